What follows belongs to an exercise in optimizing a design on an open flow for small area; a production flow would make more cautious choices. RTL that was checked went through simulation tests only; none was proved equivalent to the original. Runs are listed by start time; runs that overlapped did not see each other's results, and the first one shown may already differ from the original design. Not every run is shown, and edits may drop behaviour that the tests do not exercise. Only the layout flow was run in runs 10 and 11; the RTL was not checked for function there. Power and IR drop assume default switching activity.

### config.mk
export PLATFORM = sky130hd
export DESIGN_NAME = smcore_monitor
export DESIGN_NICKNAME = smcore_monitor
export VERILOG_FILES = /design/flow/design.v
export SDC_FILE = /design/flow/constraint.sdc
export NUM_CORES = 4
export LEC_CHECK = 0
export CAP_MARGIN = 20
export CORE_MARGIN = 2
export CORE_UTILIZATION = 40
export PLACE_DENSITY = 0.6
export SLEW_MARGIN = 20
### constraint.sdc
create_clock -name core_clock -period 17.0 [get_ports {clk}]
set_input_delay 3.4000 -clock core_clock [delete_from_list [all_inputs] [get_ports {clk}]]
set_output_delay 3.4000 -clock core_clock [all_outputs]
set_load 0.01 [all_outputs]
### design.v
module smcore_monitor (
    input  wire        clk,
    input  wire        rst,             
    input  wire        ms_tick,         
    input  wire        start,           
    input  wire        clear_latch,     
    input  wire [47:0] ain,             
    input  wire [3:0]  din,             
    input  wire [15:0] cfg_gain,
    input  wire [15:0] cfg_offset,
    input  wire [15:0] cfg_z1,
    input  wire [15:0] cfg_z2,
    input  wire [15:0] cfg_z3,
    input  wire [15:0] cfg_z4,
    input  wire [15:0] cfg_prox,
    input  wire [3:0]  cfg_ai_en,
    input  wire [3:0]  cfg_di_en,
    input  wire [3:0]  cfg_di_high,
    input  wire        cfg_auto_reset,
    output wire        ready,
    output reg         done,
    output reg         relay,
    output reg         indicator,
    output reg  [2:0]  safety_status,
    output reg  [4:0]  zone_status,
    output reg         prox_alert,
    output reg  [3:0]  safety_error,
    output reg  [47:0] ai_mv,           
    output reg  [3:0]  di_status
);
    localparam [2:0] ST_OK   = 3'd0;
    localparam [2:0] ST_WARN = 3'd1;
    localparam [2:0] ST_CRIT = 3'd2;
    localparam [2:0] ST_ERR  = 3'd4;
    localparam [4:0] AF_ERROR     = 5'h01;
    localparam [4:0] AF_CRITICAL  = 5'h02;
    localparam [4:0] AF_WARN_HIGH = 5'h04;
    localparam [4:0] AF_WARN_LOW  = 5'h08;
    localparam [4:0] AF_LOW_ALERT = 5'h10;
    localparam [31:0] DEBOUNCE_MS = 32'd50;
    localparam [23:0] V_REF_MV    = 24'd3300;
    localparam signed [13:0] LOG2_FULL_SCALE = 14'sd5623;   
    reg [31:0] uptime;
    always @(posedge clk) begin
        if (rst)
            uptime <= 32'd0;
        else if (ms_tick)
            uptime <= uptime + 32'd1;
    end
    localparam [2:0] S_IDLE = 3'd0;
    localparam [2:0] S_LOG  = 3'd1;
    localparam [2:0] S_EXP  = 3'd2;
    localparam [2:0] S_DIST = 3'd3;
    localparam [2:0] S_UPD  = 3'd4;
    reg [2:0] state;
    assign ready = (state == S_IDLE);
    reg [31:0] now;
    reg [47:0] raw_q;
    reg [3:0]  din_q;
    always @(posedge clk) begin
        if (rst) begin
            state <= S_IDLE;
            now   <= 32'd0;
            raw_q <= 48'd0;
            din_q <= 4'd0;
        end else begin
            case (state)
                S_IDLE: if (start) begin
                    state <= S_LOG;
                    now   <= uptime;
                    raw_q <= ain;
                    din_q <= din;
                end
                S_LOG:  state <= S_EXP;
                S_EXP:  state <= S_DIST;
                S_DIST: state <= S_UPD;
                default: state <= S_IDLE;
            endcase
        end
    end
    reg signed [13:0] lv_q   [0:3];
    reg               inact_q[0:3];
    reg [11:0]        mv_q   [0:3];
    reg signed [25:0] e_q    [0:3];
    reg [31:0]        m_q    [0:3];
    genvar g;
    generate
        for (g = 0; g < 4; g = g + 1) begin : ach
            wire [11:0] raw = raw_q[12*g +: 12];
            wire [23:0] x      = {12'd0, raw} * V_REF_MV;
            wire        inact  = (x < 24'd409600);
            reg  [4:0]  p;
            integer k;
            always @(*) begin
                p = 5'd0;
                for (k = 0; k < 24; k = k + 1)
                    if (x[k]) p = k[4:0];
            end
            wire [23:0] norm   = x << (5'd23 - p);
            wire [7:0]  frac   = norm[22:15];
            wire [12:0] l2     = {p, frac};
            wire signed [13:0] lv = $signed({1'b0, l2}) - LOG2_FULL_SCALE;
            wire signed [30:0] prod  = $signed({1'b0, cfg_offset}) * lv_q[g];
            wire signed [43:0] scl   = -(prod * 44'sd2621);
            wire signed [25:0] e     = scl[43:18];        
            wire signed [17:0] ei    = e_q[g][25:8];      
            wire [7:0]         ef    = e_q[g][7:0];
            wire [24:0]        gm    = cfg_gain * {1'b1, ef};
            wire [63:0]        up    = {39'd0, gm} << ei[5:0];
            wire [24:0]        dn    = gm >> (-ei);
            reg  [31:0]        m;
            always @(*) begin
                if (ei >= 0) begin
                    if (gm != 25'd0 && (ei > 18'sd39 || up[63:32] != 32'd0))
                        m = 32'hFFFF_FFFF;
                    else
                        m = up[31:0];
                end else begin
                    if (ei < -18'sd24)
                        m = 32'd0;
                    else
                        m = {7'd0, dn};
                end
            end
            always @(posedge clk) begin
                if (rst) begin
                    lv_q[g]    <= 14'sd0;
                    inact_q[g] <= 1'b0;
                    mv_q[g]    <= 12'd0;
                    e_q[g]     <= 26'sd0;
                    m_q[g]     <= 32'd0;
                end else begin
                    if (state == S_LOG) begin
                        lv_q[g]    <= lv;
                        inact_q[g] <= inact;
                        mv_q[g]    <= x[23:12];
                    end
                    if (state == S_EXP)
                        e_q[g] <= e;
                    if (state == S_DIST)
                        m_q[g] <= inact_q[g] ? 32'd0 : m;
                end
            end
        end
    endgenerate
    wire [31:0] z1_s   = cfg_z1   * 32'd25600;
    wire [31:0] z2_s   = cfg_z2   * 32'd25600;
    wire [31:0] z3_s   = cfg_z3   * 32'd25600;
    wire [31:0] z4_s   = cfg_z4   * 32'd25600;
    wire [31:0] prox_s = cfg_prox * 32'd25600;
    reg [2:0]  a_st  [0:3];
    reg [4:0]  a_fl  [0:3];
    reg        a_prox[0:3];
    integer i;
    always @(*) begin
        for (i = 0; i < 4; i = i + 1) begin
            a_prox[i] = 1'b0;
            if (m_q[i] == 32'd0) begin
                a_st[i] = ST_ERR;  a_fl[i] = AF_ERROR;
            end else if (m_q[i] <= z1_s) begin
                a_st[i] = ST_CRIT; a_fl[i] = AF_CRITICAL;
            end else if (m_q[i] <= z2_s) begin
                a_st[i] = ST_WARN; a_fl[i] = AF_WARN_HIGH;
            end else if (m_q[i] <= z3_s) begin
                a_st[i] = ST_WARN; a_fl[i] = AF_WARN_LOW;
            end else if (m_q[i] <= z4_s) begin
                a_st[i] = ST_OK;   a_fl[i] = AF_LOW_ALERT;
            end else begin
                a_st[i] = ST_OK;   a_fl[i] = 5'h00;
            end
            if (m_q[i] != 32'd0 && m_q[i] <= prox_s)
                a_prox[i] = 1'b1;
        end
    end
    reg [3:0]  di_prev;
    reg [31:0] di_edge [0:3];
    reg [3:0]  di_state;
    reg [3:0]  di_state_n;
    reg [3:0]  di_edge_now;
    reg [31:0] elapsed;
    reg        act;
    always @(*) begin
        for (i = 0; i < 4; i = i + 1) begin
            di_state_n[i]  = di_state[i];
            di_edge_now[i] = 1'b0;
            elapsed        = 32'd0;
            act            = 1'b0;
            if (cfg_di_en[i]) begin
                di_edge_now[i] = (din_q[i] != di_prev[i]);
                elapsed = di_edge_now[i] ? 32'd0 : (now - di_edge[i]);
                act = (din_q[i] == cfg_di_high[i]);
                if (act != di_state[i] && elapsed > DEBOUNCE_MS)
                    di_state_n[i] = act;
            end
        end
    end
    reg        any_crit, any_warn, any_err;
    reg [2:0]  agg;
    reg [4:0]  zone_n;
    reg        prox_n;
    reg [3:0]  serr_n;
    always @(*) begin
        any_crit = 1'b0; any_warn = 1'b0; any_err = 1'b0;
        zone_n = 5'd0; prox_n = 1'b0; serr_n = 4'd0;
        for (i = 0; i < 4; i = i + 1) begin
            if (cfg_ai_en[i]) begin
                if (a_st[i] == ST_CRIT) any_crit = 1'b1;
                if (a_st[i] == ST_WARN) any_warn = 1'b1;
                if (a_st[i] == ST_ERR)  any_err  = 1'b1;
                zone_n = zone_n | a_fl[i];
                if (a_prox[i]) prox_n = 1'b1;
                if (a_st[i] == ST_ERR) serr_n[i] = 1'b1;
            end
            if (cfg_di_en[i] && di_state_n[i]) any_crit = 1'b1;
        end
        if (any_crit)      agg = ST_CRIT;
        else if (any_warn) agg = ST_WARN;
        else if (any_err)  agg = ST_ERR;
        else               agg = ST_OK;
    end
    reg reset_required;
    wire upd = (state == S_UPD);
    always @(posedge clk) begin
        if (rst) begin
            di_prev        <= 4'd0;
            di_state       <= 4'd0;
            for (i = 0; i < 4; i = i + 1)
                di_edge[i] <= 32'd0;
            reset_required <= 1'b0;
            done           <= 1'b0;
            relay          <= 1'b0;
            indicator      <= 1'b0;
            safety_status  <= 3'd0;
            zone_status    <= 5'd0;
            prox_alert     <= 1'b0;
            safety_error   <= 4'd0;
            ai_mv          <= 48'd0;
            di_status      <= 4'd0;
        end else begin
            done <= upd;
            if (state == S_IDLE && clear_latch)
                reset_required <= 1'b0;
            if (upd) begin
                for (i = 0; i < 4; i = i + 1)
                    if (cfg_ai_en[i] && a_st[i] != ST_ERR)
                        ai_mv[12*i +: 12] <= mv_q[i];
                for (i = 0; i < 4; i = i + 1)
                    if (cfg_di_en[i]) begin
                        if (di_edge_now[i]) begin
                            di_edge[i] <= now;
                            di_prev[i] <= din_q[i];
                        end
                        di_state[i]  <= di_state_n[i];
                        di_status[i] <= di_state_n[i];
                    end
                if (agg == ST_CRIT) begin
                    relay          <= 1'b1;
                    indicator      <= 1'b1;
                    reset_required <= 1'b1;
                end else if (agg == ST_OK) begin
                    if (cfg_auto_reset || !reset_required) begin
                        relay     <= 1'b0;
                        indicator <= 1'b0;
                    end
                    if (cfg_auto_reset)
                        reset_required <= 1'b0;
                end
                safety_status <= agg;
                zone_status   <= zone_n;
                prox_alert    <= prox_n;
                safety_error  <= serr_n;
            end
        end
    end
endmodule
### run.sh
#!/bin/bash
# synth_recipe.tcl (not shown) runs the flow's synth.tcl, then flattens the netlist and writes it again
# the make line also repeats each setting of config.mk as NAME=value (left out here)
make -C /OpenROAD-flow-scripts/flow DESIGN_CONFIG=/design/flow/config.mk WORK_HOME=/design/flow/orfs CLKGATE_MAP_FILE= SYNTH_SCRIPT=/design/flow/synth_recipe.tcl finish
==> impl_metrics.csv, run 1 <==
group,metric,value,unit
run_status,status,"no timing/DRC/antenna violations",
timing,fin_crit_sh,93.0,%
drt,drc,0,
clock_tree,cts.repair.resized,0,
setup_path,cp_slowest_cell,"xnor2_1",
drt,ant_nets,0,
global_routing,gr-usage-met1,34.0,%
clock_tree,path_clk_slew,50,ps
cells_and_area,fillCellCount,39500,
drt,vias,134000,
global_routing,grtUsageMet2,38.4,%
setup_path,cpMostUsedCell,"fa_1",
global_routing,grt_pass1_vias,133000,
yosys,syn_inst,19300,
clock_tree,post_cts_buffers,0,
floorplanning,die_height,630,microns
yosys,ys_top_cells_by_area,"fa_1 24%, ha_1 19%, dfxtp_1 8.4%",
placed_design,place_hpwl,392000,microns
floorplanning,rows,230,
cells_and_area,multiInputGateArea,129000,sq um
timing,tns,0,ps
setup_path,crit_path_max_fanout,28,
timing,period_minus_slack,15820,ps
global_routing,grt-ovfl-total,0,
floorplanning,num_io_pins,251,
yosys,syn_avg_cell_area,8.13,sq um
timing,maxSlewViolCount,0,
yosys,ys_seq_elements,659,
setup_path,crit_type,"in -> reg",
setup_path,worstPathRequired,17650,ps
yosys,synth_top_area_share,23.6,%
drt,drt-pass1-iter-count,8,
timing,finalHoldViolations,0,
cells_and_area,postLayoutCellArea,168000,sq um
timing,setup_viol,0,
cells_and_area,regArea,13200,sq um
cells_and_area,nNetsFinal,23600,
timing,fin_skew,121,ps
cells_and_area,drive_gt1_share,4.17,%
yosys,synthArstFlopShare,0,%
cells_and_area,area_growth,7.35,%
run,cap_violations,0,
timing,rsz0062_at_grt,"false",
timing,slew-limit-headroom,8.70,%
drt,routedWlPerCell,19.9,microns
drt,via_per_inst,5.46,
clock_tree,numCtsBuffers,90,
timing,worst_pin_slew,1370,ps
drt,routed_wl,486000,microns
setup_path,cp-end-kind,"flop",
clock_tree,ctsHoldBuffers,0,
yosys,synth_top_area_cell,"fa_1",
global_routing,grt_pass1_wl,769000,microns
timing,holdWs,435,ps
worst_hold_path,hp-class,"reg -> reg",
global_routing,track_usage,24.2,%
placed_design,gp_congestion,0.969,
floorplanning,core,392000,sq um
floorplanning,start_util,40.1,%
clock_tree,cts.htree.levels,3,
yosys,yosysWarnings,10,
cells_and_area,layout_common_cells,"3,270 x inv_1, 2,334 x ha_1, 2,024 x nand2_1, 1,848 x fa_1, 1,244 x a21oi_1",
clock_tree,ctsLongestPathBuffers,4,
drt,first_iter_violations,10200,
clock_tree,cts_tree,"built",
timing,timing.fmax,0.0632,GHz
global_routing,grt.busiest_layer,"met2",
yosys,synthesis.area,157000,sq um
setup_path,timing.critical_path.buf_inv,9,
floorplanning,die_w,630,microns
cells_and_area,final_common_cell,"inv_1",
placed_design,placed_area,165000,sq um
clock_tree,insertion_delay,910,ps
clock_tree,cts-root-buf,"clkbuf_16",
clock_tree,cts.sinks,659,
yosys,synth_ff_type,"dfxtp_1",
global_routing,grt_max_degree,170,
placed_design,io_buffers,250,
yosys,yosys.cell_types.count,137,
floorplanning,dieArea,397000,sq um
setup_path,start_kind,"primary input",
yosys,synth-edff-count,0,
global_routing,grt_use_met3,2.87,%
setup_path,cpPeakStageDelay,750,ps
setup_path,crit_family,"adder cells",
yosys,yosysSeqAreaShare,8.41,%
setup_path,reg2reg_setup_slack,3680,ps
global_routing,antenna_found_initial,24,
setup_path,arrival,16470,ps
[final timing paths]
path	from	to	cells after the start
hold / removal	m_q[1][0]$_SDFFE_PP0P_	m_q[1][0]$_SDFFE_PP0P_	2
setup reg to reg	lv_q[1][5]$_SDFFE_PP0P_	e_q[1][22]$_SDFFE_PP0N_	43
hold reg to reg	m_q[1][0]$_SDFFE_PP0P_	m_q[1][0]$_SDFFE_PP0P_	2
setup / recovery	cfg_offset[7]	e_q[1][22]$_SDFFE_PP0N_	45
[worst min-delay path, delay by kind of cell (launching register included)]
kind             cells  cell delay (ps)
flip-flops           1              300
AND/OR/NAND/NOR      2               90
[Yosys cell counts, types with 39 or more instances]
master	number
or2_2	53
inv_1	3271
xnor2_1	501
nor2_1	954
a21oi_1	1244
nor4_1	107
nor3_1	296
a31oi_1	135
o31ai_1	125
a22oi_1	44
xor2_1	233
mux2_2	54
nand3_1	340
mux2i_1	228
nor2b_1	157
nand4_1	158
or3_1	92
o22ai_1	56
and2_1	883
nand2_1	2026
o21bai_1	85
o21ai_0	658
o221ai_1	39
clkbuf_1	695
buf_1	53
mux4_2	64
a2111oi_0	41
a211o_1	51
a211oi_1	215
a21o_1	305
ha_1	2334
o2111ai_1	39
o211ai_1	105
fa_1	1848
dfxtp_1	659
and3_1	98
o21a_1	125
or4_1	50
a221oi_1	55
nand2b_1	157
[cells by family after synthesis]
kind of cell / after synthesis / synth area share (%)
other: 1 / 0.00239
xor gates and xnor gates: 738 / 4.14
muxes: 349 / 2.79
AOI/OAI and AO/OA: 3756 / 15.5
adders and majority gates: 4200 / 42.3
DFF: 659 / 8.41
and+or+nand+nor: 5533 / 17.1
buffers and inverters: 4074 / 9.80
[final cells by class]
cell class | instances | area share, %
multi-input cells | 14600 | 76.3
flip-flops and latches | 659 | 7.83
clock inverters | 44 | 0.357
clock buffers | 112 | 1.44
inverters | 3286 | 7.32
diodes | 10 | 0.0149
well taps | 5220 | 3.88
repair buffers | 572 | 2.85
[layer usage]
| layer | up-vias | routed length (microns) |
|---|---|---|
| met5 | - | 103 |
| met4 | 16 | 19600 |
| met1 | 65200 | 226000 |
| met2 | 3672 | 213000 |
| met3 | 752 | 28200 |
| li1 | 64100 | - |
[metrics by stage]
step / setup slack, ps / cells / util, %
after CTS: 1270 / 24500 / 43.0
after global routing: 344 / 24500 / 43.0
final: 1180 / 24500 / 43.0
after global placement: 635 / 24300 / 42.2
after floorplan: 593 / 19300 / -
after detailed placement: 408 / 24300 / 42.2
[sequential cells by signal (all words and copies together), names as in the netlist]
name and flops:
safety_status 3, m_q 128, uptime 32, inact_q 4, prox_alert 1, di_edge 128, e_q 104, lv_q 56
mv_q 48, indicator 1, di_state 4, din_q 4, safety_error 4, raw_q 48, di_prev 4, zone_status 5
now 32, state 3, done 1, ai_mv 48, reset_required 1
Power of run 1 is not shown: default switching activity piles up to over one toggle a cycle in this logic, so the estimate is an artifact.
==> run 2: changes to the inputs <==
==> design.v (replaced) <==
module smcore_monitor (
    input  wire        clk,
    input  wire        rst,             
    input  wire        ms_tick,         
    input  wire        start,           
    input  wire        clear_latch,     
    input  wire [47:0] ain,             
    input  wire [3:0]  din,             
    input  wire [15:0] cfg_gain,
    input  wire [15:0] cfg_offset,
    input  wire [15:0] cfg_z1,
    input  wire [15:0] cfg_z2,
    input  wire [15:0] cfg_z3,
    input  wire [15:0] cfg_z4,
    input  wire [15:0] cfg_prox,
    input  wire [3:0]  cfg_ai_en,
    input  wire [3:0]  cfg_di_en,
    input  wire [3:0]  cfg_di_high,
    input  wire        cfg_auto_reset,
    output wire        ready,
    output reg         done,
    output wire        relay,
    output wire        indicator,
    output reg  [2:0]  safety_status,
    output reg  [4:0]  zone_status,
    output reg         prox_alert,
    output reg  [3:0]  safety_error,
    output reg  [47:0] ai_mv,           
    output wire [3:0]  di_status
);
    integer i;
    reg [4:0] ph;
    reg       zeroing;
    reg       busy;
    wire      phz  = (ph == 5'd0);
    wire      ph31 = (ph == 5'd31);
    assign ready = ~busy & ~zeroing;
    wire go = ready & start;
    reg [5:0] a1;
    reg [2:0] ch1;
    reg [5:0] a3;
    reg [2:0] ch3;
    wire pub = busy & (ch3 == 3'd4) & (a3 == 6'd33);
    always @(posedge clk) begin
        if (rst)
            busy <= 1'b0;
        else if (go)
            busy <= 1'b1;
        else if (pub)
            busy <= 1'b0;
        if (go) begin
            a1  <= 6'd0;
            ch1 <= 3'd0;
            a3  <= 6'd35;
            ch3 <= 3'd7;
        end else if (busy) begin
            if (a1 == 6'd35) begin
                a1  <= 6'd0;
                ch1 <= ch1 + 3'd1;
            end else
                a1 <= a1 + 6'd1;
            if (a3 == 6'd47) begin
                a3  <= 6'd0;
                ch3 <= ch3 + 3'd1;
            end else
                a3 <= a3 + 6'd1;
        end
    end
    wire        s1act = busy & ~ch1[2] & (a1 < 6'd24);
    wire [11:0] raw1  = ain[12*ch1[1:0] +: 12];
    reg         dig;
    always @(*) begin
        case (a1)
            6'd2, 6'd5, 6'd6, 6'd7, 6'd10, 6'd11: dig = 1'b1;
            default: dig = 1'b0;
        endcase
    end
    reg  [11:0] acc1;
    reg         e1, e2;
    wire [12:0] sum1 = {1'b0, acc1} + ((s1act & dig) ? {1'b0, raw1} : 13'd0);
    wire        xb   = sum1[0];
    always @(posedge clk) begin
        if (rst)
            acc1 <= 12'd0;
        else
            acc1 <= sum1[12:1];
        e1 <= xb;
        e2 <= e1;
    end
    reg [2:0] up;
    reg [7:0] fr;
    always @(*) begin
        casez (acc1[11:6])
            6'b1?????: begin up = 3'd5; fr = acc1[10:3]; end
            6'b01????: begin up = 3'd4; fr = acc1[9:2];  end
            6'b001???: begin up = 3'd3; fr = acc1[8:1];  end
            6'b0001??: begin up = 3'd2; fr = acc1[7:0];  end
            6'b00001?: begin up = 3'd1; fr = {acc1[6:0], e1}; end
            default:   begin up = 3'd0; fr = {acc1[5:0], e1, e2}; end
        endcase
    end
    wire inact = (acc1 < 12'd100);       
    reg  [47:0] ring;
    wire        rwr = s1act & (a1 >= 6'd12);
    always @(posedge clk)
        ring <= {ring[46:0], rwr ? xb : ring[47]};
    reg  [10:0] U;
    reg         inact1, inact3;
    wire        s3act = busy & (a3 <= 6'd32);
    wire        t3z   = (a3 == 6'd0);
    always @(posedge clk) begin
        if (s1act && a1 == 6'd12) begin
            U      <= {up, fr};
            inact1 <= inact;
        end else if (s3act && a3 <= 6'd10)
            U <= {1'b0, U[10:1]};
        if (s3act && t3z)
            inact3 <= inact1;
    end
    reg        bv;
    wire       uin   = (a3 <= 6'd10) & U[0];
    wire       c1015 = (a3 < 6'd10) & (a3 != 6'd3);
    wire       bvin  = ~t3z & bv;
    wire [1:0] dv    = {1'b0, c1015} - {1'b0, uin} - {1'b0, bvin};
    wire       vb    = dv[0];
    reg  [15:0] accP;
    wire [16:0] sum3 = (t3z ? 17'd0 : {1'b0, accP}) + (vb ? {1'b0, cfg_offset} : 17'd0);
    wire        pb   = sum3[0];
    reg  [10:0] dl;                      
    reg  [2:0]  cy;
    wire        op2  = (a3 >= 6'd2)  & ~dl[1];
    wire        op6  = (a3 >= 6'd6)  &  dl[5];
    wire        op9  = (a3 >= 6'd9)  &  dl[8];
    wire        op11 = (a3 >= 6'd11) &  dl[10];
    wire        inj  = (a3 == 6'd2);
    wire [2:0]  cyin = t3z ? 3'd0 : cy;
    wire [3:0]  ps   = {3'd0, pb} + {3'd0, op2} + {3'd0, op6} + {3'd0, op9}
                     + {3'd0, op11} + {3'd0, inj} + {1'b0, cyin};
    wire        prb  = ps[0];
    reg         s20, neq;
    reg  [14:0] E;                       
    always @(posedge clk) begin
        bv   <= dv[1];
        accP <= sum3[16:1];
        dl   <= {dl[9:0], pb};
        cy   <= ps[3:1];
        if (s3act) begin
            if (a3 == 6'd20) begin
                s20 <= pb;
                neq <= 1'b0;
            end else if (a3 > 6'd20 && a3 < 6'd26) begin
                neq <= neq | (pb ^ s20);
            end else if (a3 == 6'd26) begin
                neq <= neq | (pb ^ s20) | inact3;
                s20 <= pb | inact3;
            end
            if (a3 >= 6'd18)
                E <= {prb, E[14:1]};
        end
    end
    wire signed [6:0] ei = E[14:8];
    wire        [7:0] ef = E[7:0];
    wire              gnz = |cfg_gain;
    wire s5start = busy & ~ch3[2] & (a3 == 6'd33);
    wire ei_big  = (ei >= 7'sd23);
    wire ei_err  = (ei <= -7'sd25);
    wire ei_noh  = (ei >= -7'sd24) & (ei <= -7'sd15);
    wire ei_nrm  = (ei >= -7'sd14) & (ei <= 7'sd22);
    wire bigcase = neq ? ~s20 : ei_big;
    wire md_big  = bigcase & gnz;
    wire md_noh  = ~neq & ei_noh;
    wire md_nrm  = ~neq & ei_nrm;
    reg  [5:0]  c5;                      
    reg         act5, nrm, noh, hs, end10;
    reg  [4:0]  r5;
    reg         big, nz, sticky;
    reg  [4:0]  lt, gt;                  
    reg  [24:0] R;
    wire fin5 = act5 & (c5 == (end10 ? 6'd15 : 6'd5));
    wire step = act5 & ~fin5;
    wire signed [7:0] hx = $signed({2'b00, c5}) - (noh ? 8'sd47 : 8'sd31) - {ei[6], ei};
    wire eok   = (a3 >= 6'd33) | (a3 < 6'd18);
    wire hact  = step & (nrm | noh) & eok & (hx >= 8'sd0) & (hx <= 8'sd8);
    wire hfst  = hact & (hx == 8'sd8);
    wire hb    = hfst | (hact & ef[hx[2:0]]);
    wire mr    = R[24] & hs & step;
    wire m     = mr & nrm;
    wire       rdiv = (c5 >= 6'd16) & (c5 <= 6'd37);
    wire       rcmp = (c5 >= 6'd16) & (c5 <= 6'd31);
    wire [5:0] r2   = {r5, m};
    wire       qd   = (r2 >= 6'd25);
    wire [5:0] r2s  = r2 - 6'd25;
    wire [4:0] rn   = qd ? r2s[4:0] : r2[4:0];
    wire [3:0] kz = c5[3:0];
    wire [4:0] zb = {cfg_prox[kz], cfg_z4[kz], cfg_z3[kz], cfg_z2[kz], cfg_z1[kz]};
    always @(posedge clk) begin
        R <= (hfst ? 25'd0 : {R[23:0], 1'b0}) + (hb ? {9'd0, cfg_gain} : 25'd0);
        if (rst)
            act5 <= 1'b0;
        else if (s5start)
            act5 <= 1'b1;
        else if (fin5)
            act5 <= 1'b0;
        if (s5start) begin
            c5     <= (md_nrm & (ei > 7'sd7)) ? (6'd39 + ei[5:0]) : 6'd46;
            end10  <= md_nrm & (ei >= 7'sd10);
            nrm    <= md_nrm;
            noh    <= md_noh;
            hs     <= 1'b0;
            r5     <= 5'd0;
            lt     <= 5'd0;
            gt     <= 5'd0;
            big    <= md_big;
            nz     <= md_big;
            sticky <= 1'b0;
        end else if (act5) begin
            c5 <= c5 - 6'd1;
            if (hfst) hs <= 1'b1;
            if (step) begin
                if (m) nz <= 1'b1;
                if (c5 >= 6'd38 && m) big <= 1'b1;
                if (rdiv) r5 <= rn;
                if (rdiv && !rcmp && qd) big <= 1'b1;
                if (rcmp) begin
                    for (i = 0; i < 5; i = i + 1)
                        if (!lt[i] && !gt[i]) begin
                            if (qd && !zb[i]) gt[i] <= 1'b1;
                            if (!qd && zb[i]) lt[i] <= 1'b1;
                        end
                end
                if (c5 <= 6'd15 && m) sticky <= 1'b1;
                if (noh && mr && c5 >= 6'd22) begin
                    nz     <= 1'b1;
                    sticky <= 1'b1;
                end
            end
        end
    end
    wire       incq = (r5 != 5'd0) | sticky;
    wire [4:0] le   = {5{~big}} & (lt | (~gt & {5{~incq}}));
    wire       aerr = ~nz;
    wire       f_cr = ~aerr & le[0];
    wire       f_wh = ~aerr & ~le[0] & le[1];
    wire       f_wl = ~aerr & ~le[0] & ~le[1] & le[2];
    wire       f_la = ~aerr & ~le[0] & ~le[1] & ~le[2] & le[3];
    wire       f_px = ~aerr & le[4];
    wire [1:0] ch5  = ch3[1:0] - 2'd1;
    reg  [3:0] zacc;                     
    reg        pacc;
    reg  [3:0] aer;                      
    always @(posedge clk) begin
        if (go) begin
            zacc <= 4'd0;
            pacc <= 1'b0;
        end else if (fin5) begin
            if (cfg_ai_en[ch5]) begin
                zacc <= zacc | {f_la, f_wl, f_wh, f_cr};
                pacc <= pacc | f_px;
            end
            aer[ch5] <= aerr;
        end
    end
    reg  [31:0] ur;
    reg  [4:0]  P;
    reg  [5:0]  A;
    reg         cu;
    wire [5:0]  Pn   = {1'b0, P} + {5'd0, ms_tick};
    wire        ab   = (ph < 5'd6) & A[ph[2:0]];
    wire        uo   = ur[31] & ~zeroing;
    wire        cuin = ~phz & cu;
    wire [1:0]  us   = {1'b0, uo} + {1'b0, ab} + {1'b0, cuin};
    always @(posedge clk) begin
        if (rst) begin
            ph      <= 5'd0;
            zeroing <= 1'b1;
            P       <= 5'd0;
            A       <= 6'd0;
        end else begin
            ph <= ph + 5'd1;
            if (ph31) begin
                zeroing <= 1'b0;
                A       <= Pn;
                P       <= 5'd0;
            end else
                P <= Pn[4:0];
        end
        ur <= {ur[30:0], us[0]};
        cu <= us[1];
    end
    reg         rd, rdp;
    reg  [4:0]  S;
    reg         cn;
    wire        sb   = (ph < 5'd5) & S[ph[2:0]];
    wire        cnin = ~phz & cn;
    wire [1:0]  ns   = {1'b0, ur[31]} + {1'b0, sb} + {1'b0, cnin};
    wire        nowb = ns[0];
    always @(posedge clk) begin
        if (rst) begin
            rd  <= 1'b0;
            rdp <= 1'b0;
        end else if (ph31) begin
            rd  <= rdp | go;
            rdp <= 1'b0;
        end else if (go)
            rdp <= 1'b1;
        if (go)
            S <= P;
        cn <= ns[1];
    end
    reg  [31:0] er [0:3];
    reg  [3:0]  bw, gtd;
    reg  [3:0]  di_prev, di_state;
    wire        c50 = (ph == 5'd1) | (ph == 5'd4) | (ph == 5'd5);
    wire [3:0]  edn = cfg_di_en & (din ^ di_prev);
    genvar g;
    generate
        for (g = 0; g < 4; g = g + 1) begin : dch
            wire       eo  = er[g][31];
            wire       wr  = rd & edn[g];
            wire       bin = ~phz & bw[g];
            wire [1:0] ds  = {1'b0, nowb} - {1'b0, eo} - {1'b0, bin};
            wire       gin = ~phz & gtd[g];
            always @(posedge clk) begin
                er[g] <= {er[g][30:0], zeroing ? 1'b0 : (wr ? nowb : eo)};
                if (rd) begin
                    bw[g]  <= ds[1];
                    gtd[g] <= (ds[0] != c50) ? ds[0] : gin;
                end
            end
        end
    endgenerate
    wire [3:0] act = ~(din ^ cfg_di_high);
    wire [3:0] dsn = (cfg_di_en & ~edn & gtd & act) | (~(cfg_di_en & ~edn & gtd) & di_state);
    assign di_status = di_state;
    wire [3:0] serr = cfg_ai_en & aer;
    wire [3:0] good = cfg_ai_en & ~aer;
    wire       any_crit = zacc[0] | (|(cfg_di_en & dsn));
    wire       any_warn = zacc[1] | zacc[2];
    wire       any_err  = |serr;
    wire [2:0] agg = any_crit ? 3'd2 : any_warn ? 3'd1 : any_err ? 3'd4 : 3'd0;
    function integer rpos(input integer ch, input integer k);
        integer s;
        begin
            s = 36 * ch;
            rpos = (225 - s - k + 96) % 48;
        end
    endfunction
    reg rel, latch;
    assign relay     = rel;
    assign indicator = rel;
    integer k;
    always @(posedge clk) begin
        if (rst) begin
            done          <= 1'b0;
            rel           <= 1'b0;
            latch         <= 1'b0;
            safety_status <= 3'd0;
            zone_status   <= 5'd0;
            prox_alert    <= 1'b0;
            safety_error  <= 4'd0;
            ai_mv         <= 48'd0;
            di_prev       <= 4'd0;
            di_state      <= 4'd0;
        end else begin
            done <= pub;
            if (!busy && clear_latch)
                latch <= 1'b0;
            if (pub) begin
                for (i = 0; i < 4; i = i + 1)
                    if (good[i])
                        for (k = 0; k < 12; k = k + 1)
                            ai_mv[12*i + k] <= ring[rpos(i, k)];
                di_prev  <= (cfg_di_en & din) | (~cfg_di_en & di_prev);
                di_state <= dsn;
                if (agg == 3'd2) begin
                    rel   <= 1'b1;
                    latch <= 1'b1;
                end else if (agg == 3'd0) begin
                    if (cfg_auto_reset || !latch)
                        rel <= 1'b0;
                    if (cfg_auto_reset)
                        latch <= 1'b0;
                end
                safety_status <= agg;
                zone_status   <= {zacc[3:1], zacc[0], any_err};
                prox_alert    <= pacc;
                safety_error  <= serr;
            end
        end
    end
endmodule
==> impl_metrics.csv, run 2 <==
group,metric,value,unit
clock_tree,cts.repair.resized,0,
run_status,status,"no timing/DRC/antenna violations",
placed_design,io_buffers,250,
yosys,ys_seq_elements,471,
clock_tree,post_cts_buffers,0,
yosys,synth-edff-count,58,
timing,slew-limit-headroom,30.9,%
placed_design,place_hpwl,29600,microns
setup_path,cp_cell_sequence,"clkdlybuf4s50_1, and2_1, ha_1, inv_1, fa_1, fa_1, inv_1, fa_1, fa_1, xor2_1",
yosys,synthAdderAreaFrac,7.09,%
global_routing,grt_pass1_wl,67800,microns
floorplanning,start_util,40.6,%
clock_tree,cts-root-buf,"clkbuf_16",
cells_and_area,reg.largest.list,"er x128, ai_mv x48, ring x48",
global_routing,track_usage,16.6,%
power,p_leak,9.29,nW
yosys,synthMuxAreaShare,5.92,%
run,cap_violations,0,
clock_tree,cts.htree.levels,2,
floorplanning,core,46600,sq um
timing,setup_viol,0,
setup_path,cp_slowest_cell,"fa_1",
worst_hold_path,min_from,"er[2][18]$_DFF_P_",
timing,timing.fmax,0.166,GHz
drt,ant_nets,0,
setup_path,cpMostUsedCell,"fa_1",
setup_path,crit_type,"in -> reg",
cells_and_area,largest_reg_flops,128,
yosys,synth_top_area_share,43.8,%
cells_and_area,largest-register,"er",
yosys,synth_xor_area_share,3.38,%
placed_design,gp_congestion,0.821,
timing,period_minus_slack,6020,ps
setup_path,cpPeakStageDelay,510,ps
yosys,yosysWarnings,2,
cells_and_area,layout_common_cells,"413 x dfxtp_1, 249 x clkdlybuf4s50_1, 198 x nand2_1, 142 x a21oi_1, 135 x nor2_1",
cells_and_area,area_growth,24.8,%
clock_tree,path_clk_slew,60,ps
clock_tree,ctsHoldBuffers,0,
yosys,synth_compound_area_share,12.3,%
drt,vias,13600,
floorplanning,num_io_pins,251,
worst_hold_path,hp-class,"reg -> reg",
setup_path,arrival,6480,ps
yosys,yosysSeqAreaShare,53.0,%
drt,first_iter_violations,934,
clock_tree,ctsLongestPathBuffers,3,
timing,finalHoldViolations,0,
yosys,synth_top_area_cell,"dfxtp_1",
drt,routedWlPerCell,15.3,microns
cells_and_area,drive_gt1_share,7.22,%
setup_path,worst_r2r_startpoint,"c5[0]$_DFFE_PP_",
global_routing,grt_pass1_vias,13300,
clock_tree,numCtsBuffers,48,
yosys,synth.most_common_cell,"dfxtp_1",
floorplanning,rows,79,
timing,fin_crit_sh,35.4,%
timing,maxSlewViolCount,0,
yosys,synthTopCellsByCount,"413 x dfxtp_1, 198 x nand2_1, 142 x a21oi_1",
setup_path,cp-end-kind,"flop",
setup_path,start_kind,"primary input",
yosys,syn_avg_cell_area,10.4,sq um
drt,drt-pass1-iter-count,4,
timing,rsz0062_at_grt,"false",
drt,via_per_inst,5.02,
yosys,synth_comb_area_leader,"simple AND/OR/NAND/NOR gates",
setup_path,crit_path_max_fanout,3,
yosys,synthesis.area,18900,sq um
timing,worst_pin_slew,1040,ps
yosys,synth_ff_type,"dfxtp_1",
yosys,yosys.cell_types.count,76,
clock_tree,insertion_delay,590,ps
yosys,synthArstFlopShare,0,%
setup_path,worstReg2RegEnd,"R[17]$_DFF_P_",
floorplanning,die_w,221,microns
clock_tree,cts_tree,"built",
clock_tree,cts.sinks,471,
yosys,syn_inst,1818,
setup_path,worstPathRequired,17470,ps
placed_design,placed_area,21900,sq um
yosys,ys_top_cells_by_area,"dfxtp_1 44%, edfxtp_1 9.2%, ha_1 5.5%",
cells_and_area,final_common_cell,"dfxtp_1",
timing,tns,0,ps
drt,routed_wl,41200,microns
global_routing,grt_max_degree,94,
floorplanning,dieArea,49000,sq um
power,irDropWorstVdd,0.0953,mV
setup_path,r2r_cells,21,
drt,drc,0,
floorplanning,die_height,221,microns
cells_and_area,nNetsFinal,2333,
worst_hold_path,min_path_cells,0,
setup_path,reg2reg_setup_slack,11510,ps
cells_and_area,postLayoutCellArea,23600,sq um
yosys,yosys.area_share.simple,15.2,%
worst_hold_path,hold_end,"er[2][19]$_DFF_P_",
global_routing,antenna_found_initial,0,
global_routing,grt-ovfl-total,0,
power,pwr_density_cell,117,nW/um^2
timing,fin_skew,19.2,ps
run 2: cell types whose count changed in the layout (fill, tap and decap cells not counted), moves of 241 or more:
cell / delta
a21oi_1: -1102
xnor2_1: -452
a21o_1: -283
nand2_1: -1826
dfxtp_1: -241
and2_1: -827
ha_1: -2251
fa_1: -1833
nor3_1: -255
inv_1: -3199
buf_4: -310
nand3_1: -304
o21ai_0: -599
nor2_1: -816
run 2: worst max-delay path: cells and delay by family:
family	cells	cell delay, ps
XOR/XNOR	1	170
adder cells (fa/ha/maj)	5	2200
AND/OR/NAND/NOR	1	170
buffers and inverters	3	540
run 2: area by class of cell:
| type | count | area [sq um] |
|---|---|---|
| flip-flops and latches | 471 | 10000 |
| inverters | 74 | 278 |
| multi-input cells | 1199 | 8280 |
| clock inverters | 22 | 253 |
| clock buffers | 66 | 1420 |
| repair buffers | 259 | 2570 |
| fillers | 4169 | 23000 |
| diodes | 1 | 2.50 |
| well taps | 607 | 759 |
run 2: worst max-delay path by stage:
stage          cells past startpoint       endpoint  slack (ps)           from
6_report                          10  cy[1]$_DFF_P_       10980  cfg_offset[0]
5_1_grt                           10  cy[1]$_DFF_P_       10860  cfg_offset[0]
4_1_cts                           10  cy[1]$_DFF_P_       11000  cfg_offset[0]
3_5_place_dp                      10  cy[1]$_DFF_P_       10380  cfg_offset[0]
3_3_place_gp                      10  cy[1]$_DFF_P_       10390  cfg_offset[0]
2_1_floorplan                      9  cy[1]$_DFF_P_       10940  cfg_offset[0]
run 2: cells by family (layout without fill, tap and decap cells):
logic type / Yosys count / after routing
AOI/OAI and AO/OA: 368 / 368
xor gates and xnor gates: 73 / 73
adders and majority gates: 98 / 98
buffers and inverters: 148 / 421
DFF: 471 / 471
muxes: 60 / 60
other: 0 / 1
and+or+nand+nor: 600 / 600
run 2: metal layers:
| metal | vias to the layer above | share of wire, % | track usage (%) |
|---|---|---|---|
| met2 | 241 | 46 | 26.6 |
| met3 | 56 | 3.6 | 2.91 |
| met4 | 0 | 1.9 | 4.22 |
| li1 | 6844 | - | - |
| met1 | 6415 | 49 | 23.4 |
| met5 | - | 0 | 0 |
run 2: report_power, final:
group,switching [W],internal (W)
logic,0.000226,0.000235
clock network,0.000447,0.000637
registers,0.0000259,0.00118
total,0.000699,0.00205
run 2: through the flow:
stage	worst slack, ps	cells	utilization (%)	hold slack [ps]	total power [W]
after floorplan	10940	1818	-	310	0.00157
after global placement	10390	2610	47.0	310	0.00168
after detailed placement	10380	2610	47.0	312	0.00170
after CTS	11000	2698	50.6	308	0.00279
after global routing	10860	2698	50.6	325	0.00290
final	10980	2699	50.6	309	0.00275
==> run 3: changes to the inputs <==
--- a/config.mk
+++ b/config.mk
@@ -8,5 +8,6 @@
 export CAP_MARGIN = 20
 export CORE_MARGIN = 2
 export CORE_UTILIZATION = 40
+export CTS_BUF_LIST = sky130_fd_sc_hd__clkbuf_4
 export PLACE_DENSITY = 0.6
 export SLEW_MARGIN = 20
==> impl_metrics.csv, run 3 <==
group,metric,value,unit
cells_and_area,drive_gt1_share,11.6,%
setup_path,crit_path_max_fanout,3,
setup_path,start_kind,"primary input",
cells_and_area,nNetsFinal,2403,
global_routing,grt_max_degree,94,
clock_tree,post_cts_buffers,0,
yosys,synthesis.area,18900,sq um
drt,routed_wl,41600,microns
placed_design,gp_congestion,0.821,
timing,timing.fmax,0.173,GHz
cells_and_area,layout_common_cells,"413 x dfxtp_1, 249 x clkdlybuf4s50_1, 198 x nand2_1, 179 x clkbuf_4, 142 x a21oi_1",
yosys,yosysWarnings,2,
floorplanning,num_io_pins,251,
drt,routedWlPerCell,14.7,microns
drt,vias,14000,
yosys,ys_seq_elements,471,
timing,period_minus_slack,5770,ps
yosys,synth_ff_type,"dfxtp_1",
timing,fin_skew,38.8,ps
clock_tree,cts-root-buf,"clkbuf_4",
floorplanning,rows,79,
floorplanning,die_w,221,microns
power,irDropWorstVdd,0.0892,mV
timing,maxSlewViolCount,0,
placed_design,placed_area,21900,sq um
timing,rsz0062_at_grt,"false",
yosys,ys_top_cells_by_area,"dfxtp_1 44%, edfxtp_1 9.2%, ha_1 5.5%",
floorplanning,start_util,40.6,%
cells_and_area,fillCellCount,4249,
yosys,syn_inst,1818,
cells_and_area,reg.largest.list,"er x128, ai_mv x48, ring x48",
timing,slew-limit-headroom,31.4,%
worst_hold_path,hp-class,"reg -> reg",
global_routing,grt_pass1_wl,69000,microns
placed_design,dp_cells,2610,
cells_and_area,final_cells,2826,
clock_tree,ctsHoldBuffers,0,
clock_tree,cts.repair.resized,0,
yosys,synth.most_common_cell,"dfxtp_1",
power,p_leak,9.37,nW
placed_design,io_buffers,250,
clock_tree,numCtsBuffers,118,
drt,drt-pass1-iter-count,7,
global_routing,track_usage,17.0,%
timing,tns,0,ps
setup_path,crit_type,"in -> reg",
cells_and_area,fin_util,50.3,%
cells_and_area,largest_reg_flops,128,
floorplanning,core,46600,sq um
clock_tree,cts.sinks,471,
cells_and_area,area_growth,24.0,%
yosys,yosys.cell_types.count,76,
global_routing,grt_pass1_vias,13900,
cells_and_area,postLayoutCellArea,23400,sq um
yosys,synth_top_area_share,43.8,%
global_routing,grt-ovfl-total,0,
run_status,status,"no timing/DRC/antenna violations",
setup_path,arrival,6480,ps
clock_tree,insertion_delay,840,ps
yosys,synthTopCellsByCount,"413 x dfxtp_1, 198 x nand2_1, 142 x a21oi_1",
clock_tree,ctsLongestPathBuffers,3,
placed_design,place_hpwl,29600,microns
drt,ant_nets,0,
yosys,yosysSeqAreaShare,53.0,%
drt,first_iter_violations,902,
clock_tree,path_clk_slew,70,ps
floorplanning,die_height,221,microns
yosys,syn_avg_cell_area,10.4,sq um
run,cap_violations,0,
setup_path,worstPathRequired,17710,ps
power,power,0.00260,W
drt,drc,0,
yosys,synth_top_area_cell,"dfxtp_1",
yosys,synth-edff-count,58,
clock_tree,cts.htree.levels,3,
floorplanning,dieArea,49000,sq um
global_routing,antenna_found_initial,2,
setup_path,cp-end-kind,"flop",
timing,worst_pin_slew,1030,ps
cells_and_area,largest-register,"er",
drt,via_per_inst,4.95,
cells_and_area,final_common_cell,"dfxtp_1",
yosys,synthArstFlopShare,0,%
timing,finalHoldViolations,0,
clock_tree,cts_tree,"built",
timing,fin_crit_sh,34.0,%
power,pwr_density_cell,111,nW/um^2
timing,setup_viol,0,
-- run 3: cell counts after synthesis --
Identical to the previous run, type by type.
-- run 3: worst max-delay path: stages --
cell,delay (ps)
clkdlybuf4s50_1,400
and2_1,170
ha_1,330
inv_1,90
fa_1,500
fa_1,510
inv_1,50
fa_1,460
fa_1,400
xor2_1,170
-- run 3: worst paths after layout --
kind | from | end | slack [ps] | cells after the start
worst max-delay path | cfg_offset[0] | cy[1]$_DFF_P_ | 11230 | 10
worst min-delay path | er[1][1]$_DFF_P_ | er[1][2]$_DFF_P_ | 300 | 0
worst max register to register | c5[0]$_DFFE_PP_ | R[17]$_DFF_P_ | 11500 | 21
worst min register to register | er[1][1]$_DFF_P_ | er[1][2]$_DFF_P_ | 300 | 0
-- run 3: cell families after synthesis --
| family | Yosys count | share of synthesized area (%) |
|---|---|---|
| simple gates | 600 | 15.2 |
| fa+ha+maj | 98 | 7.09 |
| compound gates | 368 | 12.3 |
| xor+xnor | 73 | 3.38 |
| buf+inv | 148 | 3.17 |
| mux | 60 | 5.92 |
| flops | 471 | 53.0 |
-- run 3: metal layers --
metal  global-route usage [%]  routed length [microns]
met4                     5.41                      739
met3                     4.13                     1960
met2                     26.4                    18800
met5                        0                        0
met1                     23.2                    20100
-- run 3: layout make-up --
type,count,area [sq um],area share [%]
multi-input cells,1199,8280,35.3
flip-flops and latches,471,10000,42.7
inverters,74,278,1.19
repair buffers,259,2570,11.0
clock buffers,179,1340,5.74
well taps,607,759,3.24
diodes,5,12.5,0.0534
clock inverters,32,176,0.753
-- run 3: power breakdown --
group,switching [W],internal [W],leakage (nW),total [W]
Combinational,0.000225,0.000235,4.60,0.000461
Clock,0.000450,0.000483,0.903,0.000933
Sequential,0.0000260,0.00118,3.87,0.00121
-- run 3: per-stage QoR --
| step | setup WS (ps) | hold slack, ps |
|---|---|---|
| 6_report | 11230 | 299 |
| 5_1_grt | 11000 | 314 |
| 4_1_cts | 11120 | 288 |
| 3_5_place_dp | 10380 | 312 |
| 3_3_place_gp | 10390 | 310 |
| 2_1_floorplan | 10940 | 310 |
==> run 4: changes to the inputs <==
--- a/config.mk
+++ b/config.mk
@@ -7,7 +7,7 @@
 export LEC_CHECK = 0
 export CAP_MARGIN = 20
 export CORE_MARGIN = 2
-export CORE_UTILIZATION = 40
-export CTS_BUF_LIST = sky130_fd_sc_hd__clkbuf_4
-export PLACE_DENSITY = 0.6
+export CORE_UTILIZATION = 60
+export CTS_BUF_LIST = sky130_fd_sc_hd__clkbuf_2
+export PLACE_DENSITY = 0.75
 export SLEW_MARGIN = 20
==> impl_metrics.csv, run 4 <==
group,metric,value,unit
setup_path,reg2reg_setup_slack,10910,ps
cells_and_area,reg.largest.list,"er x128, ai_mv x48, ring x48",
power,p_leak,9.23,nW
timing,fin_crit_sh,35.8,%
global_routing,track_usage,24.2,%
setup_path,crit_path_max_fanout,27,
worst_hold_path,hp-class,"reg -> reg",
yosys,synth_top_area_share,43.8,%
yosys,synthMuxAreaShare,5.92,%
cells_and_area,fillCellCount,2319,
setup_path,cp_cell_sequence,"inv_1, ha_1, inv_1, fa_1, nor2b_1, o21ai_0, a21oi_1, mux2i_1, and4b_1, nor2b_1, ha_1, fa_1, a211oi_1, o21bai_1, o311a_1, a21boi_1, a31o_2, xor2_1, nor2_1",
timing,tns,0,ps
yosys,syn_inst,1818,
cells_and_area,largest-register,"er",
floorplanning,start_util,61.3,%
power,pwr_density_cell,106,nW/um^2
placed_design,dp_cells,2396,
cells_and_area,layout_common_cells,"413 x dfxtp_1, 249 x clkdlybuf4s50_1, 198 x nand2_1, 151 x clkbuf_2, 142 x a21oi_1",
floorplanning,core,30800,sq um
yosys,synthAdderAreaFrac,7.09,%
yosys,synthesis.area,18900,sq um
yosys,synth_ff_type,"dfxtp_1",
power,irDropWorstVdd,0.0944,mV
timing,setup_viol,0,
yosys,synth_xor_area_share,3.38,%
yosys,ys_seq_elements,471,
yosys,synth_top_area_cell,"dfxtp_1",
setup_path,worstReg2RegEnd,"R[17]$_DFF_P_",
timing,worst_pin_slew,1040,ps
yosys,synthTopCellsByCount,"413 x dfxtp_1, 198 x nand2_1, 142 x a21oi_1",
yosys,synthArstFlopShare,0,%
run_status,status,"no timing/DRC/antenna violations",
clock_tree,cts.repair.resized,0,
floorplanning,die_height,181,microns
clock_tree,numCtsBuffers,111,
clock_tree,ctsLongestPathBuffers,3,
clock_tree,cts-root-buf,"clkbuf_2",
clock_tree,cts_tree,"built",
cells_and_area,nNetsFinal,2393,
floorplanning,die_w,181,microns
setup_path,crit_start,"c5[1]$_DFFE_PP_",
timing,finalHoldViolations,0,
drt,drc,0,
setup_path,start_kind,"flop",
floorplanning,dieArea,32900,sq um
placed_design,gp_congestion,0.848,
timing,rsz0062_at_grt,"false",
global_routing,grt_max_degree,94,
setup_path,worst_r2r_startpoint,"c5[1]$_DFFE_PP_",
timing,timing.fmax,0.164,GHz
drt,first_iter_violations,817,
yosys,yosys.area_share.simple,15.2,%
yosys,synth-edff-count,58,
drt,ant_nets,0,
clock_tree,cts.sinks,471,
drt,routedWlPerCell,15.2,microns
setup_path,worstSetupEndpoint,"R[17]$_DFF_P_",
yosys,synth.most_common_cell,"dfxtp_1",
setup_path,worstPathRequired,17830,ps
timing,period_minus_slack,6090,ps
cells_and_area,largest_reg_flops,128,
cells_and_area,drive_gt1_share,10.6,%
power,power,0.00239,W
drt,routed_wl,39600,microns
placed_design,io_buffers,250,
worst_hold_path,min_from,"er[0][19]$_DFF_P_",
yosys,yosysWarnings,2,
timing,fin_skew,52.4,ps
clock_tree,cts.htree.levels,3,
drt,vias,14100,
yosys,syn_avg_cell_area,10.4,sq um
global_routing,grt-ovfl-total,0,
cells_and_area,final_common_cell,"dfxtp_1",
run,cap_violations,0,
clock_tree,path_clk_slew,110,ps
setup_path,cp_slowest_cell,"edfxtp_1",
drt,drt-pass1-iter-count,5,
floorplanning,rows,64,
timing,maxSlewViolCount,0,
yosys,yosysSeqAreaShare,53.0,%
setup_path,cpPeakStageDelay,1050,ps
yosys,synth_compound_area_share,12.3,%
cells_and_area,final_cells,2605,
setup_path,arrival,6920,ps
yosys,ys_top_cells_by_area,"dfxtp_1 44%, edfxtp_1 9.2%, ha_1 5.5%",
floorplanning,num_io_pins,251,
clock_tree,post_cts_buffers,0,
drt,via_per_inst,5.42,
yosys,synth_comb_area_leader,"simple AND/OR/NAND/NOR gates",
setup_path,cp-end-kind,"flop",
cells_and_area,area_growth,20.0,%
global_routing,grt_pass1_vias,13900,
yosys,yosys.cell_types.count,76,
timing,slew-limit-headroom,30.5,%
setup_path,r2r_cells,19,
global_routing,antenna_found_initial,1,
clock_tree,insertion_delay,990,ps
setup_path,crit_type,"reg -> reg",
placed_design,place_hpwl,27800,microns
global_routing,grt_pass1_wl,66000,microns
clock_tree,ctsHoldBuffers,0,
run 4: cell types whose count changed in the layout (fill, tap and decap cells not counted), moves of 2 or more:
| cell | delta |
|---|---|
| diode_2 | -3 |
| bufinv_16 | +2 |
| clkbuf_2 | +151 |
| clkinv_1 | +15 |
| buf_4 | -3 |
| clkinv_8 | -3 |
| clkbuf_4 | -179 |
| clkinv_2 | +7 |
run 4: kinds of logic (layout without fill, tap and decap cells):
family	after synthesis	count (layout)
simple gates	600	600
fa+ha+maj	98	98
flops	471	471
other cells	0	2
xor+xnor	73	73
compound gates	368	368
buf+inv	148	537
mux	60	60
run 4: layer usage:
metal / share of wire (%) / GRT usage (%) / vias to the layer above
li1: - / - / 7053
met2: 46 / 39.2 / 372
met4: 1.3 / 8.23 / 0
met5: 0 / 0 / -
met3: 5.0 / 4.21 / 39
met1: 47 / 33.1 / 6668
run 4: layout make-up:
cell class                 instances  area [sq um]  area share, %
sequential                       471         10000           44.2
multi-input combinational       1199          8280           36.5
timing repair buffer             256          2540           11.2
clock buffer                     151           756           3.33
tap                              396           495           2.19
clock inverter                    56           303           1.34
inverter                          74           278           1.23
antenna                            2          5.00         0.0221
run 4: worst min path at each step:
stage,to,slack (ps),cells past startpoint
after global placement,er[2][31]$_DFF_P_,310,0
after floorplan,dl[10]$_DFF_P_,310,0
final,er[0][20]$_DFF_P_,310,0
after global routing,er[2][29]$_DFF_P_,320,0
after CTS,er[0][20]$_DFF_P_,280,0
after detailed placement,dl[10]$_DFF_P_,310,0
run 4: critical path: cells and delay by family, from the launching register on:
family                     cells  cell delay (ps)
muxes                          1              230
DFF                            1             1050
adders and majority gates      4             1510
xor gates and xnor gates       1              160
AOI/OAI and AO/OA              7             1600
and+or+nand+nor                4             1080
buffers and inverters          2              280
run 4: per-stage QoR:
| step | instance area, sq um | hold WS, ps | worst slack (ps) | utilization, % |
|---|---|---|---|---|
| global route | 22700 | 321 | 10470 | 73.5 |
| detailed placement | 21600 | 312 | 10400 | 70.1 |
| finish | 22700 | 307 | 10910 | 73.5 |
| floorplan | 18900 | 310 | 10940 | - |
| global placement | 21600 | 311 | 10440 | 70.1 |
| CTS | 22700 | 285 | 10890 | 73.5 |
run 4: report_power, final:
part | total [W] | internal (W) | switching [W]
Sequential | 0.00121 | 0.00118 | 0.0000270
Combinational | 0.000460 | 0.000235 | 0.000225
Clock | 0.000726 | 0.000282 | 0.000444
==> run 5: changes to the inputs <==
--- a/config.mk
+++ b/config.mk
@@ -8,6 +8,8 @@
 export CAP_MARGIN = 20
 export CORE_MARGIN = 2
 export CORE_UTILIZATION = 60
-export CTS_BUF_LIST = sky130_fd_sc_hd__clkbuf_2
+export CTS_BUF_LIST = sky130_fd_sc_hd__clkbuf_16
+export CTS_CLUSTER_DIAMETER = 80
+export CTS_CLUSTER_SIZE = 24
 export PLACE_DENSITY = 0.75
 export SLEW_MARGIN = 20
==> impl_metrics.csv, run 5 <==
group,metric,value,unit
cells_and_area,regArea,10000,sq um
cells_and_area,drive_gt1_share,4.66,%
clock_tree,ctsLongestPathBuffers,3,
run_status,status,"no timing/DRC/antenna violations",
floorplanning,rows,64,
setup_path,cp-end-kind,"flop",
setup_path,worst_r2r_startpoint,"c5[1]$_DFFE_PP_",
timing,timing.fmax,0.165,GHz
global_routing,grt_max_degree,94,
clock_tree,cts.htree.levels,1,
clock_tree,cts-root-buf,"clkbuf_16",
cells_and_area,fillCellCount,2304,
timing,slew-limit-headroom,31.3,%
run,cap_violations,0,
timing,rsz0062_at_grt,"false",
floorplanning,core,30800,sq um
drt,first_iter_violations,860,
setup_path,arrival,6480,ps
timing,period_minus_slack,6070,ps
timing,tns,0,ps
global_routing,grt-ovfl-total,0,
yosys,synthTopCellsByCount,"413 x dfxtp_1, 198 x nand2_1, 142 x a21oi_1",
yosys,syn_inst,1818,
yosys,yosys.cell_types.count,76,
global_routing,track_usage,23.2,%
cells_and_area,final_cells,2436,
setup_path,worstReg2RegEnd,"R[17]$_DFF_P_",
yosys,synth.most_common_cell,"dfxtp_1",
clock_tree,insertion_delay,560,ps
setup_path,start_kind,"flop",
clock_tree,ctsHoldBuffers,0,
cells_and_area,reg.largest.list,"er x128, ai_mv x48, ring x48",
power,power.net_switching,0.000592,W
yosys,yosysSeqAreaShare,53.0,%
clock_tree,cts.repair.resized,0,
drt,routedWlPerCell,15.8,microns
placed_design,dp_cells,2396,
timing,setup_viol,0,
cells_and_area,n_antenna_cell,0,
setup_path,crit_path_max_fanout,27,
floorplanning,dieArea,32900,sq um
placed_design,place_hpwl,27800,microns
worst_hold_path,min_path_cells,0,
yosys,ys_seq_elements,471,
floorplanning,num_io_pins,251,
cells_and_area,multiInputGateArea,8280,sq um
cells_and_area,nNetsFinal,2306,
yosys,synthesis.area,18900,sq um
drt,drt-pass1-iter-count,5,
floorplanning,die_height,181,microns
yosys,synth-edff-count,58,
clock_tree,post_cts_buffers,0,
timing,finalHoldViolations,0,
drt,routed_wl,38400,microns
cells_and_area,final_common_cell,"dfxtp_1",
power,pwr_density_cell,102,nW/um^2
cells_and_area,area_growth,18.1,%
drt,ant_nets,0,
timing,worst_pin_slew,1030,ps
worst_hold_path,hp-class,"reg -> reg",
drt,vias,13500,
worst_hold_path,min_from,"er[2][30]$_DFF_P_",
yosys,ys_top_cells_by_area,"dfxtp_1 44%, edfxtp_1 9.2%, ha_1 5.5%",
power,p_leak,8.83,nW
clock_tree,path_clk_slew,100,ps
yosys,synthArstFlopShare,0,%
setup_path,worstPathRequired,17410,ps
global_routing,grt_pass1_wl,63900,microns
placed_design,io_buffers,250,
drt,drc,0,
power,p_clk_share,26.9,%
power,irDropWorstVdd,0.0988,mV
global_routing,grt_pass1_vias,13100,
power,p_comb_share,20.1,%
setup_path,r2r_cells,19,
cells_and_area,largest_reg_flops,128,
yosys,synth_top_area_share,43.8,%
power,seqPwrFrac,53.0,%
floorplanning,start_util,61.3,%
clock_tree,cts_tree,"built",
placed_design,gp_congestion,0.848,
clock_tree,numCtsBuffers,24,
drt,via_per_inst,5.54,
clock_tree,cts.sinks,471,
power,p_int,0.00168,W
yosys,synth_ff_type,"dfxtp_1",
yosys,synth_top_area_cell,"dfxtp_1",
floorplanning,die_w,181,microns
yosys,yosysWarnings,2,
timing,fin_skew,18.7,ps
setup_path,crit_type,"reg -> reg",
worst_hold_path,hold_end,"er[2][31]$_DFF_P_",
cells_and_area,layout_common_cells,"413 x dfxtp_1, 249 x clkdlybuf4s50_1, 198 x nand2_1, 142 x a21oi_1, 135 x nor2_1",
setup_path,reg2reg_setup_slack,10930,ps
power,p_sw_share,26.0,%
timing,fin_crit_sh,35.7,%
cells_and_area,fin_util,72.4,%
global_routing,antenna_found_initial,0,
timing,maxSlewViolCount,0,
cells_and_area,largest-register,"er",
yosys,syn_avg_cell_area,10.4,sq um
==> run 5: layout make-up <==
class | instances | area share (%)
sequential | 471 | 44.9
multi-input combinational | 1199 | 37.1
timing repair buffer | 256 | 11.4
clock buffer | 25 | 2.80
tap | 396 | 2.22
inverter | 74 | 1.24
clock inverter | 15 | 0.376
==> run 5: per-stage QoR <==
step	setup slack [ps]	hold slack, ps	cell area, sq um	power, W
final	10930	319	22300	0.00228
after CTS	10910	327	22300	0.00230
after global placement	10440	311	21600	0.00167
after global routing	10500	330	22300	0.00240
after detailed placement	10400	312	21600	0.00169
after floorplan	10940	310	18900	0.00157
==> run 5: kinds of logic after synthesis <==
logic type	synth area share, %
AO/OA/AOI/OAI	12.3
XOR/XNOR	3.38
adder cells (fa/ha/maj)	7.09
buffers and inverters	3.17
flip-flops	53.0
multiplexers	5.92
AND/OR/NAND/NOR	15.2
==> run 5: routing by layer <==
layer	vias up	global-route usage (%)	routed length (microns)
met3	40	2.29	1650
met4	0	4.52	527
li1	6767	-	-
met2	275	38.9	18000
met1	6421	33.0	18200
met5	-	0	0
==> run 5: worst max-delay path by stage <==
| stage | from | end | depth (start not counted) |
|---|---|---|---|
| floorplan | cfg_offset[0] | cy[1]$_DFF_P_ | 9 |
| global placement | cfg_offset[0] | cy[1]$_DFF_P_ | 10 |
| detailed placement | cfg_offset[0] | cy[1]$_DFF_P_ | 10 |
| CTS | c5[1]$_DFFE_PP_ | R[17]$_DFF_P_ | 19 |
| global route | c5[1]$_DFFE_PP_ | R[23]$_DFF_P_ | 19 |
| finish | c5[1]$_DFFE_PP_ | R[17]$_DFF_P_ | 19 |
==> run 5: power groups by stage <==
stage | sequential (W) | combinational, W | clock [W]
4_1_cts | 0.00121 | 0.000461 | 0.000627
5_1_grt | 0.00121 | 0.000519 | 0.000665
6_report | 0.00121 | 0.000457 | 0.000613
2_1_floorplan | 0.00122 | 0.000356 | 0
3_5_place_dp | 0.00123 | 0.000458 | 0
3_3_place_gp | 0.00123 | 0.000443 | 0
==> run 5: critical path, cell delays in order, from the launching register on <==
cell and delay (ps):
edfxtp_1 1030, inv_1 190, ha_1 400, inv_1 80, fa_1 430, nor2b_1 170
o21ai_0 170, a21oi_1 210, mux2i_1 230, and4b_1 750, nor2b_1 120, ha_1 250
fa_1 430, a211oi_1 230, o21bai_1 140, o311a_1 330, a21boi_1 280, a31o_2 280
xor2_1 160, nor2_1 50
==> run 6: changes to the inputs <==
--- a/config.mk
+++ b/config.mk
@@ -8,8 +8,8 @@
 export CAP_MARGIN = 20
 export CORE_MARGIN = 2
 export CORE_UTILIZATION = 60
-export CTS_BUF_LIST = sky130_fd_sc_hd__clkbuf_16
-export CTS_CLUSTER_DIAMETER = 80
-export CTS_CLUSTER_SIZE = 24
+export CTS_BUF_LIST = sky130_fd_sc_hd__clkbuf_8
+export CTS_CLUSTER_DIAMETER = 60
+export CTS_CLUSTER_SIZE = 18
 export PLACE_DENSITY = 0.75
 export SLEW_MARGIN = 20
==> impl_metrics.csv, run 6 <==
group,metric,value,unit
clock_tree,path_clk_slew,110,ps
setup_path,cp-end-kind,"flop",
setup_path,start_kind,"flop",
power,p_leak,8.86,nW
clock_tree,ctsHoldBuffers,0,
setup_path,crit_type,"reg -> reg",
floorplanning,die_height,181,microns
floorplanning,num_io_pins,251,
clock_tree,cts.sinks,471,
power,pwr_density_cell,102,nW/um^2
cells_and_area,fillCellCount,2299,
global_routing,grt_pass1_wl,63400,microns
yosys,synthesis.area,18900,sq um
cells_and_area,largest-register,"er",
worst_hold_path,min_path_cells,0,
cells_and_area,layout_common_cells,"413 x dfxtp_1, 249 x clkdlybuf4s50_1, 198 x nand2_1, 142 x a21oi_1, 135 x nor2_1",
cells_and_area,largest_reg_flops,128,
yosys,synth-edff-count,58,
placed_design,gp_congestion,0.848,
power,power,0.00229,W
setup_path,worstPathRequired,17440,ps
drt,routedWlPerCell,15.6,microns
cells_and_area,nNetsFinal,2318,
yosys,synth_top_area_share,43.8,%
cells_and_area,reg.largest.list,"er x128, ai_mv x48, ring x48",
timing,fin_skew,17.1,ps
cells_and_area,area_growth,18.3,%
timing,setup_viol,0,
yosys,yosys.cell_types.count,76,
timing,finalHoldViolations,0,
cells_and_area,multiInputGateArea,8280,sq um
yosys,synthTopCellsByCount,"413 x dfxtp_1, 198 x nand2_1, 142 x a21oi_1",
cells_and_area,postLayoutCellArea,22400,sq um
yosys,synthArstFlopShare,0,%
floorplanning,die_w,181,microns
global_routing,track_usage,23.1,%
clock_tree,cts_tree,"built",
global_routing,grt_pass1_vias,13000,
drt,first_iter_violations,832,
floorplanning,core,30800,sq um
timing,timing.fmax,0.165,GHz
timing,rsz0062_at_grt,"false",
setup_path,arrival,6510,ps
timing,worst_pin_slew,1030,ps
cells_and_area,n_antenna_cell,0,
global_routing,grt-ovfl-total,0,
drt,ant_nets,0,
yosys,syn_avg_cell_area,10.4,sq um
setup_path,r2r_cells,19,
drt,drc,0,
timing,tns,0,ps
timing,slew-limit-headroom,31.2,%
floorplanning,rows,64,
yosys,yosysSeqAreaShare,53.0,%
clock_tree,cts.repair.resized,0,
floorplanning,dieArea,32900,sq um
drt,routed_wl,38300,microns
worst_hold_path,hp-class,"reg -> reg",
drt,drt-pass1-iter-count,5,
yosys,ys_top_cells_by_area,"dfxtp_1 44%, edfxtp_1 9.2%, ha_1 5.5%",
yosys,yosysWarnings,2,
drt,via_per_inst,5.52,
clock_tree,post_cts_buffers,0,
setup_path,crit_path_max_fanout,27,
placed_design,placed_area,21600,sq um
yosys,syn_inst,1818,
yosys,ys_seq_elements,471,
yosys,synth_top_area_cell,"dfxtp_1",
clock_tree,numCtsBuffers,36,
power,irDropWorstVdd,0.0956,mV
yosys,synth.most_common_cell,"dfxtp_1",
placed_design,io_buffers,250,
run,cap_violations,0,
global_routing,antenna_found_initial,0,
clock_tree,cts-root-buf,"clkbuf_8",
clock_tree,insertion_delay,570,ps
timing,maxSlewViolCount,0,
cells_and_area,fin_util,72.5,%
placed_design,place_hpwl,27800,microns
cells_and_area,drive_gt1_share,5.58,%
timing,period_minus_slack,6070,ps
cells_and_area,final_common_cell,"dfxtp_1",
drt,vias,13600,
global_routing,grt_max_degree,94,
yosys,synth_ff_type,"dfxtp_1",
floorplanning,start_util,61.3,%
cells_and_area,regArea,10000,sq um
clock_tree,ctsLongestPathBuffers,3,
run_status,status,"no timing/DRC/antenna violations",
clock_tree,cts.htree.levels,2,
timing,fin_crit_sh,35.7,%
==> run 6: cell types whose count changed in the layout (fill, tap and decap cells not counted), sizes merged <==
cell and delta:
clkbuf +12, inv +5, bufinv +3
==> run 6: cells by family after synthesis <==
family	share of synthesized area (%)
simple gates	15.2
flops	53.0
compound gates	12.3
buf+inv	3.17
fa+ha+maj	7.09
xor+xnor	3.38
mux	5.92
==> run 6: final timing paths <==
check	slack, ps	end	from
max	10930	R[17]$_DFF_P_	c5[1]$_DFFE_PP_
min	330	er[3][2]$_DFF_P_	er[3][1]$_DFF_P_
max reg2reg	10930	R[17]$_DFF_P_	c5[1]$_DFFE_PP_
min reg2reg	330	er[3][2]$_DFF_P_	er[3][1]$_DFF_P_
==> run 6: layout make-up <==
type                            instances  area share (%)
Tap cell                              396            2.22
Inverter                               74            1.24
Timing Repair Buffer                  256            11.4
Multi-Input combinational cell       1199            37.0
Sequential cell                       471            44.8
Clock buffer                           37            2.28
Clock inverter                         23            1.06
==> run 6: metal layers <==
metal | up-vias | part of all wire [%] | routed length, microns | global-route usage (%)
met4 | 0 | 1.4 | 555 | 4.91
met3 | 50 | 4.8 | 1820 | 3.17
met1 | 6397 | 48 | 18300 | 33.4
li1 | 6795 | - | - | -
met5 | - | 0 | 0 | 0
met2 | 310 | 46 | 17600 | 37.4
==> run 6: worst max-delay path, cell delays in order, from the launching register on <==
cell	delay, ps
edfxtp_1	1040
inv_1	190
ha_1	400
inv_1	80
fa_1	430
nor2b_1	180
o21ai_0	170
a21oi_1	200
mux2i_1	230
and4b_1	750
nor2b_1	120
ha_1	250
fa_1	430
a211oi_1	230
o21bai_1	140
o311a_1	330
a21boi_1	270
a31o_2	280
xor2_1	160
nor2_1	50
==> run 6: metrics by stage <==
step	std cells	hold WS, ps	setup slack (ps)
finish	2456	326	10930
global route	2456	318	10500
CTS	2456	315	10910
detailed placement	2396	312	10400
global placement	2396	311	10440
floorplan	1818	310	10940
==> run 6: power breakdown <==
group | switching, W | internal, W | total (W)
clock | 0.000363 | 0.000261 | 0.000624
combinational | 0.000224 | 0.000234 | 0.000458
sequential | 0.0000271 | 0.00118 | 0.00121
==> run 7: changes to the inputs <==
==> flow/run.sh (new file) <==
#!/bin/bash
# Layout flow: the standard ORFS flow (standard.sh), with two changes:
#  - ports are buffered with the smallest buffer (sky130_fd_sc_hd__buf_1)
#  - clock tree: clkbuf_8 leaf clusters of at most 16 sinks, no dummy loads
# The full make/OpenROAD/Yosys output goes to flow_make.log in this folder.
set -euo pipefail
export BUFFER_PORTS_ARGS="-buffer_cell sky130_fd_sc_hd__buf_1"
export CTS_ARGS="-sink_clustering_enable -repair_clock_nets -dont_use_dummy_load -buf_list sky130_fd_sc_hd__clkbuf_8 -sink_clustering_size 16 -sink_clustering_max_diameter 60"
bash standard.sh > flow_make.log 2>&1
==> standard.sh (new file) <==
#!/bin/bash
# synth_recipe.tcl (not shown) runs the flow's synth.tcl, then flattens the netlist and writes it again
# the make line also repeats each setting of config.mk as NAME=value (left out here)
make -C /OpenROAD-flow-scripts/flow DESIGN_CONFIG=/design/flow/config.mk WORK_HOME=/design/flow/orfs CLKGATE_MAP_FILE= SYNTH_SCRIPT=/design/flow/synth_recipe.tcl "${@:-finish}"
--- a/config.mk
+++ b/config.mk
@@ -8,8 +8,5 @@
 export CAP_MARGIN = 20
 export CORE_MARGIN = 2
 export CORE_UTILIZATION = 60
-export CTS_BUF_LIST = sky130_fd_sc_hd__clkbuf_8
-export CTS_CLUSTER_DIAMETER = 60
-export CTS_CLUSTER_SIZE = 18
 export PLACE_DENSITY = 0.75
 export SLEW_MARGIN = 20
removed: run.sh
==> impl_metrics.csv, run 7 <==
group,metric,value,unit
run_status,status,"no timing/DRC/antenna violations",
drt,routedWlPerCell,15.6,microns
floorplanning,dieArea,32900,sq um
yosys,ys_top_cells_by_area,"dfxtp_1 44%, edfxtp_1 9.2%, ha_1 5.5%",
drt,drc,0,
timing,slew-limit-headroom,30.8,%
yosys,synth_top_area_share,43.8,%
cells_and_area,drive_gt1_share,5.15,%
timing,maxSlewViolCount,0,
setup_path,worst_r2r_startpoint,"c5[1]$_DFFE_PP_",
cells_and_area,area_growth,9.00,%
setup_path,start_kind,"flop",
global_routing,grt_pass1_wl,62600,microns
cells_and_area,largest-register,"er",
clock_tree,cts_tree,"built",
timing,timing.fmax,0.173,GHz
setup_path,worstPathRequired,17390,ps
timing,fin_crit_sh,34.0,%
yosys,yosysSeqAreaShare,53.0,%
setup_path,cp-end-kind,"flop",
yosys,syn_avg_cell_area,10.4,sq um
cells_and_area,n_antenna_cell,0,
yosys,synth_top_area_cell,"dfxtp_1",
clock_tree,post_cts_buffers,0,
floorplanning,core,30800,sq um
drt,vias,13700,
clock_tree,path_clk_slew,100,ps
cells_and_area,final_cells,2436,
cells_and_area,nNetsFinal,2322,
yosys,synth-edff-count,58,
cells_and_area,largest_reg_flops,128,
timing,rsz0062_at_grt,"false",
drt,via_per_inst,5.63,
yosys,synth_ff_type,"dfxtp_1",
placed_design,gp_congestion,0.853,
placed_design,dp_cells,2398,
clock_tree,cts-root-buf,"clkbuf_8",
power,pwr_density_cell,106,nW/um^2
worst_hold_path,hp-class,"reg -> reg",
yosys,synthesis.area,18900,sq um
clock_tree,numCtsBuffers,38,
timing,finalHoldViolations,0,
clock_tree,cts.sinks,471,
clock_tree,ctsHoldBuffers,0,
yosys,synth.most_common_cell,"dfxtp_1",
setup_path,worstReg2RegEnd,"R[17]$_DFF_P_",
floorplanning,num_io_pins,251,
clock_tree,insertion_delay,560,ps
setup_path,worstSetupEndpoint,"R[17]$_DFF_P_",
setup_path,crit_type,"reg -> reg",
drt,ant_nets,0,
floorplanning,rows,64,
cells_and_area,reg.largest.list,"er x128, ai_mv x48, ring x48",
global_routing,grt_max_degree,77,
timing,period_minus_slack,5770,ps
global_routing,antenna_found_initial,0,
setup_path,crit_path_max_fanout,27,
floorplanning,die_w,181,microns
drt,first_iter_violations,1007,
drt,routed_wl,38000,microns
timing,tns,0,ps
setup_path,reg2reg_setup_slack,11230,ps
yosys,yosys.cell_types.count,76,
cells_and_area,layout_common_cells,"413 x dfxtp_1, 249 x buf_1, 198 x nand2_1, 142 x a21oi_1, 135 x nor2_1",
timing,fin_skew,58.8,ps
yosys,synthTopCellsByCount,"413 x dfxtp_1, 198 x nand2_1, 142 x a21oi_1",
global_routing,grt-ovfl-total,0,
yosys,yosysWarnings,2,
placed_design,io_buffers,250,
clock_tree,cts.htree.levels,2,
drt,drt-pass1-iter-count,5,
yosys,syn_inst,1818,
placed_design,place_hpwl,27600,microns
floorplanning,die_height,181,microns
global_routing,grt_pass1_vias,13200,
timing,worst_pin_slew,1040,ps
floorplanning,start_util,61.3,%
setup_path,arrival,6160,ps
timing,setup_viol,0,
global_routing,track_usage,22.7,%
cells_and_area,fin_util,66.8,%
power,irDropWorstVdd,0.103,mV
clock_tree,cts.repair.resized,0,
yosys,synthArstFlopShare,0,%
setup_path,crit_start,"c5[1]$_DFFE_PP_",
yosys,ys_seq_elements,471,
power,p_leak,8.09,nW
setup_path,r2r_cells,20,
clock_tree,ctsLongestPathBuffers,3,
run,cap_violations,0,
cells_and_area,final_common_cell,"dfxtp_1",
run 7: final cells by class:
| cell class | count | area [sq um] |
|---|---|---|
| Clock buffer | 38 | 523 |
| Fill cell | 2431 | 10200 |
| Inverter | 74 | 278 |
| Multi-Input combinational cell | 1199 | 8280 |
| Sequential cell | 471 | 10000 |
| Tap cell | 396 | 495 |
| Timing Repair Buffer | 258 | 1000 |
run 7: worst min-delay path by stage:
stage / startpoint / end / slack (ps) / cells after the start
after floorplan: dl[9]$_DFF_P_ / dl[10]$_DFF_P_ / 310 / 0
final: er[3][30]$_DFF_P_ / er[3][31]$_DFF_P_ / 300 / 0
after global placement: ur[29]$_DFF_P_ / ur[30]$_DFF_P_ / 310 / 0
after detailed placement: er[0][13]$_DFF_P_ / er[0][14]$_DFF_P_ / 310 / 0
after CTS: er[3][10]$_DFF_P_ / er[3][11]$_DFF_P_ / 300 / 0
after global routing: er[3][10]$_DFF_P_ / er[3][11]$_DFF_P_ / 300 / 0
run 7: kinds of logic after synthesis:
group | Yosys count | synth area share [%]
AND/OR/NAND/NOR | 600 | 15.2
buffers and inverters | 148 | 3.17
adder cells (fa/ha/maj) | 98 | 7.09
flip-flops | 471 | 53.0
multiplexers | 60 | 5.92
XOR/XNOR | 73 | 3.38
AO/OA/AOI/OAI | 368 | 12.3
run 7: critical path, stage by stage, from the launching register on:
cell,delay (ps)
edfxtp_1,1040
inv_1,190
ha_1,400
inv_1,70
fa_1,430
nor2b_1,160
o21ai_0,170
a211o_1,300
a211o_1,300
nand3_1,150
a21oi_2,130
and2_1,220
ha_1,230
fa_1,430
a211oi_1,230
o21bai_1,130
o311a_1,320
a21boi_1,280
a31o_2,270
xor2_1,160
nor2_1,50
run 7: power by group:
| part | internal, W | switching, W |
|---|---|---|
| Combinational | 0.000212 | 0.000230 |
| Clock | 0.000201 | 0.000326 |
| Sequential | 0.00118 | 0.0000268 |
| Total | 0.00159 | 0.000583 |
run 7: through the flow:
stage               hold slack (ps)  instance area [sq um]  setup WS [ps]  total power, W
finish                          302                  20600          11230         0.00218
global route                    298                  20600          10790         0.00230
CTS                             303                  20600          11220         0.00220
detailed placement              312                  20100          10710         0.00167
global placement                310                  20100          10780         0.00165
floorplan                       310                  18900          10940         0.00157
run 7: routing by layer:
| layer | routed length [microns] | GRT usage, % | part of all wire, % |
|---|---|---|---|
| met1 | 17700 | 31.7 | 47 |
| met5 | 0 | 0 | 0 |
| met3 | 2060 | 4.05 | 5.4 |
| met2 | 17700 | 37.0 | 47 |
| met4 | 517 | 5.30 | 1.4 |
==> run 8: changes to the inputs <==
--- a/design.v
+++ b/design.v
@@ -21,8 +21,8 @@
     output reg         done,
     output wire        relay,
     output wire        indicator,
-    output reg  [2:0]  safety_status,
-    output reg  [4:0]  zone_status,
+    output wire [2:0]  safety_status,
+    output wire [4:0]  zone_status,
     output reg         prox_alert,
     output reg  [3:0]  safety_error,
     output reg  [47:0] ai_mv,           
@@ -36,8 +36,6 @@
     wire      ph31 = (ph == 5'd31);
     assign ready = ~busy & ~zeroing;
     wire go = ready & start;
-    reg [5:0] a1;
-    reg [2:0] ch1;
     reg [5:0] a3;
     reg [2:0] ch3;
     wire pub = busy & (ch3 == 3'd4) & (a3 == 6'd33);
@@ -49,16 +47,9 @@
         else if (pub)
             busy <= 1'b0;
         if (go) begin
-            a1  <= 6'd0;
-            ch1 <= 3'd0;
             a3  <= 6'd35;
             ch3 <= 3'd7;
         end else if (busy) begin
-            if (a1 == 6'd35) begin
-                a1  <= 6'd0;
-                ch1 <= ch1 + 3'd1;
-            end else
-                a1 <= a1 + 6'd1;
             if (a3 == 6'd47) begin
                 a3  <= 6'd0;
                 ch3 <= ch3 + 3'd1;
@@ -66,12 +57,14 @@
                 a3 <= a3 + 6'd1;
         end
     end
-    wire        s1act = busy & ~ch1[2] & (a1 < 6'd24);
+    wire        a3hi  = (a3 >= 6'd35);
+    wire [2:0]  ch1   = ch3 + {2'd0, a3hi};
+    wire        s1act = busy & ~ch1[2] & (a3hi | (a3 <= 6'd10));
     wire [11:0] raw1  = ain[12*ch1[1:0] +: 12];
     reg         dig;
     always @(*) begin
-        case (a1)
-            6'd2, 6'd5, 6'd6, 6'd7, 6'd10, 6'd11: dig = 1'b1;
+        case (a3)
+            6'd37, 6'd40, 6'd41, 6'd42, 6'd45, 6'd46: dig = 1'b1;
             default: dig = 1'b0;
         endcase
     end
@@ -100,23 +93,15 @@
         endcase
     end
     wire inact = (acc1 < 12'd100);       
-    reg  [47:0] ring;
-    wire        rwr = s1act & (a1 >= 6'd12);
+    reg  [59:0] ring;
+    wire        rwr = s1act & ((a3 == 6'd47) | (a3 <= 6'd10));
     always @(posedge clk)
-        ring <= {ring[46:0], rwr ? xb : ring[47]};
+        ring <= {ring[58:0], rwr ? xb : ring[59]};
     reg  [10:0] U;
-    reg         inact1, inact3;
+    reg         inact1;
     wire        s3act = busy & (a3 <= 6'd32);
     wire        t3z   = (a3 == 6'd0);
-    always @(posedge clk) begin
-        if (s1act && a1 == 6'd12) begin
-            U      <= {up, fr};
-            inact1 <= inact;
-        end else if (s3act && a3 <= 6'd10)
-            U <= {1'b0, U[10:1]};
-        if (s3act && t3z)
-            inact3 <= inact1;
-    end
+    wire        uld   = s1act & (a3 == 6'd47);
     reg        bv;
     wire       uin   = (a3 <= 6'd10) & U[0];
     wire       c1015 = (a3 < 6'd10) & (a3 != 6'd3);
@@ -126,12 +111,11 @@
     reg  [15:0] accP;
     wire [16:0] sum3 = (t3z ? 17'd0 : {1'b0, accP}) + (vb ? {1'b0, cfg_offset} : 17'd0);
     wire        pb   = sum3[0];
-    reg  [10:0] dl;                      
     reg  [2:0]  cy;
-    wire        op2  = (a3 >= 6'd2)  & ~dl[1];
-    wire        op6  = (a3 >= 6'd6)  &  dl[5];
-    wire        op9  = (a3 >= 6'd9)  &  dl[8];
-    wire        op11 = (a3 >= 6'd11) &  dl[10];
+    wire        op2  = (a3 >= 6'd2)  & ~U[9];
+    wire        op6  = (a3 >= 6'd6)  &  U[5];
+    wire        op9  = (a3 >= 6'd9)  &  U[2];
+    wire        op11 = (a3 >= 6'd11) &  U[0];
     wire        inj  = (a3 == 6'd2);
     wire [2:0]  cyin = t3z ? 3'd0 : cy;
     wire [3:0]  ps   = {3'd0, pb} + {3'd0, op2} + {3'd0, op6} + {3'd0, op9}
@@ -142,7 +126,11 @@
     always @(posedge clk) begin
         bv   <= dv[1];
         accP <= sum3[16:1];
-        dl   <= {dl[9:0], pb};
+        if (uld) begin
+            U      <= {up, fr};
+            inact1 <= inact;
+        end else
+            U <= {pb, U[10:1]};
         cy   <= ps[3:1];
         if (s3act) begin
             if (a3 == 6'd20) begin
@@ -151,8 +139,8 @@
             end else if (a3 > 6'd20 && a3 < 6'd26) begin
                 neq <= neq | (pb ^ s20);
             end else if (a3 == 6'd26) begin
-                neq <= neq | (pb ^ s20) | inact3;
-                s20 <= pb | inact3;
+                neq <= neq | (pb ^ s20) | inact1;
+                s20 <= pb | inact1;
             end
             if (a3 >= 6'd18)
                 E <= {prb, E[14:1]};
@@ -341,10 +329,17 @@
     function integer rpos(input integer ch, input integer k);
         integer s;
         begin
-            s = 36 * ch;
-            rpos = (225 - s - k + 96) % 48;
+            s = 48 * ch;
+            rpos = (225 - s - k + 240) % 60;
         end
     endfunction
+    reg  [3:0] zs;
+    reg        dcrit;
+    wire       p_crit = zs[0] | dcrit;
+    wire       p_warn = zs[1] | zs[2];
+    wire       p_err  = |safety_error;
+    assign zone_status   = {zs, p_err};
+    assign safety_status = p_crit ? 3'd2 : p_warn ? 3'd1 : p_err ? 3'd4 : 3'd0;
     reg rel, latch;
     assign relay     = rel;
     assign indicator = rel;
@@ -354,8 +349,8 @@
             done          <= 1'b0;
             rel           <= 1'b0;
             latch         <= 1'b0;
-            safety_status <= 3'd0;
-            zone_status   <= 5'd0;
+            zs            <= 4'd0;
+            dcrit         <= 1'b0;
             prox_alert    <= 1'b0;
             safety_error  <= 4'd0;
             ai_mv         <= 48'd0;
@@ -381,8 +376,8 @@
                     if (cfg_auto_reset)
                         latch <= 1'b0;
                 end
-                safety_status <= agg;
-                zone_status   <= {zacc[3:1], zacc[0], any_err};
+                zs            <= zacc;
+                dcrit         <= |(cfg_di_en & dsn);
                 prox_alert    <= pacc;
                 safety_error  <= serr;
             end
==> impl_metrics.csv, run 8 <==
group,metric,value,unit
yosys,synthesis.area,18200,sq um
yosys,synthTopCellsByCount,"413 x dfxtp_1, 195 x nand2_1, 162 x a21oi_1",
floorplanning,num_io_pins,251,
drt,vias,13400,
clock_tree,cts.htree.levels,2,
placed_design,io_buffers,250,
cells_and_area,reg.largest.list,"er x128, ring x60, ai_mv x48",
drt,routed_wl,37300,microns
yosys,synth-edff-count,46,
clock_tree,ctsLongestPathBuffers,3,
timing,setup_viol,0,
setup_path,cpPeakStageDelay,820,ps
clock_tree,cts-root-buf,"clkbuf_8",
drt,ant_nets,0,
setup_path,arrival,6860,ps
yosys,synth_ff_type,"dfxtp_1",
power,p_clk_share,23.5,%
cells_and_area,n_antenna_cell,0,
timing,worst_pin_slew,871,ps
yosys,yosysSeqAreaShare,52.9,%
cells_and_area,fin_util,66.9,%
floorplanning,start_util,61.2,%
timing,period_minus_slack,6440,ps
clock_tree,numCtsBuffers,37,
yosys,yosys.cell_types.count,74,
global_routing,grt_pass1_wl,60200,microns
yosys,synth.most_common_cell,"dfxtp_1",
timing,fin_skew,58.9,ps
timing,finalHoldViolations,0,
yosys,syn_inst,1786,
cells_and_area,nNetsFinal,2289,
timing,rsz0062_at_grt,"false",
setup_path,crit_family,"simple AND/OR/NAND/NOR gates",
floorplanning,rows,63,
cells_and_area,final_common_cell,"dfxtp_1",
floorplanning,die_w,178,microns
clock_tree,cts.sinks,459,
cells_and_area,area_growth,9.25,%
cells_and_area,multiInputGateArea,8010,sq um
clock_tree,post_cts_buffers,0,
setup_path,cp_cell_sequence,"and2_0, nand2_1, xnor2_1, ha_1, a21boi_0, nor2_1, xnor2_1, or4_1, a211oi_2, and2_1, ha_1, inv_1, fa_1, nor2b_1, o31a_1, o211a_1, nor3_1, o31ai_1, nand4_1, mux2i_1",
run_status,status,"no timing/DRC/antenna violations",
global_routing,grt_pass1_vias,12800,
placed_design,gp_congestion,0.846,
cells_and_area,regArea,9650,sq um
setup_path,start_kind,"flop",
yosys,ys_seq_elements,459,
global_routing,track_usage,23.1,%
yosys,syn_avg_cell_area,10.2,sq um
timing,slew-limit-headroom,41.8,%
yosys,ys_top_cells_by_area,"dfxtp_1 45%, edfxtp_1 7.6%, ha_1 5.6%",
cells_and_area,layout_common_cells,"413 x dfxtp_1, 249 x buf_1, 195 x nand2_1, 162 x a21oi_1, 106 x nor2_1",
cells_and_area,fillCellCount,2392,
setup_path,cp_slowest_cell,"edfxtp_1",
setup_path,worstPathRequired,17420,ps
drt,via_per_inst,5.59,
yosys,synth_top_area_cell,"dfxtp_1",
yosys,synthArstFlopShare,0,%
setup_path,cp-end-kind,"flop",
clock_tree,cts_tree,"built",
floorplanning,core,29800,sq um
cells_and_area,largest_reg_flops,128,
power,p_leak,7.91,nW
yosys,yosysWarnings,2,
drt,first_iter_violations,832,
timing,tns,0,ps
timing,maxSlewViolCount,0,
drt,routedWlPerCell,15.6,microns
power,p_int,0.00159,W
cells_and_area,largest-register,"er",
power,seqPwrFrac,53.3,%
yosys,synth_top_area_share,45.3,%
drt,drc,0,
drt,drt-pass1-iter-count,5,
global_routing,grt_max_degree,80,
setup_path,timing.critical_path.buf_inv,1,
global_routing,grt-ovfl-total,0,
cells_and_area,drive_gt1_share,4.78,%
timing,fin_crit_sh,37.9,%
clock_tree,path_clk_slew,90,ps
worst_hold_path,hp-class,"reg -> reg",
timing,timing.fmax,0.155,GHz
timing,worst_slack,10560,ps
power,p_comb_share,23.1,%
clock_tree,insertion_delay,550,ps
setup_path,crit_path_max_fanout,18,
floorplanning,die_height,178,microns
power,pwr_density_cell,110,nW/um^2
setup_path,crit_type,"reg -> reg",
power,power.net_switching,0.000599,W
run,cap_violations,0,
global_routing,antenna_found_initial,0,
floorplanning,dieArea,31800,sq um
placed_design,dp_slack,10610,ps
clock_tree,cts.repair.resized,0,
clock_tree,ctsHoldBuffers,0,
placed_design,place_hpwl,27300,microns
power,p_sw_share,27.4,%
power,irDropWorstVdd,0.0913,mV
[run 8: metal layers]
layer / vias up / share of wire [%] / global-route usage [%]
li1: 6666 / - / -
met1: 6253 / 46 / 31.5
met2: 425 / 45 / 38.2
met3: 57 / 6.8 / 4.09
met4: 0 / 2.0 / 6.20
met5: - / 0 / 0
[run 8: worst reg2reg max path, delay by kind of cell, from the launching register on]
family	cells	cell delay, ps
buf+inv	1	50
compound gates	5	1920
flops	1	820
fa+ha+maj	3	950
simple gates	8	2120
mux	1	140
xor+xnor	2	310
[run 8: logic make-up after synthesis]
logic type / after synthesis / synth area share [%]
adder cells (fa/ha/maj): 96 / 7.20
XOR/XNOR: 59 / 2.83
flip-flops: 459 / 52.9
multiplexers: 61 / 5.20
AO/OA/AOI/OAI: 391 / 13.3
buffers and inverters: 148 / 3.21
AND/OR/NAND/NOR: 572 / 15.4
[run 8: path summary, 6_finish.rpt]
check	startpoint	to	slack, ps	depth (start not counted)
max	c5[1]$_DFFE_PP_	R[23]$_DFF_P_	10560	20
min	er[3][27]$_DFF_P_	er[3][28]$_DFF_P_	310	0
max reg2reg	c5[1]$_DFFE_PP_	R[23]$_DFF_P_	10560	20
min reg2reg	er[3][27]$_DFF_P_	er[3][28]$_DFF_P_	310	0
[run 8: area by class of cell]
type / instances / area share, %
Clock buffer: 37 / 2.55
Sequential cell: 459 / 48.4
Inverter: 79 / 1.49
Multi-Input combinational cell: 1179 / 40.2
Tap cell: 390 / 2.45
Timing Repair Buffer: 255 / 4.91
[run 8: per-stage QoR]
stage | hold slack, ps | instances | cell area [sq um] | power (W)
floorplan | 310 | 1786 | 18200 | 0.00160
global placement | 310 | 2362 | 19400 | 0.00168
detailed placement | 312 | 2362 | 19400 | 0.00170
CTS | 315 | 2399 | 19900 | 0.00221
global route | 324 | 2399 | 19900 | 0.00232
finish | 309 | 2399 | 19900 | 0.00219
[run 8: power by group through the flow]
stage | clock [W] | combinational, W | sequential, W
2_1_floorplan | 0 | 0.000417 | 0.00118
3_3_place_gp | 0 | 0.000490 | 0.00119
3_5_place_dp | 0 | 0.000507 | 0.00119
4_1_cts | 0.000529 | 0.000511 | 0.00117
5_1_grt | 0.000566 | 0.000579 | 0.00117
6_report | 0.000514 | 0.000506 | 0.00117
==> run 9: changes to the inputs <==
==> run.sh (new file) <==
#!/bin/bash
# synth_recipe.tcl (not shown) runs the flow's synth.tcl, then flattens the netlist and writes it again
# the make line also repeats each setting of config.mk as NAME=value (left out here)
make -C /OpenROAD-flow-scripts/flow DESIGN_CONFIG=/design/flow/config.mk WORK_HOME=/design/flow/orfs CLKGATE_MAP_FILE= SYNTH_SCRIPT=/design/flow/synth_recipe.tcl finish
--- a/config.mk
+++ b/config.mk
@@ -8,5 +8,8 @@
 export CAP_MARGIN = 20
 export CORE_MARGIN = 2
 export CORE_UTILIZATION = 60
+export CTS_BUF_LIST = sky130_fd_sc_hd__clkbuf_16
+export CTS_CLUSTER_DIAMETER = 80
+export CTS_CLUSTER_SIZE = 24
 export PLACE_DENSITY = 0.75
 export SLEW_MARGIN = 20
removed: flow/run.sh
removed: standard.sh
==> impl_metrics.csv, run 9 <==
group,metric,value,unit
cells_and_area,final_cells,2401,
drt,drt-pass1-iter-count,8,
power,pwr_density_cell,107,nW/um^2
setup_path,crit_type,"reg -> reg",
clock_tree,insertion_delay,550,ps
cells_and_area,multiInputGateArea,8010,sq um
global_routing,grt_max_degree,79,
timing,fin_crit_sh,38.1,%
worst_hold_path,min_from,"er[3][18]$_DFF_P_",
global_routing,grt.busiest_layer,"met2",
clock_tree,cts.htree.levels,1,
cells_and_area,layout_common_cells,"413 x dfxtp_1, 249 x clkdlybuf4s50_1, 195 x nand2_1, 162 x a21oi_1, 106 x nor2_1",
power,seqPwrFrac,50.1,%
cells_and_area,regArea,9650,sq um
run,cap_violations,0,
cells_and_area,n_antenna_cell,0,
power,irDropWorstVdd,0.118,mV
clock_tree,ctsHoldBuffers,0,
setup_path,start_kind,"flop",
global_routing,antenna_found_initial,1,
yosys,synthesis.area,18200,sq um
clock_tree,cts.sinks,459,
clock_tree,post_cts_buffers,0,
yosys,yosys.cell_types.count,74,
yosys,ys_top_cells_by_area,"dfxtp_1 45%, edfxtp_1 7.6%, ha_1 5.6%",
yosys,syn_inst,1786,
cells_and_area,largest_reg_flops,128,
cells_and_area,reg.largest.list,"er x128, ring x60, ai_mv x48",
timing,slew-limit-headroom,40.8,%
setup_path,worst_r2r_startpoint,"c5[1]$_DFFE_PP_",
cells_and_area,fillCellCount,2183,
yosys,ys_seq_elements,459,
drt,routed_wl,39200,microns
floorplanning,num_io_pins,251,
setup_path,arrival,6910,ps
timing,rsz0062_at_grt,"false",
global_routing,track_usage,24.2,%
power,p_int,0.00170,W
global_routing,grt-ovfl-total,0,
global_routing,gr-usage-met1,31.8,%
global_routing,grt_use_met3,5.26,%
placed_design,place_hpwl,28400,microns
yosys,yosysSeqAreaShare,52.9,%
floorplanning,die_height,178,microns
drt,ant_nets,0,
setup_path,crit_path_max_fanout,18,
timing,tns,0,ps
yosys,synth_top_area_cell,"dfxtp_1",
timing,maxSlewViolCount,0,
cells_and_area,drive_gt1_share,4.48,%
cells_and_area,largest-register,"er",
drt,vias,13500,
placed_design,dp_cells,2362,
global_routing,grt_pass1_wl,63200,microns
yosys,synthArstFlopShare,0,%
power,power,0.00233,W
power,p_comb_share,23.2,%
yosys,synth.most_common_cell,"dfxtp_1",
yosys,synth-edff-count,46,
floorplanning,dieArea,31800,sq um
global_routing,grt_pass1_vias,13000,
cells_and_area,final_common_cell,"dfxtp_1",
timing,timing.fmax,0.154,GHz
drt,drc,0,
yosys,synthTopCellsByCount,"413 x dfxtp_1, 195 x nand2_1, 162 x a21oi_1",
yosys,synth_top_area_share,45.3,%
clock_tree,ctsLongestPathBuffers,3,
floorplanning,die_w,178,microns
power,p_sw_share,27.0,%
timing,worst_pin_slew,881,ps
timing,setup_viol,0,
drt,routedWlPerCell,16.3,microns
timing,fin_skew,20.6,ps
worst_hold_path,hp-class,"reg -> reg",
cells_and_area,area_growth,19.0,%
floorplanning,start_util,61.2,%
clock_tree,cts.repair.resized,0,
floorplanning,rows,63,
yosys,yosysWarnings,2,
run_status,status,"no timing/DRC/antenna violations",
setup_path,cp-end-kind,"flop",
timing,holdWs,331,ps
setup_path,crit_start,"c5[1]$_DFFE_PP_",
timing,period_minus_slack,6480,ps
power,p_leak,8.67,nW
timing,finalHoldViolations,0,
clock_tree,cts-root-buf,"clkbuf_16",
placed_design,gp_congestion,0.861,
global_routing,grtUsageMet2,41.1,%
floorplanning,core,29800,sq um
power,power.net_switching,0.000629,W
power,p_clk_share,26.7,%
drt,first_iter_violations,995,
yosys,syn_avg_cell_area,10.2,sq um
cells_and_area,nNetsFinal,2277,
clock_tree,numCtsBuffers,24,
setup_path,worstPathRequired,17420,ps
placed_design,io_buffers,250,
clock_tree,cts_tree,"built",
yosys,synth_ff_type,"dfxtp_1",
clock_tree,path_clk_slew,90,ps
drt,via_per_inst,5.60,
==> run 9: cell counts after synthesis <==
Identical to the previous run, type by type.
==> run 9: layout make-up <==
class / instances / area share, %
Multi-Input combinational cell: 1179 / 36.9
Inverter: 79 / 1.37
Tap cell: 390 / 2.25
Timing Repair Buffer: 256 / 11.7
Clock inverter: 12 / 0.363
Clock buffer: 26 / 3.00
Sequential cell: 459 / 44.4
==> run 9: cells by family (layout without fill, tap and decap cells) <==
logic type,count (synthesis),count (layout),share of synthesized area (%)
adder cells (fa/ha/maj),96,96,7.20
AND/OR/NAND/NOR,572,572,15.4
buffers and inverters,148,373,3.21
multiplexers,61,61,5.20
AO/OA/AOI/OAI,391,391,13.3
XOR/XNOR,59,59,2.83
flip-flops,459,459,52.9
==> run 9: path summary, 6_finish.rpt <==
check | cells after the start | endpoint | slack (ps)
setup reg to reg | 19 | R[23]$_DFF_P_ | 10520
hold / removal | 0 | er[3][19]$_DFF_P_ | 330
hold reg to reg | 0 | er[3][19]$_DFF_P_ | 330
setup / recovery | 19 | R[23]$_DFF_P_ | 10520
==> run 9: stage by stage <==
step	worst slack [ps]	cell area [sq um]	util, %
finish	10520	21700	72.9
global route	10060	21700	72.9
CTS	10550	21700	72.9
detailed placement	10390	21000	70.4
global placement	10430	21000	70.4
floorplan	10830	18200	-
==> run 9: worst max-delay path: stages (launching register included) <==
cell and delay (ps):
edfxtp_1 830, and2_0 560, a41oi_1 220, xnor2_1 200, ha_1 250, o41ai_1 340, o2111ai_1 180, or4_1 660
a211oi_2 710, and2_1 230, ha_1 170, inv_1 50, fa_1 400, nor2b_1 160, o31a_1 220, o211a_1 180
nor3_1 70, o31ai_1 580, nand4_1 210, mux2i_1 150
==> run 9: routing by layer <==
layer | share of wire, % | up-vias | wire [microns]
met3 | 7.4 | 46 | 2890
met5 | 0.033 | - | 13
met4 | 1.8 | 2 | 689
met2 | 46 | 394 | 18100
li1 | - | 6668 | -
met1 | 45 | 6340 | 17500
==> run 9: power groups by stage <==
stage / logic, W / clock network, W / registers (W)
floorplan: 0.000417 / 0 / 0.00118
global placement: 0.000519 / 0 / 0.00119
detailed placement: 0.000541 / 0 / 0.00119
CTS: 0.000546 / 0.000636 / 0.00117
global route: 0.000611 / 0.000669 / 0.00117
finish: 0.000541 / 0.000622 / 0.00117
==> run 10: changes to the inputs <==
--- a/design.v
+++ b/design.v
@@ -70,7 +70,16 @@
     end
     reg  [11:0] acc1;
     reg         e1, e2;
-    wire [12:0] sum1 = {1'b0, acc1} + ((s1act & dig) ? {1'b0, raw1} : 13'd0);
+    wire [11:0] pb1 = (s1act & dig) ? raw1 : 12'd0;
+    wire [12:0] c1;
+    wire [12:0] sum1;
+    assign c1[0] = 1'b0;
+    genvar g1;
+    generate for (g1 = 0; g1 < 12; g1 = g1 + 1) begin : fa1
+        assign sum1[g1]  = acc1[g1] ^ pb1[g1] ^ c1[g1];
+        assign c1[g1+1]  = (acc1[g1] & pb1[g1]) | (acc1[g1] & c1[g1]) | (pb1[g1] & c1[g1]);
+    end endgenerate
+    assign sum1[12] = c1[12];
     wire        xb   = sum1[0];
     always @(posedge clk) begin
         if (rst)
@@ -93,10 +102,14 @@
         endcase
     end
     wire inact = (acc1 < 12'd100);       
-    reg  [59:0] ring;
+    reg  [47:0] ring;
     wire        rwr = s1act & ((a3 == 6'd47) | (a3 <= 6'd10));
+    wire [3:0]  rwc = {4{rwr}} & (4'd1 << ch1[1:0]);
     always @(posedge clk)
-        ring <= {ring[58:0], rwr ? xb : ring[59]};
+        ring <= {ring[46:36], rwc[3] ? xb : ring[35],
+                 ring[34:24], rwc[2] ? xb : ring[23],
+                 ring[22:12], rwc[1] ? xb : ring[11],
+                 ring[10:0],  rwc[0] ? xb : ring[47]};
     reg  [10:0] U;
     reg         inact1;
     wire        s3act = busy & (a3 <= 6'd32);
@@ -109,7 +122,17 @@
     wire [1:0] dv    = {1'b0, c1015} - {1'b0, uin} - {1'b0, bvin};
     wire       vb    = dv[0];
     reg  [15:0] accP;
-    wire [16:0] sum3 = (t3z ? 17'd0 : {1'b0, accP}) + (vb ? {1'b0, cfg_offset} : 17'd0);
+    wire [15:0] pa3 = t3z ? 16'd0 : accP;
+    wire [15:0] pb3 = vb ? cfg_offset : 16'd0;
+    wire [16:0] c3;
+    wire [16:0] sum3;
+    assign c3[0] = 1'b0;
+    genvar gi;
+    generate for (gi = 0; gi < 16; gi = gi + 1) begin : fa3
+        assign sum3[gi]  = pa3[gi] ^ pb3[gi] ^ c3[gi];
+        assign c3[gi+1]  = (pa3[gi] & pb3[gi]) | (pa3[gi] & c3[gi]) | (pb3[gi] & c3[gi]);
+    end endgenerate
+    assign sum3[16] = c3[16];
     wire        pb   = sum3[0];
     reg  [2:0]  cy;
     wire        op2  = (a3 >= 6'd2)  & ~U[9];
@@ -173,6 +196,21 @@
     wire hb    = hfst | (hact & ef[hx[2:0]]);
     wire mr    = R[24] & hs & step;
     wire m     = mr & nrm;
+    wire [24:0] ra5 = hfst ? 25'd0 : {R[23:0], 1'b0};
+    wire [15:0] rb5 = hb ? cfg_gain : 16'd0;
+    wire [25:0] c5c;
+    wire [24:0] Rn;
+    assign c5c[0] = 1'b0;
+    genvar g5;
+    generate for (g5 = 0; g5 < 25; g5 = g5 + 1) begin : fa5
+        if (g5 < 16) begin : f
+            assign Rn[g5]    = ra5[g5] ^ rb5[g5] ^ c5c[g5];
+            assign c5c[g5+1] = (ra5[g5] & rb5[g5]) | (ra5[g5] & c5c[g5]) | (rb5[g5] & c5c[g5]);
+        end else begin : h
+            assign Rn[g5]    = ra5[g5] ^ c5c[g5];
+            assign c5c[g5+1] = ra5[g5] & c5c[g5];
+        end
+    end endgenerate
     wire       rdiv = (c5 >= 6'd16) & (c5 <= 6'd37);
     wire       rcmp = (c5 >= 6'd16) & (c5 <= 6'd31);
     wire [5:0] r2   = {r5, m};
@@ -182,7 +220,7 @@
     wire [3:0] kz = c5[3:0];
     wire [4:0] zb = {cfg_prox[kz], cfg_z4[kz], cfg_z3[kz], cfg_z2[kz], cfg_z1[kz]};
     always @(posedge clk) begin
-        R <= (hfst ? 25'd0 : {R[23:0], 1'b0}) + (hb ? {9'd0, cfg_gain} : 25'd0);
+        R <= Rn;
         if (rst)
             act5 <= 1'b0;
         else if (s5start)
@@ -329,8 +367,8 @@
     function integer rpos(input integer ch, input integer k);
         integer s;
         begin
-            s = 48 * ch;
-            rpos = (225 - s - k + 240) % 60;
+            s = 12 * ch;
+            rpos = (225 + s - k) % 48;
         end
     endfunction
     reg  [3:0] zs;
==> flow/run.sh (new file) <==
#!/bin/bash
# Layout flow: the standard ORFS flow (standard.sh), with two changes:
#  - ports are buffered with the smallest buffer (sky130_fd_sc_hd__buf_1)
#  - clock tree: clkbuf_8 leaf clusters of at most 16 sinks, no dummy loads
# The full make/OpenROAD/Yosys output goes to flow_make.log in this folder.
set -euo pipefail
export BUFFER_PORTS_ARGS="-buffer_cell sky130_fd_sc_hd__buf_1"
export CTS_ARGS="-sink_clustering_enable -repair_clock_nets -dont_use_dummy_load -buf_list sky130_fd_sc_hd__clkbuf_8 -sink_clustering_size 16 -sink_clustering_max_diameter 60"
bash standard.sh > flow_make.log 2>&1
==> standard.sh (new file) <==
#!/bin/bash
# synth_recipe.tcl (not shown) runs the flow's synth.tcl, then flattens the netlist and writes it again
# the make line also repeats each setting of config.mk as NAME=value (left out here)
make -C /OpenROAD-flow-scripts/flow DESIGN_CONFIG=/design/flow/config.mk WORK_HOME=/design/flow/orfs CLKGATE_MAP_FILE= SYNTH_SCRIPT=/design/flow/synth_recipe.tcl "${@:-finish}"
--- a/config.mk
+++ b/config.mk
@@ -8,8 +8,5 @@
 export CAP_MARGIN = 20
 export CORE_MARGIN = 2
 export CORE_UTILIZATION = 60
-export CTS_BUF_LIST = sky130_fd_sc_hd__clkbuf_16
-export CTS_CLUSTER_DIAMETER = 80
-export CTS_CLUSTER_SIZE = 24
 export PLACE_DENSITY = 0.75
 export SLEW_MARGIN = 20
removed: run.sh
==> impl_metrics.csv, run 10 <==
group,metric,value,unit
yosys,ys_top_cells_by_area,"dfxtp_1 46%, edfxtp_1 8.0%, fa_1 6.0%",
timing,period_minus_slack,10530,ps
drt,routed_wl,34300,microns
drt,via_per_inst,5.50,
timing,setup_viol,0,
floorplanning,rows,62,
timing,holdWs,309,ps
global_routing,track_usage,22.6,%
timing,slew-limit-headroom,27.2,%
clock_tree,cts.repair.resized,0,
timing,worst_pin_slew,1090,ps
setup_path,crit_type,"reg -> reg",
drt,vias,11800,
placed_design,io_buffers,250,
yosys,ys_seq_elements,447,
yosys,synthesis.area,17300,sq um
clock_tree,path_clk_slew,90,ps
setup_path,start_kind,"flop",
setup_path,arrival,10950,ps
clock_tree,insertion_delay,570,ps
clock_tree,cts_tree,"built",
clock_tree,ctsLongestPathBuffers,3,
timing,fin_crit_sh,62.0,%
setup_path,cp_slowest_cell,"edfxtp_1",
floorplanning,dieArea,30300,sq um
placed_design,place_hpwl,25100,microns
yosys,syn_inst,1539,
power,irDropWorstVdd,0.0729,mV
timing,finalHoldViolations,0,
floorplanning,num_io_pins,251,
placed_design,dp_cells,2100,
drt,ant_nets,0,
yosys,yosysWarnings,2,
floorplanning,die_height,174,microns
cells_and_area,final_cells,2135,
yosys,synthTopCellsByCount,"401 x dfxtp_1, 139 x nor2_1, 111 x nand2_1",
global_routing,grt_pass1_vias,11500,
power,p_leak,7.38,nW
cells_and_area,n_antenna_cell,0,
yosys,synth_ff_type,"dfxtp_1",
run_status,status,"no timing/DRC/antenna violations",
floorplanning,core,28500,sq um
global_routing,grt-ovfl-total,0,
cells_and_area,reg.largest.list,"er x128, ai_mv x48, ring x48",
clock_tree,post_cts_buffers,0,
global_routing,grt_max_degree,72,
yosys,synth.most_common_cell,"dfxtp_1",
setup_path,crit_path_max_fanout,28,
cells_and_area,largest_reg_flops,128,
yosys,synth_top_area_cell,"dfxtp_1",
timing,rsz0062_at_grt,"false",
yosys,synthArstFlopShare,0,%
clock_tree,ctsHoldBuffers,0,
setup_path,cpMostUsedCell,"fa_1",
drt,routedWlPerCell,16.1,microns
setup_path,cp-end-kind,"flop",
cells_and_area,area_growth,9.20,%
yosys,yosysSeqAreaShare,54.3,%
clock_tree,numCtsBuffers,35,
global_routing,grt_pass1_wl,56400,microns
cells_and_area,nNetsFinal,2036,
timing,tns,0,ps
drt,first_iter_violations,632,
yosys,synth-edff-count,46,
worst_hold_path,hp-class,"reg -> reg",
yosys,syn_avg_cell_area,11.3,sq um
global_routing,antenna_found_initial,0,
power,pwr_density_cell,100,nW/um^2
drt,drc,0,
cells_and_area,final_common_cell,"dfxtp_1",
timing,timing.fmax,0.0949,GHz
floorplanning,die_w,174,microns
cells_and_area,drive_gt1_share,6.28,%
yosys,synth_top_area_share,46.3,%
yosys,yosys.cell_types.count,69,
timing,maxSlewViolCount,0,
drt,drt-pass1-iter-count,4,
clock_tree,cts-root-buf,"clkbuf_8",
floorplanning,start_util,60.7,%
cells_and_area,largest-register,"er",
clock_tree,cts.htree.levels,2,
clock_tree,cts.sinks,447,
timing,fin_skew,66.1,ps
setup_path,worstPathRequired,17420,ps
setup_path,cpPeakStageDelay,1070,ps
cells_and_area,layout_common_cells,"401 x dfxtp_1, 249 x buf_1, 139 x nor2_1, 111 x nand2_1, 77 x inv_1",
run,cap_violations,0,
placed_design,gp_congestion,0.866,
==> run 10: layer usage <==
layer	GRT usage [%]	vias up	wire (microns)
met2	38.7	371	16500
met5	0	-	0
li1	-	5702	-
met1	29.7	5631	15100
met3	4.35	49	2030
met4	5.57	0	658
==> run 10: area by class of cell <==
| cell class | instances | area, sq um |
|---|---|---|
| Fill cell | 2270 | 9620 |
| Sequential cell | 447 | 9410 |
| Multi-Input combinational cell | 936 | 7290 |
| Timing Repair Buffer | 255 | 980 |
| Clock buffer | 35 | 482 |
| Tap cell | 384 | 480 |
| Inverter | 78 | 293 |
==> run 10: worst max-delay path, delay by kind of cell (launching register included) <==
family / cells / cell delay [ps]
fa+ha+maj: 25 / 7320
simple gates: 2 / 420
flops: 1 / 1070
xor+xnor: 1 / 70
compound gates: 4 / 990
buf+inv: 5 / 580
==> run 10: logic make-up (layout without fill, tap and decap cells) <==
| family | count (synthesis) | after routing | share of synthesized area (%) |
|---|---|---|---|
| muxes | 111 | 111 | 9.45 |
| xor gates and xnor gates | 33 | 33 | 1.67 |
| buffers and inverters | 156 | 368 | 3.69 |
| adders and majority gates | 101 | 101 | 9.54 |
| and+or+nand+nor | 469 | 469 | 13.3 |
| DFF | 447 | 447 | 54.3 |
| AOI/OAI and AO/OA | 222 | 222 | 8.10 |
==> run 10: final timing paths <==
| kind | start | end | slack [ps] | cells past startpoint |
|---|---|---|---|---|
| max | c5[1]$_DFFE_PP_ | R[24]$_DFF_P_ | 6470 | 37 |
| min | er[1][10]$_DFF_P_ | er[1][11]$_DFF_P_ | 310 | 0 |
| max reg2reg | c5[1]$_DFFE_PP_ | R[24]$_DFF_P_ | 6470 | 37 |
| min reg2reg | er[1][10]$_DFF_P_ | er[1][11]$_DFF_P_ | 310 | 0 |
==> run 10: power by group <==
| part | switching [W] | total (W) | internal [W] | leakage [nW] |
|---|---|---|---|---|
| clock network | 0.000308 | 0.000494 | 0.000186 | 0.252 |
| logic | 0.000143 | 0.000269 | 0.000126 | 3.47 |
| registers | 0.0000218 | 0.00113 | 0.00111 | 3.66 |
| total | 0.000473 | 0.00190 | 0.00142 | 7.38 |
==> run 10: stage by stage <==
step	utilization, %	cell area, sq um	worst slack, ps	total power, W
CTS	66.3	18900	6470	0.00192
global placement	64.6	18500	6710	0.00141
finish	66.3	18900	6470	0.00190
global route	66.3	18900	5890	0.00200
floorplan	-	17300	6970	0.00135
detailed placement	64.6	18500	6470	0.00143
==> run 11: changes to the inputs <==
==> flow/run.sh (replaced) <==
#!/bin/bash
# Layout flow: the standard ORFS flow (standard.sh), with two changes:
#  - ports are buffered with the smallest buffer (sky130_fd_sc_hd__buf_1)
#  - clock tree: clkbuf_8 leaf clusters of at most 16 sinks, no dummy loads
#  - power recovery (downsizing off-critical cells) at global routing
# The full make/OpenROAD/Yosys output goes to flow_make.log in this folder.
set -euo pipefail
export BUFFER_PORTS_ARGS="-buffer_cell sky130_fd_sc_hd__buf_1"
export CTS_ARGS="-sink_clustering_enable -repair_clock_nets -dont_use_dummy_load -buf_list sky130_fd_sc_hd__clkbuf_8 -sink_clustering_size 16 -sink_clustering_max_diameter 60"
export RECOVER_POWER=100
bash standard.sh > flow_make.log 2>&1
==> impl_metrics.csv, run 11 <==
group,metric,value,unit
yosys,ys_top_cells_by_area,"dfxtp_1 46%, edfxtp_1 8.0%, fa_1 6.0%",
timing,setup_viol,0,
clock_tree,ctsLongestPathBuffers,3,
floorplanning,rows,62,
global_routing,grt_pass1_wl,56400,microns
drt,vias,11700,
cells_and_area,area_growth,9.08,%
timing,fin_skew,67.1,ps
timing,tns,0,ps
floorplanning,core,28500,sq um
setup_path,cpMostUsedCell,"fa_1",
drt,drc,0,
yosys,yosys.cell_types.count,69,
timing,worst_slack,6090,ps
setup_path,cp-end-kind,"flop",
setup_path,arrival,11330,ps
setup_path,cp_slowest_cell,"edfxtp_1",
worst_hold_path,hp-class,"reg -> reg",
power,p_leak,7.36,nW
clock_tree,cts-root-buf,"clkbuf_8",
floorplanning,die_height,174,microns
setup_path,timing.critical_path.buf_inv,5,
drt,routed_wl,34300,microns
clock_tree,ctsHoldBuffers,0,
clock_tree,post_cts_buffers,0,
power,pwr_density_cell,100,nW/um^2
yosys,synth_ff_type,"dfxtp_1",
clock_tree,path_clk_slew,100,ps
cells_and_area,final_common_cell,"dfxtp_1",
floorplanning,start_util,60.7,%
cells_and_area,reg.largest.list,"er x128, ai_mv x48, ring x48",
yosys,synth_top_area_cell,"dfxtp_1",
drt,ant_nets,0,
global_routing,track_usage,22.6,%
drt,via_per_inst,5.49,
clock_tree,cts.htree.levels,2,
cells_and_area,drive_gt1_share,5.83,%
global_routing,grt-ovfl-total,0,
floorplanning,num_io_pins,251,
setup_path,worstPathRequired,17410,ps
yosys,synthArstFlopShare,0,%
yosys,synthTopCellsByCount,"401 x dfxtp_1, 139 x nor2_1, 111 x nand2_1",
run_status,so_faults,"capacitance limit, slew limit",
timing,finalHoldViolations,0,
setup_path,start_kind,"flop",
timing,timing.fmax,0.0916,GHz
timing,fin_crit_sh,64.2,%
global_routing,antenna_found_initial,0,
drt,routedWlPerCell,16.1,microns
power,irDropWorstVdd,0.0729,mV
clock_tree,numCtsBuffers,35,
drt,drt-pass1-iter-count,5,
floorplanning,die_w,174,microns
setup_path,cpPeakStageDelay,1050,ps
clock_tree,cts_tree,"built",
timing,period_minus_slack,10910,ps
timing,worst_pin_slew,3180,ps
yosys,yosysSeqAreaShare,54.3,%
placed_design,dp_slack,6470,ps
yosys,synth-edff-count,46,
setup_path,crit_type,"reg -> reg",
clock_tree,insertion_delay,560,ps
cells_and_area,largest-register,"er",
yosys,syn_avg_cell_area,11.3,sq um
placed_design,io_buffers,250,
setup_path,crit_path_max_fanout,28,
clock_tree,cts.sinks,447,
floorplanning,dieArea,30300,sq um
global_routing,grt_max_degree,72,
global_routing,grt_pass1_vias,11500,
yosys,synthesis.area,17300,sq um
placed_design,placed_area,18500,sq um
placed_design,gp_congestion,0.866,
cells_and_area,fin_util,66.2,%
yosys,ys_seq_elements,447,
cells_and_area,nNetsFinal,2036,
drt,first_iter_violations,616,
run,cap_violations,2,
run_status,status,"finished with violations",
yosys,synth.most_common_cell,"dfxtp_1",
yosys,yosysWarnings,2,
cells_and_area,postLayoutCellArea,18900,sq um
cells_and_area,fillCellCount,2276,
timing,rsz0062_at_grt,"false",
yosys,synth_top_area_share,46.3,%
placed_design,place_hpwl,25100,microns
setup_path,crit_family,"adder cells",
cells_and_area,largest_reg_flops,128,
cells_and_area,layout_common_cells,"401 x dfxtp_1, 246 x buf_1, 139 x nor2_1, 111 x nand2_1, 78 x inv_1",
timing,slew-limit-headroom,-112,%
clock_tree,cts.repair.resized,0,
timing,maxSlewViolCount,105,
cells_and_area,n_antenna_cell,0,
yosys,syn_inst,1539,
[run 11: cell counts after synthesis]
Identical to the previous run, type by type.
[run 11: worst paths after layout]
path / startpoint / end / slack (ps) / cells past startpoint
max: c5[1]$_DFFE_PP_ / R[24]$_DFF_P_ / 6090 / 37
min: er[1][10]$_DFF_P_ / er[1][11]$_DFF_P_ / 310 / 0
max reg2reg: c5[1]$_DFFE_PP_ / R[24]$_DFF_P_ / 6090 / 37
min reg2reg: er[1][10]$_DFF_P_ / er[1][11]$_DFF_P_ / 310 / 0
[run 11: stage by stage]
stage / total power [W] / std cells / hold WS (ps)
after floorplan: 0.00135 / 1539 / 310
after global placement: 0.00141 / 2100 / 310
after detailed placement: 0.00143 / 2100 / 312
after CTS: 0.00192 / 2135 / 312
after global routing: 0.00200 / 2135 / 313
final: 0.00190 / 2135 / 309
[run 11: kinds of logic (layout without fill, tap and decap cells)]
kind of cell    after synthesis  count (layout)  share of synthesized area [%]
compound gates              222             222                           8.10
xor+xnor                     33              33                           1.67
fa+ha+maj                   101             101                           9.54
buf+inv                     156             368                           3.69
flops                       447             447                           54.3
mux                         111             111                           9.45
simple gates                469             469                           13.3
[run 11: area by class of cell]
cell class                 count  area (sq um)  share of cell area (%)
timing repair buffer         255           968                    5.12
inverter                      78           293                    1.55
clock buffer                  35           482                    2.55
sequential                   447          9410                    49.8
multi-input combinational    936          7280                    38.5
tap                          384           480                    2.54
[run 11: power breakdown]
group          total [W]  leakage, nW  switching [W]  internal, W
logic           0.000270         3.45       0.000143     0.000126
clock network   0.000493        0.252       0.000308     0.000186
registers        0.00113         3.66      0.0000217      0.00111
total            0.00190         7.36       0.000473      0.00142
[run 11: metal layers]
metal,global-route usage (%),wire length [microns],vias to the layer above
li1,-,-,5699
met1,29.7,15100,5606
met2,38.7,16500,375
met3,4.35,2100,48
met4,5.57,654,0
met5,0,0,-
==> run 12: changes to the inputs <==
--- a/design.v
+++ b/design.v
@@ -106,10 +106,10 @@
     wire        rwr = s1act & ((a3 == 6'd47) | (a3 <= 6'd10));
     wire [3:0]  rwc = {4{rwr}} & (4'd1 << ch1[1:0]);
     always @(posedge clk)
-        ring <= {ring[46:36], rwc[3] ? xb : ring[35],
-                 ring[34:24], rwc[2] ? xb : ring[23],
-                 ring[22:12], rwc[1] ? xb : ring[11],
-                 ring[10:0],  rwc[0] ? xb : ring[47]};
+        ring <= {ring[46:36], rwc[3] ? ~xb : ring[35],
+                 ring[34:24], rwc[2] ? ~xb : ring[23],
+                 ring[22:12], rwc[1] ? ~xb : ring[11],
+                 ring[10:0],  rwc[0] ? ~xb : ring[47]};
     reg  [10:0] U;
     reg         inact1;
     wire        s3act = busy & (a3 <= 6'd32);
@@ -402,7 +402,7 @@
                 for (i = 0; i < 4; i = i + 1)
                     if (good[i])
                         for (k = 0; k < 12; k = k + 1)
-                            ai_mv[12*i + k] <= ring[rpos(i, k)];
+                            ai_mv[12*i + k] <= ~ring[rpos(i, k)];
                 di_prev  <= (cfg_di_en & din) | (~cfg_di_en & di_prev);
                 di_state <= dsn;
                 if (agg == 3'd2) begin
==> flow/run.sh (replaced) <==
#!/bin/bash
# Layout flow: the standard ORFS flow (standard.sh), with two changes:
#  - ports are buffered with the smallest buffer (sky130_fd_sc_hd__buf_1)
#  - clock tree: clkbuf_8 leaf clusters of at most 16 sinks, no dummy loads
# The full make/OpenROAD/Yosys output goes to flow_make.log in this folder.
set -euo pipefail
export BUFFER_PORTS_ARGS="-buffer_cell sky130_fd_sc_hd__buf_1"
export CTS_ARGS="-sink_clustering_enable -repair_clock_nets -dont_use_dummy_load -buf_list sky130_fd_sc_hd__clkbuf_8 -sink_clustering_size 16 -sink_clustering_max_diameter 60"
bash standard.sh > flow_make.log 2>&1
==> impl_metrics.csv, run 12 <==
group,metric,value,unit
clock_tree,cts-root-buf,"clkbuf_8",
timing,tns,0,ps
setup_path,cp_num_cells,37,
cells_and_area,largest_reg_flops,128,
cells_and_area,area_growth,9.55,%
clock_tree,insertion_delay,570,ps
timing,setup_viol,0,
setup_path,start_kind,"flop",
setup_path,cpMostUsedCell,"fa_1",
setup_path,crit_path_max_fanout,26,
timing,fin_crit_sh,64.4,%
placed_design,gp_congestion,0.899,
floorplanning,num_io_pins,251,
yosys,synthArstFlopShare,0,%
yosys,synthMuxAreaShare,6.32,%
cells_and_area,largest-register,"er",
timing,rsz0062_at_grt,"false",
cells_and_area,drive_gt1_share,5.75,%
drt,routed_wl,34700,microns
cells_and_area,reg.largest.list,"er x128, ai_mv x48, ring x48",
floorplanning,die_height,173,microns
drt,routedWlPerCell,16.4,microns
power,power,0.00190,W
yosys,synth_top_area_share,47.0,%
clock_tree,numCtsBuffers,36,
global_routing,grt_use_met3,5.15,%
clock_tree,cts_tree,"built",
drt,drt-pass1-iter-count,5,
timing,timing.fmax,0.0913,GHz
cells_and_area,nNetsFinal,2026,
yosys,ys_seq_elements,447,
clock_tree,cts.sinks,447,
run_status,status,"no timing/DRC/antenna violations",
drt,via_per_inst,5.50,
yosys,yosysWarnings,2,
setup_path,arrival,11430,ps
drt,first_iter_violations,812,
global_routing,grt_max_degree,69,
timing,slew-limit-headroom,30.5,%
placed_design,dp_cells,2082,
yosys,syn_avg_cell_area,11.2,sq um
setup_path,worstPathRequired,17480,ps
clock_tree,cts.repair.resized,0,
setup_path,cpPeakStageDelay,1050,ps
placed_design,place_hpwl,25000,microns
placed_design,io_buffers,250,
setup_path,crit_type,"reg -> reg",
yosys,synth_xor_area_share,1.69,%
cells_and_area,final_cells,2118,
setup_path,timing.critical_path.buf_inv,4,
yosys,synth-edff-count,46,
run,cap_violations,0,
yosys,synthTopCellsByCount,"401 x dfxtp_1, 134 x nor2_1, 114 x nand2_1",
cells_and_area,layout_common_cells,"401 x dfxtp_1, 249 x buf_1, 134 x nor2_1, 114 x nand2_1, 83 x a21oi_1",
global_routing,grt_pass1_vias,11300,
floorplanning,die_w,173,microns
global_routing,antenna_found_initial,0,
drt,ant_nets,0,
clock_tree,path_clk_slew,90,ps
global_routing,grt-ovfl-total,0,
worst_hold_path,min_path_cells,0,
drt,vias,11700,
timing,finalHoldViolations,0,
global_routing,gr-usage-met1,31.1,%
clock_tree,ctsHoldBuffers,0,
timing,worst_pin_slew,1040,ps
power,irDropWorstVdd,0.0880,mV
setup_path,crit_family,"adder cells",
timing,maxSlewViolCount,0,
yosys,synthAdderAreaFrac,9.75,%
drt,drc,0,
yosys,synthesis.area,17100,sq um
global_routing,grtUsageMet2,37.1,%
power,pwr_density_cell,101,nW/um^2
clock_tree,post_cts_buffers,0,
cells_and_area,n_antenna_cell,0,
power,p_leak,7.21,nW
yosys,synth_compound_area_share,10.5,%
clock_tree,ctsLongestPathBuffers,3,
placed_design,dp_slack,6070,ps
setup_path,reg2reg_setup_slack,6050,ps
yosys,synth_ff_type,"dfxtp_1",
setup_path,cp_slowest_cell,"edfxtp_1",
timing,worst_slack,6050,ps
cells_and_area,final_common_cell,"dfxtp_1",
setup_path,r2r_cells,37,
yosys,ys_top_cells_by_area,"dfxtp_1 47%, edfxtp_1 8.1%, fa_1 6.1%",
timing,period_minus_slack,10950,ps
floorplanning,start_util,61.2,%
global_routing,grt_pass1_wl,56300,microns
floorplanning,core,27900,sq um
yosys,yosys.cell_types.count,73,
setup_path,cp-end-kind,"flop",
yosys,synth_top_area_cell,"dfxtp_1",
clock_tree,cts.htree.levels,2,
timing,fin_skew,83.1,ps
yosys,yosysSeqAreaShare,55.0,%
yosys,yosys.area_share.simple,13.1,%
worst_hold_path,hp-class,"reg -> reg",
global_routing,track_usage,22.9,%
global_routing,grt.busiest_layer,"met2",
floorplanning,dieArea,29900,sq um
yosys,synth_comb_area_leader,"simple AND/OR/NAND/NOR gates",
yosys,syn_inst,1526,
yosys,synth.most_common_cell,"dfxtp_1",
floorplanning,rows,61,
run 12: cell types whose count changed in the layout (fill, tap and decap cells not counted), moves of 6 or more:
| cell | previous run | this run |
|---|---|---|
| mux2i_1 | 58 | 9 |
| a211oi_1 | 10 | 57 |
| and3_1 | 34 | 16 |
| nor2b_1 | 16 | 32 |
| a21oi_1 | 76 | 83 |
| a31oi_1 | 11 | 18 |
| nand4_1 | 10 | 3 |
| clkbuf_1 | 6 | 0 |
| mux2_2 | 12 | 6 |
| o21ai_0 | 47 | 41 |
| or3b_2 | 6 | 0 |
run 12: stage by stage:
| stage | hold WS (ps) | area [sq um] | utilization (%) |
|---|---|---|---|
| after CTS | 286 | 18700 | 67.0 |
| after detailed placement | 312 | 18200 | 65.2 |
| after global placement | 310 | 18200 | 65.2 |
| after floorplan | 310 | 17100 | - |
| final | 286 | 18700 | 67.0 |
| after global routing | 300 | 18700 | 67.0 |
run 12: layout make-up:
cell class | count | area (sq um)
Sequential cell | 447 | 9410
Fill cell | 2243 | 9210
Multi-Input combinational cell | 923 | 7070
Timing Repair Buffer | 256 | 987
Clock buffer | 36 | 495
Tap cell | 378 | 473
Inverter | 78 | 293
run 12: report_power, final:
group | internal, W | switching (W) | total, W
Combinational | 0.000127 | 0.000136 | 0.000262
Clock | 0.000191 | 0.000312 | 0.000502
Sequential | 0.00111 | 0.0000216 | 0.00113
Total | 0.00143 | 0.000469 | 0.00190
run 12: path summary, 6_finish.rpt:
kind                                       end             from
worst min register to register  ur[13]$_DFF_P_   ur[12]$_DFF_P_
worst max-delay path             R[24]$_DFF_P_  c5[1]$_DFFE_PP_
worst max register to register   R[24]$_DFF_P_  c5[1]$_DFFE_PP_
worst min-delay path            ur[13]$_DFF_P_   ur[12]$_DFF_P_
run 12: logic make-up after synthesis:
group	after synthesis
compound gates	275
xor+xnor	33
fa+ha+maj	102
buf+inv	156
flops	447
mux	56
simple gates	457
run 12: metal layers:
metal / share of wire [%] / routed length [microns]
met1: 44 / 15400
met2: 46 / 16000
met4: 2.5 / 860
met5: 0 / 0
met3: 7.1 / 2460
==> run 13: changes to the inputs <==
==> flow/run.sh (replaced) <==
#!/bin/bash
# Layout flow: the standard ORFS flow (standard.sh), with two changes:
#  - ports are buffered with the smallest buffer (sky130_fd_sc_hd__buf_1)
#  - clock tree: clkbuf_16 leaf clusters of at most 30 sinks, no dummy loads
# The full make/OpenROAD/Yosys output goes to flow_make.log in this folder.
set -euo pipefail
export BUFFER_PORTS_ARGS="-buffer_cell sky130_fd_sc_hd__buf_1"
export CTS_ARGS="-sink_clustering_enable -repair_clock_nets -dont_use_dummy_load -buf_list sky130_fd_sc_hd__clkbuf_16 -sink_clustering_size 30 -sink_clustering_max_diameter 100"
bash standard.sh > flow_make.log 2>&1
==> impl_metrics.csv, run 13 <==
group,metric,value,unit
cells_and_area,postLayoutCellArea,18700,sq um
setup_path,cp-end-kind,"flop",
floorplanning,die_height,173,microns
cells_and_area,largest_reg_flops,128,
timing,rsz0062_at_grt,"false",
worst_hold_path,hp-class,"reg -> reg",
global_routing,antenna_found_initial,0,
global_routing,grt-ovfl-total,0,
drt,vias,11600,
clock_tree,numCtsBuffers,19,
clock_tree,cts.htree.levels,1,
cells_and_area,fin_util,67.0,%
setup_path,cpPeakStageDelay,1050,ps
setup_path,worstReg2RegEnd,"R[24]$_DFF_P_",
power,irDropWorstVdd,0.0727,mV
timing,timing.fmax,0.0910,GHz
timing,maxSlewViolCount,0,
global_routing,grt_pass1_vias,11200,
setup_path,r2r_cells,37,
worst_hold_path,min_path_cells,0,
yosys,synthArstFlopShare,0,%
cells_and_area,n_antenna_cell,0,
clock_tree,ctsLongestPathBuffers,3,
cells_and_area,nNetsFinal,2009,
yosys,synth_comb_area_leader,"simple AND/OR/NAND/NOR gates",
timing,fin_skew,49.6,ps
timing,fin_crit_sh,64.6,%
timing,worst_pin_slew,1050,ps
clock_tree,cts.repair.resized,0,
power,p_leak,7.19,nW
placed_design,place_hpwl,25000,microns
placed_design,gp_congestion,0.899,
floorplanning,die_w,173,microns
yosys,syn_avg_cell_area,11.2,sq um
drt,drc,0,
cells_and_area,area_growth,9.43,%
yosys,synthMuxAreaShare,6.32,%
power,p_comb_share,13.8,%
global_routing,grt_max_degree,69,
setup_path,cpMostUsedCell,"fa_1",
drt,ant_nets,0,
clock_tree,path_clk_slew,110,ps
cells_and_area,reg.largest.list,"er x128, ai_mv x48, ring x48",
cells_and_area,largest-register,"er",
worst_hold_path,min_from,"ur[27]$_DFF_P_",
timing,period_minus_slack,10980,ps
floorplanning,dieArea,29900,sq um
cells_and_area,drive_gt1_share,4.82,%
yosys,ys_seq_elements,447,
setup_path,start_kind,"flop",
floorplanning,rows,61,
setup_path,reg2reg_setup_slack,6020,ps
global_routing,track_usage,22.7,%
cells_and_area,final_common_cell,"dfxtp_1",
yosys,yosys.area_share.simple,13.1,%
power,pwr_density_cell,101,nW/um^2
setup_path,crit_type,"reg -> reg",
drt,first_iter_violations,841,
timing,slew-limit-headroom,30.2,%
global_routing,grt_pass1_wl,56000,microns
setup_path,cp_slowest_cell,"edfxtp_1",
yosys,synth_ff_type,"dfxtp_1",
clock_tree,cts_tree,"built",
run,cap_violations,0,
setup_path,crit_path_max_fanout,26,
yosys,synth_compound_area_share,10.5,%
placed_design,io_buffers,250,
yosys,yosysWarnings,2,
setup_path,worst_r2r_startpoint,"c5[1]$_DFFE_PP_",
setup_path,arrival,11420,ps
yosys,syn_inst,1526,
power,p_sw_share,24.1,%
yosys,synthesis.area,17100,sq um
power,seqPwrFrac,59.7,%
yosys,ys_top_cells_by_area,"dfxtp_1 47%, edfxtp_1 8.1%, fa_1 6.1%",
yosys,synth_top_area_share,47.0,%
yosys,synth_top_area_cell,"dfxtp_1",
drt,routed_wl,34400,microns
clock_tree,post_cts_buffers,0,
yosys,yosysSeqAreaShare,55.0,%
cells_and_area,fillCellCount,2232,
clock_tree,ctsHoldBuffers,0,
power,p_clk_share,26.5,%
run_status,status,"no timing/DRC/antenna violations",
cells_and_area,layout_common_cells,"401 x dfxtp_1, 249 x buf_1, 134 x nor2_1, 114 x nand2_1, 83 x a21oi_1",
clock_tree,cts-root-buf,"clkbuf_16",
setup_path,worstPathRequired,17440,ps
yosys,synthTopCellsByCount,"401 x dfxtp_1, 134 x nor2_1, 114 x nand2_1",
yosys,synthAdderAreaFrac,9.75,%
drt,drt-pass1-iter-count,5,
yosys,synth.most_common_cell,"dfxtp_1",
drt,routedWlPerCell,16.4,microns
timing,finalHoldViolations,0,
worst_hold_path,hold_end,"ur[28]$_DFF_P_",
yosys,yosys.cell_types.count,73,
clock_tree,insertion_delay,530,ps
floorplanning,core,27900,sq um
yosys,synth_xor_area_share,1.69,%
drt,via_per_inst,5.51,
power,power.net_switching,0.000457,W
floorplanning,num_io_pins,251,
clock_tree,cts.sinks,447,
timing,tns,0,ps
floorplanning,start_util,61.2,%
timing,setup_viol,0,
power,p_int,0.00144,W
yosys,synth-edff-count,46,
placed_design,placed_area,18200,sq um
-- run 13: changes by cell type in the layout (fill, tap and decap cells not counted), sizes merged --
cell | previous run | this run
clkbuf | 37 | 20
-- run 13: power by group through the flow --
| stage | Combinational [W] | Clock [W] | Sequential (W) |
|---|---|---|---|
| after CTS | 0.000268 | 0.000517 | 0.00113 |
| after floorplan | 0.000204 | 0 | 0.00114 |
| final | 0.000263 | 0.000502 | 0.00113 |
| after detailed placement | 0.000268 | 0 | 0.00116 |
| after global placement | 0.000251 | 0 | 0.00116 |
| after global routing | 0.000308 | 0.000556 | 0.00114 |
-- run 13: kinds of logic (layout without fill, tap and decap cells) --
kind of cell    count (synthesis)  after routing
fa+ha+maj                     102            102
simple gates                  457            457
buf+inv                       156            353
xor+xnor                       33             33
flops                         447            447
mux                            56             56
compound gates                275            275
-- run 13: per-stage QoR --
stage | instances | hold WS [ps] | worst slack [ps] | total power [W]
floorplan | 1526 | 310 | 6970 | 0.00135
global placement | 2082 | 310 | 6420 | 0.00141
global route | 2101 | 328 | 5500 | 0.00200
finish | 2101 | 314 | 6020 | 0.00190
detailed placement | 2082 | 312 | 6070 | 0.00142
CTS | 2101 | 317 | 6060 | 0.00192
-- run 13: how the worst max path moves through the flow --
stage,startpoint,end,slack (ps)
3_5_place_dp,c5[1]$_DFFE_PP_,R[24]$_DFF_P_,6070
3_3_place_gp,c5[1]$_DFFE_PP_,R[24]$_DFF_P_,6420
2_1_floorplan,cfg_gain[1],R[23]$_DFF_P_,6970
4_1_cts,c5[1]$_DFFE_PP_,R[24]$_DFF_P_,6060
5_1_grt,c5[1]$_DFFE_PP_,R[24]$_DFF_P_,5500
6_report,c5[1]$_DFFE_PP_,R[24]$_DFF_P_,6020
-- run 13: cell type report --
type	instances	area, sq um	area share (%)
Sequential cell	447	9410	50.3
Multi-Input combinational cell	923	7070	37.8
Timing Repair Buffer	256	987	5.28
Clock buffer	19	475	2.54
Tap cell	378	473	2.53
Inverter	78	293	1.57
-- run 13: worst max-delay path: cells and delay by family (launching register included) --
family,cells,cell delay (ps)
adder cells (fa/ha/maj),25,7470
AND/OR/NAND/NOR,4,1190
buffers and inverters,4,370
flip-flops,1,1050
AO/OA/AOI/OAI,3,690
XOR/XNOR,1,140
-- run 13: layer usage --
| metal | up-vias | track usage, % | share of wire, % |
|---|---|---|---|
| met5 | - | 0 | 0 |
| met4 | 0 | 5.83 | 2.0 |
| met3 | 45 | 4.60 | 7.1 |
| met2 | 388 | 36.9 | 46 |
| met1 | 5478 | 31.3 | 45 |
| li1 | 5657 | - | - |
==> run 14: changes to the inputs <==
--- a/design.v
+++ b/design.v
@@ -49,7 +49,7 @@
         if (go) begin
             a3  <= 6'd35;
             ch3 <= 3'd7;
-        end else if (busy) begin
+        end else begin
             if (a3 == 6'd47) begin
                 a3  <= 6'd0;
                 ch3 <= ch3 + 3'd1;
@@ -57,19 +57,19 @@
                 a3 <= a3 + 6'd1;
         end
     end
-    wire        a3hi  = (a3 >= 6'd35);
+    wire        a3hi  = (a3 >= 6'd36);
     wire [2:0]  ch1   = ch3 + {2'd0, a3hi};
-    wire        s1act = busy & ~ch1[2] & (a3hi | (a3 <= 6'd10));
+    wire        s1act = busy & ~ch1[2] & (a3hi | (a3 <= 6'd11));
     wire [11:0] raw1  = ain[12*ch1[1:0] +: 12];
     reg         dig;
     always @(*) begin
         case (a3)
-            6'd37, 6'd40, 6'd41, 6'd42, 6'd45, 6'd46: dig = 1'b1;
+            6'd38, 6'd41, 6'd42, 6'd43, 6'd46, 6'd47: dig = 1'b1;
             default: dig = 1'b0;
         endcase
     end
-    reg  [11:0] acc1;
-    reg         e1, e2;
+    reg  [13:0] X;
+    wire [11:0] acc1 = (a3 == 6'd36) ? 12'd0 : X[13:2];
     wire [11:0] pb1 = (s1act & dig) ? raw1 : 12'd0;
     wire [12:0] c1;
     wire [12:0] sum1;
@@ -81,42 +81,33 @@
     end endgenerate
     assign sum1[12] = c1[12];
     wire        xb   = sum1[0];
-    always @(posedge clk) begin
-        if (rst)
-            acc1 <= 12'd0;
-        else
-            acc1 <= sum1[12:1];
-        e1 <= xb;
-        e2 <= e1;
-    end
     reg [2:0] up;
-    reg [7:0] fr;
     always @(*) begin
-        casez (acc1[11:6])
-            6'b1?????: begin up = 3'd5; fr = acc1[10:3]; end
-            6'b01????: begin up = 3'd4; fr = acc1[9:2];  end
-            6'b001???: begin up = 3'd3; fr = acc1[8:1];  end
-            6'b0001??: begin up = 3'd2; fr = acc1[7:0];  end
-            6'b00001?: begin up = 3'd1; fr = {acc1[6:0], e1}; end
-            default:   begin up = 3'd0; fr = {acc1[5:0], e1, e2}; end
+        casez (X[13:8])
+            6'b1?????: up = 3'd5;
+            6'b01????: up = 3'd4;
+            6'b001???: up = 3'd3;
+            6'b0001??: up = 3'd2;
+            6'b00001?: up = 3'd1;
+            default:   up = 3'd0;
         endcase
     end
-    wire inact = (acc1 < 12'd100);       
+    wire inact = (X[13:2] < 12'd100);    
     reg  [47:0] ring;
-    wire        rwr = s1act & ((a3 == 6'd47) | (a3 <= 6'd10));
+    wire        rwr = s1act & (a3 <= 6'd11);
     wire [3:0]  rwc = {4{rwr}} & (4'd1 << ch1[1:0]);
     always @(posedge clk)
         ring <= {ring[46:36], rwc[3] ? ~xb : ring[35],
                  ring[34:24], rwc[2] ? ~xb : ring[23],
                  ring[22:12], rwc[1] ? ~xb : ring[11],
                  ring[10:0],  rwc[0] ? ~xb : ring[47]};
-    reg  [10:0] U;
+    reg  [2:0]  upq;
     reg         inact1;
     wire        s3act = busy & (a3 <= 6'd32);
     wire        t3z   = (a3 == 6'd0);
-    wire        uld   = s1act & (a3 == 6'd47);
     reg        bv;
-    wire       uin   = (a3 <= 6'd10) & U[0];
+    wire [2:0] usel  = t3z ? up : upq;
+    wire       uin   = (a3 <= 6'd7) ? X[usel] : (a3 <= 6'd10) & upq[a3[1:0]];
     wire       c1015 = (a3 < 6'd10) & (a3 != 6'd3);
     wire       bvin  = ~t3z & bv;
     wire [1:0] dv    = {1'b0, c1015} - {1'b0, uin} - {1'b0, bvin};
@@ -135,10 +126,10 @@
     assign sum3[16] = c3[16];
     wire        pb   = sum3[0];
     reg  [2:0]  cy;
-    wire        op2  = (a3 >= 6'd2)  & ~U[9];
-    wire        op6  = (a3 >= 6'd6)  &  U[5];
-    wire        op9  = (a3 >= 6'd9)  &  U[2];
-    wire        op11 = (a3 >= 6'd11) &  U[0];
+    wire        op2  = (a3 >= 6'd2)  & ~X[12];
+    wire        op6  = (a3 >= 6'd6)  &  X[8];
+    wire        op9  = (a3 >= 6'd9)  &  X[5];
+    wire        op11 = (a3 >= 6'd11) &  X[3];
     wire        inj  = (a3 == 6'd2);
     wire [2:0]  cyin = t3z ? 3'd0 : cy;
     wire [3:0]  ps   = {3'd0, pb} + {3'd0, op2} + {3'd0, op6} + {3'd0, op9}
@@ -149,11 +140,11 @@
     always @(posedge clk) begin
         bv   <= dv[1];
         accP <= sum3[16:1];
-        if (uld) begin
-            U      <= {up, fr};
+        X <= {a3hi ? sum1[12] : pb, sum1[11:0], X[1]};
+        if (t3z) begin
+            upq    <= up;
             inact1 <= inact;
-        end else
-            U <= {pb, U[10:1]};
+        end
         cy   <= ps[3:1];
         if (s3act) begin
             if (a3 == 6'd20) begin
@@ -239,7 +230,7 @@
             big    <= md_big;
             nz     <= md_big;
             sticky <= 1'b0;
-        end else if (act5) begin
+        end else begin
             c5 <= c5 - 6'd1;
             if (hfst) hs <= 1'b1;
             if (step) begin
@@ -348,10 +339,9 @@
             wire       gin = ~phz & gtd[g];
             always @(posedge clk) begin
                 er[g] <= {er[g][30:0], zeroing ? 1'b0 : (wr ? nowb : eo)};
-                if (rd) begin
-                    bw[g]  <= ds[1];
+                bw[g] <= ds[1];
+                if (rd)
                     gtd[g] <= (ds[0] != c50) ? ds[0] : gin;
-                end
             end
         end
     endgenerate
@@ -368,7 +358,7 @@
         integer s;
         begin
             s = 12 * ch;
-            rpos = (225 + s - k) % 48;
+            rpos = (224 + s - k) % 48;
         end
     endfunction
     reg  [3:0] zs;
==> impl_metrics.csv, run 14 <==
group,metric,value,unit
yosys,synthArstFlopShare,0,%
yosys,ys_seq_elements,439,
power,pwr_density_cell,128,nW/um^2
placed_design,gp_congestion,0.860,
timing,fin_crit_sh,62.0,%
yosys,synth_ff_type,"dfxtp_1",
timing,timing.fmax,0.0948,GHz
clock_tree,cts-root-buf,"clkbuf_16",
worst_hold_path,hp-class,"reg -> reg",
cells_and_area,area_growth,9.49,%
setup_path,worstPathRequired,17410,ps
floorplanning,start_util,61.4,%
power,power,0.00233,W
global_routing,antenna_found_initial,2,
drt,top_layer_used,"met5",
global_routing,grt_pass1_wl,53700,microns
yosys,synthesis.area,16700,sq um
global_routing,grt_max_degree,92,
yosys,syn_inst,1466,
drt,route.met2.wl,15000,microns
clock_tree,ctsHoldBuffers,0,
drt,via_per_inst,5.46,
timing,fin_skew,17.4,ps
floorplanning,num_io_pins,251,
yosys,syn_avg_cell_area,11.4,sq um
global_routing,grt_pass1_vias,11100,
yosys,synth-edff-count,36,
cells_and_area,postLayoutCellArea,18200,sq um
timing,setup_viol,0,
cells_and_area,reg.largest.list,"er x128, ai_mv x48, ring x48",
global_routing,grt-ovfl-total,0,
floorplanning,rows,60,
setup_path,worstReg2RegEnd,"R[23]$_DFF_P_",
timing,finalHoldViolations,0,
drt,routed_wl,32800,microns
setup_path,crit_type,"reg -> reg",
setup_path,arrival,10950,ps
setup_path,reg2reg_setup_slack,6450,ps
yosys,yosysWarnings,2,
cells_and_area,fillCellCount,2117,
yosys,synthTopCellsByCount,"403 x dfxtp_1, 132 x nor2_1, 81 x inv_1",
drt,routedWlPerCell,16.1,microns
yosys,ys_top_cells_by_area,"dfxtp_1 48%, edfxtp_1 6.5%, fa_1 6.3%",
worst_hold_path,hold_end,"er[2][2]$_DFF_P_",
setup_path,cp_slowest_cell,"dfxtp_1",
drt,dr_wl_met3,2320,microns
setup_path,worst_r2r_startpoint,"c5[1]$_DFF_P_",
cells_and_area,regArea,9150,sq um
floorplanning,dieArea,29100,sq um
timing,rsz0062_at_grt,"false",
clock_tree,post_cts_buffers,0,
setup_path,cp-end-kind,"flop",
cells_and_area,largest_reg_flops,128,
setup_path,start_kind,"flop",
drt,drt-met1-wl,15000,microns
floorplanning,die_height,171,microns
floorplanning,core,27100,sq um
yosys,yosys.cell_types.count,77,
cells_and_area,multiInputGateArea,6880,sq um
clock_tree,insertion_delay,520,ps
yosys,yosysSeqAreaShare,54.9,%
drt,vias,11100,
yosys,synth.most_common_cell,"dfxtp_1",
cells_and_area,largest-register,"er",
floorplanning,die_w,171,microns
clock_tree,cts.htree.levels,1,
yosys,synth_top_area_share,48.4,%
timing,period_minus_slack,10550,ps
cells_and_area,fin_util,67.3,%
run_status,status,"no timing/DRC/antenna violations",
cells_and_area,nNetsFinal,1952,
drt,first_iter_violations,647,
timing,tns,0,ps
worst_hold_path,min_from,"er[2][1]$_DFF_P_",
clock_tree,cts.repair.resized,0,
setup_path,cpPeakStageDelay,960,ps
placed_design,placed_area,17800,sq um
global_routing,track_usage,22.7,%
timing,worst_pin_slew,1010,ps
drt,ant_nets,0,
cells_and_area,layout_common_cells,"403 x dfxtp_1, 249 x buf_1, 132 x nor2_1, 81 x inv_1, 73 x nand2_1",
placed_design,place_hpwl,23900,microns
power,p_leak,7.07,nW
clock_tree,cts_tree,"built",
power,irDropWorstVdd,0.0870,mV
cells_and_area,final_common_cell,"dfxtp_1",
drt,drc,0,
worst_hold_path,min_path_cells,0,
clock_tree,path_clk_slew,110,ps
setup_path,r2r_cells,34,
timing,slew-limit-headroom,32.8,%
setup_path,cpMostUsedCell,"fa_1",
yosys,synth_top_area_cell,"dfxtp_1",
setup_path,crit_path_max_fanout,24,
clock_tree,cts.sinks,439,
clock_tree,ctsLongestPathBuffers,3,
run,cap_violations,0,
placed_design,io_buffers,250,
timing,maxSlewViolCount,0,
cells_and_area,drive_gt1_share,4.26,%
clock_tree,numCtsBuffers,18,
drt,drt-pass1-iter-count,6,
[run 14: per-stage QoR]
stage,instances,setup slack [ps],hold WS [ps]
finish,2040,6450,332
global route,2039,5940,341
CTS,2039,6440,336
detailed placement,2021,6410,312
global placement,2021,6710,311
floorplan,1466,6950,310
[run 14: worst max-delay path by stage]
| stage | startpoint | end | slack, ps | cells after the start |
|---|---|---|---|---|
| after global placement | cfg_gain[1] | R[23]$_DFF_P_ | 6710 | 27 |
| after global routing | c5[1]$_DFF_P_ | R[24]$_DFF_P_ | 5940 | 35 |
| final | c5[1]$_DFF_P_ | R[23]$_DFF_P_ | 6450 | 34 |
| after floorplan | cfg_gain[1] | R[23]$_DFF_P_ | 6950 | 26 |
| after CTS | c5[1]$_DFF_P_ | R[24]$_DFF_P_ | 6440 | 35 |
| after detailed placement | c5[1]$_DFF_P_ | R[23]$_DFF_P_ | 6410 | 34 |
[run 14: worst max-delay path: cells and delay by family, from the launching register on]
family | cells | cell delay (ps)
adders and majority gates | 24 | 6900
DFF | 1 | 960
AOI/OAI and AO/OA | 3 | 1010
and+or+nand+nor | 3 | 1030
buffers and inverters | 3 | 370
xor gates and xnor gates | 1 | 170
[run 14: cell families after synthesis]
kind of cell             after synthesis  synth area share [%]
flip-flops                           439                  54.9
AND/OR/NAND/NOR                      433                  13.0
multiplexers                          54                  6.38
XOR/XNOR                              32                  1.68
buffers and inverters                155                  3.79
AO/OA/AOI/OAI                        252                  10.2
adder cells (fa/ha/maj)              101                  9.93
[run 14: final cells by class]
cell class | count | share of cell area, %
Clock buffer | 18 | 2.47
Antenna cell | 1 | 0.0137
Sequential cell | 439 | 50.2
Multi-Input combinational cell | 872 | 37.7
Inverter | 84 | 1.73
Timing Repair Buffer | 254 | 5.33
Tap cell | 372 | 2.55
[run 14: routing by layer]
layer	up-vias	track usage, %
li1	5484	-
met3	37	4.77
met2	337	38.1
met4	2	3.94
met5	-	0
met1	5273	30.8
[run 14: power breakdown]
group | switching, W | internal, W | total, W | leakage (nW)
registers | 0.0000657 | 0.00111 | 0.00118 | 3.59
logic | 0.000358 | 0.000316 | 0.000674 | 3.25
clock network | 0.000289 | 0.000192 | 0.000482 | 0.222
total | 0.000713 | 0.00162 | 0.00233 | 7.07
==> run 15: changes to the inputs <==
==> run.sh (new file) <==
#!/bin/bash
# synth_recipe.tcl (not shown) runs the flow's synth.tcl, then flattens the netlist and writes it again
# the make line also repeats each setting of config.mk as NAME=value (left out here)
make -C /OpenROAD-flow-scripts/flow DESIGN_CONFIG=/design/flow/config.mk WORK_HOME=/design/flow/orfs CLKGATE_MAP_FILE= SYNTH_SCRIPT=/design/flow/synth_recipe.tcl finish
--- a/config.mk
+++ b/config.mk
@@ -8,5 +8,8 @@
 export CAP_MARGIN = 20
 export CORE_MARGIN = 2
 export CORE_UTILIZATION = 60
+export CTS_BUF_LIST = sky130_fd_sc_hd__clkbuf_16
+export CTS_CLUSTER_DIAMETER = 80
+export CTS_CLUSTER_SIZE = 24
 export PLACE_DENSITY = 0.75
 export SLEW_MARGIN = 20
removed: flow/run.sh
removed: standard.sh
==> impl_metrics.csv, run 15 <==
group,metric,value,unit
timing,timing.fmax,0.0969,GHz
floorplanning,die_w,171,microns
global_routing,grt-ovfl-total,0,
clock_tree,insertion_delay,550,ps
floorplanning,dieArea,29100,sq um
worst_hold_path,min_from,"er[3][9]$_DFF_P_",
placed_design,io_buffers,250,
setup_path,r2r_cells,34,
yosys,synth.most_common_cell,"dfxtp_1",
timing,worst_pin_slew,1050,ps
setup_path,crit_family,"adder cells",
cells_and_area,final_common_cell,"dfxtp_1",
clock_tree,ctsLongestPathBuffers,3,
yosys,synthArstFlopShare,0,%
worst_hold_path,hp-class,"reg -> reg",
clock_tree,cts.htree.levels,1,
global_routing,track_usage,23.4,%
cells_and_area,area_growth,20.0,%
timing,fin_skew,21.7,ps
floorplanning,core,27100,sq um
cells_and_area,largest_reg_flops,128,
setup_path,crit_type,"reg -> reg",
cells_and_area,n_antenna_cell,0,
timing,setup_viol,0,
power,pwr_density_cell,123,nW/um^2
drt,routed_wl,34500,microns
power,power,0.00246,W
cells_and_area,drive_gt1_share,4.80,%
yosys,ys_top_cells_by_area,"dfxtp_1 48%, edfxtp_1 6.5%, fa_1 6.3%",
clock_tree,cts.repair.resized,0,
power,p_sw_share,30.5,%
floorplanning,num_io_pins,251,
cells_and_area,fillCellCount,1926,
clock_tree,cts-root-buf,"clkbuf_16",
yosys,synthesis.area,16700,sq um
cells_and_area,regArea,9150,sq um
setup_path,worst_r2r_startpoint,"c5[2]$_DFF_P_",
power,irDropWorstVdd,0.0834,mV
timing,period_minus_slack,10320,ps
drt,drt-pass1-iter-count,5,
timing,tns,0,ps
cells_and_area,fin_util,73.8,%
power,seqPwrFrac,47.9,%
worst_hold_path,min_path_cells,0,
setup_path,cpPeakStageDelay,810,ps
power,p_comb_share,29.3,%
timing,finalHoldViolations,0,
timing,slew-limit-headroom,29.7,%
floorplanning,die_height,171,microns
power,p_leak,7.84,nW
setup_path,worstReg2RegEnd,"R[23]$_DFF_P_",
cells_and_area,multiInputGateArea,6870,sq um
yosys,synth_top_area_share,48.4,%
yosys,syn_avg_cell_area,11.4,sq um
yosys,synth-edff-count,36,
power,p_clk_share,22.7,%
setup_path,arrival,10750,ps
timing,fin_crit_sh,60.7,%
run,cap_violations,0,
cells_and_area,postLayoutCellArea,20000,sq um
run_status,status,"no timing/DRC/antenna violations",
placed_design,gp_congestion,0.807,
setup_path,crit_path_max_fanout,16,
timing,rsz0062_at_grt,"false",
power,p_int,0.00171,W
yosys,synth_top_area_cell,"dfxtp_1",
clock_tree,cts_tree,"built",
setup_path,reg2reg_setup_slack,6680,ps
yosys,yosysWarnings,2,
global_routing,grt_pass1_vias,11100,
setup_path,timing.critical_path.buf_inv,3,
worst_hold_path,hold_end,"er[3][10]$_DFF_P_",
yosys,ys_seq_elements,439,
global_routing,antenna_found_initial,3,
drt,ant_nets,0,
cells_and_area,largest-register,"er",
setup_path,cp-end-kind,"flop",
setup_path,start_kind,"flop",
yosys,yosys.cell_types.count,77,
drt,routedWlPerCell,16.7,microns
drt,first_iter_violations,534,
clock_tree,post_cts_buffers,0,
clock_tree,numCtsBuffers,22,
power,power.net_switching,0.000750,W
global_routing,grt_max_degree,92,
floorplanning,start_util,61.4,%
clock_tree,cts.sinks,439,
yosys,yosysSeqAreaShare,54.9,%
setup_path,cp_slowest_cell,"dfxtp_1",
yosys,synthTopCellsByCount,"403 x dfxtp_1, 132 x nor2_1, 81 x inv_1",
setup_path,cpMostUsedCell,"fa_1",
placed_design,dp_cells,2023,
timing,maxSlewViolCount,0,
drt,drc,0,
drt,vias,11200,
placed_design,placed_area,19300,sq um
clock_tree,ctsHoldBuffers,0,
clock_tree,path_clk_slew,90,ps
setup_path,worstPathRequired,17430,ps
cells_and_area,final_cells,2059,
cells_and_area,layout_common_cells,"403 x dfxtp_1, 249 x clkdlybuf4s50_1, 132 x nor2_1, 89 x inv_1, 73 x nand2_1",
yosys,synth_ff_type,"dfxtp_1",
floorplanning,rows,60,
global_routing,grt_pass1_wl,54800,microns
yosys,syn_inst,1466,
cells_and_area,nNetsFinal,1959,
cells_and_area,reg.largest.list,"er x128, ai_mv x48, ring x48",
placed_design,place_hpwl,25100,microns
drt,via_per_inst,5.45,
-- run 15: cell counts after synthesis --
No cell type changed its count.
-- run 15: stage by stage --
stage | hold slack (ps) | setup WS (ps)
detailed placement | 312 | 6090
floorplan | 310 | 6950
CTS | 319 | 6620
global placement | 310 | 6320
global route | 324 | 6090
finish | 319 | 6680
-- run 15: layout make-up --
| cell class | count | area share [%] |
|---|---|---|
| Sequential cell | 439 | 45.8 |
| Multi-Input combinational cell | 872 | 34.4 |
| Timing Repair Buffer | 257 | 12.7 |
| Clock buffer | 23 | 2.88 |
| Tap cell | 372 | 2.33 |
| Inverter | 84 | 1.58 |
| Clock inverter | 12 | 0.325 |
-- run 15: worst max-delay path by stage --
stage,slack [ps],cells past startpoint,start,to
after CTS,6620,34,c5[2]$_DFF_P_,R[23]$_DFF_P_
after detailed placement,6090,27,cfg_gain[1],R[23]$_DFF_P_
final,6680,34,c5[2]$_DFF_P_,R[23]$_DFF_P_
after floorplan,6950,26,cfg_gain[1],R[23]$_DFF_P_
after global placement,6320,27,cfg_gain[1],R[23]$_DFF_P_
after global routing,6090,35,c5[2]$_DFF_P_,R[24]$_DFF_P_
-- run 15: power by group through the flow --
stage / combinational, W / sequential (W) / clock (W)
2_1_floorplan: 0.000567 / 0.00116 / 0
3_3_place_gp: 0.000686 / 0.00120 / 0
3_5_place_dp: 0.000724 / 0.00120 / 0
4_1_cts: 0.000727 / 0.00118 / 0.000573
5_1_grt: 0.000814 / 0.00119 / 0.000610
6_report: 0.000722 / 0.00118 / 0.000560
-- run 15: layer usage --
| metal | vias to the layer above | global-route usage (%) | part of all wire [%] |
|---|---|---|---|
| li1 | 5516 | - | - |
| met1 | 5310 | 30.6 | 44 |
| met2 | 351 | 39.0 | 46 |
| met3 | 50 | 6.18 | 8.6 |
| met4 | 4 | 5.57 | 2.0 |
| met5 | - | 0 | 0.073 |
-- run 15: worst register-to-register path: cells and delay by family (launching register included) --
family | cells | cell delay (ps)
compound gates | 3 | 960
xor+xnor | 1 | 180
fa+ha+maj | 24 | 6920
buf+inv | 3 | 330
flops | 1 | 810
simple gates | 3 | 1010
-- run 15: cells by family (layout without fill, tap and decap cells) --
family                     after synthesis  in the layout  share of synthesized area [%]
adders and majority gates              101            101                           9.93
AOI/OAI and AO/OA                      252            252                           10.2
xor gates and xnor gates                32             32                           1.68
buffers and inverters                  155            376                           3.79
DFF                                    439            439                           54.9
and+or+nand+nor                        433            433                           13.0
muxes                                   54             54                           6.38
==> run 16: changes to the inputs <==
==> flow/run.sh (new file) <==
#!/bin/bash
# Layout flow: the standard ORFS flow (standard.sh), with two changes:
#  - ports are buffered with the smallest buffer (sky130_fd_sc_hd__buf_1)
#  - clock tree: clkbuf_16 leaf clusters of at most 30 sinks, no dummy loads
# The full make/OpenROAD/Yosys output goes to flow_make.log in this folder.
set -euo pipefail
export BUFFER_PORTS_ARGS="-buffer_cell sky130_fd_sc_hd__buf_1"
export CTS_ARGS="-sink_clustering_enable -repair_clock_nets -dont_use_dummy_load -buf_list sky130_fd_sc_hd__clkbuf_16 -sink_clustering_size 30 -sink_clustering_max_diameter 100"
bash standard.sh > flow_make.log 2>&1
==> standard.sh (new file) <==
#!/bin/bash
# synth_recipe.tcl (not shown) runs the flow's synth.tcl, then flattens the netlist and writes it again
# the make line also repeats each setting of config.mk as NAME=value (left out here)
make -C /OpenROAD-flow-scripts/flow DESIGN_CONFIG=/design/flow/config.mk WORK_HOME=/design/flow/orfs CLKGATE_MAP_FILE= SYNTH_SCRIPT=/design/flow/synth_recipe.tcl "${@:-finish}"
==> config.mk (replaced) <==
export PLATFORM = sky130hd
export DESIGN_NAME = smcore_monitor
export DESIGN_NICKNAME = smcore_monitor
export VERILOG_FILES = /design/flow/design.v
export SDC_FILE = /design/flow/constraint.sdc
export NUM_CORES = 4
export LEC_CHECK = 0
export CAP_MARGIN = 20
export CORE_MARGIN = 2
export CORE_UTILIZATION = 70
export PLACE_DENSITY = 0.85
export SLEW_MARGIN = 20
removed: run.sh
==> impl_metrics.csv, run 16 <==
group,metric,value,unit
power,pwr_density_cell,129,nW/um^2
clock_tree,path_clk_slew,110,ps
clock_tree,insertion_delay,530,ps
timing,slew-limit-headroom,32.4,%
worst_hold_path,hp-class,"reg -> reg",
setup_path,r2r_cells,34,
yosys,ys_top_cells_by_area,"dfxtp_1 48%, edfxtp_1 6.5%, fa_1 6.3%",
floorplanning,core,23400,sq um
timing,rsz0062_at_grt,"false",
clock_tree,cts.htree.levels,1,
cells_and_area,reg.largest.list,"er x128, ai_mv x48, ring x48",
placed_design,place_hpwl,23900,microns
floorplanning,num_io_pins,251,
drt,via_per_inst,5.73,
clock_tree,post_cts_buffers,0,
clock_tree,ctsHoldBuffers,0,
setup_path,cp_slowest_cell,"dfxtp_1",
clock_tree,cts_tree,"built",
power,p_sw_share,30.7,%
yosys,yosysWarnings,2,
setup_path,crit_path_max_fanout,24,
floorplanning,die_w,158,microns
cells_and_area,largest-register,"er",
timing,worst_pin_slew,1010,ps
clock_tree,numCtsBuffers,18,
timing,timing.fmax,0.0948,GHz
yosys,synth_ff_type,"dfxtp_1",
cells_and_area,layout_common_cells,"403 x dfxtp_1, 249 x buf_1, 132 x nor2_1, 81 x inv_1, 73 x nand2_1",
global_routing,grt_max_degree,92,
global_routing,track_usage,26.7,%
setup_path,cpPeakStageDelay,950,ps
placed_design,io_buffers,250,
drt,vias,11400,
clock_tree,ctsLongestPathBuffers,3,
placed_design,gp_congestion,0.911,
yosys,synthesis.area,16700,sq um
setup_path,crit_type,"reg -> reg",
timing,worst_slack,6460,ps
yosys,ys_seq_elements,439,
setup_path,worstPathRequired,17390,ps
setup_path,worstReg2RegEnd,"R[23]$_DFF_P_",
power,power.net_switching,0.000720,W
timing,tns,0,ps
drt,routed_wl,33100,microns
global_routing,antenna_found_initial,2,
drt,first_iter_violations,708,
setup_path,worst_r2r_startpoint,"c5[1]$_DFF_P_",
clock_tree,cts.repair.resized,0,
clock_tree,cts-root-buf,"clkbuf_16",
timing,maxSlewViolCount,0,
worst_hold_path,min_from,"er[3][7]$_DFF_P_",
yosys,synth_top_area_share,48.4,%
drt,drc,0,
worst_hold_path,hold_end,"er[3][8]$_DFF_P_",
cells_and_area,nNetsFinal,1952,
setup_path,cp-end-kind,"flop",
global_routing,grt_pass1_wl,53500,microns
cells_and_area,area_growth,9.08,%
setup_path,crit_family,"adder cells",
drt,drt-pass1-iter-count,5,
floorplanning,rows,56,
global_routing,grt-ovfl-total,0,
floorplanning,dieArea,25000,sq um
yosys,synth.most_common_cell,"dfxtp_1",
drt,ant_nets,0,
power,p_leak,7.06,nW
timing,fin_crit_sh,62.0,%
power,seqPwrFrac,50.2,%
yosys,synth-edff-count,36,
placed_design,dp_slack,6400,ps
run,cap_violations,0,
yosys,syn_avg_cell_area,11.4,sq um
timing,fin_skew,52.9,ps
setup_path,start_kind,"flop",
floorplanning,die_height,158,microns
yosys,yosysSeqAreaShare,54.9,%
power,p_int,0.00163,W
power,p_clk_share,20.4,%
power,p_comb_share,29.3,%
cells_and_area,largest_reg_flops,128,
yosys,synthTopCellsByCount,"403 x dfxtp_1, 132 x nor2_1, 81 x inv_1",
timing,period_minus_slack,10540,ps
floorplanning,start_util,71.2,%
setup_path,cpMostUsedCell,"fa_1",
global_routing,grt_pass1_vias,11100,
cells_and_area,final_common_cell,"dfxtp_1",
setup_path,arrival,10930,ps
yosys,synthArstFlopShare,0,%
worst_hold_path,min_path_cells,0,
cells_and_area,drive_gt1_share,4.26,%
timing,finalHoldViolations,0,
power,irDropWorstVdd,0.0878,mV
run_status,status,"no timing/DRC/antenna violations",
yosys,synth_top_area_cell,"dfxtp_1",
timing,setup_viol,0,
yosys,yosys.cell_types.count,77,
clock_tree,cts.sinks,439,
drt,routedWlPerCell,16.7,microns
setup_path,timing.critical_path.buf_inv,3,
setup_path,reg2reg_setup_slack,6460,ps
yosys,syn_inst,1466,
==> run 16: cell count changes in the layout (fill, tap and decap cells not counted), moves of 2 or more <==
cell and change:
clkbuf_16 -5, inv_1 -8, clkdlybuf4s50_1 -249, buf_4 -2, buf_1 +249
==> run 16: how the worst max path moves through the flow <==
stage	startpoint	endpoint	slack [ps]	cells past startpoint
after floorplan	cfg_gain[1]	R[23]$_DFF_P_	6950	26
after global placement	cfg_gain[1]	R[23]$_DFF_P_	6710	27
after detailed placement	c5[1]$_DFF_P_	R[23]$_DFF_P_	6400	34
after CTS	c5[1]$_DFF_P_	R[23]$_DFF_P_	6430	34
after global routing	c5[1]$_DFF_P_	R[23]$_DFF_P_	5950	34
final	c5[1]$_DFF_P_	R[23]$_DFF_P_	6460	34
==> run 16: metrics by stage <==
stage                     cells  total power [W]  hold WS (ps)  utilization (%)  cell area [sq um]
final                      1987          0.00235           296             77.6              18200
after global routing       1986          0.00249           308             77.6              18200
after CTS                  1986          0.00236           289             77.6              18200
after detailed placement   1968          0.00189           312             75.7              17700
after global placement     1968          0.00185           310             75.7              17700
after floorplan            1466          0.00173           310                -              16700
==> run 16: final cells by class <==
| type | count | area (sq um) |
|---|---|---|
| clock buffer | 18 | 450 |
| sequential | 439 | 9150 |
| fill | 1579 | 5240 |
| multi-input combinational | 872 | 6880 |
| inverter | 84 | 315 |
| tap | 319 | 399 |
| antenna | 1 | 2.50 |
| timing repair buffer | 254 | 970 |
==> run 16: worst reg2reg max path: cells and delay by family, from the launching register on <==
kind | cells | cell delay (ps)
AOI/OAI and AO/OA | 3 | 1010
adders and majority gates | 24 | 6900
buffers and inverters | 3 | 360
xor gates and xnor gates | 1 | 180
and+or+nand+nor | 3 | 1040
DFF | 1 | 950
==> run 16: logic make-up after synthesis <==
logic type,count (synthesis),synth area share (%)
adders and majority gates,101,9.93
and+or+nand+nor,433,13.0
xor gates and xnor gates,32,1.68
buffers and inverters,155,3.79
muxes,54,6.38
DFF,439,54.9
AOI/OAI and AO/OA,252,10.2
==> run 16: per-layer routing <==
metal | wire length (microns) | vias to the layer above | track usage (%)
met1 | 14200 | 5439 | 35.2
met3 | 2590 | 52 | 5.50
li1 | - | 5478 | -
met5 | 0 | - | 0
met2 | 15600 | 409 | 44.8
met4 | 776 | 0 | 7.85
==> run 16: power by group through the flow <==
stage / clock, W / sequential [W] / combinational, W
6_report: 0.000480 / 0.00118 / 0.000689
4_1_cts: 0.000488 / 0.00118 / 0.000689
2_1_floorplan: 0 / 0.00116 / 0.000567
3_3_place_gp: 0 / 0.00120 / 0.000647
3_5_place_dp: 0 / 0.00120 / 0.000684
5_1_grt: 0.000522 / 0.00119 / 0.000776
==> run 17: changes to the inputs <==
--- a/design.v
+++ b/design.v
@@ -113,8 +113,8 @@
     wire [1:0] dv    = {1'b0, c1015} - {1'b0, uin} - {1'b0, bvin};
     wire       vb    = dv[0];
     reg  [15:0] accP;
-    wire [15:0] pa3 = t3z ? 16'd0 : accP;
-    wire [15:0] pb3 = vb ? cfg_offset : 16'd0;
+    wire [15:0] pa3 = {accP[15:1], accP[0] & ~t3z};
+    wire [15:0] pb3 = (s3act & vb) ? cfg_offset : 16'd0;
     wire [16:0] c3;
     wire [16:0] sum3;
     assign c3[0] = 1'b0;
@@ -187,7 +187,7 @@
     wire hb    = hfst | (hact & ef[hx[2:0]]);
     wire mr    = R[24] & hs & step;
     wire m     = mr & nrm;
-    wire [24:0] ra5 = hfst ? 25'd0 : {R[23:0], 1'b0};
+    wire [24:0] ra5 = {R[23:18] & {6{~hfst}}, R[17:0], 1'b0};
     wire [15:0] rb5 = hb ? cfg_gain : 16'd0;
     wire [25:0] c5c;
     wire [24:0] Rn;
@@ -282,7 +282,7 @@
     reg  [5:0]  A;
     reg         cu;
     wire [5:0]  Pn   = {1'b0, P} + {5'd0, ms_tick};
-    wire        ab   = (ph < 5'd6) & A[ph[2:0]];
+    wire        ab   = A[0];             
     wire        uo   = ur[31] & ~zeroing;
     wire        cuin = ~phz & cu;
     wire [1:0]  us   = {1'b0, uo} + {1'b0, ab} + {1'b0, cuin};
@@ -298,8 +298,10 @@
                 zeroing <= 1'b0;
                 A       <= Pn;
                 P       <= 5'd0;
-            end else
-                P <= Pn[4:0];
+            end else begin
+                A       <= {1'b0, A[5:1]};
+                P       <= Pn[4:0];
+            end
         end
         ur <= {ur[30:0], us[0]};
         cu <= us[1];
--- a/config.mk
+++ b/config.mk
@@ -7,6 +7,6 @@
 export LEC_CHECK = 0
 export CAP_MARGIN = 20
 export CORE_MARGIN = 2
-export CORE_UTILIZATION = 70
-export PLACE_DENSITY = 0.85
+export CORE_UTILIZATION = 60
+export PLACE_DENSITY = 0.75
 export SLEW_MARGIN = 20
==> impl_metrics.csv, run 17 <==
group,metric,value,unit
timing,period_minus_slack,10790,ps
yosys,synthTopCellsByCount,"403 x dfxtp_1, 131 x nor2_1, 69 x nand2_1",
drt,drt-pass1-iter-count,5,
worst_hold_path,hp-class,"reg -> reg",
clock_tree,path_clk_slew,110,ps
timing,tns,0,ps
floorplanning,die_height,169,microns
floorplanning,rows,60,
drt,routedWlPerCell,15.8,microns
power,p_clk_share,23.6,%
yosys,yosysWarnings,2,
yosys,syn_avg_cell_area,11.6,sq um
yosys,yosys.cell_types.count,79,
clock_tree,insertion_delay,520,ps
placed_design,place_hpwl,22700,microns
cells_and_area,largest-register,"er",
yosys,synth_top_area_share,49.3,%
yosys,synth-edff-count,36,
run,cap_violations,0,
yosys,syn_inst,1407,
floorplanning,dieArea,28600,sq um
cells_and_area,layout_common_cells,"403 x dfxtp_1, 249 x buf_1, 130 x nor2_1, 69 x nand2_1, 67 x a21oi_1",
setup_path,cp_slowest_cell,"dfxtp_1",
timing,slew-limit-headroom,29.2,%
global_routing,grt_pass1_wl,50700,microns
clock_tree,cts_tree,"built",
power,irDropWorstVdd,0.0901,mV
clock_tree,post_cts_buffers,0,
setup_path,worst_r2r_startpoint,"c5[1]$_DFF_P_",
setup_path,cpMostUsedCell,"fa_1",
global_routing,antenna_found_initial,0,
cells_and_area,reg.largest.list,"er x128, ai_mv x48, ring x48",
timing,holdWs,326,ps
setup_path,worstSetupEndpoint,"R[24]$_DFF_P_",
clock_tree,cts-root-buf,"clkbuf_16",
drt,drc,0,
global_routing,grt_max_degree,91,
run_status,status,"no timing/DRC/antenna violations",
cells_and_area,area_growth,9.50,%
clock_tree,ctsLongestPathBuffers,3,
power,seqPwrFrac,55.2,%
global_routing,grt-ovfl-total,0,
setup_path,crit_start,"c5[1]$_DFF_P_",
power,p_comb_share,21.2,%
yosys,synthesis.area,16300,sq um
timing,setup_viol,0,
yosys,ys_seq_elements,439,
setup_path,arrival,11160,ps
setup_path,cpPeakStageDelay,1040,ps
floorplanning,die_w,169,microns
cells_and_area,nNetsFinal,1898,
drt,ant_nets,0,
cells_and_area,final_common_cell,"dfxtp_1",
cells_and_area,largest_reg_flops,128,
yosys,yosysSeqAreaShare,56.0,%
timing,timing.fmax,0.0927,GHz
floorplanning,num_io_pins,251,
setup_path,reg2reg_setup_slack,6210,ps
drt,via_per_inst,5.53,
power,p_int,0.00147,W
floorplanning,core,26900,sq um
drt,first_iter_violations,660,
drt,routed_wl,30800,microns
clock_tree,cts.repair.resized,0,
clock_tree,ctsHoldBuffers,0,
clock_tree,cts.sinks,439,
global_routing,track_usage,21.6,%
setup_path,worstReg2RegEnd,"R[24]$_DFF_P_",
setup_path,cp-end-kind,"flop",
cells_and_area,n_antenna_cell,0,
timing,fin_skew,46.0,ps
setup_path,crit_type,"reg -> reg",
timing,worst_pin_slew,1060,ps
setup_path,r2r_cells,34,
timing,rsz0062_at_grt,"false",
global_routing,grt_pass1_vias,10600,
timing,finalHoldViolations,0,
power,p_sw_share,27.4,%
timing,fin_crit_sh,63.4,%
setup_path,worstPathRequired,17370,ps
timing,maxSlewViolCount,0,
setup_path,crit_path_max_fanout,27,
floorplanning,start_util,60.8,%
yosys,synthArstFlopShare,0,%
placed_design,io_buffers,250,
yosys,synth.most_common_cell,"dfxtp_1",
drt,vias,10800,
placed_design,gp_congestion,0.898,
clock_tree,cts.htree.levels,1,
cells_and_area,drive_gt1_share,5.08,%
power,pwr_density_cell,113,nW/um^2
clock_tree,numCtsBuffers,18,
yosys,ys_top_cells_by_area,"dfxtp_1 49%, edfxtp_1 6.6%, fa_1 6.4%",
yosys,synth_ff_type,"dfxtp_1",
power,p_leak,7.06,nW
power,power.net_switching,0.000555,W
setup_path,start_kind,"flop",
yosys,synth_top_area_cell,"dfxtp_1",
[run 17: power by group through the flow]
| stage | clock [W] | sequential, W | combinational [W] |
|---|---|---|---|
| CTS | 0.000494 | 0.00112 | 0.000431 |
| detailed placement | 0 | 0.00114 | 0.000429 |
| floorplan | 0 | 0.00111 | 0.000367 |
| global route | 0.000529 | 0.00112 | 0.000477 |
| global placement | 0 | 0.00114 | 0.000416 |
| finish | 0.000478 | 0.00112 | 0.000429 |
[run 17: worst max-delay path, delay by kind of cell (launching register included)]
| kind | cells | cell delay [ps] |
|---|---|---|
| compound gates | 4 | 990 |
| xor+xnor | 2 | 330 |
| simple gates | 3 | 510 |
| fa+ha+maj | 25 | 7800 |
| flops | 1 | 1040 |
[run 17: logic make-up (layout without fill, tap and decap cells)]
| kind of cell | after synthesis | count (layout) | synth area share (%) |
|---|---|---|---|
| flip-flops | 439 | 439 | 56.0 |
| AND/OR/NAND/NOR | 397 | 397 | 12.3 |
| AO/OA/AOI/OAI | 256 | 256 | 10.5 |
| buffers and inverters | 132 | 338 | 3.34 |
| adder cells (fa/ha/maj) | 101 | 101 | 10.1 |
| multiplexers | 50 | 50 | 6.05 |
| XOR/XNOR | 32 | 32 | 1.71 |
[run 17: through the flow]
| stage | instance area, sq um | power, W | setup WS (ps) | util, % | std cells |
|---|---|---|---|---|---|
| after floorplan | 16300 | 0.00147 | 6360 | - | 1407 |
| after global routing | 17900 | 0.00213 | 5700 | 66.6 | 1954 |
| after detailed placement | 17500 | 0.00157 | 6030 | 64.9 | 1936 |
| final | 17900 | 0.00202 | 6210 | 66.6 | 1954 |
| after CTS | 17900 | 0.00204 | 6210 | 66.6 | 1954 |
| after global placement | 17500 | 0.00155 | 6110 | 64.9 | 1936 |
[run 17: area by class of cell]
cell class	count	area, sq um
Timing Repair Buffer	255	977
Multi-Input combinational cell	836	6660
Sequential cell	439	9150
Fill cell	2118	8970
Tap cell	341	427
Inverter	65	244
Clock buffer	18	450
[run 17: layer usage]
| layer | vias up | part of all wire (%) | global-route usage, % | routed length [microns] |
|---|---|---|---|---|
| met1 | 5146 | 45 | 29.9 | 13900 |
| met5 | - | 0 | 0 | 0 |
| met3 | 61 | 4.8 | 2.83 | 1470 |
| met4 | 0 | 2.3 | 6.17 | 706 |
| met2 | 308 | 48 | 36.1 | 14800 |
| li1 | 5290 | - | - | - |
[run 17: worst min path at each step]
stage                              endpoint  slack (ps)  cells after the start         startpoint
after global placement    er[3][31]$_DFF_P_         310                      0  er[3][30]$_DFF_P_
after detailed placement  er[2][28]$_DFF_P_         310                      0  er[2][27]$_DFF_P_
after CTS                  er[3][2]$_DFF_P_         330                      0   er[3][1]$_DFF_P_
final                      er[3][2]$_DFF_P_         330                      0   er[3][1]$_DFF_P_
after floorplan           er[0][10]$_DFF_P_         310                      0   er[0][9]$_DFF_P_
after global routing       er[3][2]$_DFF_P_         330                      0   er[3][1]$_DFF_P_
==> run 18: changes to the inputs <==
==> run.sh (new file) <==
#!/bin/bash
# synth_recipe.tcl (not shown) runs the flow's synth.tcl, then flattens the netlist and writes it again
# the make line also repeats each setting of config.mk as NAME=value (left out here)
make -C /OpenROAD-flow-scripts/flow DESIGN_CONFIG=/design/flow/config.mk WORK_HOME=/design/flow/orfs CLKGATE_MAP_FILE= SYNTH_SCRIPT=/design/flow/synth_recipe.tcl finish
--- a/config.mk
+++ b/config.mk
@@ -8,5 +8,8 @@
 export CAP_MARGIN = 20
 export CORE_MARGIN = 2
 export CORE_UTILIZATION = 60
+export CTS_BUF_LIST = sky130_fd_sc_hd__clkbuf_16
+export CTS_CLUSTER_DIAMETER = 80
+export CTS_CLUSTER_SIZE = 24
 export PLACE_DENSITY = 0.75
 export SLEW_MARGIN = 20
removed: flow/run.sh
removed: standard.sh
==> impl_metrics.csv, run 18 <==
group,metric,value,unit
drt,via_per_inst,5.47,
timing,slew-limit-headroom,27.6,%
yosys,synth.most_common_cell,"dfxtp_1",
cells_and_area,n_antenna_cell,0,
floorplanning,start_util,60.8,%
placed_design,gp_congestion,0.874,
global_routing,grt_max_degree,91,
yosys,synthesis.area,16300,sq um
setup_path,r2r_cells,34,
setup_path,start_kind,"flop",
yosys,yosysSeqAreaShare,56.0,%
run,cap_violations,0,
floorplanning,num_io_pins,251,
drt,routedWlPerCell,16.3,microns
setup_path,crit_type,"reg -> reg",
floorplanning,die_height,169,microns
setup_path,crit_path_max_fanout,27,
yosys,syn_avg_cell_area,11.6,sq um
timing,timing.fmax,0.0920,GHz
floorplanning,rows,60,
cells_and_area,drive_gt1_share,5.52,%
clock_tree,cts-root-buf,"clkbuf_16",
global_routing,grt-ovfl-total,0,
placed_design,place_hpwl,23400,microns
setup_path,reg2reg_setup_slack,6130,ps
cells_and_area,regArea,9150,sq um
cells_and_area,nNetsFinal,1903,
setup_path,cpPeakStageDelay,1050,ps
cells_and_area,largest_reg_flops,128,
placed_design,io_buffers,250,
setup_path,cp_slowest_cell,"dfxtp_1",
global_routing,grt_pass1_vias,10800,
yosys,yosysWarnings,2,
placed_design,placed_area,19000,sq um
cells_and_area,area_growth,20.1,%
clock_tree,ctsHoldBuffers,0,
clock_tree,cts_tree,"built",
drt,first_iter_violations,494,
setup_path,cpMostUsedCell,"fa_1",
setup_path,worst_r2r_startpoint,"c5[1]$_DFF_P_",
yosys,synthTopCellsByCount,"403 x dfxtp_1, 131 x nor2_1, 69 x nand2_1",
yosys,syn_inst,1407,
yosys,synth_top_area_share,49.3,%
timing,setup_viol,0,
cells_and_area,multiInputGateArea,6650,sq um
cells_and_area,fin_util,73.0,%
cells_and_area,fillCellCount,1951,
yosys,synth_ff_type,"dfxtp_1",
global_routing,grt_pass1_wl,53400,microns
yosys,synth_top_area_cell,"dfxtp_1",
cells_and_area,postLayoutCellArea,19600,sq um
clock_tree,cts.repair.resized,0,
clock_tree,cts.htree.levels,1,
drt,routed_wl,32200,microns
setup_path,crit_start,"c5[1]$_DFF_P_",
power,pwr_density_cell,108,nW/um^2
yosys,synth-edff-count,36,
clock_tree,ctsLongestPathBuffers,3,
drt,drt-pass1-iter-count,5,
clock_tree,cts.sinks,439,
timing,fin_skew,17.7,ps
timing,period_minus_slack,10870,ps
setup_path,arrival,11300,ps
drt,drc,0,
yosys,synthArstFlopShare,0,%
run_status,status,"no timing/DRC/antenna violations",
timing,finalHoldViolations,0,
global_routing,track_usage,22.9,%
power,p_leak,7.82,nW
global_routing,antenna_found_initial,0,
yosys,ys_seq_elements,439,
timing,rsz0062_at_grt,"false",
drt,ant_nets,0,
timing,maxSlewViolCount,0,
drt,vias,10800,
yosys,yosys.cell_types.count,79,
worst_hold_path,hp-class,"reg -> reg",
setup_path,cp-end-kind,"flop",
clock_tree,insertion_delay,540,ps
setup_path,worstSetupEndpoint,"R[24]$_DFF_P_",
yosys,ys_top_cells_by_area,"dfxtp_1 49%, edfxtp_1 6.6%, fa_1 6.4%",
power,irDropWorstVdd,0.0937,mV
floorplanning,die_w,169,microns
timing,fin_crit_sh,63.9,%
clock_tree,post_cts_buffers,0,
floorplanning,core,26900,sq um
setup_path,worstPathRequired,17430,ps
cells_and_area,largest-register,"er",
cells_and_area,final_common_cell,"dfxtp_1",
setup_path,worstReg2RegEnd,"R[24]$_DFF_P_",
clock_tree,numCtsBuffers,22,
cells_and_area,layout_common_cells,"403 x dfxtp_1, 249 x clkdlybuf4s50_1, 131 x nor2_1, 70 x inv_1, 69 x nand2_1",
floorplanning,dieArea,28600,sq um
cells_and_area,reg.largest.list,"er x128, ai_mv x48, ring x48",
timing,tns,0,ps
timing,worst_pin_slew,1090,ps
clock_tree,path_clk_slew,90,ps
run 18: cell counts after synthesis:
Identical to the previous run, type by type.
run 18: layout make-up:
class                           instances  share of cell area [%]
Clock inverter                         11                   0.325
Clock buffer                           22                    2.80
Sequential cell                       439                    46.6
Tap cell                              341                    2.17
Multi-Input combinational cell        836                    33.9
Inverter                               65                    1.24
Timing Repair Buffer                  256                    13.0
run 18: cells by family (layout without fill, tap and decap cells):
group | count (synthesis) | count (layout) | synth area share, %
flip-flops | 439 | 439 | 56.0
XOR/XNOR | 32 | 32 | 1.71
buffers and inverters | 132 | 354 | 3.34
adder cells (fa/ha/maj) | 101 | 101 | 10.1
multiplexers | 50 | 50 | 6.05
AND/OR/NAND/NOR | 397 | 397 | 12.3
AO/OA/AOI/OAI | 256 | 256 | 10.5
run 18: worst min path at each step:
stage / cells past startpoint / startpoint / slack (ps) / endpoint
3_3_place_gp: 0 / er[1][17]$_DFF_P_ / 310 / er[1][18]$_DFF_P_
5_1_grt: 0 / er[0][16]$_DFF_P_ / 320 / er[0][17]$_DFF_P_
4_1_cts: 0 / er[0][16]$_DFF_P_ / 320 / er[0][17]$_DFF_P_
3_5_place_dp: 0 / er[1][3]$_DFF_P_ / 310 / er[1][4]$_DFF_P_
6_report: 0 / er[0][16]$_DFF_P_ / 320 / er[0][17]$_DFF_P_
2_1_floorplan: 0 / er[0][9]$_DFF_P_ / 310 / er[0][10]$_DFF_P_
run 18: critical path: cells and delay by family, from the launching register on:
| kind | cells | cell delay (ps) |
|---|---|---|
| adder cells (fa/ha/maj) | 25 | 7980 |
| buffers and inverters | 2 | 280 |
| AO/OA/AOI/OAI | 4 | 880 |
| XOR/XNOR | 1 | 150 |
| flip-flops | 1 | 1050 |
| AND/OR/NAND/NOR | 2 | 450 |
run 18: layer usage:
metal  track usage [%]  vias to the layer above  share of wire (%)
met1              30.4                     5164                 45
met2              40.0                      250                 49
met4              5.43                        0                1.9
met3              3.13                       43                4.3
met5                 0                        -                  0
li1                  -                     5318                  -
run 18: power breakdown:
part           switching (W)  total [W]  leakage [nW]  internal (W)
clock               0.000313   0.000551         0.328      0.000239
sequential         0.0000517    0.00112          3.58       0.00107
combinational       0.000222   0.000459          3.91      0.000237
total               0.000586    0.00213          7.82       0.00154
run 18: per-stage QoR:
step                hold WS (ps)  worst slack [ps]  total power (W)  cells
floorplan                    310              6360          0.00147   1407
global placement             311              5760          0.00158   1936
detailed placement           312              5660          0.00160   1937
CTS                          323              6150          0.00214   1970
global route                 325              5600          0.00223   1970
finish                       322              6130          0.00213   1970
==> run 19: changes to the inputs <==
==> flow/run.sh (new file) <==
#!/bin/bash
# Layout flow: the standard ORFS flow (standard.sh), with two changes:
#  - ports are buffered with the smallest buffer (sky130_fd_sc_hd__buf_1)
#  - clock tree: clkbuf_8/clkbuf_16, leaf clusters of at most 30 sinks,
#    no dummy loads
# The full make/OpenROAD/Yosys output goes to flow_make.log in this folder.
set -euo pipefail
export BUFFER_PORTS_ARGS="-buffer_cell sky130_fd_sc_hd__buf_1"
export CTS_ARGS="-sink_clustering_enable -repair_clock_nets -dont_use_dummy_load -buf_list {sky130_fd_sc_hd__clkbuf_8 sky130_fd_sc_hd__clkbuf_16} -sink_clustering_size 30 -sink_clustering_max_diameter 100"
bash standard.sh > flow_make.log 2>&1
==> standard.sh (new file) <==
#!/bin/bash
# synth_recipe.tcl (not shown) runs the flow's synth.tcl, then flattens the netlist and writes it again
# the make line also repeats each setting of config.mk as NAME=value (left out here)
make -C /OpenROAD-flow-scripts/flow DESIGN_CONFIG=/design/flow/config.mk WORK_HOME=/design/flow/orfs CLKGATE_MAP_FILE= SYNTH_SCRIPT=/design/flow/synth_recipe.tcl "${@:-finish}"
--- a/config.mk
+++ b/config.mk
@@ -8,8 +8,5 @@
 export CAP_MARGIN = 20
 export CORE_MARGIN = 2
 export CORE_UTILIZATION = 60
-export CTS_BUF_LIST = sky130_fd_sc_hd__clkbuf_16
-export CTS_CLUSTER_DIAMETER = 80
-export CTS_CLUSTER_SIZE = 24
 export PLACE_DENSITY = 0.75
 export SLEW_MARGIN = 20
removed: run.sh
==> impl_metrics.csv, run 19 <==
group,metric,value,unit
cells_and_area,fin_util,66.6,%
yosys,synth_comb_area_leader,"simple AND/OR/NAND/NOR gates",
drt,vias,10800,
yosys,synthArstFlopShare,0,%
drt,drt-pass1-iter-count,5,
yosys,synthAdderAreaFrac,10.1,%
power,p_leak,7.06,nW
timing,period_minus_slack,10790,ps
floorplanning,rows,60,
global_routing,antenna_found_initial,0,
run_status,status,"no timing/DRC/antenna violations",
global_routing,track_usage,21.6,%
yosys,yosysWarnings,2,
placed_design,io_buffers,250,
yosys,synthTopCellsByCount,"403 x dfxtp_1, 131 x nor2_1, 69 x nand2_1",
global_routing,grt_max_degree,91,
floorplanning,die_height,169,microns
timing,fin_skew,46.0,ps
placed_design,gp_congestion,0.898,
floorplanning,num_io_pins,251,
clock_tree,post_cts_buffers,0,
floorplanning,start_util,60.8,%
setup_path,cp-end-kind,"flop",
global_routing,grt_pass1_wl,50700,microns
setup_path,arrival,11160,ps
floorplanning,die_w,169,microns
yosys,syn_avg_cell_area,11.6,sq um
run,cap_violations,0,
cells_and_area,largest_reg_flops,128,
timing,timing.fmax,0.0927,GHz
timing,setup_viol,0,
timing,maxSlewViolCount,0,
cells_and_area,largest-register,"er",
yosys,syn_inst,1407,
timing,tns,0,ps
setup_path,cpPeakStageDelay,1040,ps
yosys,ys_top_cells_by_area,"dfxtp_1 49%, edfxtp_1 6.6%, fa_1 6.4%",
floorplanning,core,26900,sq um
timing,fin_crit_sh,63.4,%
drt,routedWlPerCell,15.8,microns
yosys,synth-edff-count,36,
setup_path,cp_slowest_cell,"dfxtp_1",
global_routing,grt_pass1_vias,10600,
drt,first_iter_violations,660,
placed_design,dp_slack,6030,ps
clock_tree,cts.repair.resized,0,
drt,via_per_inst,5.53,
setup_path,crit_type,"reg -> reg",
cells_and_area,final_common_cell,"dfxtp_1",
cells_and_area,area_growth,9.50,%
clock_tree,cts-root-buf,"clkbuf_16",
clock_tree,ctsLongestPathBuffers,3,
yosys,yosys.cell_types.count,79,
timing,worst_pin_slew,1060,ps
yosys,synth_xor_area_share,1.71,%
timing,worst_slack,6210,ps
yosys,ys_seq_elements,439,
setup_path,crit_path_max_fanout,27,
timing,rsz0062_at_grt,"false",
timing,finalHoldViolations,0,
floorplanning,dieArea,28600,sq um
cells_and_area,nNetsFinal,1898,
yosys,synth_ff_type,"dfxtp_1",
yosys,synthMuxAreaShare,6.05,%
clock_tree,cts_tree,"built",
setup_path,cpMostUsedCell,"fa_1",
setup_path,worstPathRequired,17370,ps
yosys,synth_top_area_share,49.3,%
yosys,synth_compound_area_share,10.5,%
global_routing,grt-ovfl-total,0,
drt,ant_nets,0,
drt,routed_wl,30800,microns
yosys,yosysSeqAreaShare,56.0,%
cells_and_area,postLayoutCellArea,17900,sq um
placed_design,placed_area,17500,sq um
clock_tree,insertion_delay,520,ps
clock_tree,cts.sinks,439,
placed_design,place_hpwl,22700,microns
yosys,synth_top_area_cell,"dfxtp_1",
power,pwr_density_cell,113,nW/um^2
clock_tree,numCtsBuffers,18,
power,irDropWorstVdd,0.0901,mV
clock_tree,ctsHoldBuffers,0,
yosys,synth.most_common_cell,"dfxtp_1",
yosys,synthesis.area,16300,sq um
cells_and_area,layout_common_cells,"403 x dfxtp_1, 249 x buf_1, 130 x nor2_1, 69 x nand2_1, 67 x a21oi_1",
timing,holdWs,326,ps
clock_tree,path_clk_slew,110,ps
yosys,yosys.area_share.simple,12.3,%
clock_tree,cts.htree.levels,1,
cells_and_area,reg.largest.list,"er x128, ai_mv x48, ring x48",
cells_and_area,n_antenna_cell,0,
worst_hold_path,hp-class,"reg -> reg",
drt,drc,0,
cells_and_area,drive_gt1_share,5.08,%
timing,slew-limit-headroom,29.2,%
setup_path,start_kind,"flop",
## run 19: report_power, final
part / internal (W) / switching (W) / total, W / leakage, nW
Combinational: 0.000211 / 0.000218 / 0.000429 / 3.26
Clock: 0.000192 / 0.000286 / 0.000478 / 0.222
Sequential: 0.00107 / 0.0000517 / 0.00112 / 3.58
## run 19: path summary, 6_finish.rpt
path,startpoint,endpoint,slack (ps),cells after the start
worst max-delay path,c5[1]$_DFF_P_,R[24]$_DFF_P_,6210,34
worst max register to register,c5[1]$_DFF_P_,R[24]$_DFF_P_,6210,34
worst min register to register,er[3][1]$_DFF_P_,er[3][2]$_DFF_P_,330,0
worst min-delay path,er[3][1]$_DFF_P_,er[3][2]$_DFF_P_,330,0
## run 19: logic make-up (layout without fill, tap and decap cells)
kind of cell             count (synthesis)  count (layout)
buffers and inverters                  132             338
adder cells (fa/ha/maj)                101             101
flip-flops                             439             439
multiplexers                            50              50
AND/OR/NAND/NOR                        397             397
AO/OA/AOI/OAI                          256             256
XOR/XNOR                                32              32
## run 19: worst max-delay path, delay by kind of cell, from the launching register on
kind	cells	cell delay [ps]
fa+ha+maj	25	7800
flops	1	1040
compound gates	4	990
simple gates	3	510
xor+xnor	2	330
## run 19: stage by stage
stage / power [W] / std cells
finish: 0.00202 / 1954
global route: 0.00213 / 1954
CTS: 0.00204 / 1954
detailed placement: 0.00157 / 1936
global placement: 0.00155 / 1936
floorplan: 0.00147 / 1407
## run 19: area by class of cell
| class | count | area [sq um] |
|---|---|---|
| Clock buffer | 18 | 450 |
| Fill cell | 2118 | 8970 |
| Tap cell | 341 | 427 |
| Inverter | 65 | 244 |
| Sequential cell | 439 | 9150 |
| Multi-Input combinational cell | 836 | 6660 |
| Timing Repair Buffer | 255 | 977 |
## run 19: per-layer routing
metal / GRT usage, % / routed length, microns / vias to the layer above
met3: 2.83 / 1470 / 61
met2: 36.1 / 14800 / 308
met5: 0 / 0 / -
met1: 29.9 / 13900 / 5146
met4: 6.17 / 706 / 0
li1: - / - / 5290

[port drivers added, routing unchanged]
The flow's constraints put no driver on any port. The routed layouts listed below were extracted and timed again, unchanged, in two steps.
Step 1, drivers: a clkbuf_16 drives clk and a buf_2 each remaining input, both assumed.
Step 2 times the ports against the registers' clock, not the clock port: input delays grow and output delays shrink by t, the midpoint of the rising clock arrivals with the driver on.
Slacks: ideal / step 1 / step 2; pairs: ideal / step 1.
run | t, ns | slack for setup (ns) | worst data-port slew with drivers (ns)
run 1 | 0.952 | 1.182 / 1.257 / 0.304 | 0.21
run 2 | 0.627 | 10.985 / 11.014 / 10.386 | 0.09
run 3 | 0.863 | 11.227 / 11.201 / 10.389 | 0.09
run 4 | 1.008 | 10.911 / 10.911 / 10.401 | 0.08
run 5 | 0.601 | 10.929 / 10.929 / 10.400 | 0.09
run 6 | 0.609 | 10.931 / 10.931 / 10.401 | 0.08
run 7 | 0.575 | 11.227 / 11.227 / 10.716 | 0.07
run 8 | 0.582 | 10.562 / 10.562 / 10.562 | 0.07
run 9 | 0.586 | 10.519 / 10.519 / 10.401 | 0.07
run 10 | 0.578 | 6.468 / 6.468 / 6.468 | 0.05
run 11 | 0.577 | 6.087 / 6.087 / 6.087 | 0.05
run 12 | 0.577 | 6.049 / 6.049 / 6.049 | 0.06
run 13 | 0.557 | 6.016 / 6.016 / 6.016 | 0.06
run 14 | 0.554 | 6.452 / 6.452 / 6.452 | 0.11
run 15 | 0.591 | 6.676 / 6.676 / 6.136 | 0.09
run 16 | 0.550 | 6.456 / 6.456 / 6.456 | 0.07
run 17 | 0.546 | 6.214 / 6.214 / 6.005 | 0.07
run 18 | 0.579 | 6.129 / 6.129 / 5.661 | 0.06
run 19 | 0.546 | 6.214 / 6.214 / 6.005 | 0.07
The setup slack of run 1, which loses most, moves by +0.075 ns with the drivers and by -0.878 ns with both steps.
